This design comes from an exercise in tuning for small area, a short achievable clock period and few clock cycles per item on the open sky130 flow, not from production work. At most, simulation tests tie the RTL to the original design; equivalence was not proved. Order is by start time. A run may have started before the one above it ended, and the first run may already hold edits. Not every run is shown, and edits may drop behaviour that the tests do not exercise. Function not checked in runs 2 to 7, 14 and 16: the RTL went through the layout flow alone. No activity file was given, so power comes from the tool's default toggle rates.

**flow/design.v**
```verilog
module fastpfor_bitlen (
    input  wire [31:0] v,
    output reg  [5:0]  n
);
    integer i;
    always @(*) begin
        n = 6'd0;
        for (i = 0; i < 32; i = i + 1)
            if (v[i]) n = i[5:0] + 6'd1;
    end
endmodule
module fastpfor_planner (
    input  wire         clk,
    input  wire         rst,
    input  wire         in_valid,
    output wire         in_ready,
    input  wire [127:0] in_data,
    output wire         out_valid,
    input  wire         out_ready,
    output wire [5:0]   out_bw,
    output wire [7:0]   out_cex,
    output wire [5:0]   out_maxb
);
    localparam S_COLLECT = 2'd0;
    localparam S_INIT    = 2'd1;
    localparam S_SEARCH  = 2'd2;
    localparam S_OUT     = 2'd3;
    reg [1:0]  state;
    reg [5:0]  beat;
    reg [5:0]  maxb;
    reg [5:0]  b;
    reg [8:0]  c;
    reg [5:0]  bestb;
    reg [7:0]  bestc;
    reg [13:0] bestcost;
    wire accept = in_valid && in_ready;
    wire clear  = (state == S_OUT) && out_ready;
    assign in_ready  = (state == S_COLLECT);
    assign out_valid = (state == S_OUT);
    assign out_bw    = bestb;
    assign out_cex   = bestc;
    assign out_maxb  = maxb;
    wire [5:0] bl0, bl1, bl2, bl3;
    fastpfor_bitlen u_bl0 (.v(in_data[31:0]),   .n(bl0));
    fastpfor_bitlen u_bl1 (.v(in_data[63:32]),  .n(bl1));
    fastpfor_bitlen u_bl2 (.v(in_data[95:64]),  .n(bl2));
    fastpfor_bitlen u_bl3 (.v(in_data[127:96]), .n(bl3));
    wire [9*33-1:0] freq;
    genvar k;
    generate
        for (k = 0; k <= 32; k = k + 1) begin : g_hist
            reg  [8:0] cnt;
            wire [2:0] hits = {2'b00, bl0 == k} + {2'b00, bl1 == k}
                            + {2'b00, bl2 == k} + {2'b00, bl3 == k};
            always @(posedge clk) begin
                if (rst || clear)
                    cnt <= 9'd0;
                else if (accept)
                    cnt <= cnt + {6'd0, hits};
            end
            assign freq[9*k +: 9] = cnt;
        end
    endgenerate
    reg [5:0] top;
    integer j;
    always @(*) begin
        top = 6'd0;
        for (j = 1; j <= 32; j = j + 1)
            if (freq[9*j +: 9] != 9'd0) top = j[5:0];
    end
    wire [5:0]  bp1    = b + 6'd1;
    wire [8:0]  fnext  = freq[9*bp1 +: 9];
    wire [8:0]  cn     = c + fnext;
    wire [5:0]  dw     = maxb - b;
    wire [13:0] cost_a = {2'b00, cn, 3'b000} + cn * dw + {b, 8'd0} + 14'd8;
    wire [13:0] cost   = (dw == 6'd1) ? cost_a - {5'd0, cn} : cost_a;
    always @(posedge clk) begin
        if (rst) begin
            state    <= S_COLLECT;
            beat     <= 6'd0;
            maxb     <= 6'd0;
            b        <= 6'd0;
            c        <= 9'd0;
            bestb    <= 6'd0;
            bestc    <= 8'd0;
            bestcost <= 14'd0;
        end else begin
            case (state)
                S_COLLECT: begin
                    if (accept) begin
                        beat <= beat + 6'd1;
                        if (beat == 6'd63)
                            state <= S_INIT;
                    end
                end
                S_INIT: begin
                    maxb     <= top;
                    bestb    <= top;
                    bestc    <= 8'd0;
                    bestcost <= {top, 8'd0} + 14'd8;
                    c        <= 9'd0;
                    b        <= top - 6'd1;
                    state    <= (top == 6'd0) ? S_OUT : S_SEARCH;
                end
                S_SEARCH: begin
                    if (cn == 9'd256) begin
                        state <= S_OUT;
                    end else begin
                        if (cost < bestcost) begin
                            bestcost <= cost;
                            bestb    <= b;
                            bestc    <= cn[7:0];
                        end
                        c <= cn;
                        b <= b - 6'd1;
                        if (b == 6'd0)
                            state <= S_OUT;
                    end
                end
                S_OUT: begin
                    if (out_ready) begin
                        state <= S_COLLECT;
                        beat  <= 6'd0;
                    end
                end
            endcase
        end
    end
endmodule
```
**flow/run.sh**
```bash
#!/bin/bash
# synth_recipe.tcl (not shown) runs the flow's synth.tcl, then flattens the netlist and writes it again
# the make line also repeats each setting of config.mk as NAME=value (left out here)
make -C /OpenROAD-flow-scripts/flow DESIGN_CONFIG=/design/flow/config.mk WORK_HOME=/design/flow/orfs CLKGATE_MAP_FILE= SYNTH_SCRIPT=/design/flow/synth_recipe.tcl finish
```
**flow/config.mk**
```make
export PLATFORM = sky130hd
export DESIGN_NAME = fastpfor_planner
export DESIGN_NICKNAME = fastpfor_planner
export VERILOG_FILES = /design/flow/design.v
export SDC_FILE = /design/flow/constraint.sdc
export NUM_CORES = 4
export LEC_CHECK = 0
export CAP_MARGIN = 20
export CORE_MARGIN = 2
export CORE_UTILIZATION = 40
export SLEW_MARGIN = 20
```
**flow/constraint.sdc**
```tcl
create_clock -name core_clock -period 12.0 [get_ports {clk}]
set_input_delay 2.4000 -clock core_clock [delete_from_list [all_inputs] [get_ports {clk}]]
set_output_delay 2.4000 -clock core_clock [all_outputs]
set_load 0.01 [all_outputs]
```
==> results.yml, run 1 <==
global_route:
  grt_pass1_vias: 22000
  grt_max_degree: 92
  grt_pass1_wl_um: 128000
  track_usage_pct: 24.0
  gr-total-overflow: 0
  antenna_found_initial: 0
worst_setup_path:
  r2r_cells: 42
  startpoint: "b[1]$_SDFFE_PP0P_"
  worstReg2RegStart: "b[1]$_SDFFE_PP0P_"
  cp.required_ps: 12470
  cp_slowest_cell: "fa_1"
  crit_type: "register to register"
  worst_path_most_repeated_cell: "fa_1"
  crit_path_end: "bestcost[8]$_SDFFE_PP0P_"
  ff2ff_setup_slack_ps: 760
  cp.arrival_ps: 11700
  critPathLaunchType: "register"
  worst_setup_path_end_kind: "register"
  slowest_delay_ps: 550
  critPathMaxFanout: 28
  timing.rr.end: "bestcost[8]$_SDFFE_PP0P_"
power:
  p_int_mw: 2.12
  total_power_mw: 2.88
  p_comb_share_pct: 11.8
  swShare_pct: 26.4
  p_seq_share_pct: 42.0
  p_per_area_nw_per_um2: 95.5
  pwr-share-clk_pct: 46.2
  p_leak_nw: 11.5
  vdd_drop_max_mv: 0.117
  switchingPower_mw: 0.760
final_layout:
  area_growth_pct: 15.1
  antennaDiodeCount: 0
  nFillCells: 6275
  drive_above_1_share_pct: 7.08
  fin_nets: 3587
floorplanning:
  die_h_um: 260
  core_area_sq_um: 64600
  die_area_sq_um: 67500
  die_w_um: 260
  initial_core_util_pct: 40.6
  ioPinCount: 154
  rows: 93
logic_synthesis:
  ys_seq_area_share_pct: 27.1
  ys_seq_elements: 354
  synth.distinct_cells: 69
  synth_edf_count: 0
  synth_area_sq_um: 26200
  ys_warn_count: 2
  avgSynthCellArea_sq_um: 8.45
  synth_cells: 3101
  ys.flop_type: "dfxtp_1"
  syn_nets: 3475
  async_reset_ff_share_pct: 0
place:
  port_buffers: 153
  gp_congestion: 0.916
  hpwlAfterDp_um: 62300
timing:
  finalHoldViolCount: 0
  worst_pin_slew_ps: 989
  grt_setup_unrepaired: "no"
  max_freq_mhz: 89.0
  relSlewSlack_pct: 34.1
  final.period_utilization_pct: 93.6
  drv_slew: 0
  hold_ws_ps: 461
  skew_ps: 29.3
  min_period_ps: 11240
  setup_violations: 0
  setup_tns_ps: 0
clock_network:
  cts.sink_count: 354
  clock_latency_ps: 580
  cts_root_buf: "clkbuf_16"
  clk_pin_slew_ps: 60
  cts_tree: "done"
  ctsHoldBuffers: 0
  max-clock-path-buffers: 3
  cts_max_level: 2
  cts-buffers-inserted: 43
detailed_routing:
  drtPass1Iterations: 5
  drc: 0
  wl_um: 81000
  vias: 22900
  ant_nets: 0
  post_drt_wl_per_cell_um: 19.8
  drtIter0Drc: 1793
  viasPerCell: 5.57
worst_hold_path:
  min_path_type: "register to register"
  hold-path-cell-count: 2
run_status:
  outcome: "finished clean"
run:
  cap_violations: 0
==> placed cells by master (no fill, tap or decap), drive strengths merged, types with 20 or more instances in the layout <==
cell type        n
a211oi          68
a21oi          145
and3            37
and4            37
buf             38
clkbuf          70
clkdlybuf4s50  152
dfxtp          354
fa             143
ha              99
inv            252
mux4            90
nand2          255
nand3          184
nand3b          22
nand4           57
nor2           507
nor3            73
nor4            68
o21ai           58
o31ai           20
or3             24
xnor2           66
xor2           198
==> layer usage <==
metal / wire [um] / track usage [%]
met3: 4570 / 3.05
met5: 0 / 0
met4: 1680 / 5.68
met2: 39600 / 41.0
met1: 35200 / 32.2
==> flip-flops by register name, summed over array words and instances, names as in the netlist <==
name        count
g_hist.cnt    297
bestcost       14
c               9
bestc           8
b               6
beat            6
bestb           6
maxb            6
state           2
==> synthesized netlist by cell type, types with 10 or more instances <==
library cell | n | area share, %
a22oi_1 | 10 | 0.29
nor4_1 | 68 | 1.6
buf_1 | 22 | 0.32
nand3_1 | 184 | 3.5
and2_1 | 18 | 0.43
fa_1 | 143 | 11
nand4_1 | 57 | 1.4
mux4_2 | 90 | 7.7
nor3_1 | 72 | 1.4
nand2_1 | 255 | 3.7
or3_1 | 24 | 0.57
a22o_1 | 11 | 0.37
a21o_1 | 18 | 0.52
nor2b_1 | 12 | 0.29
xor2_1 | 197 | 6.6
or4_1 | 11 | 0.32
and4_1 | 37 | 1.2
mux2i_1 | 13 | 0.50
a21oi_1 | 145 | 2.8
o21ai_0 | 56 | 1.1
nor2_1 | 507 | 7.3
inv_1 | 251 | 3.6
nand3b_1 | 22 | 0.63
and3_1 | 37 | 0.88
xnor2_1 | 65 | 2.2
nand2b_1 | 15 | 0.36
o21bai_1 | 10 | 0.29
dfxtp_1 | 354 | 27
clkbuf_1 | 94 | 1.3
or2_2 | 11 | 0.26
o21a_1 | 11 | 0.32
ha_1 | 99 | 4.7
o31ai_1 | 20 | 0.57
a211oi_1 | 68 | 1.9
==> cell families (layout without fill, tap and decap cells) <==
kind of cell               count (synthesis)  after routing  synth area share (%)
adders and majority gates                242            242                  15.7
AOI/OAI and AO/OA                        419            419                  10.4
and+or+nand+nor                         1339           1339                  24.1
buffers and inverters                    375            521                  5.45
DFF                                      354            354                  27.1
muxes                                    108            108                  8.45
xor gates and xnor gates                 264            264                  8.89
==> power by group through the flow <==
stage	Combinational [mW]	Clock (mW)	Sequential, mW
CTS	0.338	1.36	1.21
finish	0.340	1.33	1.21
global placement	0.333	0	1.23
global route	0.372	1.40	1.21
detailed placement	0.337	0	1.23
floorplan	0.200	0	1.22
==> layout make-up <==
| class | count | area (sq um) | area share [%] |
|---|---|---|---|
| Clock buffer | 69 | 1280 | 4.26 |
| Clock inverter | 10 | 144 | 0.477 |
| Inverter | 251 | 942 | 3.13 |
| Multi-Input combinational cell | 2372 | 17800 | 58.9 |
| Sequential cell | 354 | 7090 | 23.5 |
| Tap cell | 855 | 1070 | 3.55 |
| Timing Repair Buffer | 191 | 1850 | 6.15 |
==> stage by stage <==
stage / instance area (sq um) / instances / worst slack (ps) / util (%)
finish: 30100 / 4102 / 765 / 46.7
global route: 30100 / 4102 / 12.0 / 46.7
global placement: 28700 / 4021 / 633 / 44.4
CTS: 30100 / 4100 / 457 / 46.6
floorplan: 26200 / 3101 / 943 / -
detailed placement: 28700 / 4021 / 484 / 44.4
==> worst max-delay path: cells and delay by family, from the launching register on <==
kind / cells / cell delay (ps)
simple gates: 8 / 1270
xor+xnor: 3 / 680
compound gates: 12 / 2390
buf+inv: 7 / 1150
fa+ha+maj: 9 / 3890
flops: 1 / 450
mux: 3 / 1260
==> timing repair <==
| action | CTS | global route |
|---|---|---|
| gates resized for setup | 0 | 2 |
| endpoints found under the hold margin | 0 | 0 |
| endpoints found under the setup margin | 0 | 13 |
| setup buffers | 0 | 2 |
==> worst min-delay path by stage <==
stage                                  start                       end  slack (ps)
floorplan           bestcost[0]$_SDFFE_PP0P_  bestcost[0]$_SDFFE_PP0P_         430
global placement    bestcost[0]$_SDFFE_PP0P_  bestcost[0]$_SDFFE_PP0P_         450
detailed placement     bestb[5]$_SDFFE_PP0P_     bestb[5]$_SDFFE_PP0P_         460
CTS                        c[0]$_SDFFE_PP0P_         c[0]$_SDFFE_PP0P_         470
global route        bestcost[0]$_SDFFE_PP0P_  bestcost[0]$_SDFFE_PP0P_         480
finish                 bestb[5]$_SDFFE_PP0P_     bestb[5]$_SDFFE_PP0P_         460
Testbench counts, summed over its fixed seeds: cycles 41,202, blocks 512.
==> run 2, diff against run 1 <==
==> flow/design.v (replaced) <==
module fastpfor_planner (
    input  wire         clk,
    input  wire         rst,
    input  wire         in_valid,
    output wire         in_ready,
    input  wire [127:0] in_data,
    output wire         out_valid,
    input  wire         out_ready,
    output wire [5:0]   out_bw,
    output wire [7:0]   out_cex,
    output wire [5:0]   out_maxb
);
    function [5:0] bitlen;
        input [31:0] v;
        integer i;
        begin
            bitlen = 6'd0;
            for (i = 0; i < 32; i = i + 1)
                if (v[i]) bitlen = i[5:0] + 6'd1;
        end
    endfunction
    localparam S_ACC  = 2'd0;
    localparam S_FIN  = 2'd1;
    localparam S_READ = 2'd2;
    reg [1:0]  state;
    reg        first;      
    reg        rdy;        
    reg [5:0]  abeat;      
    reg [4:0]  sb;         
    reg [4:0]  slo;        
    reg [5:0]  sm;         
    reg        slast;      
    reg        ov;
    reg [5:0]  maxb;
    reg [5:0]  bestb;
    reg [7:0]  bestc;
    reg [13:0] bestcost;   
    assign in_ready  = rdy;
    assign out_valid = ov;
    assign out_bw    = bestb;
    assign out_cex   = bestc;
    assign out_maxb  = maxb;
    reg [23:0] bl;         
    reg        bfull;      
    reg        blast;      
    wire take    = in_valid && rdy && !rst;
    wire rdlast  = (state == S_READ) && slast;
    wire consume = bfull && ((state == S_ACC) || rdlast);
    wire hold    = bfull && !consume;
    wire clr     = ((state == S_ACC) && first) || rdlast;
    always @(posedge clk) begin
        if (!hold) begin
            bl    <= take ? {bitlen(in_data[127:96]), bitlen(in_data[95:64]),
                             bitlen(in_data[63:32]),  bitlen(in_data[31:0])} : 24'd0;
            blast <= take && (abeat == 6'd63);
        end
    end
    wire [23:0] ble = consume ? bl : 24'd0;
    wire [255:0] cg;
    genvar k;
    generate
        for (k = 0; k < 32; k = k + 1) begin : g_cnt
            reg  [7:0] cnt;
            wire [2:0] inc = {2'b00, ble[5:0]   > k} + {2'b00, ble[11:6]  > k}
                           + {2'b00, ble[17:12] > k} + {2'b00, ble[23:18] > k};
            always @(posedge clk)
                cnt <= (clr ? 8'd0 : cnt) + {5'd0, inc};
            assign cg[8*k +: 8] = cnt;
        end
    endgenerate
    reg [5:0] fw;
    always @(posedge clk)
        if (consume && clr) fw <= bl[5:0];
    reg [31:0] nz;
    reg [4:0]  hi, lo;
    integer j;
    always @(*) begin
        hi = 5'd0;
        lo = 5'd0;
        for (j = 0; j < 32; j = j + 1) begin
            nz[j] = |cg[8*j +: 8];
            if (nz[j]) hi = j[4:0];
        end
        for (j = 31; j >= 0; j = j - 1)
            if (nz[j]) lo = j[4:0];
    end
    wire any   = |nz;
    wire rfree = !ov || out_ready;
    wire start = (state == S_FIN) && rfree;
    reg        rv, rl;
    reg [7:0]  rc;
    reg [5:0]  rm;
    reg [4:0]  rb;
    reg        mv, ml;
    reg [7:0]  mc;
    reg [4:0]  mb;
    reg [13:0] mcost;
    always @(posedge clk) begin
        rc    <= cg[8*sb +: 8];
        rm    <= sm;
        rb    <= sb;
        mcost <= rc * rm + {rb, 8'd0};
        mc    <= rc;
        mb    <= rb;
        if (state == S_READ) begin
            sb    <= sb - 5'd1;
            sm    <= (sm == 6'd8) ? 6'd10 : sm + 6'd1;
            slast <= (sb == slo + 5'd1);
        end else begin
            sb    <= hi;
            slo   <= lo;
            sm    <= 6'd8;
            slast <= (hi == lo);
        end
        if (start) begin
            maxb     <= any ? {1'b0, hi} + 6'd1 : fw;
            bestb    <= any ? {1'b0, hi} + 6'd1 : fw;
            bestc    <= 8'd0;
            bestcost <= {{1'b0, hi} + 6'd1, 8'd0};
        end else if (mv && mcost < bestcost) begin
            bestcost <= mcost;
            bestb    <= {1'b0, mb};
            bestc    <= mc;
        end
    end
    reg [1:0] state_n;
    reg       bfull_n;
    reg       slast_n;
    always @(*) begin
        state_n = state;
        case (state)
            S_ACC:   if (consume && blast) state_n = S_FIN;
            S_FIN:   if (rfree) state_n = any ? S_READ : S_ACC;
            S_READ:  if (slast) state_n = S_ACC;
            default: state_n = S_ACC;
        endcase
        bfull_n = hold || take;
        slast_n = (state == S_READ) ? (sb == slo + 5'd1) : (hi == lo);
    end
    always @(posedge clk) begin
        if (rst) begin
            state <= S_ACC;
            first <= 1'b1;
            rdy   <= 1'b1;
            abeat <= 6'd0;
            bfull <= 1'b0;
            ov    <= 1'b0;
            rv    <= 1'b0;
            rl    <= 1'b0;
            mv    <= 1'b0;
            ml    <= 1'b0;
        end else begin
            state <= state_n;
            if (take) abeat <= abeat + 6'd1;
            if (!hold) bfull <= take;
            if (consume)
                first <= 1'b0;
            else if ((start && !any) || rdlast)
                first <= 1'b1;
            rdy <= !bfull_n || (state_n == S_ACC) || (state_n == S_READ && slast_n);
            rv <= (state == S_READ);
            rl <= rdlast;
            mv <= rv;
            ml <= rv && rl;
            if (start)
                ov <= !any;
            else if (mv && ml)
                ov <= 1'b1;
            else if (out_ready)
                ov <= 1'b0;
        end
    end
endmodule
==> results.yml, run 2 <==
run_status:
  outcome: "finished clean"
logic_synthesis:
  synthTopCellsByCount: "nor2_1, dfxtp_1, nand2_1"
  synth.distinct_cells: 69
  avgSynthCellArea_sq_um: 8.78
  synth_top_area_share_pct: 27.5
  syn_nets: 3200
  synth_edf_count: 54
  ys_warn_count: 1
  async_reset_ff_share_pct: 0
  synth_area_sq_um: 25200
  ys_seq_area_share_pct: 34.0
  synth_cells: 2865
  yosysTopAreaCell: "dfxtp_1"
  synth_most_common_cell: "nor2_1"
  ys_top_cells_by_area: "dfxtp_1, fa_1, edfxtp_1, nor2_1, xor2_1"
  ys.flop_type: "dfxtp_1"
  ys_seq_elements: 400
global_route:
  grt_pass1_wl_um: 115000
  grt_max_degree: 92
  track_usage_pct: 22.7
  gr-total-overflow: 0
  grt_pass1_vias: 20800
  antenna_found_initial: 1
detailed_routing:
  post_drt_wl_per_cell_um: 19.1
  drtIter0Drc: 1569
  viasPerCell: 5.52
  drc: 0
  drtPass1Iterations: 7
  vias: 21200
  ant_nets: 0
  wl_um: 73400
final_layout:
  mostFrequentLayoutCells: "nor2_1, dfxtp_1, nand2_1"
  area_growth_pct: 15.6
  fin_nets: 3307
  mostFrequentLayoutCell: "nor2_1"
  largest_register_ffs: 256
  drive_above_1_share_pct: 5.42
  largest-register: "g_cnt.cnt"
  antennaDiodeCount: 0
  top_regs: "g_cnt.cnt: 256 flops, bl: 24 flops"
  fin_util_pct: 46.9
power:
  p_leak_nw: 12.2
  total_power_mw: 4.10
  p_per_area_nw_per_um2: 141
  vdd_drop_max_mv: 0.0916
worst_setup_path:
  critPathLaunchType: "register"
  timing.rr.end: "g_cnt[30].cnt[6]$_DFF_P_"
  worst_setup_path_end_kind: "register"
  r2r_cells: 16
  cp.required_ps: 12480
  crit_path_end: "g_cnt[30].cnt[6]$_DFF_P_"
  crit_type: "register to register"
  cp.arrival_ps: 5070
  ff2ff_setup_slack_ps: 7410
  worstReg2RegStart: "state[1]$_SDFF_PP0_"
  critPathMaxFanout: 89
  startpoint: "state[1]$_SDFF_PP0_"
timing:
  setup_violations: 0
  grt_setup_unrepaired: "no"
  relSlewSlack_pct: 30.3
  setup_tns_ps: 0
  hold_ws_ps: 366
  drv_slew: 0
  min_period_ps: 4590
  finalHoldViolCount: 0
  skew_ps: 36.0
  post-route-worst-setup-slack_ps: 7410
  max_freq_mhz: 218
  worst_pin_slew_ps: 1040
  final.period_utilization_pct: 38.3
clock_network:
  cts_setup_buffers: 0
  clock_latency_ps: 610
  cts_resized: 0
  cts_tree: "done"
  cts_max_level: 2
  max-clock-path-buffers: 3
  cts.sink_count: 400
  cts-buffers-inserted: 46
  cts_root_buf: "clkbuf_16"
  clk_pin_slew_ps: 60
  ctsHoldBuffers: 0
floorplanning:
  die_w_um: 255
  rows: 91
  ioPinCount: 154
  die_area_sq_um: 64900
  initial_core_util_pct: 40.6
  die_h_um: 255
  core_area_sq_um: 61900
worst_hold_path:
  min_path_type: "register to register"
  hp-start: "rb[3]$_DFF_P_"
run:
  cap_violations: 0
place:
  port_buffers: 153
  hpwlAfterDp_um: 56100
  post-place-ws_ps: 7050
  gp_congestion: 0.931
==> run 2: changes by cell type after synthesis, moves of 23 or more <==
| cell | previous run | this run |
|---|---|---|
| nor2_1 | 507 | 353 |
| nand3_1 | 184 | 39 |
| o21ai_0 | 56 | 137 |
| and2_1 | 18 | 89 |
| xor2_1 | 197 | 135 |
| mux4_2 | 90 | 32 |
| a211oi_1 | 68 | 14 |
| edfxtp_1 | 0 | 54 |
| nor3_1 | 72 | 18 |
| mux2i_1 | 13 | 64 |
| a21o_1 | 18 | 47 |
| and4_1 | 37 | 10 |
| o22ai_1 | 1 | 24 |
==> run 2: cells by family after synthesis <==
| group | Yosys count | synth area share (%) |
|---|---|---|
| simple gates | 1072 | 20.9 |
| compound gates | 519 | 12.9 |
| flops | 400 | 34.0 |
| buf+inv | 359 | 5.36 |
| xor+xnor | 211 | 7.34 |
| fa+ha+maj | 203 | 13.9 |
| mux | 101 | 5.66 |
==> run 2: report_power, final <==
part	internal [mW]	leakage (nW)	switching, mW	total [mW]
clock network	0.900	0.765	0.599	1.50
logic	0.405	8.07	0.569	0.974
registers	1.46	3.38	0.158	1.62
==> run 2: worst max-delay path: stages, from the launching register on <==
cell and delay, ps:
dfxtp_1 350, nor2b_1 200, nor2_1 250, and2_2 200, buf_4 610, nand2_1 110
nor3_1 350, nand3_1 310, o21bai_1 310, fa_1 500, inv_1 120, fa_1 220
inv_1 70, fa_1 430, and3b_1 250, xnor2_1 120, nor2_1 50
==> run 2: how the worst min path moves through the flow <==
stage / to / slack [ps] / depth (start not counted)
5_1_grt: mb[3]$_DFF_P_ / 370 / 0
4_1_cts: mb[3]$_DFF_P_ / 370 / 0
3_3_place_gp: mb[3]$_DFF_P_ / 360 / 0
6_report: mb[3]$_DFF_P_ / 370 / 0
2_1_floorplan: rb[0]$_DFF_P_ / 330 / 0
3_5_place_dp: mb[3]$_DFF_P_ / 360 / 0
==> run 2: layout make-up <==
| type | instances | area, sq um |
|---|---|---|
| well taps | 837 | 1050 |
| clock buffers | 61 | 1310 |
| clock inverters | 21 | 298 |
| inverters | 248 | 931 |
| fillers | 5975 | 32900 |
| multi-input cells | 2106 | 15300 |
| repair buffers | 170 | 1660 |
| flip-flops and latches | 400 | 8550 |
==> run 2: layer usage <==
layer / global-route usage [%] / routed length (um) / vias up
met4: 6.72 / 1900 / 0
met2: 38.3 / 34700 / 692
met1: 30.0 / 32200 / 10300
met3: 3.34 / 4560 / 117
met5: 0 / 0 / -
li1: - / - / 10100
==> run 2: metrics by stage <==
| step | instances | instance area (sq um) |
|---|---|---|
| after global placement | 3761 | 27500 |
| final | 3843 | 29100 |
| after detailed placement | 3761 | 27500 |
| after CTS | 3843 | 29100 |
| after floorplan | 2865 | 25200 |
| after global routing | 3843 | 29100 |
==> run 3, diff against run 2 <==
==> flow/design.v (replaced) <==
module fastpfor_planner (
    input  wire         clk,
    input  wire         rst,
    input  wire         in_valid,
    output wire         in_ready,
    input  wire [127:0] in_data,
    output wire         out_valid,
    input  wire         out_ready,
    output wire [5:0]   out_bw,
    output wire [7:0]   out_cex,
    output wire [5:0]   out_maxb
);
    function [5:0] bitlen;
        input [31:0] v;
        integer i;
        begin
            bitlen = 6'd0;
            for (i = 0; i < 32; i = i + 1)
                if (v[i]) bitlen = i[5:0] + 6'd1;
        end
    endfunction
    localparam S_ACC  = 2'd0;
    localparam S_FIN  = 2'd1;
    localparam S_READ = 2'd2;
    reg [1:0]  state;
    reg        first;      
    reg        clr;        
    reg        rdy;        
    reg [5:0]  abeat;      
    reg [4:0]  sb;         
    reg [4:0]  slo;        
    reg [5:0]  sm;         
    reg        slast;      
    reg        ov;
    reg [5:0]  maxb;
    reg [5:0]  bestb;
    reg [7:0]  bestc;
    assign in_ready  = rdy;
    assign out_valid = ov;
    assign out_bw    = bestb;
    assign out_cex   = bestc;
    assign out_maxb  = maxb;
    reg [23:0] bl;         
    reg        bv;         
    reg        blast;      
    wire take = in_valid && rdy && !rst;
    always @(posedge clk) begin
        bl <= take ? {bitlen(in_data[127:96]), bitlen(in_data[95:64]),
                      bitlen(in_data[63:32]),  bitlen(in_data[31:0])} : 24'd0;
        blast <= take && (abeat == 6'd63);
    end
    wire [255:0] cg;
    genvar k;
    generate
        for (k = 0; k < 32; k = k + 1) begin : g_cnt
            reg  [7:0] cnt;
            wire [2:0] inc = {2'b00, bl[5:0]   > k} + {2'b00, bl[11:6]  > k}
                           + {2'b00, bl[17:12] > k} + {2'b00, bl[23:18] > k};
            always @(posedge clk)
                cnt <= (clr ? 8'd0 : cnt) + {5'd0, inc};
            assign cg[8*k +: 8] = cnt;
        end
    endgenerate
    reg [5:0] fw;
    always @(posedge clk)
        if (bv && clr) fw <= bl[5:0];
    reg [31:0] nz;
    reg [4:0]  hi, lo;
    reg        ge2, ge3;   
    integer j;
    always @(*) begin
        hi = 5'd0;
        lo = 5'd0;
        for (j = 0; j < 32; j = j + 1) begin
            nz[j] = |cg[8*j +: 8];
            if (nz[j]) hi = j[4:0];
        end
        for (j = 31; j >= 0; j = j - 1)
            if (nz[j]) lo = j[4:0];
        ge2 = 1'b0;
        ge3 = 1'b0;
        for (j = 0; j < 31; j = j + 1)
            ge2 = ge2 | (nz[j] & nz[j+1]);
        for (j = 0; j < 30; j = j + 1)
            ge3 = ge3 | (nz[j] & nz[j+1] & nz[j+2]);
    end
    wire any   = |nz;
    wire rfree = !ov || out_ready;
    wire start = (state == S_FIN) && rfree;
    wire rdlast = (state == S_READ) && slast;
    wire [4:0] rem = sb - slo;
    reg        rv, rl;
    reg [7:0]  rc;
    reg [5:0]  rm;
    reg [4:0]  rb;
    reg        mv, ml;
    reg [7:0]  mc;
    reg [4:0]  mb;
    reg [13:0] mp;
    reg [13:0] rr;
    wire       lt = mp < rr;
    always @(posedge clk) begin
        rc <= cg[8*sb +: 8];
        rm <= sm;
        rb <= sb;
        mp <= rc * rm;
        mc <= rc;
        mb <= rb;
        if (state == S_READ) begin
            sb    <= sb - 5'd1;
            sm    <= (sm == 6'd8) ? 6'd10 : sm + 6'd1;
            slast <= (rem == 5'd1);
        end else begin
            sb    <= hi;
            slo   <= lo;
            sm    <= 6'd8;
            slast <= !ge2;
        end
        if (start) begin
            maxb  <= any ? {1'b0, hi} + 6'd1 : fw;
            bestb <= any ? {1'b0, hi} + 6'd1 : fw;
            bestc <= 8'd0;
            rr    <= 14'd256;
        end else if (mv) begin
            rr <= (lt ? mp : rr) + 14'd256;
            if (lt) begin
                bestb <= {1'b0, mb};
                bestc <= mc;
            end
        end
    end
    reg [1:0] state_n;
    reg       first_n;
    reg       slast_n;
    always @(*) begin
        state_n = state;
        case (state)
            S_ACC:   if (blast) state_n = S_FIN;
            S_FIN:   if (rfree) state_n = any ? S_READ : S_ACC;
            S_READ:  if (slast) state_n = S_ACC;
            default: state_n = S_ACC;
        endcase
        first_n = first;
        if (bv)
            first_n = 1'b0;
        else if ((start && !any) || rdlast)
            first_n = 1'b1;
        slast_n = (state == S_READ) ? (rem == 5'd1) : !ge2;
    end
    always @(posedge clk) begin
        if (rst) begin
            state <= S_ACC;
            first <= 1'b1;
            clr   <= 1'b1;
            rdy   <= 1'b1;
            abeat <= 6'd0;
            bv    <= 1'b0;
            ov    <= 1'b0;
            rv    <= 1'b0;
            rl    <= 1'b0;
            mv    <= 1'b0;
            ml    <= 1'b0;
        end else begin
            state <= state_n;
            first <= first_n;
            clr   <= (state_n == S_READ && slast_n) || (state_n == S_ACC && first_n);
            if (take) abeat <= abeat + 6'd1;
            bv    <= take;
            case (state)
                S_ACC:   rdy <= !(take && abeat == 6'd63) && !blast;
                S_FIN:   rdy <= start && !ge3;
                default: rdy <= (rem <= 5'd2);
            endcase
            rv <= (state == S_READ);
            rl <= rdlast;
            mv <= rv;
            ml <= rv && rl;
            if (start)
                ov <= !any;
            else if (mv && ml)
                ov <= 1'b1;
            else if (out_ready)
                ov <= 1'b0;
        end
    end
endmodule
--- a/flow/config.mk
+++ b/flow/config.mk
@@ -5,6 +5,7 @@
 export SDC_FILE = /design/flow/constraint.sdc
 export NUM_CORES = 4
 export LEC_CHECK = 0
+export ABC_AREA = 1
 export CAP_MARGIN = 20
 export CORE_MARGIN = 2
 export CORE_UTILIZATION = 40
==> results.yml, run 3 <==
power:
  vdd_drop_max_mv: 0.0941
  p_leak_nw: 12.1
  p_per_area_nw_per_um2: 160
  pwr-share-clk_pct: 31.4
  p_seq_share_pct: 35.7
  swShare_pct: 38.0
  switchingPower_mw: 1.73
  p_comb_share_pct: 32.9
  p_int_mw: 2.83
  total_power_mw: 4.56
timing:
  finalHoldViolCount: 0
  hold_ws_ps: 325
  setup_tns_ps: 0
  grt_setup_unrepaired: "no"
  max_freq_mhz: 237
  skew_ps: 30.2
  relSlewSlack_pct: 19.6
  min_period_ps: 4210
  worst_pin_slew_ps: 1190
  final.period_utilization_pct: 35.1
  drv_slew: 0
  post-route-worst-setup-slack_ps: 7790
  setup_violations: 0
clock_network:
  cts_setup_buffers: 0
  ctsHoldBuffers: 0
  cts.sink_count: 401
  cts-buffers-inserted: 45
  clk_pin_slew_ps: 60
  clock_latency_ps: 590
  cts_tree: "done"
  max-clock-path-buffers: 3
  cts_max_level: 2
  cts_root_buf: "clkbuf_16"
  cts_resized: 0
final_layout:
  mostFrequentLayoutCells: "inv_1, nor2_1, nand2_1"
  area_growth_pct: 15.2
  largest_register_ffs: 256
  antennaDiodeCount: 0
  fin_nets: 3856
  largest-register: "g_cnt.cnt"
  drive_above_1_share_pct: 5.17
  top_regs: "g_cnt.cnt: 256 flops, bl: 24 flops"
  final_cells: 4351
  mostFrequentLayoutCell: "inv_1"
  regArea_sq_um: 8270
  multiInputGateArea_sq_um: 13800
  nFillCells: 6257
worst_setup_path:
  critical_path.top_delay_family: "buffers and inverters"
  cp.required_ps: 12460
  crit_type: "input port to register"
  cp.arrival_ps: 4670
  crit_chain: "clkdlybuf4s50_1 > inv_2 > nand3_1 > inv_2 > nand3_1 > nor2_1 > nand2_1 > nor2_1 > nor3_1 > a41oi_1 > o211ai_1"
  crit_buf_inv: 3
  critPathMaxFanout: 10
  slowest_delay_ps: 590
  critPathLaunchType: "input port"
  worst_setup_path_end_kind: "register"
  cp_slowest_cell: "clkdlybuf4s50_1"
logic_synthesis:
  synth.distinct_cells: 57
  async_reset_ff_share_pct: 0
  ys_seq_elements: 401
  synthTopCellsByCount: "inv_1, nor2_1, nand2_1"
  synth_most_common_cell: "inv_1"
  synth_area_sq_um: 24800
  synth_top_area_share_pct: 30.5
  ys.flop_type: "dfxtp_1"
  syn_nets: 3748
  synth_edf_count: 23
  avgSynthCellArea_sq_um: 7.25
  yosysTopAreaCell: "dfxtp_1"
  ys_seq_area_share_pct: 33.3
  ys_top_cells_by_area: "dfxtp_1, fa_1, inv_1, a21oi_1, nor2_1"
  ys_warn_count: 1
  synth_cells: 3417
place:
  placed_cells: 4268
  port_buffers: 153
  post-place-ws_ps: 7170
  hpwlAfterDp_um: 55500
  gp_congestion: 0.966
floorplanning:
  die_area_sq_um: 64000
  die_h_um: 253
  initial_core_util_pct: 40.3
  rows: 91
  die_w_um: 253
  core_area_sq_um: 61500
  ioPinCount: 154
global_route:
  track_usage_pct: 22.7
  antenna_found_initial: 6
  gr-total-overflow: 0
  grt_max_degree: 88
  grt_pass1_vias: 20800
  grt_pass1_wl_um: 114000
detailed_routing:
  drc: 0
  viasPerCell: 5.08
  post_drt_wl_per_cell_um: 16.6
  drtPass1Iterations: 5
  wl_um: 72200
  ant_nets: 0
  drtIter0Drc: 1641
  vias: 22100
run:
  cap_violations: 0
worst_hold_path:
  min_path_type: "register to register"
run_status:
  outcome: "finished clean"
==> run 3: cell count changes after synthesis, sizes merged, moves of 84 or more <==
cell and delta:
inv +368, a21oi +219, nand2 +174, nor2 +112, o21ai +109, and2 -88, nand3 +84
==> run 3: cell type report <==
type / count / share of cell area [%]
repair buffers: 170 / 5.81
clock buffers: 66 / 4.40
flip-flops and latches: 401 / 29.0
inverters: 628 / 8.27
well taps: 790 / 3.46
clock inverters: 17 / 0.894
multi-input cells: 2279 / 48.2
==> run 3: final timing paths <==
kind | startpoint | to | slack [ps] | cells after the start
worst min-delay path | rb[1]$_DFF_P_ | mb[1]$_DFF_P_ | 320 | 0
worst max-delay path | rst | rdy$_SDFF_PP1_ | 7790 | 11
worst max register to register | rc[0]$_DFF_P_ | mp[12]$_DFF_P_ | 7940 | 19
worst min register to register | rb[1]$_DFF_P_ | mb[1]$_DFF_P_ | 320 | 0
==> run 3: through the flow <==
stage | util, % | cell area, sq um
floorplan | - | 24800
global placement | 44.0 | 27000
detailed placement | 44.0 | 27000
finish | 46.4 | 28500
CTS | 46.4 | 28500
global route | 46.4 | 28500
==> run 3: cell families after synthesis <==
family	share of synthesized area, %
AO/OA/AOI/OAI	15.6
XOR/XNOR	5.41
adder cells (fa/ha/maj)	13.7
buffers and inverters	11.2
flip-flops	33.3
AND/OR/NAND/NOR	20.8
==> run 3: power groups by stage <==
stage               logic (mW)  registers, mW  clock network (mW)
floorplan                0.987           1.59                   0
global placement          1.48           1.65                   0
detailed placement        1.48           1.65                   0
CTS                       1.49           1.63                1.46
global route              1.68           1.65                1.52
finish                    1.50           1.63                1.43
==> run 3: metal layers <==
metal | global-route usage [%] | wire length [um] | vias up
li1 | - | - | 11200
met1 | 31.1 | 33200 | 10200
met2 | 37.2 | 32500 | 589
met3 | 2.98 | 4300 | 117
met4 | 6.97 | 2150 | 0
met5 | 0 | 0 | -
==> run 3: worst register-to-register path: stages (launching register included) <==
cell and delay, ps:
dfxtp_1 480, nand2_1 120, fa_1 520, fa_1 520, fa_1 540, inv_1 40, ha_1 340, a21oi_1 160
nand2_1 90, a21oi_1 130, inv_1 50, a21oi_1 200, nor2_1 60, nor2_1 80, inv_1 50, a21oi_1 190
nor2_1 60, o21ai_0 140, nand2_1 80, xor2_1 130
==> run 4, diff against run 3 <==
--- a/flow/config.mk
+++ b/flow/config.mk
@@ -5,7 +5,6 @@
 export SDC_FILE = /design/flow/constraint.sdc
 export NUM_CORES = 4
 export LEC_CHECK = 0
-export ABC_AREA = 1
 export CAP_MARGIN = 20
 export CORE_MARGIN = 2
 export CORE_UTILIZATION = 40
==> results.yml, run 4 <==
final_layout:
  antennaDiodeCount: 0
  drive_above_1_share_pct: 7.95
  area_growth_pct: 15.4
  mostFrequentLayoutCell: "dfxtp_1"
  regArea_sq_um: 8270
  fin_util_pct: 46.8
  multiInputGateArea_sq_um: 15000
  largest_register_ffs: 256
  nFillCells: 5673
  top_regs: "g_cnt.cnt: 256 flops, bl: 24 flops"
  fin_nets: 3128
  mostFrequentLayoutCells: "dfxtp_1, nor2_1, inv_1"
  largest-register: "g_cnt.cnt"
  final_area_sq_um: 28200
clock_network:
  cts-buffers-inserted: 45
  clock_latency_ps: 600
  cts_max_level: 2
  cts_tree: "done"
  cts_root_buf: "clkbuf_16"
  cts_setup_buffers: 0
  ctsHoldBuffers: 0
  max-clock-path-buffers: 3
  cts_resized: 0
  cts.sink_count: 401
  clk_pin_slew_ps: 60
run_status:
  outcome: "finished clean"
place:
  hpwlAfterDp_um: 52800
  placed_cell_area_sq_um: 26700
  gp_congestion: 0.933
  port_buffers: 153
logic_synthesis:
  synthTopCellsByCount: "dfxtp_1, nor2_1, inv_1"
  synth-xor-area-share_pct: 7.23
  yosysTopAreaCell: "dfxtp_1"
  synth-simple-area-share_pct: 21.3
  synth_cells: 2685
  async_reset_ff_share_pct: 0
  synth_area_sq_um: 24500
  synth_edf_count: 23
  synth.area.mux_share_pct: 8.54
  synth_compound_area_share_pct: 10.1
  synth_comb_area_leader: "simple AND/OR/NAND/NOR gates"
  syn_nets: 3016
  synth_most_common_cell: "dfxtp_1"
  ys.flop_type: "dfxtp_1"
  synth_top_area_share_pct: 30.9
  ys_seq_elements: 401
  avgSynthCellArea_sq_um: 9.11
  synth-adder-area-share_pct: 13.9
  ys_seq_area_share_pct: 33.8
  ys_top_cells_by_area: "dfxtp_1, fa_1, mux4_2, nor2_1, xor2_1"
  ys_warn_count: 1
  synth.distinct_cells: 76
timing:
  final.period_utilization_pct: 35.3
  relSlewSlack_pct: 22.2
  drv_slew: 0
  skew_ps: 25.9
  min_period_ps: 4230
  finalHoldViolCount: 0
  worst_pin_slew_ps: 1160
  max_freq_mhz: 236
  setup_violations: 0
  grt_setup_unrepaired: "no"
  setup_tns_ps: 0
floorplanning:
  rows: 90
  initial_core_util_pct: 40.5
  die_h_um: 251
  ioPinCount: 154
  die_area_sq_um: 63100
  core_area_sq_um: 60400
  die_w_um: 251
power:
  pwr-share-clk_pct: 35.5
  switchingPower_mw: 1.31
  p_leak_nw: 11.2
  p_comb_share_pct: 25.0
  p_int_mw: 2.75
  swShare_pct: 32.2
  p_seq_share_pct: 39.5
  vdd_drop_max_mv: 0.0804
  p_per_area_nw_per_um2: 144
worst_setup_path:
  ff2ff_setup_slack_ps: 7770
  critPathLaunchType: "register"
  cp.arrival_ps: 4580
  crit_type: "register to register"
  cp.required_ps: 12350
  cp_slowest_cell: "nor4_1"
  slowest_delay_ps: 1000
  crit_buf_inv: 0
  worst_setup_path_end_kind: "register"
  crit_chain: "or4_1 > nor4_1 > a2111oi_0 > o311ai_0 > a31oi_1 > a21oi_1 > ha_1 > xnor2_1 > o21ai_1 > mux2_2"
  critPathMaxFanout: 3
  critical_path.top_delay_family: "simple AND/OR/NAND/NOR gates"
global_route:
  gr-total-overflow: 0
  grt_pass1_wl_um: 110000
  grt_pass1_vias: 19700
  grt_max_degree: 92
  track_usage_pct: 22.0
  antenna_found_initial: 4
detailed_routing:
  wl_um: 68400
  viasPerCell: 5.44
  drtPass1Iterations: 9
  vias: 19600
  drtIter0Drc: 1600
  drc: 0
  post_drt_wl_per_cell_um: 18.9
  ant_nets: 0
run:
  cap_violations: 0
worst_hold_path:
  min_path_type: "register to register"
run 4: changes by cell type in the layout (fill, tap and decap cells not counted), moves of 54 or more:
cell      delta
a21oi_1    -171
nor2_1     -163
nand2b_1    +54
mux4_2      +78
nor2b_1    +109
o21ai_0    -138
inv_2       -57
inv_1      -324
nand3_1     -68
nand2_1    -238
run 4: power by group through the flow:
stage	combinational [mW]	clock, mW	sequential, mW
2_1_floorplan	0.729	0	1.54
4_1_cts	1.01	1.47	1.60
6_report	1.01	1.44	1.60
3_5_place_dp	1.00	0	1.63
5_1_grt	1.11	1.53	1.62
3_3_place_gp	0.982	0	1.63
run 4: cell type report:
class	instances	share of cell area, %
Multi-Input combinational cell	1953	53.0
Sequential cell	401	29.3
Timing Repair Buffer	162	5.66
Clock buffer	62	4.65
Tap cell	782	3.47
Inverter	234	3.11
Clock inverter	19	0.829
run 4: path summary, 6_finish.rpt:
path / startpoint / to / depth (start not counted)
min reg2reg: rb[1]$_DFF_P_ / mb[1]$_DFF_P_ / 0
min: rb[1]$_DFF_P_ / mb[1]$_DFF_P_ / 0
max: g_cnt[5].cnt[1]$_DFF_P_ / bestb[2]$_DFFE_PP_ / 10
max reg2reg: g_cnt[5].cnt[1]$_DFF_P_ / bestb[2]$_DFFE_PP_ / 10
run 4: worst reg2reg max path, delay by kind of cell (launching register included):
| kind | cells | cell delay, ps |
|---|---|---|
| AND/OR/NAND/NOR | 2 | 1580 |
| multiplexers | 1 | 280 |
| flip-flops | 1 | 340 |
| AO/OA/AOI/OAI | 5 | 1380 |
| adder cells (fa/ha/maj) | 1 | 280 |
| XOR/XNOR | 1 | 140 |
run 4: logic make-up (layout without fill, tap and decap cells):
kind of cell	after synthesis	after routing
and+or+nand+nor	1036	1036
AOI/OAI and AO/OA	410	410
DFF	401	401
buffers and inverters	331	477
xor gates and xnor gates	202	202
adders and majority gates	199	199
muxes	106	106
run 4: routing by layer:
metal	vias to the layer above	share of wire [%]	GRT usage [%]
met4	2	3.3	8.04
met3	109	5.5	3.32
met2	553	47	36.1
met1	9595	44	29.3
li1	9385	-	-
met5	-	0.019	0
run 4: through the flow:
step / setup WS, ps / cells / hold WS [ps] / total power [mW]
floorplan: 8140 / 2685 / 310 / 2.27
global placement: 7330 / 3531 / 311 / 2.61
detailed placement: 7340 / 3531 / 314 / 2.63
CTS: 7880 / 3612 / 327 / 4.08
global route: 7620 / 3613 / 329 / 4.25
finish: 7770 / 3613 / 323 / 4.06
==> run 5, diff against run 4 <==
--- a/flow/config.mk
+++ b/flow/config.mk
@@ -5,6 +5,7 @@
 export SDC_FILE = /design/flow/constraint.sdc
 export NUM_CORES = 4
 export LEC_CHECK = 0
+export ABC_CLOCK_PERIOD_IN_PS = 3000
 export CAP_MARGIN = 20
 export CORE_MARGIN = 2
 export CORE_UTILIZATION = 40
==> results.yml, run 5 <==
run_status:
  outcome: "finished clean"
place:
  gp_congestion: 0.933
  port_buffers: 153
  placed_cell_area_sq_um: 26700
  hpwlAfterDp_um: 52800
  post-place-ws_ps: 7340
clock_network:
  cts_max_level: 2
  clock_latency_ps: 600
  ctsHoldBuffers: 0
  cts_setup_buffers: 0
  max-clock-path-buffers: 3
  cts-buffers-inserted: 45
  clk_pin_slew_ps: 60
  cts.sink_count: 401
  cts_resized: 0
  cts_tree: "done"
  cts_root_buf: "clkbuf_16"
final_layout:
  mostFrequentLayoutCells: "dfxtp_1, nor2_1, inv_1"
  final_area_sq_um: 28200
  mostFrequentLayoutCell: "dfxtp_1"
  antennaDiodeCount: 0
  fin_nets: 3128
  largest_register_ffs: 256
  nFillCells: 5673
  area_growth_pct: 15.4
  drive_above_1_share_pct: 7.95
  top_regs: "g_cnt.cnt: 256 flops, bl: 24 flops"
  largest-register: "g_cnt.cnt"
power:
  swShare_pct: 32.2
  p_per_area_nw_per_um2: 144
  p_leak_nw: 11.2
  total_power_mw: 4.06
  vdd_drop_max_mv: 0.0804
  switchingPower_mw: 1.31
  pwr-share-clk_pct: 35.5
  p_seq_share_pct: 39.5
  p_int_mw: 2.75
  p_comb_share_pct: 25.0
worst_setup_path:
  crit_chain: "or4_1 > nor4_1 > a2111oi_0 > o311ai_0 > a31oi_1 > a21oi_1 > ha_1 > xnor2_1 > o21ai_1 > mux2_2"
  crit_buf_inv: 0
  path_depth: 10
  critPathMaxFanout: 3
  ff2ff_setup_slack_ps: 7770
  cp_slowest_cell: "nor4_1"
  cp.arrival_ps: 4580
  cp.required_ps: 12350
  critical_path.top_delay_family: "simple AND/OR/NAND/NOR gates"
  critPathLaunchType: "register"
  r2r_cells: 10
  worst_setup_path_end_kind: "register"
  crit_type: "register to register"
  slowest_delay_ps: 1000
logic_synthesis:
  ys_top_cells_by_area: "dfxtp_1, fa_1, mux4_2, nor2_1, xor2_1"
  ys_seq_elements: 401
  synthTopCellsByCount: "dfxtp_1, nor2_1, inv_1"
  synth_edf_count: 23
  async_reset_ff_share_pct: 0
  ys.flop_type: "dfxtp_1"
  synth_top_area_share_pct: 30.9
  yosysTopAreaCell: "dfxtp_1"
  ys_warn_count: 1
  synth_cells: 2685
  synth.distinct_cells: 76
  syn_nets: 3016
  ys_seq_area_share_pct: 33.8
  avgSynthCellArea_sq_um: 9.11
  synth_most_common_cell: "dfxtp_1"
  synth_area_sq_um: 24500
floorplanning:
  rows: 90
  die_area_sq_um: 63100
  die_w_um: 251
  die_h_um: 251
  initial_core_util_pct: 40.5
  core_area_sq_um: 60400
  ioPinCount: 154
timing:
  min_period_ps: 4230
  finalHoldViolCount: 0
  grt_setup_unrepaired: "no"
  max_freq_mhz: 236
  relSlewSlack_pct: 22.2
  setup_violations: 0
  final.period_utilization_pct: 35.3
  skew_ps: 25.9
  post-route-worst-setup-slack_ps: 7770
  drv_slew: 0
  setup_tns_ps: 0
  worst_pin_slew_ps: 1160
global_route:
  antenna_found_initial: 4
  grt_max_degree: 92
  gr-total-overflow: 0
  grt_pass1_vias: 19700
  track_usage_pct: 22.0
  grt_pass1_wl_um: 110000
worst_hold_path:
  min_path_type: "register to register"
  hold-path-cell-count: 0
detailed_routing:
  wl_met3_um: 3760
  wl_met1_um: 30200
  drtPass1Iterations: 9
  viasPerCell: 5.44
  post_drt_wl_per_cell_um: 18.9
  ant_nets: 0
  drtIter0Drc: 1600
  dr_wl_met2_um: 32200
  drc: 0
  vias: 19600
  wl_um: 68400
  top_layer: "met5"
run:
  cap_violations: 0
==> run 5: cell counts in the layout (fill, tap and decap cells not counted) <==
No cell type changed its count.
==> run 5: per-stage QoR <==
step                instances  utilization, %  hold slack [ps]
floorplan                2685               -              310
global placement         3531            44.2              311
detailed placement       3531            44.2              314
CTS                      3612            46.7              327
global route             3613            46.8              329
finish                   3613            46.8              323
==> run 5: worst paths after layout <==
check	start	to
worst max register to register	g_cnt[5].cnt[1]$_DFF_P_	bestb[2]$_DFFE_PP_
worst max-delay path	g_cnt[5].cnt[1]$_DFF_P_	bestb[2]$_DFFE_PP_
worst min register to register	rb[1]$_DFF_P_	mb[1]$_DFF_P_
worst min-delay path	rb[1]$_DFF_P_	mb[1]$_DFF_P_
==> run 5: cell families after synthesis <==
group / Yosys count / share of synthesized area [%]
compound gates: 410 / 10.1
xor+xnor: 202 / 7.23
buf+inv: 331 / 5.12
mux: 106 / 8.54
flops: 401 / 33.8
fa+ha+maj: 199 / 13.9
simple gates: 1036 / 21.3
==> run 5: cell type report <==
cell class	instances	area, sq um	area share (%)
Multi-Input combinational cell	1953	15000	53.0
Sequential cell	401	8270	29.3
Timing Repair Buffer	162	1600	5.66
Clock buffer	62	1310	4.65
Tap cell	782	978	3.47
Inverter	234	878	3.11
Clock inverter	19	234	0.829
==> run 5: worst reg2reg max path, delay by kind of cell (launching register included) <==
family          cells  cell delay, ps
flops               1             340
fa+ha+maj           1             280
xor+xnor            1             140
simple gates        2            1580
compound gates      5            1380
mux                 1             280
==> run 5: power by group through the flow <==
stage | registers, mW | clock network [mW] | logic, mW
floorplan | 1.54 | 0 | 0.729
global placement | 1.63 | 0 | 0.982
detailed placement | 1.63 | 0 | 1.00
CTS | 1.60 | 1.47 | 1.01
global route | 1.62 | 1.53 | 1.11
finish | 1.60 | 1.44 | 1.01
==> run 5: per-layer routing <==
metal	global-route usage, %	vias to the layer above
li1	-	9385
met1	29.3	9595
met2	36.1	553
met3	3.32	109
met4	8.04	2
met5	0	-
==> run 6, diff against run 5 <==
==> flow/design.v (replaced) <==
module fastpfor_planner (
    input  wire         clk,
    input  wire         rst,
    input  wire         in_valid,
    output wire         in_ready,
    input  wire [127:0] in_data,
    output wire         out_valid,
    input  wire         out_ready,
    output wire [5:0]   out_bw,
    output wire [7:0]   out_cex,
    output wire [5:0]   out_maxb
);
    function [5:0] bitlen;
        input [31:0] v;
        integer i;
        begin
            bitlen = 6'd0;
            for (i = 0; i < 32; i = i + 1)
                if (v[i]) bitlen = i[5:0] + 6'd1;
        end
    endfunction
    function [5:0] min6;
        input [5:0] a, b;
        min6 = (b < a) ? b : a;
    endfunction
    function [13:0] add14;
        input [13:0] a, b;
        reg [13:0] g, p, gg, pp, g2, p2;
        integer i, s;
        begin
            g = a & b;
            p = a ^ b;
            gg = g;
            pp = p;
            for (s = 1; s < 14; s = s * 2) begin
                g2 = gg;
                p2 = pp;
                for (i = 0; i < 14; i = i + 1)
                    if ((i / s) % 2 == 1) begin
                        g2[i] = gg[i] | (pp[i] & gg[(i / s) * s - 1]);
                        p2[i] = pp[i] & pp[(i / s) * s - 1];
                    end
                gg = g2;
                pp = p2;
            end
            add14 = p ^ {gg[12:0], 1'b0};
        end
    endfunction
    function lt14;
        input [13:0] a, b;
        reg [15:0] lt, eq, lt2, eq2;
        integer i, s;
        begin
            lt = {2'b00, ~a & b};
            eq = {2'b11, ~(a ^ b)};
            for (s = 1; s < 16; s = s * 2) begin
                lt2 = lt;
                eq2 = eq;
                for (i = 0; i < 16; i = i + 2 * s) begin
                    lt2[i] = lt[i + s] | (eq[i + s] & lt[i]);
                    eq2[i] = eq[i + s] & eq[i];
                end
                lt = lt2;
                eq = eq2;
            end
            lt14 = lt[0];
        end
    endfunction
    localparam S_ACC  = 1'b0;
    localparam S_READ = 1'b1;
    reg        state;
    reg        rfirst;     
    reg        first;      
    reg        clr;        
    reg        rdy;        
    reg [5:0]  abeat;      
    reg [5:0]  mxb;        
    reg [5:0]  mnb;        
    reg [4:0]  sb;         
    reg [5:0]  sm;         
    reg        ov;
    reg [5:0]  maxb;
    reg [5:0]  bestb;
    reg [7:0]  bestc;
    assign in_ready  = rdy;
    assign out_valid = ov;
    assign out_bw    = bestb;
    assign out_cex   = bestc;
    assign out_maxb  = maxb;
    reg [23:0] bl;         
    reg [5:0]  bmx;        
    reg        bv;         
    reg        blast;      
    wire take = in_valid && rdy && !rst;
    always @(posedge clk) begin
        bl  <= take ? {bitlen(in_data[127:96]), bitlen(in_data[95:64]),
                       bitlen(in_data[63:32]),  bitlen(in_data[31:0])} : 24'd0;
        bmx <= take ? bitlen(in_data[127:96] | in_data[95:64] |
                             in_data[63:32]  | in_data[31:0]) : 6'd0;
        blast <= take && (abeat == 6'd63);
    end
    wire [255:0] cg;
    genvar k;
    generate
        for (k = 0; k < 32; k = k + 1) begin : g_cnt
            reg  [7:0] cnt;
            wire [2:0] inc = {2'b00, bl[5:0]   > k} + {2'b00, bl[11:6]  > k}
                           + {2'b00, bl[17:12] > k} + {2'b00, bl[23:18] > k};
            always @(posedge clk)
                cnt <= clr ? {5'd0, inc} : cnt + {5'd0, inc};
            assign cg[8*k +: 8] = cnt;
        end
    endgenerate
    wire [5:0] mx_n  = (clr || bmx > mxb) ? bmx : mxb;
    wire [5:0] l0 = bl[5:0], l1 = bl[11:6], l2 = bl[17:12], l3 = bl[23:18];
    wire c01 = l1 < l0, c02 = l2 < l0, c03 = l3 < l0;
    wire c12 = l2 < l1, c13 = l3 < l1, c23 = l3 < l2;
    wire p0 = !c01 && !c02 && !c03;
    wire p1 = c01 && !c12 && !c13;
    wire p2 = c02 && c12 && !c23;
    wire p3 = !p0 && !p1 && !p2;
    wire [5:0] bmn = ({6{p0}} & l0) | ({6{p1}} & l1) | ({6{p2}} & l2) | ({6{p3}} & l3);
    always @(posedge clk) begin
        mxb <= mx_n;
        if (bv) mnb <= clr ? bmn : min6(mnb, bmn);
    end
    wire       any   = (mxb != mnb);            
    wire [4:0] rem   = sb - mnb[4:0];           
    wire       rlast = !any || (rem == 5'd0);   
    wire       go    = (state == S_READ) && !(rfirst && ov);
    wire       start = go && rfirst;
    wire       done  = go && rlast;
    reg        rv, rl;
    reg [7:0]  rc;
    reg [5:0]  rm;
    reg [4:0]  rb;
    reg        mv, ml;
    reg [7:0]  mc;
    reg [4:0]  mb;
    reg [13:0] mp;
    reg [13:0] rr;
    wire       lt = lt14(mp, rr);
    reg [13:0] pp0, pp1, pp2, pp3, pp4, pp5;
    reg [13:0] s1a, c1a, s1b, c1b, s2, c2, s3, c3;
    always @(*) begin
        pp0 = {6'd0, rc & {8{rm[0]}}};
        pp1 = {5'd0, rc & {8{rm[1]}}, 1'b0};
        pp2 = {4'd0, rc & {8{rm[2]}}, 2'b0};
        pp3 = {3'd0, rc & {8{rm[3]}}, 3'b0};
        pp4 = {2'd0, rc & {8{rm[4]}}, 4'b0};
        pp5 = {1'd0, rc & {8{rm[5]}}, 5'b0};
        s1a = pp0 ^ pp1 ^ pp2;
        c1a = {(pp0 & pp1 | pp0 & pp2 | pp1 & pp2), 1'b0};
        s1b = pp3 ^ pp4 ^ pp5;
        c1b = {(pp3 & pp4 | pp3 & pp5 | pp4 & pp5), 1'b0};
        s2  = s1a ^ c1a ^ s1b;
        c2  = {(s1a & c1a | s1a & s1b | c1a & s1b), 1'b0};
        s3  = s2 ^ c2 ^ c1b;
        c3  = {(s2 & c2 | s2 & c1b | c2 & c1b), 1'b0};
    end
    always @(posedge clk) begin
        rc <= cg[8*sb +: 8];
        rm <= sm;
        rb <= sb;
        mp <= add14(s3, c3);
        mc <= rc;
        mb <= rb;
        if (state == S_READ) begin
            if (go) begin
                sb <= sb - 5'd1;
                sm <= (sm == 6'd8) ? 6'd10 : sm + 6'd1;
            end
        end else begin
            sb <= mx_n[4:0] - 5'd1;
            sm <= 6'd8;
        end
        if (start) begin
            maxb  <= mxb;
            bestb <= mxb;
            bestc <= 8'd0;
            rr    <= 14'd256;
        end else if (mv) begin
            rr <= (lt ? mp : rr) + 14'd256;
            if (lt) begin
                bestb <= {1'b0, mb};
                bestc <= mc;
            end
        end
    end
    reg state_n, first_n, done_n;
    always @(*) begin
        state_n = state;
        if (state == S_ACC) begin
            if (blast) state_n = S_READ;
        end else if (done) begin
            state_n = S_ACC;
        end
        first_n = first;
        if (bv)
            first_n = 1'b0;
        else if (done)
            first_n = 1'b1;
        done_n = (state == S_READ) && go && any && (rem == 5'd1);
    end
    always @(posedge clk) begin
        if (rst) begin
            state  <= S_ACC;
            rfirst <= 1'b0;
            first  <= 1'b1;
            clr    <= 1'b1;
            rdy    <= 1'b1;
            abeat  <= 6'd0;
            bv     <= 1'b0;
            ov     <= 1'b0;
            rv     <= 1'b0;
            rl     <= 1'b0;
            mv     <= 1'b0;
            ml     <= 1'b0;
        end else begin
            state  <= state_n;
            rfirst <= (state == S_ACC) ? blast : (rfirst && !go);
            first  <= first_n;
            clr    <= done_n || (state_n == S_ACC && first_n);
            if (take) abeat <= abeat + 6'd1;
            bv     <= take;
            if (state == S_ACC)
                rdy <= !(take && abeat == 6'd63) && !blast;
            else
                rdy <= go && (!any || rem <= 5'd2);
            rv <= go && any;
            rl <= rlast;
            mv <= rv;
            ml <= rv && rl;
            if (start && !any)
                ov <= 1'b1;
            else if (mv && ml)
                ov <= 1'b1;
            else if (out_ready)
                ov <= 1'b0;
        end
    end
endmodule
--- a/flow/config.mk
+++ b/flow/config.mk
@@ -5,7 +5,6 @@
 export SDC_FILE = /design/flow/constraint.sdc
 export NUM_CORES = 4
 export LEC_CHECK = 0
-export ABC_CLOCK_PERIOD_IN_PS = 3000
 export CAP_MARGIN = 20
 export CORE_MARGIN = 2
 export CORE_UTILIZATION = 40
==> results.yml, run 6 <==
power:
  p_per_area_nw_per_um2: 129
  p_comb_share_pct: 20.9
  vdd_drop_max_mv: 0.117
  pwr-share-clk_pct: 38.1
  switchingPower_mw: 1.10
  swShare_pct: 28.6
  p_seq_share_pct: 41.0
  p_int_mw: 2.73
  p_leak_nw: 12.4
global_route:
  top_usage_layer: "met2"
  antenna_found_initial: 8
  track_usage_pct: 23.2
  grt.met2_usage_pct: 39.8
  grt_pass1_vias: 21200
  use_met1_pct: 30.6
  grt_max_degree: 108
  grt_use_met3_pct: 3.11
  gr-total-overflow: 0
  grt_pass1_wl_um: 121000
timing:
  relSlewSlack_pct: 28.9
  skew_ps: 29.1
  grt_setup_unrepaired: "no"
  setup_tns_ps: 0
  worst_pin_slew_ps: 1070
  hold_ws_ps: 327
  min_period_ps: 4490
  drv_slew: 0
  finalHoldViolCount: 0
  final.period_utilization_pct: 37.4
  setup_violations: 0
  max_freq_mhz: 223
final_layout:
  top_regs: "g_cnt.cnt: 256 flops, bl: 24 flops"
  area_growth_pct: 15.2
  mostFrequentLayoutCell: "dfxtp_1"
  drive_above_1_share_pct: 9.14
  largest-register: "g_cnt.cnt"
  fin_nets: 3304
  mostFrequentLayoutCells: "dfxtp_1, nor2_1, nand2_1"
  largest_register_ffs: 256
detailed_routing:
  drc: 0
  ant_nets: 0
  viasPerCell: 5.51
  wl_um: 76500
  post_drt_wl_per_cell_um: 20.5
  vias: 20600
  drtPass1Iterations: 7
  drtIter0Drc: 1580
clock_network:
  max-clock-path-buffers: 3
  clk_pin_slew_ps: 60
  cts_setup_buffers: 0
  clock_latency_ps: 600
  cts_root_buf: "clkbuf_16"
  cts_tree: "done"
  cts.sink_count: 407
  cts_resized: 0
  ctsHoldBuffers: 0
  cts_max_level: 2
  cts-buffers-inserted: 47
worst_setup_path:
  worst_setup_path_end_kind: "register"
  r2r_cells: 15
  cp.arrival_ps: 4770
  critPathMaxFanout: 13
  crit_type: "register to register"
  critPathLaunchType: "register"
  cp.required_ps: 12270
logic_synthesis:
  synthTopCellsByCount: "dfxtp_1, nor2_1, nand2_1"
  ys_seq_elements: 407
  synth.distinct_cells: 76
  synth_area_sq_um: 25900
  async_reset_ff_share_pct: 0
  synth_cells: 2722
  avgSynthCellArea_sq_um: 9.50
  syn_nets: 3187
  synth_edf_count: 24
  ys_seq_area_share_pct: 32.4
  yosysTopAreaCell: "dfxtp_1"
  ys_warn_count: 1
  synth_top_area_share_pct: 29.6
  ys.flop_type: "dfxtp_1"
  ys_top_cells_by_area: "dfxtp_1, ha_1, fa_1, mux4_2, nor2_1"
  synth_most_common_cell: "dfxtp_1"
floorplanning:
  die_area_sq_um: 66700
  die_h_um: 258
  die_w_um: 258
  core_area_sq_um: 64200
  rows: 93
  ioPinCount: 154
  initial_core_util_pct: 40.3
run_status:
  outcome: "finished clean"
place:
  hpwlAfterDp_um: 60300
  gp_congestion: 0.964
  port_buffers: 153
run:
  cap_violations: 0
worst_hold_path:
  hold-path-cell-count: 0
  min_path_type: "register to register"
==> run 6: cell count changes after synthesis, sizes merged, moves of 37 or more <==
cell    before  now
a21o        22   74
ha          77  240
inv        233  118
mux2        16   75
nand2b      54   15
nor2b      110   66
nor4        73   36
o21ai       73  163
==> run 6: area by class of cell <==
cell class                 count  area (sq um)
fill                        6116         34400
multi-input combinational   2100         16600
sequential                   407          8390
timing repair buffer         164          1630
clock buffer                  75          1460
tap                          855          1070
inverter                     119           447
clock inverter                11           143
antenna                        7          17.5
==> run 6: per-stage QoR <==
| step | cells | worst slack [ps] | instance area (sq um) | power, mW | utilization (%) |
|---|---|---|---|---|---|
| floorplan | 2722 | 8050 | 25900 | 2.12 | - |
| global placement | 3644 | 7110 | 28200 | 2.34 | 43.8 |
| detailed placement | 3645 | 7060 | 28200 | 2.39 | 43.9 |
| CTS | 3731 | 7580 | 29800 | 3.87 | 46.4 |
| global route | 3738 | 7180 | 29800 | 4.04 | 46.4 |
| finish | 3738 | 7510 | 29800 | 3.83 | 46.4 |
==> run 6: final timing paths <==
check | startpoint | endpoint | slack [ps]
worst max-delay path | bl[8]$_SDFF_PP0_ | mnb[5]$_DFFE_PP_ | 7510
worst min-delay path | rb[1]$_DFF_P_ | mb[1]$_DFF_P_ | 330
worst max register to register | bl[8]$_SDFF_PP0_ | mnb[5]$_DFFE_PP_ | 7510
worst min register to register | rb[1]$_DFF_P_ | mb[1]$_DFF_P_ | 330
==> run 6: power by group through the flow <==
stage	clock network [mW]	logic, mW	registers, mW
6_report	1.46	0.799	1.57
5_1_grt	1.55	0.901	1.59
4_1_cts	1.49	0.800	1.57
3_5_place_dp	0	0.788	1.60
3_3_place_gp	0	0.744	1.60
2_1_floorplan	0	0.566	1.56
==> run 6: critical path: stages, from the launching register on <==
cell      delay, ps
dfxtp_1         690
clkinv_1        500
ha_1            430
o21a_1          120
nor2_1           50
o31ai_2         370
nor3b_2         480
nor3_2          150
nand2_1          90
nand2_1          70
ha_1            310
a211o_1         290
o22ai_1         130
nor3b_1          70
nor2_1          130
a311o_1         300
==> run 6: cell families (layout without fill, tap and decap cells) <==
logic type | count (synthesis) | count (layout) | share of synthesized area, %
adder cells (fa/ha/maj) | 333 | 333 | 18.8
buffers and inverters | 215 | 369 | 3.23
AO/OA/AOI/OAI | 511 | 511 | 12.3
other | 0 | 7 | 0
XOR/XNOR | 179 | 179 | 6.06
flip-flops | 407 | 407 | 32.4
AND/OR/NAND/NOR | 918 | 918 | 16.8
multiplexers | 159 | 159 | 10.4
==> run 6: per-layer routing <==
layer  up-vias  wire length (um)
met5         -                13
met4         2              1790
met3       110              3880
met2       518             37100
met1     10100             33700
li1       9907                 -
==> run 7, diff against run 6 <==
==> flow/flow/run.sh (new file) <==
#!/bin/bash
set -euo pipefail
bash standard.sh finish \
    "SETUP_SLACK_MARGIN=${MARGIN:-8.4}" \
    "BUFFER_PORTS_ARGS=-buffer_cell sky130_fd_sc_hd__buf_2" \
    > flow_make.log 2>&1
==> flow/standard.sh (new file) <==
#!/bin/bash
# synth_recipe.tcl (not shown) runs the flow's synth.tcl, then flattens the netlist and writes it again
# the make line also repeats each setting of config.mk as NAME=value (left out here)
make -C /OpenROAD-flow-scripts/flow DESIGN_CONFIG=/design/flow/config.mk WORK_HOME=/design/flow/orfs CLKGATE_MAP_FILE= SYNTH_SCRIPT=/design/flow/synth_recipe.tcl "${@:-finish}"
removed: flow/run.sh
==> results.yml, run 7 <==
worst_setup_path:
  crit_chain: "buf_2 > or4_4 > o211ai_1 > a21oi_1 > o211ai_1 > a31oi_1 > nor4bb_1 > o21ai_1"
  critical_path.top_delay_family: "simple AND/OR/NAND/NOR gates"
  ff2ff_setup_slack_ps: 8400
  critPathLaunchType: "input port"
  worst_path_most_repeated_cell: "o211ai_1"
  crit_type: "input port to register"
  startpoint: "in_data[2]"
  r2r_cells: 14
  cp.arrival_ps: 4120
  worst_setup_path_end_kind: "register"
  cp_slowest_cell: "or4_4"
  crit_buf_inv: 1
  slowest_delay_ps: 550
  cp.required_ps: 12480
  timing.rr.end: "mnb[3]$_DFFE_PP_"
  worstReg2RegStart: "bl[11]$_SDFF_PN0_"
  critPathMaxFanout: 3
logic_synthesis:
  synth.distinct_cells: 76
  ys_top_cells_by_area: "dfxtp_1, ha_1, fa_1, mux4_2, nor2_1"
  synth_most_common_cell: "dfxtp_1"
  synthTopCellsByCount: "dfxtp_1, nor2_1, nand2_1"
  yosysTopAreaCell: "dfxtp_1"
  synth_area_sq_um: 25900
  ys_seq_area_share_pct: 32.4
  ys_warn_count: 1
  syn_nets: 3187
  synth_edf_count: 24
  avgSynthCellArea_sq_um: 9.50
  ys.flop_type: "dfxtp_1"
  synth_cells: 2722
  synth_top_area_share_pct: 29.6
  ys_seq_elements: 407
  async_reset_ff_share_pct: 0
clock_network:
  cts_tree: "done"
  cts-buffers-inserted: 46
  ctsHoldBuffers: 0
  clock_latency_ps: 610
  clk_pin_slew_ps: 60
  cts_max_level: 2
  max-clock-path-buffers: 3
  cts_root_buf: "clkbuf_16"
  cts.sink_count: 407
timing:
  grt_setup_unrepaired: "yes"
  max_freq_mhz: 275
  setup_violations: 0
  finalHoldViolCount: 0
  setup_tns_ps: 0
  worst_pin_slew_ps: 1230
  relSlewSlack_pct: 18.1
  drv_slew: 0
  skew_ps: 37.2
  final.period_utilization_pct: 30.3
  hold_ws_ps: 330
  min_period_ps: 3640
run:
  cap_violations: 0
detailed_routing:
  viasPerCell: 5.52
  vias: 21100
  drtIter0Drc: 1566
  post_drt_wl_per_cell_um: 20.8
  drtPass1Iterations: 9
  wl_um: 79200
  ant_nets: 0
  drc: 0
power:
  vdd_drop_max_mv: 0.126
  p_per_area_nw_per_um2: 129
  p_leak_nw: 12.8
final_layout:
  largest-register: "g_cnt.cnt"
  drive_above_1_share_pct: 20.3
  largest_register_ffs: 256
  mostFrequentLayoutCell: "dfxtp_1"
  mostFrequentLayoutCells: "dfxtp_1, nor2_1, nand2_1"
  final_area_sq_um: 30200
  area_growth_pct: 16.8
  fin_nets: 3377
  top_regs: "g_cnt.cnt: 256 flops, bl: 24 flops"
global_route:
  gr-total-overflow: 0
  track_usage_pct: 23.6
  grt_max_degree: 214
  grt_pass1_wl_um: 123000
  antenna_found_initial: 12
  grt_pass1_vias: 21500
place:
  port_buffers: 153
  placed_cell_area_sq_um: 27500
  hpwlAfterDp_um: 61900
  gp_congestion: 0.979
worst_hold_path:
  min_path_type: "register to register"
  hp-start: "rb[3]$_DFF_P_"
  min_delay_worst_endpoint: "mb[3]$_DFF_P_"
  hold-path-cell-count: 0
floorplanning:
  die_area_sq_um: 66700
  die_w_um: 258
  ioPinCount: 154
  core_area_sq_um: 64200
  initial_core_util_pct: 40.3
  die_h_um: 258
  rows: 93
run_status:
  outcome: "finished clean"
## run 7: cell count changes in the layout (fill, tap and decap cells not counted), moves of 13 or more
cell / before / now
buf_2: 0 / 154
clkdlybuf4s50_1: 153 / 0
buf_4: 9 / 76
dfxtp_1: 382 / 347
dfxtp_4: 1 / 26
o21ai_0: 152 / 139
## run 7: cell type report
cell class / count / area (sq um)
fill: 6098 / 34000
timing repair buffer: 238 / 1460
clock inverter: 17 / 263
clock buffer: 68 / 1380
antenna: 8 / 20.0
tap: 855 / 1070
sequential: 407 / 8500
inverter: 119 / 482
multi-input combinational: 2100 / 17100
## run 7: metrics by stage
| stage | cells | utilization (%) | total power [mW] | setup WS (ps) |
|---|---|---|---|---|
| global route | 3811 | 47.0 | 4.11 | 8230 |
| global placement | 3648 | 42.7 | 2.33 | 7810 |
| finish | 3812 | 47.0 | 3.90 | 8360 |
| CTS | 3761 | 45.9 | 3.90 | 8400 |
| floorplan | 2722 | - | 2.12 | 8140 |
| detailed placement | 3648 | 42.7 | 2.37 | 7730 |
## run 7: worst register-to-register path, cell delays in order (launching register included)
cell and delay (ps):
dfxtp_4 400, clkinvlp_4 160, buf_4 180, ha_4 250, o211a_1 150, a221oi_4 320, nor3b_4 110, a222oi_1 370
nand2_1 180, ha_4 300, a211o_1 170, o22ai_2 90, nor3b_2 190, nor2_1 80, a311o_2 390
## run 7: logic make-up after synthesis
logic type	Yosys count	synth area share, %
AOI/OAI and AO/OA	511	12.3
and+or+nand+nor	918	16.8
adders and majority gates	333	18.8
buffers and inverters	215	3.23
muxes	159	10.4
xor gates and xnor gates	179	6.06
DFF	407	32.4
## run 7: worst max path at each step
stage	end	slack (ps)	cells after the start
floorplan	bmx[1]$_SDFF_PP0_	8140	7
global placement	bmx[1]$_SDFF_PP0_	7810	8
detailed placement	bmx[0]$_SDFF_PP0_	7730	8
CTS	mnb[1]$_DFFE_PP_	8400	14
global route	mnb[1]$_DFFE_PP_	8230	14
finish	bmx[1]$_SDFF_PP0_	8360	8
## run 7: per-layer routing
layer	global-route usage, %	share of wire [%]	vias to the layer above
li1	-	-	10000
met3	3.15	5.1	150
met2	40.8	49	578
met4	7.43	3.2	0
met5	0	0	-
met1	30.6	43	10300
## run 7: where the power goes
group / internal [mW] / switching [mW]
Clock: 0.890 / 0.605
Combinational: 0.411 / 0.428
Sequential: 1.47 / 0.0959
## run 7: what timing repair did
action | CTS | global route
setup buffers | 28 | 43
gates resized for setup | 84 | 87
hold endpoints to repair | 0 | 0
endpoints found under the setup margin | 66 | 52
pin swaps | 23 | 35
==> run 8, diff against run 7 <==
--- a/flow/design.v
+++ b/flow/design.v
@@ -18,10 +18,6 @@
             for (i = 0; i < 32; i = i + 1)
                 if (v[i]) bitlen = i[5:0] + 6'd1;
         end
-    endfunction
-    function [5:0] min6;
-        input [5:0] a, b;
-        min6 = (b < a) ? b : a;
     endfunction
     function [13:0] add14;
         input [13:0] a, b;
@@ -88,15 +84,13 @@
     assign out_cex   = bestc;
     assign out_maxb  = maxb;
     reg [23:0] bl;         
-    reg [5:0]  bmx;        
     reg        bv;         
     reg        blast;      
-    wire take = in_valid && rdy && !rst;
-    always @(posedge clk) begin
-        bl  <= take ? {bitlen(in_data[127:96]), bitlen(in_data[95:64]),
-                       bitlen(in_data[63:32]),  bitlen(in_data[31:0])} : 24'd0;
-        bmx <= take ? bitlen(in_data[127:96] | in_data[95:64] |
-                             in_data[63:32]  | in_data[31:0]) : 6'd0;
+    wire offer = in_valid && rdy;
+    wire take  = offer && !rst;
+    always @(posedge clk) begin
+        bl    <= offer ? {bitlen(in_data[127:96]), bitlen(in_data[95:64]),
+                          bitlen(in_data[63:32]),  bitlen(in_data[31:0])} : 24'd0;
         blast <= take && (abeat == 6'd63);
     end
     wire [255:0] cg;
@@ -104,28 +98,52 @@
     generate
         for (k = 0; k < 32; k = k + 1) begin : g_cnt
             reg  [7:0] cnt;
-            wire [2:0] inc = {2'b00, bl[5:0]   > k} + {2'b00, bl[11:6]  > k}
-                           + {2'b00, bl[17:12] > k} + {2'b00, bl[23:18] > k};
+            wire t0 = bl[5:0]   > k;
+            wire t1 = bl[11:6]  > k;
+            wire t2 = bl[17:12] > k;
+            wire t3 = bl[23:18] > k;
+            wire [7:0] c = cnt & {8{~clr}};
+            wire a0 = c[0] ^ t0 ^ t1;
+            wire ca = (c[0] & t0) | (c[0] & t1) | (t0 & t1);
+            wire s0 = a0 ^ t2 ^ t3;
+            wire cb = (a0 & t2) | (a0 & t3) | (t2 & t3);
+            wire s1 = c[1] ^ ca ^ cb;
+            wire cc = (c[1] & ca) | (c[1] & cb) | (ca & cb);
             always @(posedge clk)
-                cnt <= clr ? {5'd0, inc} : cnt + {5'd0, inc};
+                cnt <= {c[7] ^ (cc & (&c[6:2])),
+                        c[6] ^ (cc & (&c[5:2])),
+                        c[5] ^ (cc & (&c[4:2])),
+                        c[4] ^ (cc & (&c[3:2])),
+                        c[3] ^ (cc & c[2]),
+                        c[2] ^ cc,
+                        s1, s0};
             assign cg[8*k +: 8] = cnt;
         end
     endgenerate
-    wire [5:0] mx_n  = (clr || bmx > mxb) ? bmx : mxb;
     wire [5:0] l0 = bl[5:0], l1 = bl[11:6], l2 = bl[17:12], l3 = bl[23:18];
-    wire c01 = l1 < l0, c02 = l2 < l0, c03 = l3 < l0;
-    wire c12 = l2 < l1, c13 = l3 < l1, c23 = l3 < l2;
-    wire p0 = !c01 && !c02 && !c03;
-    wire p1 = c01 && !c12 && !c13;
-    wire p2 = c02 && c12 && !c23;
+    wire g01 = l0 > l1, g02 = l0 > l2, g03 = l0 > l3;
+    wire g12 = l1 > l2, g13 = l1 > l3, g23 = l2 > l3;
+    wire q0 = !(l1 > l0) && !(l2 > l0) && !(l3 > l0);
+    wire q1 = (l1 > l0) && !(l2 > l1) && !(l3 > l1);
+    wire q2 = (l2 > l0) && (l2 > l1) && !(l3 > l2);
+    wire q3 = !q0 && !q1 && !q2;
+    wire [5:0] bmx = ({6{q0}} & l0) | ({6{q1}} & l1) | ({6{q2}} & l2) | ({6{q3}} & l3);
+    wire upx = clr || (q0 && l0 > mxb) || (q1 && l1 > mxb) ||
+                      (q2 && l2 > mxb) || (q3 && l3 > mxb);
+    wire p0 = !g01 && !g02 && !g03;
+    wire p1 = g01 && !g12 && !g13;
+    wire p2 = g02 && g12 && !g23;
     wire p3 = !p0 && !p1 && !p2;
     wire [5:0] bmn = ({6{p0}} & l0) | ({6{p1}} & l1) | ({6{p2}} & l2) | ({6{p3}} & l3);
-    always @(posedge clk) begin
-        mxb <= mx_n;
-        if (bv) mnb <= clr ? bmn : min6(mnb, bmn);
-    end
+    wire upn = clr || (p0 && l0 < mnb) || (p1 && l1 < mnb) ||
+                      (p2 && l2 < mnb) || (p3 && l3 < mnb);
+    always @(posedge clk) begin
+        if (upx) mxb <= bmx;
+        if (bv && upn) mnb <= bmn;
+    end
+    wire [4:0] idx   = rfirst ? mxb[4:0] - 5'd1 : sb;   
     wire       any   = (mxb != mnb);            
-    wire [4:0] rem   = sb - mnb[4:0];           
+    wire [4:0] rem   = idx - mnb[4:0];          
     wire       rlast = !any || (rem == 5'd0);   
     wire       go    = (state == S_READ) && !(rfirst && ov);
     wire       start = go && rfirst;
@@ -159,20 +177,15 @@
         c3  = {(s2 & c2 | s2 & c1b | c2 & c1b), 1'b0};
     end
     always @(posedge clk) begin
-        rc <= cg[8*sb +: 8];
-        rm <= sm;
-        rb <= sb;
+        rc <= cg[8*idx +: 8];
+        rm <= rfirst ? 6'd8 : sm;
+        rb <= idx;
         mp <= add14(s3, c3);
         mc <= rc;
         mb <= rb;
-        if (state == S_READ) begin
-            if (go) begin
-                sb <= sb - 5'd1;
-                sm <= (sm == 6'd8) ? 6'd10 : sm + 6'd1;
-            end
-        end else begin
-            sb <= mx_n[4:0] - 5'd1;
-            sm <= 6'd8;
+        if (go) begin
+            sb <= idx - 5'd1;
+            sm <= rfirst ? 6'd10 : sm + 6'd1;
         end
         if (start) begin
             maxb  <= mxb;
==> flow/flow/run.sh (replaced) <==
#!/bin/bash
set -euo pipefail
bash standard.sh finish \
    "SETUP_SLACK_MARGIN=${MARGIN:-8.8}" \
    "BUFFER_PORTS_ARGS=-buffer_cell sky130_fd_sc_hd__buf_2" \
    > flow_make.log 2>&1
==> results.yml, run 8 <==
global_route:
  track_usage_pct: 22.9
  grt_pass1_wl_um: 114000
  antenna_found_initial: 0
  gr-total-overflow: 0
  grt_pass1_vias: 20700
  grt_max_degree: 76
worst_hold_path:
  hp-start: "rb[0]$_DFF_P_"
  min_path_type: "register to register"
logic_synthesis:
  async_reset_ff_share_pct: 0
  ys_top_cells_by_area: "dfxtp_1, fa_1, ha_1, nand2_1, edfxtp_1"
  synth_area_sq_um: 24100
  synth_most_common_cell: "nand2_1"
  synth_edf_count: 35
  avgSynthCellArea_sq_um: 8.72
  ys.flop_type: "dfxtp_1"
  ys_seq_area_share_pct: 34.7
  synth_top_area_share_pct: 30.4
  synthTopCellsByCount: "nand2_1, dfxtp_1, nor2_1"
  synth.distinct_cells: 68
  yosysTopAreaCell: "dfxtp_1"
  ys_warn_count: 1
  ys_seq_elements: 401
  syn_nets: 3172
  synth_cells: 2764
power:
  vdd_drop_max_mv: 0.109
  p_per_area_nw_per_um2: 143
  p_leak_nw: 11.7
worst_setup_path:
  crit_chain: "and2_1 > fa_1 > fa_1 > fa_1 > fa_2 > a21o_1 > a21o_1 > a21oi_2 > o21ai_2 > a21oi_2 > o21bai_1 > xor2_1"
  crit_type: "register to register"
  slowest_delay_ps: 540
  startpoint: "rc[4]$_DFF_P_"
  cp.arrival_ps: 4010
  cp.required_ps: 12460
  worst_path_most_repeated_cell: "fa_1"
  worstReg2RegStart: "rc[4]$_DFF_P_"
  cp_slowest_cell: "fa_1"
  critPathLaunchType: "register"
  worst_setup_path_end_kind: "register"
  critPathMaxFanout: 6
detailed_routing:
  drc: 0
  post_drt_wl_per_cell_um: 19.4
  drtIter0Drc: 1489
  vias: 20800
  drtPass1Iterations: 7
  viasPerCell: 5.51
  wl_um: 73000
  ant_nets: 0
timing:
  skew_ps: 26.0
  setup_violations: 0
  relSlewSlack_pct: 31.7
  worst_pin_slew_ps: 1020
  hold_ws_ps: 327
  final.period_utilization_pct: 29.6
  min_period_ps: 3550
  finalHoldViolCount: 0
  grt_setup_unrepaired: "yes"
  setup_tns_ps: 0
  max_freq_mhz: 282
  post-route-worst-setup-slack_ps: 8450
  drv_slew: 0
floorplanning:
  ioPinCount: 154
  initial_core_util_pct: 40.2
  rows: 90
  die_h_um: 250
  die_area_sq_um: 62300
  core_area_sq_um: 60000
  die_w_um: 250
run:
  cap_violations: 0
final_layout:
  drive_above_1_share_pct: 18.5
  mostFrequentLayoutCells: "nand2_1, dfxtp_1, nor2_1"
  largest-register: "g_cnt.cnt"
  area_growth_pct: 19.7
  antennaDiodeCount: 0
  fin_nets: 3358
  mostFrequentLayoutCell: "nand2_1"
  largest_register_ffs: 256
  top_regs: "g_cnt.cnt: 256 flops, bl: 24 flops"
place:
  post-place-ws_ps: 7530
  port_buffers: 153
  hpwlAfterDp_um: 49700
  gp_congestion: 0.887
run_status:
  outcome: "finished clean"
clock_network:
  cts_max_level: 2
  cts_root_buf: "clkbuf_16"
  cts.sink_count: 401
  cts_tree: "done"
  clock_latency_ps: 590
  clk_pin_slew_ps: 60
  max-clock-path-buffers: 3
  cts-buffers-inserted: 45
[run 8: path summary, 6_finish.rpt]
path               endpoint  slack, ps  cells after the start
max          mp[13]$_DFF_P_       8450                     12
min reg2reg   mb[0]$_DFF_P_        330                      0
min           mb[0]$_DFF_P_        330                      0
max reg2reg  mp[13]$_DFF_P_       8450                     12
[run 8: power by group]
part	switching, mW	internal (mW)	total, mW
clock	0.590	0.835	1.43
combinational	0.546	0.453	0.999
sequential	0.162	1.55	1.72
[run 8: per-stage QoR]
step / cell area (sq um) / power (mW) / utilization [%] / std cells
6_report: 28900 / 4.14 / 48.1 / 3769
5_1_grt: 28900 / 4.37 / 48.1 / 3769
4_1_cts: 28100 / 4.11 / 46.8 / 3720
3_5_place_dp: 25600 / 2.62 / 42.7 / 3590
3_3_place_gp: 25600 / 2.58 / 42.7 / 3590
2_1_floorplan: 24300 / 2.31 / - / 2764
[run 8: area by class of cell]
type	count	area [sq um]
Clock buffer	65	1360
Clock inverter	19	163
Fill cell	5679	31200
Inverter	131	582
Multi-Input combinational cell	2109	15300
Sequential cell	401	8500
Tap cell	782	978
Timing Repair Buffer	261	1920
Timing Repair inverter	1	11.3
[run 8: metal layers]
layer | wire (um) | GRT usage, % | up-vias
met3 | 4600 | 3.61 | 158
met5 | 0 | 0 | -
met1 | 30800 | 29.4 | 10100
met4 | 2490 | 8.52 | 0
met2 | 35100 | 38.9 | 680
li1 | - | - | 9809
[run 8: cell families (layout without fill, tap and decap cells)]
family,Yosys count,count (layout),share of synthesized area (%)
buffers and inverters,256,477,4.25
flip-flops,401,401,34.7
XOR/XNOR,193,193,7.07
AO/OA/AOI/OAI,431,431,11.8
multiplexers,7,7,0.306
adder cells (fa/ha/maj),276,276,18.2
AND/OR/NAND/NOR,1200,1202,23.6
[run 8: timing repair]
item | in CTS | in global routing
gates cloned | 5 | 3
gates resized for setup | 154 | 103
hold buffers | 0 | 0
pin swaps | 17 | 41
endpoints found under the setup margin | 301 | 110
setup buffers | 41 | 46
[run 8: worst max-delay path, delay by kind of cell, from the launching register on]
| family | cells | cell delay, ps |
|---|---|---|
| fa+ha+maj | 4 | 1820 |
| compound gates | 6 | 870 |
| flops | 1 | 390 |
| simple gates | 1 | 180 |
| xor+xnor | 1 | 150 |
Testbench counts for the RTL of run 8, summed over its fixed seeds: cycles 39,640, blocks 512.
==> run 9, diff against run 8 <==
--- a/flow/design.v
+++ b/flow/design.v
@@ -19,19 +19,20 @@
                 if (v[i]) bitlen = i[5:0] + 6'd1;
         end
     endfunction
-    function [13:0] add14;
-        input [13:0] a, b;
-        reg [13:0] g, p, gg, pp, g2, p2;
+    function [14:0] add15;
+        input [14:0] a, b;
+        input        ci;
+        reg [15:0] g, p, gg, pp, g2, p2;
         integer i, s;
         begin
-            g = a & b;
-            p = a ^ b;
+            g = {a & b, ci};
+            p = {a ^ b, 1'b0};
             gg = g;
             pp = p;
-            for (s = 1; s < 14; s = s * 2) begin
+            for (s = 1; s < 16; s = s * 2) begin
                 g2 = gg;
                 p2 = pp;
-                for (i = 0; i < 14; i = i + 1)
+                for (i = 0; i < 16; i = i + 1)
                     if ((i / s) % 2 == 1) begin
                         g2[i] = gg[i] | (pp[i] & gg[(i / s) * s - 1]);
                         p2[i] = pp[i] & pp[(i / s) * s - 1];
@@ -39,27 +40,7 @@
                 gg = g2;
                 pp = p2;
             end
-            add14 = p ^ {gg[12:0], 1'b0};
-        end
-    endfunction
-    function lt14;
-        input [13:0] a, b;
-        reg [15:0] lt, eq, lt2, eq2;
-        integer i, s;
-        begin
-            lt = {2'b00, ~a & b};
-            eq = {2'b11, ~(a ^ b)};
-            for (s = 1; s < 16; s = s * 2) begin
-                lt2 = lt;
-                eq2 = eq;
-                for (i = 0; i < 16; i = i + 2 * s) begin
-                    lt2[i] = lt[i + s] | (eq[i + s] & lt[i]);
-                    eq2[i] = eq[i + s] & eq[i];
-                end
-                lt = lt2;
-                eq = eq2;
-            end
-            lt14 = lt[0];
+            add15 = p[15:1] ^ gg[14:0];
         end
     endfunction
     localparam S_ACC  = 1'b0;
@@ -72,7 +53,7 @@
     reg [5:0]  abeat;      
     reg [5:0]  mxb;        
     reg [5:0]  mnb;        
-    reg [4:0]  sb;         
+    reg [5:0]  sb;         
     reg [5:0]  sm;         
     reg        ov;
     reg [5:0]  maxb;
@@ -141,13 +122,14 @@
         if (upx) mxb <= bmx;
         if (bv && upn) mnb <= bmn;
     end
-    wire [4:0] idx   = rfirst ? mxb[4:0] - 5'd1 : sb;   
-    wire       any   = (mxb != mnb);            
-    wire [4:0] rem   = idx - mnb[4:0];          
-    wire       rlast = !any || (rem == 5'd0);   
-    wire       go    = (state == S_READ) && !(rfirst && ov);
-    wire       start = go && rfirst;
-    wire       done  = go && rlast;
+    wire [263:0] cgs   = {cg, 8'd0};
+    wire [5:0]   idx   = rfirst ? mxb : sb;     
+    wire         any   = (mxb != mnb);          
+    wire [5:0]   rem1  = idx - mnb;             
+    wire         rlast = !any || (rem1 == 6'd1);   
+    wire         go    = (state == S_READ) && !(rfirst && ov);
+    wire         start = go && rfirst;
+    wire         done  = go && rlast;
     reg        rv, rl;
     reg [7:0]  rc;
     reg [5:0]  rm;
@@ -155,18 +137,18 @@
     reg        mv, ml;
     reg [7:0]  mc;
     reg [4:0]  mb;
-    reg [13:0] mp;
-    reg [13:0] rr;
-    wire       lt = lt14(mp, rr);
-    reg [13:0] pp0, pp1, pp2, pp3, pp4, pp5;
-    reg [13:0] s1a, c1a, s1b, c1b, s2, c2, s3, c3;
+    reg [14:0] ms, mk;
+    reg [13:0] bestcost;   
+    reg [14:0] pp0, pp1, pp2, pp3, pp4, pp5, pb;
+    reg [14:0] s1a, c1a, s1b, c1b, s2, c2, s3, c3, s4, c4;
     always @(*) begin
-        pp0 = {6'd0, rc & {8{rm[0]}}};
-        pp1 = {5'd0, rc & {8{rm[1]}}, 1'b0};
-        pp2 = {4'd0, rc & {8{rm[2]}}, 2'b0};
-        pp3 = {3'd0, rc & {8{rm[3]}}, 3'b0};
-        pp4 = {2'd0, rc & {8{rm[4]}}, 4'b0};
-        pp5 = {1'd0, rc & {8{rm[5]}}, 5'b0};
+        pp0 = {7'd0, rc & {8{rm[0]}}};
+        pp1 = {6'd0, rc & {8{rm[1]}}, 1'b0};
+        pp2 = {5'd0, rc & {8{rm[2]}}, 2'b0};
+        pp3 = {4'd0, rc & {8{rm[3]}}, 3'b0};
+        pp4 = {3'd0, rc & {8{rm[4]}}, 4'b0};
+        pp5 = {2'd0, rc & {8{rm[5]}}, 5'b0};
+        pb  = {2'd0, rb, 8'd0};
         s1a = pp0 ^ pp1 ^ pp2;
         c1a = {(pp0 & pp1 | pp0 & pp2 | pp1 & pp2), 1'b0};
         s1b = pp3 ^ pp4 ^ pp5;
@@ -175,29 +157,36 @@
         c2  = {(s1a & c1a | s1a & s1b | c1a & s1b), 1'b0};
         s3  = s2 ^ c2 ^ c1b;
         c3  = {(s2 & c2 | s2 & c1b | c2 & c1b), 1'b0};
-    end
-    always @(posedge clk) begin
-        rc <= cg[8*idx +: 8];
+        s4  = s3 ^ c3 ^ pb;
+        c4  = {(s3 & c3 | s3 & pb | c3 & pb), 1'b0};
+    end
+    wire [14:0] nb = ~{1'b0, bestcost};
+    wire [14:0] dx = ms ^ mk ^ nb;
+    wire [14:0] dy = {(ms & mk | ms & nb | mk & nb), 1'b0};
+    wire [14:0] dd = add15(dx, dy, 1'b1);
+    wire        lt = dd[14];
+    wire [14:0] cost = add15(ms, mk, 1'b0);
+    always @(posedge clk) begin
+        rc <= cgs[8*idx +: 8];
         rm <= rfirst ? 6'd8 : sm;
-        rb <= idx;
-        mp <= add14(s3, c3);
+        rb <= idx[4:0] - 5'd1;
+        ms <= s4;
+        mk <= c4;
         mc <= rc;
         mb <= rb;
         if (go) begin
-            sb <= idx - 5'd1;
+            sb <= idx - 6'd1;
             sm <= rfirst ? 6'd10 : sm + 6'd1;
         end
         if (start) begin
-            maxb  <= mxb;
-            bestb <= mxb;
-            bestc <= 8'd0;
-            rr    <= 14'd256;
-        end else if (mv) begin
-            rr <= (lt ? mp : rr) + 14'd256;
-            if (lt) begin
-                bestb <= {1'b0, mb};
-                bestc <= mc;
-            end
+            maxb     <= mxb;
+            bestb    <= mxb;
+            bestc    <= 8'd0;
+            bestcost <= {mxb, 8'd0};
+        end else if (mv && lt) begin
+            bestcost <= cost[13:0];
+            bestb    <= {1'b0, mb};
+            bestc    <= mc;
         end
     end
     reg state_n, first_n, done_n;
@@ -213,7 +202,7 @@
             first_n = 1'b0;
         else if (done)
             first_n = 1'b1;
-        done_n = (state == S_READ) && go && any && (rem == 5'd1);
+        done_n = (state == S_READ) && go && any && (rem1 == 6'd2);
     end
     always @(posedge clk) begin
         if (rst) begin
@@ -239,7 +228,7 @@
             if (state == S_ACC)
                 rdy <= !(take && abeat == 6'd63) && !blast;
             else
-                rdy <= go && (!any || rem <= 5'd2);
+                rdy <= go && (!any || rem1 <= 6'd3);
             rv <= go && any;
             rl <= rlast;
             mv <= rv;
==> flow/flow/run.sh (replaced) <==
#!/bin/bash
set -euo pipefail
bash standard.sh finish \
    "SETUP_SLACK_MARGIN=${MARGIN:-8.5}" \
    "BUFFER_PORTS_ARGS=-buffer_cell sky130_fd_sc_hd__buf_2" \
    > flow_make.log 2>&1
--- a/flow/config.mk
+++ b/flow/config.mk
@@ -8,4 +8,5 @@
 export CAP_MARGIN = 20
 export CORE_MARGIN = 2
 export CORE_UTILIZATION = 40
+export CTS_BUF_LIST = sky130_fd_sc_hd__clkbuf_8
 export SLEW_MARGIN = 20
==> results.yml, run 9 <==
logic_synthesis:
  avgSynthCellArea_sq_um: 9.34
  ys.flop_type: "dfxtp_1"
  syn_nets: 3053
  synthTopCellsByCount: "dfxtp_1, nand2_1, nor2_1"
  synth_area_sq_um: 24500
  synth-xor-area-share_pct: 6.81
  synth-adder-area-share_pct: 19.4
  synth_top_area_share_pct: 30.1
  synth_cells: 2624
  synth_compound_area_share_pct: 10.9
  ys_warn_count: 1
  synth_comb_area_leader: "simple AND/OR/NAND/NOR gates"
  synth_edf_count: 42
  synth_most_common_cell: "dfxtp_1"
  ys_seq_area_share_pct: 35.3
  yosysTopAreaCell: "dfxtp_1"
  async_reset_ff_share_pct: 0
  synth.distinct_cells: 73
  ys_top_cells_by_area: "dfxtp_1, fa_1, ha_1, edfxtp_1, nand2_1"
  ys_seq_elements: 411
  synth-simple-area-share_pct: 20.2
  synth.area.mux_share_pct: 3.26
timing:
  worst_pin_slew_ps: 977
  min_period_ps: 3590
  setup_violations: 0
  setup_tns_ps: 0
  drv_slew: 0
  finalHoldViolCount: 0
  grt_setup_unrepaired: "yes"
  final.period_utilization_pct: 29.9
  relSlewSlack_pct: 34.4
  skew_ps: 23.7
  max_freq_mhz: 279
floorplanning:
  die_h_um: 252
  initial_core_util_pct: 40.5
  core_area_sq_um: 60500
  die_area_sq_um: 63300
  die_w_um: 252
  ioPinCount: 154
  rows: 90
clock_network:
  cts_tree: "done"
  max-clock-path-buffers: 3
  clk_pin_slew_ps: 60
  cts.sink_count: 411
  cts_max_level: 3
  cts_root_buf: "clkbuf_8"
  ctsHoldBuffers: 0
  cts-buffers-inserted: 74
  clock_latency_ps: 680
power:
  p_per_area_nw_per_um2: 135
  p_leak_nw: 11.6
  total_power_mw: 3.82
  vdd_drop_max_mv: 0.0935
run:
  cap_violations: 0
detailed_routing:
  wl_met3_um: 3900
  top_layer: "met4"
  drc: 0
  wl_um: 68000
  viasPerCell: 5.44
  drtIter0Drc: 1287
  ant_nets: 0
  drtPass1Iterations: 6
  wl_met1_um: 30300
  dr_wl_met2_um: 31600
  post_drt_wl_per_cell_um: 18.7
  vias: 19800
worst_setup_path:
  critical_path.top_delay_family: "flip-flops"
  worstReg2RegStart: "bl[1]$_SDFF_PP0_"
  crit_buf_inv: 1
  crit_chain: "buf_2"
  slowest_delay_ps: 370
  critPathMaxFanout: 1
  critPathLaunchType: "register"
  worst_setup_path_end_kind: "output port"
  ff2ff_setup_slack_ps: 8580
  cp.arrival_ps: 1190
  crit_type: "register to output port"
  startpoint: "maxb[3]$_DFFE_PP_"
  cp_slowest_cell: "edfxtp_1"
  cp.required_ps: 9600
global_route:
  grt_pass1_wl_um: 109000
  gr-total-overflow: 0
  antenna_found_initial: 0
  grt_pass1_vias: 20200
  track_usage_pct: 21.7
  grt_max_degree: 62
final_layout:
  largest-register: "g_cnt.cnt"
  drive_above_1_share_pct: 14.4
  area_growth_pct: 15.2
  top_regs: "g_cnt.cnt: 256 flops, bl: 24 flops"
  fin_nets: 3226
  nFillCells: 5755
  mostFrequentLayoutCells: "dfxtp_1, nand2_1, nor2_1"
  mostFrequentLayoutCell: "dfxtp_1"
  antennaDiodeCount: 0
  fin_util_pct: 46.7
  largest_register_ffs: 256
place:
  port_buffers: 153
  hpwlAfterDp_um: 48200
  gp_congestion: 0.939
worst_hold_path:
  min_path_type: "register to register"
  hp-start: "rb[4]$_DFF_P_"
run_status:
  outcome: "finished clean"
[run 9: changes by cell type after synthesis, sizes merged, moves of 15 or more]
cell,change
and3,-26
inv,+23
nand3,-15
a31oi,-22
nor3,-15
nand2,-128
mux4,+32
a31o,-17
clkbuf,-16
a21oi,+17
[run 9: stage by stage]
step	setup WS (ps)	std cells	instance area [sq um]	hold slack, ps
after CTS	8350	3619	28100	360
final	8410	3634	28200	358
after global routing	8340	3634	28200	378
after global placement	6880	3478	26000	342
after detailed placement	6740	3478	26000	350
after floorplan	8440	2624	24500	331
[run 9: kinds of logic after synthesis]
group / count (synthesis)
compound gates: 415
mux: 38
flops: 411
simple gates: 1019
buf+inv: 255
fa+ha+maj: 297
xor+xnor: 189
[run 9: routing by layer]
metal  up-vias  GRT usage (%)
met1      9666           28.7
met3       158           3.91
li1       9358              -
met4         0           7.94
met2       590           35.5
met5         -              0
[run 9: where the power goes]
| part | leakage, nW | switching, mW | internal [mW] | total, mW |
|---|---|---|---|---|
| clock network | 0.902 | 0.613 | 0.824 | 1.44 |
| registers | 3.43 | 0.125 | 1.55 | 1.67 |
| logic | 7.29 | 0.390 | 0.325 | 0.715 |
| total | 11.6 | 1.13 | 2.70 | 3.82 |
[run 9: final cells by class]
class | count | area, sq um | area share [%]
Clock buffer | 89 | 1220 | 4.34
Clock inverter | 42 | 372 | 1.32
Inverter | 152 | 589 | 2.09
Multi-Input combinational cell | 1958 | 15000 | 53.2
Sequential cell | 411 | 8690 | 30.8
Tap cell | 782 | 978 | 3.46
Timing Repair Buffer | 199 | 1370 | 4.84
Timing Repair inverter | 1 | 5.00 | 0.0177
[run 9: what timing repair did]
item / in CTS / in global routing
gates resized for setup: 72 / 14
pin swaps: 1 / 3
setup buffers: 8 / 13
setup endpoints to repair: 270 / 88
cloned: 2 / 2
[run 9: worst paths after layout]
path                               to  cells after the start
max reg2reg  g_cnt[16].cnt[7]$_DFF_P_                     13
min                     mb[4]$_DFF_P_                      0
max                       out_maxb[3]                      1
min reg2reg             mb[4]$_DFF_P_                      0
Testbench counts for the RTL of run 9, summed over its fixed seeds: cycles 39,640, blocks 512.
==> run 10, diff against run 9 <==
==> flow/design.v: back to that of run 8 <==
--- a/flow/config.mk
+++ b/flow/config.mk
@@ -8,5 +8,4 @@
 export CAP_MARGIN = 20
 export CORE_MARGIN = 2
 export CORE_UTILIZATION = 40
-export CTS_BUF_LIST = sky130_fd_sc_hd__clkbuf_8
 export SLEW_MARGIN = 20
==> results.yml, run 10 <==
floorplanning:
  initial_core_util_pct: 40.2
  ioPinCount: 154
  die_w_um: 250
  die_area_sq_um: 62300
  rows: 90
  core_area_sq_um: 60000
  die_h_um: 250
clock_network:
  cts_tree: "done"
  clock_latency_ps: 590
  clk_pin_slew_ps: 60
  max-clock-path-buffers: 3
  cts-buffers-inserted: 46
  cts_max_level: 2
  cts_root_buf: "clkbuf_16"
  cts.sink_count: 401
worst_setup_path:
  slowest_delay_ps: 550
  critPathLaunchType: "register"
  critPathMaxFanout: 6
  cp_slowest_cell: "fa_2"
  worst_path_most_repeated_cell: "fa_2"
  cp.required_ps: 12460
  crit_chain: "buf_4 > and2_4 > fa_2 > fa_2 > ha_2 > ha_2 > fa_2 > a21o_1 > a21o_1 > a21oi_2 > o21ai_2 > a21oi_2 > o21bai_1 > xor2_1"
  cp.arrival_ps: 4060
  worst_setup_path_end_kind: "register"
  crit_type: "register to register"
final_layout:
  nFillCells: 5783
  top_regs: "g_cnt.cnt: 256 flops, bl: 24 flops"
  fin_nets: 3295
  largest_register_ffs: 256
  area_growth_pct: 14.8
  antennaDiodeCount: 0
  drive_above_1_share_pct: 13.9
  final_area_sq_um: 27700
  largest-register: "g_cnt.cnt"
  mostFrequentLayoutCells: "nand2_1, dfxtp_1, nor2_1"
  final_cells: 3704
  mostFrequentLayoutCell: "nand2_1"
place:
  hpwlAfterDp_um: 50700
  post-place-ws_ps: 7390
  placed_cell_area_sq_um: 25500
  port_buffers: 153
  gp_congestion: 0.939
  placed_cells: 3589
timing:
  skew_ps: 15.1
  worst_pin_slew_ps: 1060
  drv_slew: 0
  grt_setup_unrepaired: "yes"
  final.period_utilization_pct: 30.0
  relSlewSlack_pct: 29.4
  min_period_ps: 3600
  post-route-worst-setup-slack_ps: 8400
  max_freq_mhz: 278
  setup_violations: 0
  finalHoldViolCount: 0
  setup_tns_ps: 0
detailed_routing:
  post_drt_wl_per_cell_um: 19.5
  ant_nets: 0
  drc: 0
  drtPass1Iterations: 8
  drtIter0Drc: 1550
  vias: 20400
  viasPerCell: 5.51
  wl_um: 72200
power:
  switchingPower_mw: 1.26
  p_comb_share_pct: 22.9
  p_seq_share_pct: 42.2
  p_per_area_nw_per_um2: 147
  p_leak_nw: 11.3
  pwr-share-clk_pct: 34.9
  p_int_mw: 2.81
  vdd_drop_max_mv: 0.125
  swShare_pct: 31.1
logic_synthesis:
  ys_warn_count: 1
  synth_most_common_cell: "nand2_1"
  ys.flop_type: "dfxtp_1"
  avgSynthCellArea_sq_um: 8.72
  synth_top_area_share_pct: 30.4
  ys_seq_area_share_pct: 34.7
  synthTopCellsByCount: "nand2_1, dfxtp_1, nor2_1"
  ys_seq_elements: 401
  async_reset_ff_share_pct: 0
  syn_nets: 3172
  synth_edf_count: 35
  synth_cells: 2764
  synth.distinct_cells: 68
  yosysTopAreaCell: "dfxtp_1"
  ys_top_cells_by_area: "dfxtp_1, fa_1, ha_1, nand2_1, edfxtp_1"
  synth_area_sq_um: 24100
worst_hold_path:
  min_path_type: "register to register"
global_route:
  track_usage_pct: 22.8
  grt_pass1_vias: 20700
  grt_max_degree: 110
  antenna_found_initial: 1
  grt_pass1_wl_um: 114000
  gr-total-overflow: 0
run_status:
  outcome: "finished clean"
run:
  cap_violations: 0
run 10: cell types whose count changed after synthesis, sizes merged, moves of 16 or more:
| cell | delta |
|---|---|
| nand2 | +128 |
| mux4 | -32 |
| and3 | +26 |
| inv | -23 |
| a31oi | +22 |
| a21oi | -17 |
| a31o | +17 |
| clkbuf | +16 |
run 10: final cells by class:
| cell class | count | area [sq um] | area share, % |
|---|---|---|---|
| multi-input cells | 2109 | 15000 | 54.1 |
| well taps | 782 | 978 | 3.54 |
| inverters | 131 | 520 | 1.88 |
| clock inverters | 20 | 158 | 0.570 |
| flip-flops and latches | 401 | 8470 | 30.6 |
| clock buffers | 63 | 1370 | 4.95 |
| repair buffers | 198 | 1220 | 4.40 |
run 10: metal layers:
layer	track usage, %	share of wire, %	up-vias
met4	8.57	3.6	0
met3	3.55	5.9	191
met5	0	0	-
li1	-	-	9674
met2	38.7	47	635
met1	29.1	43	9909
run 10: repair_timing:
action,in CTS,in global routing
hold buffers,0,0
gates cloned,2,1
pin swaps,24,15
setup buffers,20,9
gates resized for setup,97,45
endpoints found under the setup margin,243,79
run 10: worst paths after layout:
check              endpoint  cells after the start  slack (ps)     startpoint
min           mb[3]$_DFF_P_                      0         330  rb[3]$_DFF_P_
max          mp[13]$_DFF_P_                     14        8400  rc[2]$_DFF_P_
min reg2reg   mb[3]$_DFF_P_                      0         330  rb[3]$_DFF_P_
max reg2reg  mp[13]$_DFF_P_                     14        8400  rc[2]$_DFF_P_
run 10: cells by family (layout without fill, tap and decap cells):
kind of cell | after synthesis | after routing | synth area share [%]
flip-flops | 401 | 401 | 34.7
AO/OA/AOI/OAI | 431 | 431 | 11.8
adder cells (fa/ha/maj) | 276 | 276 | 18.2
buffers and inverters | 256 | 412 | 4.25
AND/OR/NAND/NOR | 1200 | 1202 | 23.6
XOR/XNOR | 193 | 193 | 7.07
multiplexers | 7 | 7 | 0.306
run 10: power groups by stage:
stage / combinational, mW / sequential (mW) / clock, mW
after global routing: 1.05 / 1.74 / 1.51
after global placement: 0.825 / 1.75 / 0
after detailed placement: 0.861 / 1.75 / 0
after floorplan: 0.634 / 1.67 / 0
final: 0.931 / 1.72 / 1.42
after CTS: 0.910 / 1.71 / 1.45
run 10: metrics by stage:
stage	power [mW]	utilization (%)	hold slack (ps)
2_1_floorplan	2.31	-	310
3_3_place_gp	2.57	42.4	313
3_5_place_dp	2.61	42.4	316
4_1_cts	4.07	45.7	330
5_1_grt	4.29	46.1	333
6_report	4.07	46.1	328
run 10: worst max-delay path, delay by kind of cell (launching register included):
| family | cells | cell delay [ps] |
|---|---|---|
| adder cells (fa/ha/maj) | 5 | 1730 |
| AO/OA/AOI/OAI | 6 | 900 |
| flip-flops | 1 | 400 |
| buffers and inverters | 1 | 160 |
| AND/OR/NAND/NOR | 1 | 150 |
| XOR/XNOR | 1 | 140 |
Testbench counts for the RTL of run 10, summed over its fixed seeds: cycles 39,640, blocks 512.
==> run 11, diff against run 10 <==
==> flow/design.v: back to that of run 9 <==
==> results.yml, run 11 <==
detailed_routing:
  vias: 19600
  viasPerCell: 5.45
  drc: 0
  ant_nets: 0
  wl_um: 68200
  drtIter0Drc: 1267
  drtPass1Iterations: 6
  post_drt_wl_per_cell_um: 19.0
run_status:
  outcome: "finished clean"
clock_network:
  cts_max_level: 2
  cts_tree: "done"
  max-clock-path-buffers: 3
  clk_pin_slew_ps: 60
  cts.sink_count: 411
  cts_root_buf: "clkbuf_16"
  cts-buffers-inserted: 46
  clock_latency_ps: 580
worst_setup_path:
  crit_type: "register to output port"
  r2r_cells: 9
  crit_buf_inv: 1
  timing.rr.end: "mnb[3]$_DFFE_PP_"
  slowest_delay_ps: 370
  cp_slowest_cell: "edfxtp_1"
  cp.arrival_ps: 1110
  critPathLaunchType: "register"
  worstReg2RegStart: "bl[14]$_SDFF_PP0_"
  critical_path.top_delay_family: "flip-flops"
  worst_setup_path_end_kind: "output port"
  ff2ff_setup_slack_ps: 8600
  critPathMaxFanout: 1
  crit_chain: "buf_2"
  cp.required_ps: 9600
worst_hold_path:
  min_path_type: "register to register"
  hp-start: "rb[4]$_DFF_P_"
  min_delay_worst_endpoint: "mb[4]$_DFF_P_"
  hold-path-cell-count: 0
global_route:
  grt.met2_usage_pct: 35.8
  top_usage_layer: "met2"
  grt_pass1_vias: 20100
  track_usage_pct: 21.6
  grt_max_degree: 62
  grt_pass1_wl_um: 109000
  use_met1_pct: 28.9
  antenna_found_initial: 0
  gr-total-overflow: 0
  grt_use_met3_pct: 2.96
logic_synthesis:
  async_reset_ff_share_pct: 0
  ys_top_cells_by_area: "dfxtp_1, fa_1, ha_1, edfxtp_1, nand2_1"
  synth.distinct_cells: 73
  synth_cells: 2624
  synthTopCellsByCount: "dfxtp_1, nand2_1, nor2_1"
  avgSynthCellArea_sq_um: 9.34
  yosysTopAreaCell: "dfxtp_1"
  ys_seq_elements: 411
  synth_top_area_share_pct: 30.1
  synth_most_common_cell: "dfxtp_1"
  syn_nets: 3053
  synth_area_sq_um: 24500
  ys_seq_area_share_pct: 35.3
  synth_edf_count: 42
  ys_warn_count: 1
  ys.flop_type: "dfxtp_1"
final_layout:
  largest_register_ffs: 256
  mostFrequentLayoutCell: "dfxtp_1"
  area_growth_pct: 14.8
  drive_above_1_share_pct: 13.5
  top_regs: "g_cnt.cnt: 256 flops, bl: 24 flops"
  nFillCells: 5761
  largest-register: "g_cnt.cnt"
  multiInputGateArea_sq_um: 15000
  antennaDiodeCount: 0
  fin_nets: 3201
  regArea_sq_um: 8680
  final_cells: 3591
  mostFrequentLayoutCells: "dfxtp_1, nand2_1, nor2_1"
timing:
  skew_ps: 11.7
  finalHoldViolCount: 0
  max_freq_mhz: 285
  worst_pin_slew_ps: 992
  min_period_ps: 3510
  setup_violations: 0
  final.period_utilization_pct: 29.2
  relSlewSlack_pct: 33.4
  grt_setup_unrepaired: "yes"
  drv_slew: 0
  setup_tns_ps: 0
floorplanning:
  core_area_sq_um: 60500
  rows: 90
  die_h_um: 252
  initial_core_util_pct: 40.5
  die_area_sq_um: 63300
  ioPinCount: 154
  die_w_um: 252
place:
  port_buffers: 153
  hpwlAfterDp_um: 48200
  gp_congestion: 0.939
  placed_cells: 3478
run:
  cap_violations: 0
power:
  vdd_drop_max_mv: 0.0836
  p_leak_nw: 11.5
  p_per_area_nw_per_um2: 136
run 11: what timing repair did:
item	CTS	global route
gates cloned	2	2
resized for setup	52	19
hold buffers	0	0
endpoints found under the setup margin	259	59
setup buffers	10	14
pin swaps	2	2
run 11: kinds of logic after synthesis:
kind of cell | Yosys count | synth area share (%)
mux | 38 | 3.26
flops | 411 | 35.3
xor+xnor | 189 | 6.81
simple gates | 1019 | 20.2
fa+ha+maj | 297 | 19.4
compound gates | 415 | 10.9
buf+inv | 255 | 4.08
run 11: final cells by class:
cell class | count | share of cell area (%)
clock buffers | 66 | 4.87
clock inverters | 19 | 0.551
inverters | 152 | 2.09
multi-input cells | 1958 | 53.4
flip-flops and latches | 411 | 30.9
well taps | 782 | 3.48
repair buffers | 202 | 4.75
repair inverters | 1 | 0.0178
run 11: layer usage:
metal | up-vias | wire length (um)
met1 | 9639 | 30400
li1 | 9290 | -
met5 | - | 0
met4 | 0 | 2090
met3 | 139 | 3620
met2 | 506 | 32100
run 11: worst max-delay path by stage:
| stage | startpoint | endpoint | slack, ps | cells after the start |
|---|---|---|---|---|
| detailed placement | clr$_SDFF_PP1_ | g_cnt[11].cnt[7]$_DFF_P_ | 6740 | 11 |
| global route | maxb[3]$_DFFE_PP_ | out_maxb[3] | 8440 | 1 |
| floorplan | in_data[50] | bl[6]$_SDFF_PP0_ | 8440 | 5 |
| CTS | maxb[3]$_DFFE_PP_ | out_maxb[3] | 8460 | 1 |
| finish | maxb[3]$_DFFE_PP_ | out_maxb[3] | 8490 | 1 |
| global placement | clr$_SDFF_PP1_ | g_cnt[14].cnt[7]$_DFF_P_ | 6880 | 11 |
run 11: stage by stage:
stage,setup slack (ps),util [%],hold slack [ps],instance area (sq um),total power [mW]
detailed placement,6740,43.0,350,26000,2.37
global placement,6880,43.0,342,26000,2.33
CTS,8460,46.2,360,27900,3.82
finish,8490,46.5,358,28100,3.81
global route,8440,46.5,377,28100,4.02
floorplan,8440,-,331,24500,2.13
run 11: power breakdown:
group | internal (mW) | switching, mW
clock | 0.837 | 0.586
sequential | 1.55 | 0.123
combinational | 0.326 | 0.394
total | 2.71 | 1.10
Testbench counts for the RTL of run 11, summed over its fixed seeds: cycles 39,640, blocks 512.
==> run 12, diff against run 11 <==
--- a/flow/config.mk
+++ b/flow/config.mk
@@ -7,5 +7,7 @@
 export LEC_CHECK = 0
 export CAP_MARGIN = 20
 export CORE_MARGIN = 2
-export CORE_UTILIZATION = 40
+export CORE_UTILIZATION = 55
+export CTS_CLUSTER_DIAMETER = 100
+export CTS_CLUSTER_SIZE = 25
 export SLEW_MARGIN = 20
==> results.yml, run 12 <==
clock_network:
  cts.sink_count: 411
  clock_latency_ps: 560
  cts_root_buf: "clkbuf_16"
  cts_tree: "done"
  max-clock-path-buffers: 3
  cts-buffers-inserted: 20
  clk_pin_slew_ps: 110
  cts_max_level: 1
final_layout:
  mostFrequentLayoutCells: "dfxtp_1, nand2_1, nor2_1"
  antennaDiodeCount: 0
  area_growth_pct: 9.41
  final_area_sq_um: 26800
  drive_above_1_share_pct: 11.7
  top_regs: "g_cnt.cnt: 256 flops, bl: 24 flops"
  largest-register: "g_cnt.cnt"
  mostFrequentLayoutCell: "dfxtp_1"
  largest_register_ffs: 256
  fin_nets: 3168
run_status:
  outcome: "finished clean"
power:
  p_leak_nw: 10.9
  p_int_mw: 2.18
  vdd_drop_max_mv: 0.0961
  p_per_area_nw_per_um2: 117
  switchingPower_mw: 0.959
  p_seq_share_pct: 53.1
  p_comb_share_pct: 22.3
  pwr-share-clk_pct: 24.7
  swShare_pct: 30.5
logic_synthesis:
  syn_nets: 3053
  yosysTopAreaCell: "dfxtp_1"
  synthTopCellsByCount: "dfxtp_1, nand2_1, nor2_1"
  synth_cells: 2624
  synth_edf_count: 42
  async_reset_ff_share_pct: 0
  ys_warn_count: 1
  avgSynthCellArea_sq_um: 9.34
  synth_top_area_share_pct: 30.1
  ys_top_cells_by_area: "dfxtp_1, fa_1, ha_1, edfxtp_1, nand2_1"
  synth_area_sq_um: 24500
  ys_seq_elements: 411
  ys_seq_area_share_pct: 35.3
  ys.flop_type: "dfxtp_1"
  synth_most_common_cell: "dfxtp_1"
  synth.distinct_cells: 73
timing:
  finalHoldViolCount: 0
  worst_pin_slew_ps: 1150
  final.period_utilization_pct: 29.1
  max_freq_mhz: 287
  relSlewSlack_pct: 22.9
  setup_tns_ps: 0
  setup_violations: 0
  grt_setup_unrepaired: "yes"
  drv_slew: 0
  skew_ps: 23.2
  min_period_ps: 3490
run:
  cap_violations: 0
global_route:
  gr-total-overflow: 0
  grt_max_degree: 108
  grt_pass1_wl_um: 105000
  track_usage_pct: 28.3
  antenna_found_initial: 0
  grt_pass1_vias: 19300
worst_hold_path:
  min_path_type: "register to register"
worst_setup_path:
  crit_path_end: "out_maxb[5]"
  cp.required_ps: 9600
  startpoint: "maxb[5]$_DFFE_PP_"
  crit_type: "register to output port"
  critPathLaunchType: "register"
  slowest_delay_ps: 390
  ff2ff_setup_slack_ps: 8570
  cp_slowest_cell: "edfxtp_1"
  crit_buf_inv: 1
  worst_setup_path_end_kind: "output port"
  critPathMaxFanout: 1
  critical_path.top_delay_family: "flip-flops"
  cp.arrival_ps: 1090
  crit_chain: "buf_2"
  r2r_cells: 10
  timing.rr.end: "g_cnt[12].cnt[7]$_DFF_P_"
  worstReg2RegStart: "bl[2]$_SDFF_PP0_"
  path_depth: 1
detailed_routing:
  wl_um: 65000
  post_drt_wl_per_cell_um: 19.5
  viasPerCell: 5.77
  ant_nets: 0
  vias: 19300
  drtIter0Drc: 1446
  drtPass1Iterations: 7
  drc: 0
floorplanning:
  core_area_sq_um: 44100
  ioPinCount: 154
  die_h_um: 215
  die_w_um: 215
  initial_core_util_pct: 55.6
  rows: 77
  die_area_sq_um: 46300
place:
  hpwlAfterDp_um: 47100
  port_buffers: 153
  gp_congestion: 1.01
  placed_cell_area_sq_um: 25800
==> run 12: cell counts after synthesis <==
Identical to the previous run, type by type.
==> run 12: area by class of cell <==
class	count	area, sq um
multi-input cells	1959	15000
inverters	152	604
fillers	3939	17300
flip-flops and latches	411	8690
clock buffers	27	548
clock inverters	2	17.5
repair buffers	195	1180
well taps	592	741
==> run 12: kinds of logic after synthesis <==
kind of cell	count (synthesis)	share of synthesized area [%]
adders and majority gates	297	19.4
DFF	411	35.3
xor gates and xnor gates	189	6.81
buffers and inverters	255	4.08
muxes	38	3.26
and+or+nand+nor	1019	20.2
AOI/OAI and AO/OA	415	10.9
==> run 12: how the worst min path moves through the flow <==
stage | start | to | slack [ps] | cells after the start
floorplan | rb[4]$_DFF_P_ | mb[4]$_DFF_P_ | 330 | 0
global placement | rb[4]$_DFF_P_ | mb[4]$_DFF_P_ | 340 | 0
detailed placement | rb[4]$_DFF_P_ | mb[4]$_DFF_P_ | 340 | 0
CTS | rb[4]$_DFF_P_ | mb[4]$_DFF_P_ | 360 | 0
global route | rb[4]$_DFF_P_ | mb[4]$_DFF_P_ | 370 | 0
finish | rb[4]$_DFF_P_ | mb[4]$_DFF_P_ | 360 | 0
==> run 12: stage by stage <==
step	hold WS [ps]	instances	power [mW]	util, %	worst slack (ps)
6_report	365	3338	3.14	60.8	8510
5_1_grt	370	3338	3.32	60.8	8380
4_1_cts	363	3325	3.15	60.2	8460
3_5_place_dp	345	3288	2.36	58.4	7460
3_3_place_gp	345	3288	2.33	58.4	7450
2_1_floorplan	331	2624	2.13	-	8440
==> run 12: timing repair <==
item,CTS,global route
hold buffers,0,0
setup buffers,7,13
gates cloned,1,0
endpoints found under the setup margin,218,80
hold endpoints to repair,0,0
resized for setup,48,36
pin swaps,1,3
==> run 12: power by group through the flow <==
stage	clock network [mW]	logic [mW]	registers, mW
floorplan	0	0.486	1.64
global placement	0	0.632	1.70
CTS	0.796	0.688	1.67
detailed placement	0	0.660	1.70
finish	0.775	0.700	1.67
global route	0.842	0.792	1.69
==> run 12: routing by layer <==
layer	wire, um	GRT usage (%)	vias to the layer above	part of all wire [%]
met4	2350	8.37	0	3.6
met5	0	0	-	0
met1	28400	38.6	9291	44
li1	-	-	9195	-
met3	3930	3.26	161	6.0
met2	30400	47.7	618	47
==> run 13, diff against run 12 <==
--- a/flow/config.mk
+++ b/flow/config.mk
@@ -7,7 +7,7 @@
 export LEC_CHECK = 0
 export CAP_MARGIN = 20
 export CORE_MARGIN = 2
-export CORE_UTILIZATION = 55
+export CORE_UTILIZATION = 40
 export CTS_CLUSTER_DIAMETER = 100
 export CTS_CLUSTER_SIZE = 25
 export SLEW_MARGIN = 20
==> results.yml, run 13 <==
floorplanning:
  core_area_sq_um: 60500
  die_area_sq_um: 63300
  die_w_um: 252
  die_h_um: 252
  rows: 90
  ioPinCount: 154
  initial_core_util_pct: 40.5
logic_synthesis:
  synthTopCellsByCount: "dfxtp_1, nand2_1, nor2_1"
  synth_most_common_cell: "dfxtp_1"
  ys.flop_type: "dfxtp_1"
  ys_warn_count: 1
  synth.distinct_cells: 73
  syn_nets: 3053
  ys_top_cells_by_area: "dfxtp_1, fa_1, ha_1, edfxtp_1, nand2_1"
  synth_edf_count: 42
  async_reset_ff_share_pct: 0
  synth_top_area_share_pct: 30.1
  synth_area_sq_um: 24500
  synth_cells: 2624
  avgSynthCellArea_sq_um: 9.34
  ys_seq_elements: 411
  yosysTopAreaCell: "dfxtp_1"
  ys_seq_area_share_pct: 35.3
clock_network:
  clk_pin_slew_ps: 100
  cts_tree: "done"
  ctsHoldBuffers: 0
  max-clock-path-buffers: 3
  cts-buffers-inserted: 20
  cts_max_level: 1
  cts.sink_count: 411
  cts_root_buf: "clkbuf_16"
  clock_latency_ps: 560
worst_setup_path:
  crit_buf_inv: 1
  r2r_cells: 10
  critical_path.top_delay_family: "flip-flops"
  ff2ff_setup_slack_ps: 8580
  critPathMaxFanout: 1
  critPathLaunchType: "register"
  slowest_delay_ps: 380
  cp_slowest_cell: "edfxtp_1"
  crit_type: "register to output port"
  path_depth: 1
  cp.arrival_ps: 1080
  cp.required_ps: 9600
  crit_chain: "buf_2"
  worst_setup_path_end_kind: "output port"
  timing.rr.end: "rc[2]$_DFF_P_"
  startpoint: "maxb[3]$_DFFE_PP_"
  worstReg2RegStart: "rfirst$_SDFF_PP0_"
timing:
  post-route-worst-setup-slack_ps: 8520
  setup_violations: 0
  finalHoldViolCount: 0
  hold_ws_ps: 363
  skew_ps: 17.5
  max_freq_mhz: 287
  drv_slew: 0
  worst_pin_slew_ps: 977
  relSlewSlack_pct: 34.4
  grt_setup_unrepaired: "yes"
  setup_tns_ps: 0
  min_period_ps: 3480
  final.period_utilization_pct: 29.0
global_route:
  grt_max_degree: 62
  grt_pass1_vias: 19700
  grt_pass1_wl_um: 107000
  antenna_found_initial: 0
  gr-total-overflow: 0
  track_usage_pct: 21.0
final_layout:
  fin_nets: 3165
  drive_above_1_share_pct: 11.6
  multiInputGateArea_sq_um: 15000
  largest_register_ffs: 256
  nFillCells: 5816
  mostFrequentLayoutCells: "dfxtp_1, nand2_1, nor2_1"
  largest-register: "g_cnt.cnt"
  area_growth_pct: 10.6
  antennaDiodeCount: 0
  regArea_sq_um: 8680
  top_regs: "g_cnt.cnt: 256 flops, bl: 24 flops"
  mostFrequentLayoutCell: "dfxtp_1"
  final_area_sq_um: 27100
power:
  p_leak_nw: 10.9
  vdd_drop_max_mv: 0.0774
  p_per_area_nw_per_um2: 116
detailed_routing:
  drtIter0Drc: 1282
  viasPerCell: 5.49
  wl_um: 66600
  vias: 19400
  ant_nets: 0
  post_drt_wl_per_cell_um: 18.9
  drc: 0
  drtPass1Iterations: 6
place:
  port_buffers: 153
  hpwlAfterDp_um: 48200
  placed_cell_area_sq_um: 26000
  gp_congestion: 0.939
  post-place-ws_ps: 6740
run:
  cap_violations: 0
run_status:
  outcome: "finished clean"
worst_hold_path:
  min_delay_worst_endpoint: "mb[4]$_DFF_P_"
  hp-start: "rb[4]$_DFF_P_"
  hold-path-cell-count: 0
  min_path_type: "register to register"
run 13: cell counts after synthesis:
Identical to the previous run, type by type.
run 13: logic make-up after synthesis:
| group | synth area share (%) |
|---|---|
| compound gates | 10.9 |
| xor+xnor | 6.81 |
| fa+ha+maj | 19.4 |
| buf+inv | 4.08 |
| flops | 35.3 |
| mux | 3.26 |
| simple gates | 20.2 |
run 13: worst max-delay path by stage:
stage,endpoint,slack (ps)
2_1_floorplan,bl[6]$_SDFF_PP0_,8440
3_3_place_gp,g_cnt[14].cnt[7]$_DFF_P_,6880
3_5_place_dp,g_cnt[11].cnt[7]$_DFF_P_,6740
4_1_cts,out_maxb[3],8480
5_1_grt,out_maxb[3],8450
6_report,out_maxb[3],8520
run 13: layer usage:
| layer | GRT usage (%) | up-vias | wire length [um] | share of wire [%] |
|---|---|---|---|---|
| met2 | 35.1 | 501 | 31100 | 47 |
| li1 | - | 9185 | - | - |
| met5 | 0 | - | 0 | 0 |
| met1 | 28.3 | 9564 | 30100 | 45 |
| met3 | 2.91 | 123 | 3370 | 5.1 |
| met4 | 6.26 | 0 | 2010 | 3.0 |
run 13: stage by stage:
step / instances / utilization [%] / total power, mW
after floorplan: 2624 / - / 2.13
after global placement: 3478 / 43.0 / 2.33
after detailed placement: 3478 / 43.0 / 2.37
after CTS: 3517 / 44.6 / 3.17
after global routing: 3526 / 44.8 / 3.35
final: 3526 / 44.8 / 3.16
run 13: timing repair:
action,CTS,global route
pin swaps,1,3
gates cloned,2,2
setup endpoints to repair,255,80
setup buffers,7,7
resized for setup,50,26
run 13: layout make-up:
cell class | instances | area share (%)
clock buffers | 27 | 2.06
repair buffers | 192 | 4.62
well taps | 782 | 3.61
inverters | 152 | 2.19
flip-flops and latches | 411 | 32.0
multi-input cells | 1958 | 55.4
clock inverters | 3 | 0.0692
repair inverters | 1 | 0.0185
run 13: where the power goes:
group / switching (mW) / total (mW) / internal, mW
logic: 0.388 / 0.706 / 0.318
registers: 0.125 / 1.67 / 1.54
clock network: 0.451 / 0.781 / 0.331
==> run 14, diff against run 13 <==
--- a/flow/design.v
+++ b/flow/design.v
@@ -43,17 +43,17 @@
             add15 = p[15:1] ^ gg[14:0];
         end
     endfunction
-    localparam S_ACC  = 1'b0;
-    localparam S_READ = 1'b1;
-    reg        state;
-    reg        rfirst;     
+    localparam S_ACC  = 2'd0;
+    localparam S_FIN  = 2'd1;
+    localparam S_READ = 2'd2;
+    reg [1:0]  state;
     reg        first;      
     reg        clr;        
     reg        rdy;        
     reg [5:0]  abeat;      
-    reg [5:0]  mxb;        
-    reg [5:0]  mnb;        
-    reg [5:0]  sb;         
+    reg [5:0]  fw;         
+    reg [4:0]  sb;         
+    reg [4:0]  slo;        
     reg [5:0]  sm;         
     reg        ov;
     reg [5:0]  maxb;
@@ -101,35 +101,32 @@
             assign cg[8*k +: 8] = cnt;
         end
     endgenerate
-    wire [5:0] l0 = bl[5:0], l1 = bl[11:6], l2 = bl[17:12], l3 = bl[23:18];
-    wire g01 = l0 > l1, g02 = l0 > l2, g03 = l0 > l3;
-    wire g12 = l1 > l2, g13 = l1 > l3, g23 = l2 > l3;
-    wire q0 = !(l1 > l0) && !(l2 > l0) && !(l3 > l0);
-    wire q1 = (l1 > l0) && !(l2 > l1) && !(l3 > l1);
-    wire q2 = (l2 > l0) && (l2 > l1) && !(l3 > l2);
-    wire q3 = !q0 && !q1 && !q2;
-    wire [5:0] bmx = ({6{q0}} & l0) | ({6{q1}} & l1) | ({6{q2}} & l2) | ({6{q3}} & l3);
-    wire upx = clr || (q0 && l0 > mxb) || (q1 && l1 > mxb) ||
-                      (q2 && l2 > mxb) || (q3 && l3 > mxb);
-    wire p0 = !g01 && !g02 && !g03;
-    wire p1 = g01 && !g12 && !g13;
-    wire p2 = g02 && g12 && !g23;
-    wire p3 = !p0 && !p1 && !p2;
-    wire [5:0] bmn = ({6{p0}} & l0) | ({6{p1}} & l1) | ({6{p2}} & l2) | ({6{p3}} & l3);
-    wire upn = clr || (p0 && l0 < mnb) || (p1 && l1 < mnb) ||
-                      (p2 && l2 < mnb) || (p3 && l3 < mnb);
-    always @(posedge clk) begin
-        if (upx) mxb <= bmx;
-        if (bv && upn) mnb <= bmn;
-    end
-    wire [263:0] cgs   = {cg, 8'd0};
-    wire [5:0]   idx   = rfirst ? mxb : sb;     
-    wire         any   = (mxb != mnb);          
-    wire [5:0]   rem1  = idx - mnb;             
-    wire         rlast = !any || (rem1 == 6'd1);   
-    wire         go    = (state == S_READ) && !(rfirst && ov);
-    wire         start = go && rfirst;
-    wire         done  = go && rlast;
+    always @(posedge clk)
+        if (bv && clr) fw <= bl[5:0];
+    reg [31:0] nz;
+    reg [4:0]  hi, lo;
+    reg        ge2, ge3;   
+    integer j;
+    always @(*) begin
+        hi = 5'd0;
+        lo = 5'd0;
+        for (j = 0; j < 32; j = j + 1) begin
+            nz[j] = |cg[8*j +: 8];
+            if (nz[j]) hi = j[4:0];
+        end
+        for (j = 31; j >= 0; j = j - 1)
+            if (nz[j]) lo = j[4:0];
+        ge2 = 1'b0;
+        ge3 = 1'b0;
+        for (j = 0; j < 31; j = j + 1)
+            ge2 = ge2 | (nz[j] & nz[j+1]);
+        for (j = 0; j < 30; j = j + 1)
+            ge3 = ge3 | (nz[j] & nz[j+1] & nz[j+2]);
+    end
+    wire any   = |nz;
+    wire start = (state == S_FIN) && !ov;
+    wire [4:0] rem   = sb - slo;                
+    wire       rdlast = (state == S_READ) && (rem == 5'd0);
     reg        rv, rl;
     reg [7:0]  rc;
     reg [5:0]  rm;
@@ -167,70 +164,75 @@
     wire        lt = dd[14];
     wire [14:0] cost = add15(ms, mk, 1'b0);
     always @(posedge clk) begin
-        rc <= cgs[8*idx +: 8];
-        rm <= rfirst ? 6'd8 : sm;
-        rb <= idx[4:0] - 5'd1;
+        rc <= cg[8*sb +: 8];
+        rm <= sm;
+        rb <= sb;
         ms <= s4;
         mk <= c4;
         mc <= rc;
         mb <= rb;
-        if (go) begin
-            sb <= idx - 6'd1;
-            sm <= rfirst ? 6'd10 : sm + 6'd1;
+        if (state == S_READ) begin
+            sb <= sb - 5'd1;
+            sm <= (sm == 6'd8) ? 6'd10 : sm + 6'd1;
+        end else begin
+            sb  <= hi;
+            slo <= lo;
+            sm  <= 6'd8;
         end
         if (start) begin
-            maxb     <= mxb;
-            bestb    <= mxb;
+            maxb     <= any ? {1'b0, hi} + 6'd1 : fw;
+            bestb    <= any ? {1'b0, hi} + 6'd1 : fw;
             bestc    <= 8'd0;
-            bestcost <= {mxb, 8'd0};
+            bestcost <= {{1'b0, hi} + 6'd1, 8'd0};
         end else if (mv && lt) begin
             bestcost <= cost[13:0];
             bestb    <= {1'b0, mb};
             bestc    <= mc;
         end
     end
-    reg state_n, first_n, done_n;
+    reg [1:0] state_n;
+    reg       first_n, rdlast_n;
     always @(*) begin
         state_n = state;
-        if (state == S_ACC) begin
-            if (blast) state_n = S_READ;
-        end else if (done) begin
-            state_n = S_ACC;
-        end
+        case (state)
+            S_ACC:   if (blast) state_n = S_FIN;
+            S_FIN:   if (start) state_n = any ? S_READ : S_ACC;
+            S_READ:  if (rem == 5'd0) state_n = S_ACC;
+            default: state_n = S_ACC;
+        endcase
         first_n = first;
         if (bv)
             first_n = 1'b0;
-        else if (done)
+        else if ((start && !any) || rdlast)
             first_n = 1'b1;
-        done_n = (state == S_READ) && go && any && (rem1 == 6'd2);
+        rdlast_n = (state == S_READ) ? (rem == 5'd1) : (start && any && !ge2);
     end
     always @(posedge clk) begin
         if (rst) begin
-            state  <= S_ACC;
-            rfirst <= 1'b0;
-            first  <= 1'b1;
-            clr    <= 1'b1;
-            rdy    <= 1'b1;
-            abeat  <= 6'd0;
-            bv     <= 1'b0;
-            ov     <= 1'b0;
-            rv     <= 1'b0;
-            rl     <= 1'b0;
-            mv     <= 1'b0;
-            ml     <= 1'b0;
+            state <= S_ACC;
+            first <= 1'b1;
+            clr   <= 1'b1;
+            rdy   <= 1'b1;
+            abeat <= 6'd0;
+            bv    <= 1'b0;
+            ov    <= 1'b0;
+            rv    <= 1'b0;
+            rl    <= 1'b0;
+            mv    <= 1'b0;
+            ml    <= 1'b0;
         end else begin
-            state  <= state_n;
-            rfirst <= (state == S_ACC) ? blast : (rfirst && !go);
-            first  <= first_n;
-            clr    <= done_n || (state_n == S_ACC && first_n);
+            state <= state_n;
+            first <= first_n;
+            clr   <= rdlast_n || (state_n == S_ACC && first_n);
             if (take) abeat <= abeat + 6'd1;
-            bv     <= take;
-            if (state == S_ACC)
-                rdy <= !(take && abeat == 6'd63) && !blast;
-            else
-                rdy <= go && (!any || rem1 <= 6'd3);
-            rv <= go && any;
-            rl <= rlast;
+            bv    <= take;
+            case (state)
+                S_ACC:   rdy <= !(take && abeat == 6'd63) && !blast;
+                S_FIN:   rdy <= start && !ge3;
+                default: rdy <= (rem <= 5'd2);
+            endcase
+            rv <= (state == S_READ);
+            rl <= rdlast;
             mv <= rv;
             ml <= rv && rl;
             if (start && !any)
==> results.yml, run 14 <==
timing:
  max_freq_mhz: 279
  drv_slew: 0
  post-route-worst-setup-slack_ps: 8420
  grt_setup_unrepaired: "yes"
  hold_ws_ps: 359
  min_period_ps: 3580
  setup_violations: 0
  finalHoldViolCount: 0
  final.period_utilization_pct: 29.9
  relSlewSlack_pct: 30.0
  setup_tns_ps: 0
  skew_ps: 43.9
  worst_pin_slew_ps: 1040
clock_network:
  cts_root_buf: "clkbuf_16"
  cts.sink_count: 409
  cts_tree: "done"
  clock_latency_ps: 590
  cts_max_level: 1
  clk_pin_slew_ps: 110
  ctsHoldBuffers: 0
  max-clock-path-buffers: 3
  cts-buffers-inserted: 22
global_route:
  gr-total-overflow: 0
  track_usage_pct: 23.2
  grt_max_degree: 108
  grt_pass1_wl_um: 110000
  grt_pass1_vias: 18900
  antenna_found_initial: 1
logic_synthesis:
  synth_top_area_share_pct: 31.9
  synth_edf_count: 29
  ys_warn_count: 1
  avgSynthCellArea_sq_um: 9.81
  synth_cells: 2433
  async_reset_ff_share_pct: 0
  synth_most_common_cell: "dfxtp_1"
  yosysTopAreaCell: "dfxtp_1"
  ys_seq_area_share_pct: 35.5
  synth.distinct_cells: 69
  syn_nets: 2783
  ys_seq_elements: 409
  ys_top_cells_by_area: "dfxtp_1, fa_1, mux4_2, nor2_1, ha_1"
  synth_area_sq_um: 23900
  synthTopCellsByCount: "dfxtp_1, nor2_1, nand2_1"
  ys.flop_type: "dfxtp_1"
worst_hold_path:
  min_path_type: "register to register"
final_layout:
  top_regs: "g_cnt.cnt: 256 flops, bl: 24 flops"
  drive_above_1_share_pct: 15.7
  largest-register: "g_cnt.cnt"
  fin_nets: 2906
  largest_register_ffs: 256
  antennaDiodeCount: 0
  area_growth_pct: 12.0
  mostFrequentLayoutCells: "dfxtp_1, nor2_1, nand2_1"
  mostFrequentLayoutCell: "dfxtp_1"
place:
  gp_congestion: 1.02
  post-place-ws_ps: 7910
  hpwlAfterDp_um: 54500
  port_buffers: 153
worst_setup_path:
  ff2ff_setup_slack_ps: 8520
  crit_chain: "buf_6"
  crit_type: "register to output port"
  crit_buf_inv: 1
  slowest_delay_ps: 450
  critPathLaunchType: "register"
  critical_path.top_delay_family: "flip-flops"
  worst_setup_path_end_kind: "output port"
  cp.required_ps: 9600
  cp_slowest_cell: "dfxtp_4"
  cp.arrival_ps: 1180
  critPathMaxFanout: 3
power:
  p_per_area_nw_per_um2: 143
  vdd_drop_max_mv: 0.111
  total_power_mw: 3.83
  p_leak_nw: 10.7
detailed_routing:
  post_drt_wl_per_cell_um: 21.4
  vias: 18800
  drtPass1Iterations: 5
  drtIter0Drc: 1369
  viasPerCell: 5.63
  wl_um: 71400
  ant_nets: 0
  drc: 0
floorplanning:
  initial_core_util_pct: 40.4
  ioPinCount: 154
  die_h_um: 248
  rows: 89
  die_area_sq_um: 61600
  die_w_um: 248
  core_area_sq_um: 59000
run_status:
  outcome: "finished clean"
run:
  cap_violations: 0
==> run 14: worst paths after layout <==
check / startpoint / to / cells past startpoint
max reg2reg: g_cnt[18].cnt[1]$_DFF_P_ / bestb[2]$_DFFE_PP_ / 11
min: rb[4]$_DFF_P_ / mb[4]$_DFF_P_ / 0
max: rdy$_SDFF_PP1_ / in_ready / 1
min reg2reg: rb[4]$_DFF_P_ / mb[4]$_DFF_P_ / 0
==> run 14: per-layer routing <==
metal / global-route usage, % / vias up / wire [um]
li1: - / 8677 / -
met1: 31.2 / 9279 / 30400
met2: 37.3 / 711 / 32700
met3: 3.95 / 142 / 5110
met4: 9.00 / 0 / 3220
met5: 0 / - / 0
==> run 14: final cells by class <==
type	count	area [sq um]
fill	5622	32300
sequential	409	8520
tap	773	967
clock inverter	10	124
multi-input combinational	1816	14900
inverter	121	454
timing repair buffer	186	1160
clock buffer	26	586
==> run 14: power by group <==
group	internal (mW)	switching (mW)	total, mW	leakage (nW)
clock	0.384	0.495	0.878	0.348
combinational	0.521	0.701	1.22	6.92
sequential	1.53	0.201	1.73	3.40
==> run 14: kinds of logic after synthesis <==
group	count (synthesis)	share of synthesized area (%)
and+or+nand+nor	985	21.1
DFF	409	35.5
AOI/OAI and AO/OA	324	8.78
adders and majority gates	218	15.8
buffers and inverters	208	3.30
xor gates and xnor gates	180	6.61
muxes	109	8.88
==> run 14: stage by stage <==
| step | std cells | utilization (%) | instance area, sq um |
|---|---|---|---|
| 2_1_floorplan | 2433 | - | 23900 |
| 3_3_place_gp | 3281 | 43.0 | 25300 |
| 3_5_place_dp | 3282 | 43.0 | 25400 |
| 4_1_cts | 3331 | 44.8 | 26400 |
| 5_1_grt | 3341 | 45.3 | 26700 |
| 6_report | 3341 | 45.3 | 26700 |
==> run 14: worst reg2reg max path: cells and delay by family (launching register included) <==
| family | cells | cell delay [ps] |
|---|---|---|
| xor+xnor | 1 | 180 |
| mux | 2 | 530 |
| fa+ha+maj | 1 | 230 |
| simple gates | 4 | 1480 |
| flops | 1 | 340 |
| compound gates | 3 | 510 |
==> run 14: what timing repair did <==
action / in CTS / in global routing
cloned: 2 / 0
setup buffers: 11 / 10
endpoints found under the setup margin: 217 / 68
gates resized for setup: 43 / 47
pin swaps: 5 / 5
endpoints found under the hold margin: 0 / 0
==> run 15, diff against run 14 <==
==> flow/design.v: back to that of run 9 <==
==> flow/flow/run.sh (replaced) <==
#!/bin/bash
set -euo pipefail
bash standard.sh finish \
    "SETUP_SLACK_MARGIN=${MARGIN:-8.65}" \
    "BUFFER_PORTS_ARGS=-buffer_cell sky130_fd_sc_hd__buf_2" \
    > flow_make.log 2>&1
==> results.yml, run 15 <==
global_route:
  antenna_found_initial: 1
  grt_pass1_vias: 19700
  grt_max_degree: 66
  grt_pass1_wl_um: 106000
  track_usage_pct: 21.0
  gr-total-overflow: 0
clock_network:
  cts_tree: "done"
  cts-buffers-inserted: 22
  clk_pin_slew_ps: 100
  max-clock-path-buffers: 3
  cts.sink_count: 411
  cts_root_buf: "clkbuf_16"
  clock_latency_ps: 570
  cts_max_level: 1
logic_synthesis:
  synth_top_area_share_pct: 30.1
  avgSynthCellArea_sq_um: 9.34
  yosysTopAreaCell: "dfxtp_1"
  ys_seq_area_share_pct: 35.3
  ys_seq_elements: 411
  syn_nets: 3053
  synth_edf_count: 42
  ys.flop_type: "dfxtp_1"
  ys_top_cells_by_area: "dfxtp_1, fa_1, ha_1, edfxtp_1, nand2_1"
  synth_cells: 2624
  synthTopCellsByCount: "dfxtp_1, nand2_1, nor2_1"
  ys_warn_count: 1
  synth_most_common_cell: "dfxtp_1"
  synth.distinct_cells: 73
  synth_area_sq_um: 24500
  async_reset_ff_share_pct: 0
power:
  vdd_drop_max_mv: 0.0969
  p_leak_nw: 11.1
  p_per_area_nw_per_um2: 118
detailed_routing:
  post_drt_wl_per_cell_um: 19.0
  wl_um: 67300
  viasPerCell: 5.51
  drtPass1Iterations: 7
  ant_nets: 0
  drc: 0
  vias: 19500
  drtIter0Drc: 1481
final_layout:
  fin_nets: 3186
  mostFrequentLayoutCell: "dfxtp_1"
  largest_register_ffs: 256
  mostFrequentLayoutCells: "dfxtp_1, nand2_1, nor2_1"
  nFillCells: 5732
  largest-register: "g_cnt.cnt"
  top_regs: "g_cnt.cnt: 256 flops, bl: 24 flops"
  multiInputGateArea_sq_um: 15200
  area_growth_pct: 12.7
  regArea_sq_um: 8710
  antennaDiodeCount: 0
  drive_above_1_share_pct: 14.0
floorplanning:
  rows: 90
  die_h_um: 252
  core_area_sq_um: 60500
  die_w_um: 252
  initial_core_util_pct: 40.5
  ioPinCount: 154
  die_area_sq_um: 63300
place:
  gp_congestion: 0.952
  hpwlAfterDp_um: 48200
  port_buffers: 153
worst_setup_path:
  critical_path.top_delay_family: "flip-flops"
  cp.required_ps: 9600
  crit_type: "register to output port"
  crit_chain: "buf_2"
  cp_slowest_cell: "edfxtp_1"
  crit_buf_inv: 1
  critPathMaxFanout: 1
  slowest_delay_ps: 390
  cp.arrival_ps: 1100
  worst_setup_path_end_kind: "output port"
  critPathLaunchType: "register"
  ff2ff_setup_slack_ps: 8750
timing:
  setup_tns_ps: 0
  relSlewSlack_pct: 36.1
  min_period_ps: 3500
  setup_violations: 0
  worst_pin_slew_ps: 952
  hold_ws_ps: 357
  grt_setup_unrepaired: "yes"
  final.period_utilization_pct: 29.1
  drv_slew: 0
  skew_ps: 22.6
  finalHoldViolCount: 0
  max_freq_mhz: 286
run_status:
  outcome: "finished clean"
run:
  cap_violations: 0
worst_hold_path:
  min_path_type: "register to register"
==> run 15: cell types whose count changed after synthesis, sizes merged, moves of 15 or more <==
cell    change
ha         +79
inv        +30
o21bai     -20
a22oi      +15
nor4       -50
nand2     +119
a21oi      +37
nor2       -53
a311oi     +24
mux4       -48
o21ai      +24
nand3      +52
==> run 15: area by class of cell <==
| cell class | count | area share, % |
|---|---|---|
| multi-input cells | 1959 | 54.9 |
| flip-flops and latches | 411 | 31.5 |
| repair buffers | 210 | 5.33 |
| well taps | 782 | 3.54 |
| clock buffers | 28 | 2.15 |
| inverters | 152 | 2.15 |
| clock inverters | 5 | 0.358 |
| repair inverters | 1 | 0.0181 |
==> run 15: final timing paths <==
kind / start / endpoint / cells after the start
worst min register to register: rb[4]$_DFF_P_ / mb[4]$_DFF_P_ / 0
worst max register to register: rfirst$_SDFF_PP0_ / rc[4]$_DFF_P_ / 10
worst max-delay path: bestb[4]$_DFFE_PP_ / out_bw[4] / 1
worst min-delay path: rb[4]$_DFF_P_ / mb[4]$_DFF_P_ / 0
==> run 15: power by group <==
group          switching, mW  internal (mW)
Combinational          0.397          0.330
Sequential             0.126           1.54
Clock                  0.490          0.386
==> run 15: cell families after synthesis <==
| kind of cell | count (synthesis) | share of synthesized area, % |
|---|---|---|
| and+or+nand+nor | 1019 | 20.2 |
| adders and majority gates | 297 | 19.4 |
| muxes | 38 | 3.26 |
| xor gates and xnor gates | 189 | 6.81 |
| buffers and inverters | 255 | 4.08 |
| DFF | 411 | 35.3 |
| AOI/OAI and AO/OA | 415 | 10.9 |
==> run 15: what timing repair did <==
action	in CTS	in global routing
cloned	3	2
setup endpoints to repair	294	103
endpoints found under the hold margin	0	0
hold buffers	0	0
gates resized for setup	90	60
pin swaps	4	13
setup buffers	15	18
==> run 15: per-stage QoR <==
stage	cells	power [mW]	util (%)	area (sq um)	setup WS, ps
after floorplan	2624	2.13	-	24600	8440
after global placement	3477	2.33	43.1	26100	7350
after detailed placement	3477	2.37	43.1	26100	7240
after CTS	3528	3.27	45.1	27300	8470
after global routing	3548	3.45	45.7	27600	8460
final	3548	3.27	45.7	27600	8500
==> run 15: worst reg2reg max path, cell delays in order (launching register included) <==
cell	delay [ps]
dfxtp_1	340
buf_6	260
mux2i_4	310
buf_8	310
inv_2	90
clkbuf_8	350
mux4_2	430
a22oi_1	330
a21oi_1	190
a21oi_1	310
o31ai_1	190
==> run 15: layer usage <==
layer	vias up	track usage, %	routed length [um]
met1	9509	27.3	28900
met4	2	7.53	2500
met5	-	0	13
met3	158	3.73	4250
li1	9234	-	-
met2	630	35.0	31700
Testbench counts for the RTL of run 15, summed over its fixed seeds: cycles 39,640, blocks 512.
==> run 16, diff against run 15 <==
--- a/flow/design.v
+++ b/flow/design.v
@@ -54,7 +54,7 @@
     reg [5:0]  mxb;        
     reg [5:0]  mnb;        
     reg [5:0]  sb;         
-    reg [5:0]  sm;         
+    reg [5:0]  cm;         
     reg        ov;
     reg [5:0]  maxb;
     reg [5:0]  bestb;
@@ -131,9 +131,7 @@
     wire         start = go && rfirst;
     wire         done  = go && rlast;
     reg        rv, rl;
-    reg [7:0]  rc;
-    reg [5:0]  rm;
-    reg [4:0]  rb;
+    reg [7:0]  rc;         
     reg        mv, ml;
     reg [7:0]  mc;
     reg [4:0]  mb;
@@ -142,13 +140,13 @@
     reg [14:0] pp0, pp1, pp2, pp3, pp4, pp5, pb;
     reg [14:0] s1a, c1a, s1b, c1b, s2, c2, s3, c3, s4, c4;
     always @(*) begin
-        pp0 = {7'd0, rc & {8{rm[0]}}};
-        pp1 = {6'd0, rc & {8{rm[1]}}, 1'b0};
-        pp2 = {5'd0, rc & {8{rm[2]}}, 2'b0};
-        pp3 = {4'd0, rc & {8{rm[3]}}, 3'b0};
-        pp4 = {3'd0, rc & {8{rm[4]}}, 4'b0};
-        pp5 = {2'd0, rc & {8{rm[5]}}, 5'b0};
-        pb  = {2'd0, rb, 8'd0};
+        pp0 = {7'd0, rc & {8{cm[0]}}};
+        pp1 = {6'd0, rc & {8{cm[1]}}, 1'b0};
+        pp2 = {5'd0, rc & {8{cm[2]}}, 2'b0};
+        pp3 = {4'd0, rc & {8{cm[3]}}, 3'b0};
+        pp4 = {3'd0, rc & {8{cm[4]}}, 4'b0};
+        pp5 = {2'd0, rc & {8{cm[5]}}, 5'b0};
+        pb  = {2'd0, sb[4:0], 8'd0};
         s1a = pp0 ^ pp1 ^ pp2;
         c1a = {(pp0 & pp1 | pp0 & pp2 | pp1 & pp2), 1'b0};
         s1b = pp3 ^ pp4 ^ pp5;
@@ -168,15 +166,13 @@
     wire [14:0] cost = add15(ms, mk, 1'b0);
     always @(posedge clk) begin
         rc <= cgs[8*idx +: 8];
-        rm <= rfirst ? 6'd8 : sm;
-        rb <= idx[4:0] - 5'd1;
         ms <= s4;
         mk <= c4;
         mc <= rc;
-        mb <= rb;
+        mb <= sb[4:0];
         if (go) begin
             sb <= idx - 6'd1;
-            sm <= rfirst ? 6'd10 : sm + 6'd1;
+            cm <= rfirst ? 6'd8 : (cm == 6'd8) ? 6'd10 : cm + 6'd1;
         end
         if (start) begin
             maxb     <= mxb;
==> flow/flow/run.sh (replaced) <==
#!/bin/bash
set -euo pipefail
bash standard.sh finish \
    "SETUP_SLACK_MARGIN=${MARGIN:-8.5}" \
    "BUFFER_PORTS_ARGS=-buffer_cell sky130_fd_sc_hd__buf_2" \
    > flow_make.log 2>&1
==> results.yml, run 16 <==
clock_network:
  clk_pin_slew_ps: 100
  ctsHoldBuffers: 0
  clock_latency_ps: 580
  cts_tree: "done"
  max-clock-path-buffers: 3
  cts.sink_count: 400
  cts-buffers-inserted: 22
  cts_max_level: 1
  cts_root_buf: "clkbuf_16"
logic_synthesis:
  syn_nets: 3013
  ys.flop_type: "dfxtp_1"
  synth.distinct_cells: 77
  ys_seq_area_share_pct: 34.2
  avgSynthCellArea_sq_um: 9.54
  async_reset_ff_share_pct: 0
  ys_seq_elements: 400
  ys_top_cells_by_area: "dfxtp_1, fa_1, ha_1, edfxtp_1, mux2i_1"
  ys_warn_count: 1
  synth_cells: 2583
  synthTopCellsByCount: "dfxtp_1, nor2_1, nand2_1"
  yosysTopAreaCell: "dfxtp_1"
  synth_most_common_cell: "dfxtp_1"
  synth_edf_count: 42
  synth_top_area_share_pct: 29.1
  synth_area_sq_um: 24600
global_route:
  track_usage_pct: 20.6
  grt_max_degree: 116
  gr-total-overflow: 0
  grt_pass1_vias: 19700
  grt_pass1_wl_um: 105000
  antenna_found_initial: 1
final_layout:
  drive_above_1_share_pct: 11.2
  largest_register_ffs: 256
  mostFrequentLayoutCell: "dfxtp_1"
  top_regs: "g_cnt.cnt: 256 flops, bl: 24 flops"
  fin_nets: 3117
  mostFrequentLayoutCells: "dfxtp_1, nor2_1, nand2_1"
  area_growth_pct: 10.2
  nFillCells: 5810
  antennaDiodeCount: 0
  regArea_sq_um: 8480
  multiInputGateArea_sq_um: 15300
  largest-register: "g_cnt.cnt"
power:
  swShare_pct: 31.3
  total_power_mw: 3.16
  p_seq_share_pct: 51.4
  pwr-share-clk_pct: 26.5
  p_leak_nw: 11.5
  p_comb_share_pct: 22.0
  switchingPower_mw: 0.989
  p_per_area_nw_per_um2: 116
  vdd_drop_max_mv: 0.112
  p_int_mw: 2.17
place:
  gp_congestion: 0.954
  hpwlAfterDp_um: 47800
  port_buffers: 153
floorplanning:
  core_area_sq_um: 60600
  die_area_sq_um: 63600
  initial_core_util_pct: 40.7
  rows: 90
  die_h_um: 252
  die_w_um: 252
  ioPinCount: 154
timing:
  setup_violations: 0
  min_period_ps: 3560
  finalHoldViolCount: 0
  relSlewSlack_pct: 21.4
  grt_setup_unrepaired: "yes"
  worst_pin_slew_ps: 1180
  max_freq_mhz: 281
  final.period_utilization_pct: 29.7
  drv_slew: 0
  skew_ps: 34.4
  setup_tns_ps: 0
worst_setup_path:
  critical_path.top_delay_family: "flip-flops"
  crit_type: "register to output port"
  cp.arrival_ps: 1160
  slowest_delay_ps: 420
  crit_chain: "buf_2"
  cp.required_ps: 9600
  critPathMaxFanout: 1
  crit_buf_inv: 1
  worst_setup_path_end_kind: "output port"
  cp_slowest_cell: "edfxtp_1"
  critPathLaunchType: "register"
detailed_routing:
  drtIter0Drc: 1259
  wl_um: 65900
  vias: 19100
  ant_nets: 0
  drc: 0
  viasPerCell: 5.48
  drtPass1Iterations: 5
  post_drt_wl_per_cell_um: 18.9
worst_hold_path:
  min_path_type: "register to register"
run_status:
  outcome: "finished clean"
run:
  cap_violations: 0
==> run 16: cell count changes after synthesis, moves of 15 or more <==
cell | previous run | this run
a21oi_1 | 108 | 83
a22oi_1 | 16 | 1
a311oi_1 | 25 | 1
mux2i_1 | 3 | 105
mux4_2 | 32 | 16
nand2_1 | 294 | 231
nand3_1 | 105 | 57
==> run 16: timing repair <==
action / 4_1_cts / 5_1_grt
endpoints found under the setup margin: 224 / 87
resized for setup: 32 / 46
cloned: 3 / 1
pin swaps: 0 / 2
setup buffers: 2 / 8
==> run 16: final cells by class <==
cell class / count / area share, %
inverters: 155 / 2.17
flip-flops and latches: 400 / 31.2
multi-input cells: 1928 / 56.4
clock inverters: 8 / 0.378
well taps: 782 / 3.60
repair buffers: 180 / 4.09
clock buffers: 26 / 2.08
==> run 16: metal layers <==
layer | wire length (um) | track usage [%]
met1 | 29000 | 26.5
met3 | 3330 | 2.87
met5 | 0 | 0
met4 | 1780 | 6.20
met2 | 31800 | 35.9
==> run 16: cells by family after synthesis <==
family / count (synthesis) / synth area share (%)
DFF: 400 / 34.2
muxes: 127 / 6.23
buffers and inverters: 255 / 4.13
AOI/OAI and AO/OA: 396 / 10.9
and+or+nand+nor: 920 / 18.4
adders and majority gates: 298 / 19.3
xor gates and xnor gates: 187 / 6.76
==> run 16: through the flow <==
| step | hold slack [ps] | area (sq um) | setup WS (ps) | util [%] | instances |
|---|---|---|---|---|---|
| 2_1_floorplan | 348 | 24600 | 8520 | - | 2583 |
| 3_3_place_gp | 374 | 26100 | 7930 | 43.0 | 3431 |
| 3_5_place_dp | 389 | 26100 | 7920 | 43.0 | 3431 |
| 4_1_cts | 412 | 27000 | 8410 | 44.5 | 3470 |
| 5_1_grt | 429 | 27200 | 8400 | 44.8 | 3479 |
| 6_report | 414 | 27200 | 8440 | 44.8 | 3479 |
==> run 16: power groups by stage <==
stage	Clock, mW	Sequential, mW	Combinational, mW
floorplan	0	1.60	0.482
global placement	0	1.65	0.629
detailed placement	0	1.65	0.661
CTS	0.867	1.62	0.680
global route	0.915	1.64	0.785
finish	0.838	1.62	0.696
==> run 16: path summary, 6_finish.rpt <==
path	start	cells after the start	slack [ps]	to
max	bestb[0]$_DFFE_PP_	1	8440	out_bw[0]
max reg2reg	mxb[1]$_DFFE_PP_	8	8560	rc[1]$_DFF_P_
min	sb[4]$_DFFE_PP_	0	410	mb[4]$_DFF_P_
min reg2reg	sb[4]$_DFFE_PP_	0	410	mb[4]$_DFF_P_
==> run 17, diff against run 16 <==
--- a/flow/design.v
+++ b/flow/design.v
@@ -104,20 +104,18 @@
     wire [5:0] l0 = bl[5:0], l1 = bl[11:6], l2 = bl[17:12], l3 = bl[23:18];
     wire g01 = l0 > l1, g02 = l0 > l2, g03 = l0 > l3;
     wire g12 = l1 > l2, g13 = l1 > l3, g23 = l2 > l3;
-    wire q0 = !(l1 > l0) && !(l2 > l0) && !(l3 > l0);
-    wire q1 = (l1 > l0) && !(l2 > l1) && !(l3 > l1);
-    wire q2 = (l2 > l0) && (l2 > l1) && !(l3 > l2);
+    wire q0 = g01 && g02 && g03;
+    wire q1 = !g01 && g12 && g13;
+    wire q2 = !g02 && !g12 && g23;
     wire q3 = !q0 && !q1 && !q2;
     wire [5:0] bmx = ({6{q0}} & l0) | ({6{q1}} & l1) | ({6{q2}} & l2) | ({6{q3}} & l3);
-    wire upx = clr || (q0 && l0 > mxb) || (q1 && l1 > mxb) ||
-                      (q2 && l2 > mxb) || (q3 && l3 > mxb);
+    wire upx = clr || l0 > mxb || l1 > mxb || l2 > mxb || l3 > mxb;
     wire p0 = !g01 && !g02 && !g03;
     wire p1 = g01 && !g12 && !g13;
     wire p2 = g02 && g12 && !g23;
     wire p3 = !p0 && !p1 && !p2;
     wire [5:0] bmn = ({6{p0}} & l0) | ({6{p1}} & l1) | ({6{p2}} & l2) | ({6{p3}} & l3);
-    wire upn = clr || (p0 && l0 < mnb) || (p1 && l1 < mnb) ||
-                      (p2 && l2 < mnb) || (p3 && l3 < mnb);
+    wire upn = clr || l0 < mnb || l1 < mnb || l2 < mnb || l3 < mnb;
     always @(posedge clk) begin
         if (upx) mxb <= bmx;
         if (bv && upn) mnb <= bmn;
==> results.yml, run 17 <==
run_status:
  outcome: "finished clean"
global_route:
  antenna_found_initial: 1
  gr-total-overflow: 0
  track_usage_pct: 20.8
  grt_max_degree: 113
  grt_pass1_wl_um: 105000
  grt_pass1_vias: 19300
final_layout:
  regArea_sq_um: 8480
  drive_above_1_share_pct: 11.1
  multiInputGateArea_sq_um: 15000
  fin_nets: 3091
  top_regs: "g_cnt.cnt: 256 flops, bl: 24 flops"
  antennaDiodeCount: 0
  largest-register: "g_cnt.cnt"
  mostFrequentLayoutCell: "dfxtp_1"
  area_growth_pct: 9.94
  mostFrequentLayoutCells: "dfxtp_1, nor2_1, nand2_1"
  largest_register_ffs: 256
  nFillCells: 5798
  final_cells: 3451
power:
  p_per_area_nw_per_um2: 114
  total_power_mw: 3.05
  vdd_drop_max_mv: 0.108
  p_leak_nw: 11.3
floorplanning:
  initial_core_util_pct: 40.4
  die_area_sq_um: 62800
  core_area_sq_um: 60200
  die_w_um: 251
  ioPinCount: 154
  die_h_um: 251
  rows: 90
logic_synthesis:
  yosysTopAreaCell: "dfxtp_1"
  synthTopCellsByCount: "dfxtp_1, nor2_1, nand2_1"
  synth_edf_count: 42
  synth_compound_area_share_pct: 11.4
  async_reset_ff_share_pct: 0
  ys_seq_elements: 400
  avgSynthCellArea_sq_um: 9.49
  ys.flop_type: "dfxtp_1"
  synth-simple-area-share_pct: 18.0
  synth-xor-area-share_pct: 6.77
  synth_cells: 2562
  synth_most_common_cell: "dfxtp_1"
  synth_comb_area_leader: "adder cells"
  synth.area.mux_share_pct: 5.44
  ys_warn_count: 1
  synth_top_area_share_pct: 29.5
  synth_area_sq_um: 24300
  synth.distinct_cells: 73
  ys_top_cells_by_area: "dfxtp_1, fa_1, ha_1, edfxtp_1, xor2_1"
  syn_nets: 2992
  synth-adder-area-share_pct: 19.6
  ys_seq_area_share_pct: 34.6
detailed_routing:
  post_drt_wl_per_cell_um: 18.9
  vias: 18700
  viasPerCell: 5.42
  drtIter0Drc: 1336
  drtPass1Iterations: 8
  ant_nets: 0
  wl_um: 65300
  drc: 0
timing:
  final.period_utilization_pct: 29.2
  grt_setup_unrepaired: "yes"
  skew_ps: 17.0
  max_freq_mhz: 286
  relSlewSlack_pct: 18.8
  min_period_ps: 3500
  drv_slew: 0
  finalHoldViolCount: 0
  setup_violations: 0
  hold_ws_ps: 380
  setup_tns_ps: 0
  worst_pin_slew_ps: 1220
clock_network:
  max-clock-path-buffers: 3
  ctsHoldBuffers: 0
  cts_tree: "done"
  cts_max_level: 1
  cts.sink_count: 400
  clk_pin_slew_ps: 100
  cts_root_buf: "clkbuf_16"
  clock_latency_ps: 560
  cts-buffers-inserted: 20
worst_hold_path:
  hold-path-cell-count: 0
  min_path_type: "register to register"
worst_setup_path:
  cp.required_ps: 9600
  critPathMaxFanout: 1
  critical_path.top_delay_family: "flip-flops"
  cp_slowest_cell: "edfxtp_1"
  r2r_cells: 8
  crit_type: "register to output port"
  crit_buf_inv: 1
  ff2ff_setup_slack_ps: 8570
  cp.arrival_ps: 1100
  path_depth: 1
  crit_chain: "buf_2"
  worst_setup_path_end_kind: "output port"
  slowest_delay_ps: 390
  critPathLaunchType: "register"
place:
  hpwlAfterDp_um: 48000
  gp_congestion: 0.922
  placed_cells: 3408
  port_buffers: 153
run:
  cap_violations: 0
==> run 17: worst paths after layout <==
path	start	end
worst max-delay path	maxb[5]$_DFFE_PP_	out_maxb[5]
worst min-delay path	sb[4]$_DFFE_PP_	mb[4]$_DFF_P_
worst max register to register	bl[22]$_SDFF_PP0_	mxb[4]$_DFFE_PP_
worst min register to register	sb[4]$_DFFE_PP_	mb[4]$_DFF_P_
==> run 17: power by group <==
group	switching, mW	leakage [nW]	total, mW	internal, mW
Clock	0.456	0.278	0.783	0.328
Sequential	0.118	3.32	1.61	1.49
Combinational	0.354	7.71	0.649	0.296
==> run 17: layout make-up <==
type	instances	area share [%]
well taps	782	3.66
flip-flops and latches	400	31.7
inverters	153	2.19
repair buffers	179	4.07
clock inverters	3	0.112
clock buffers	27	2.05
multi-input cells	1907	56.2
==> run 17: kinds of logic after synthesis <==
family | Yosys count
flip-flops | 400
AND/OR/NAND/NOR | 890
adder cells (fa/ha/maj) | 298
AO/OA/AOI/OAI | 424
buffers and inverters | 255
XOR/XNOR | 188
multiplexers | 107
==> run 17: layer usage <==
layer	share of wire, %	wire [um]	GRT usage [%]
met5	0.021	14	0
met4	2.6	1720	5.63
met3	4.5	2950	2.34
met2	48	31200	35.5
met1	45	29400	28.0
==> run 17: stage by stage <==
step	utilization, %	instance area [sq um]	setup slack [ps]
after floorplan	-	24300	8520
after global placement	42.8	25800	7810
after detailed placement	42.8	25800	7780
after CTS	44.1	26600	8470
after global routing	44.4	26700	8460
final	44.4	26700	8500
==> run 17: timing repair <==
item                                    CTS  global route
pin swaps                                 1             2
setup buffers                             5             6
endpoints found under the setup margin  220           100
gates resized for setup                  36            39
gates cloned                              2             0
Testbench counts for the RTL of run 17, summed over its fixed seeds: cycles 39,640, blocks 512.
==> run 18, diff against run 17 <==
==> flow/flow/run.sh (replaced) <==
#!/bin/bash
set -euo pipefail
bash standard.sh finish \
    "SETUP_SLACK_MARGIN=${MARGIN:-8.56}" \
    "BUFFER_PORTS_ARGS=-buffer_cell sky130_fd_sc_hd__buf_2" \
    > flow_make.log 2>&1
==> results.yml, run 18 <==
logic_synthesis:
  synth_edf_count: 42
  ys_seq_area_share_pct: 34.6
  synth_most_common_cell: "dfxtp_1"
  ys_warn_count: 1
  async_reset_ff_share_pct: 0
  ys_top_cells_by_area: "dfxtp_1, fa_1, ha_1, edfxtp_1, xor2_1"
  synth.distinct_cells: 73
  synth-xor-area-share_pct: 6.77
  synth-adder-area-share_pct: 19.6
  synth-simple-area-share_pct: 18.0
  syn_nets: 2992
  synth_area_sq_um: 24300
  ys.flop_type: "dfxtp_1"
  avgSynthCellArea_sq_um: 9.49
  synthTopCellsByCount: "dfxtp_1, nor2_1, nand2_1"
  synth.area.mux_share_pct: 5.44
  synth_compound_area_share_pct: 11.4
  ys_seq_elements: 400
  yosysTopAreaCell: "dfxtp_1"
  synth_cells: 2562
  synth_comb_area_leader: "adder cells"
  synth_top_area_share_pct: 29.5
worst_hold_path:
  hp-start: "sb[4]$_DFFE_PP_"
  min_path_type: "register to register"
  min_delay_worst_endpoint: "mb[4]$_DFF_P_"
  hold-path-cell-count: 0
timing:
  final.period_utilization_pct: 28.9
  post-route-worst-setup-slack_ps: 8530
  min_period_ps: 3470
  max_freq_mhz: 288
  worst_pin_slew_ps: 1050
  grt_setup_unrepaired: "yes"
  relSlewSlack_pct: 30.1
  drv_slew: 0
  finalHoldViolCount: 0
  setup_tns_ps: 0
  setup_violations: 0
  skew_ps: 29.2
detailed_routing:
  drc: 0
  drtPass1Iterations: 7
  post_drt_wl_per_cell_um: 19.1
  ant_nets: 0
  drtIter0Drc: 1369
  wl_um: 66100
  vias: 18900
  viasPerCell: 5.44
place:
  port_buffers: 153
  hpwlAfterDp_um: 48800
  post-place-ws_ps: 7590
  gp_congestion: 0.992
floorplanning:
  initial_core_util_pct: 40.4
  die_area_sq_um: 62800
  core_area_sq_um: 60200
  die_w_um: 251
  rows: 90
  ioPinCount: 154
  die_h_um: 251
final_layout:
  antennaDiodeCount: 0
  drive_above_1_share_pct: 11.7
  mostFrequentLayoutCells: "dfxtp_1, nor2_1, nand2_1"
  multiInputGateArea_sq_um: 15000
  fin_nets: 3104
  mostFrequentLayoutCell: "dfxtp_1"
  largest-register: "g_cnt.cnt"
  area_growth_pct: 10.5
  top_regs: "g_cnt.cnt: 256 flops, bl: 24 flops"
  regArea_sq_um: 8470
  nFillCells: 5743
  largest_register_ffs: 256
worst_setup_path:
  worstReg2RegStart: "bl[9]$_SDFF_PP0_"
  crit_buf_inv: 1
  cp.arrival_ps: 1070
  critPathLaunchType: "register"
  ff2ff_setup_slack_ps: 8560
  path_depth: 1
  worst_setup_path_end_kind: "output port"
  critPathMaxFanout: 1
  cp_slowest_cell: "edfxtp_1"
  cp.required_ps: 9600
  crit_type: "register to output port"
  timing.rr.end: "g_cnt[10].cnt[7]$_DFF_P_"
  slowest_delay_ps: 380
  critical_path.top_delay_family: "flip-flops"
  crit_chain: "buf_2"
  r2r_cells: 11
clock_network:
  cts-buffers-inserted: 21
  clock_latency_ps: 560
  cts_root_buf: "clkbuf_16"
  cts_tree: "done"
  cts_max_level: 1
  ctsHoldBuffers: 0
  max-clock-path-buffers: 3
  clk_pin_slew_ps: 100
  cts.sink_count: 400
global_route:
  antenna_found_initial: 0
  grt_pass1_wl_um: 105000
  gr-total-overflow: 0
  track_usage_pct: 20.7
  grt_max_degree: 116
  grt_pass1_vias: 19200
run_status:
  outcome: "finished clean"
run:
  cap_violations: 0
power:
  p_per_area_nw_per_um2: 114
  p_leak_nw: 11.4
  vdd_drop_max_mv: 0.0927
-- run 18: changes by cell type in the layout (fill, tap and decap cells not counted), sizes merged --
cell,before,now
buf,176,190
clkinv,0,3
bufbuf,2,0
clkinvlp,4,3
-- run 18: layout make-up --
class                   instances  share of cell area (%)
inverters                     153                    2.19
repair buffers                191                    4.49
multi-input cells            1907                    55.9
clock buffers                  27                    2.08
well taps                     782                    3.64
clock inverters                 5                   0.219
flip-flops and latches        400                    31.5
-- run 18: metal layers --
layer,GRT usage [%],share of wire [%],vias to the layer above
met5,0,0,-
met3,2.50,5.1,154
li1,-,-,9012
met4,7.60,4.1,0
met2,35.6,48,528
met1,26.6,43,9170
-- run 18: cells by family after synthesis --
kind of cell | Yosys count
simple gates | 890
buf+inv | 255
fa+ha+maj | 298
mux | 107
flops | 400
xor+xnor | 188
compound gates | 424
-- run 18: worst max-delay path by stage --
stage,from,end,slack [ps]
final,maxb[1]$_DFFE_PP_,out_maxb[1],8530
after global routing,bl[10]$_SDFF_PP0_,g_cnt[2].cnt[7]$_DFF_P_,8420
after CTS,maxb[4]$_DFFE_PP_,out_maxb[4],8500
after detailed placement,clr$_SDFF_PP1_,g_cnt[22].cnt[7]$_DFF_P_,7590
after global placement,clr$_SDFF_PP1_,g_cnt[23].cnt[7]$_DFF_P_,7710
after floorplan,in_data[18],bl[0]$_SDFF_PP0_,8600
-- run 18: repair_timing --
item,in CTS,in global routing
resized for setup,51,41
setup buffers,9,11
gates cloned,0,1
setup endpoints to repair,214,102
pin swaps,1,5
-- run 18: where the power goes --
| group | internal [mW] | switching [mW] |
|---|---|---|
| registers | 1.50 | 0.113 |
| logic | 0.301 | 0.362 |
| clock network | 0.339 | 0.465 |
| total | 2.14 | 0.940 |
-- run 18: stage by stage --
stage | instance area, sq um | hold slack [ps] | cells | total power [mW] | util [%]
6_report | 26900 | 381 | 3465 | 3.07 | 44.6
5_1_grt | 26900 | 400 | 3465 | 3.24 | 44.6
4_1_cts | 26700 | 381 | 3453 | 3.09 | 44.2
3_5_place_dp | 25800 | 358 | 3412 | 2.27 | 42.8
3_3_place_gp | 25800 | 357 | 3412 | 2.24 | 42.8
2_1_floorplan | 24300 | 348 | 2562 | 2.04 | -

## afterwards: timing with drivers on the ports
No port has a modelled driver above. Below, the same layouts with a new extraction and two added sets of constraints. Step 1 (the two cells are an assumption about what drives the block):
set clk [get_ports {clk}]
set_driving_cell -lib_cell sky130_fd_sc_hd__clkbuf_16 $clk
set_driving_cell -lib_cell sky130_fd_sc_hd__buf_2 [delete_from_list [all_inputs] $clk]
Step 2, shift: input delay + t, output delay - t, t = (earliest + latest rising clock arrival at the registers) / 2. This alone moves slack from input paths to output paths. a / b / c = ideal ports / drivers / drivers and shift; a / b = the first two.
| run | t, ns | slack for setup (ns) | worst hold slack (ns) | cell pins on the clock port's net |
|---|---|---|---|---|
| run 1 | 0.626 | 0.765 / 0.765 / 0.765 | 0.461 / 0.461 / 0.461 | 1 |
| run 2 | 0.651 | 7.409 / 7.409 / 6.999 | 0.366 / 0.366 / 0.366 | 1 |
| run 3 | 0.638 | 7.787 / 7.816 / 7.178 | 0.325 / 0.325 / 0.325 | 1 |
| run 4 | 0.645 | 7.767 / 7.767 / 7.323 | 0.323 / 0.323 / 0.323 | 1 |
| run 5 | 0.645 | 7.767 / 7.767 / 7.323 | 0.323 / 0.323 / 0.323 | 1 |
| run 6 | 0.649 | 7.506 / 7.506 / 6.992 | 0.327 / 0.327 / 0.327 | 1 |
| run 7 | 0.655 | 8.365 / 8.398 / 7.747 | 0.330 / 0.330 / 0.330 | 1 |
| run 8 | 0.635 | 8.453 / 8.397 / 8.306 | 0.327 / 0.327 / 0.327 | 1 |
| run 9 | 0.722 | 8.414 / 8.361 / 8.137 | 0.358 / 0.358 / 0.358 | 1 |
| run 10 | 0.641 | 8.401 / 8.401 / 8.243 | 0.328 / 0.328 / 0.328 | 1 |
| run 11 | 0.637 | 8.495 / 8.437 / 8.126 | 0.358 / 0.358 / 0.358 | 1 |
| run 12 | 0.609 | 8.512 / 8.453 / 8.045 | 0.365 / 0.365 / 0.365 | 1 |
| run 13 | 0.606 | 8.516 / 8.458 / 8.145 | 0.363 / 0.363 / 0.363 | 1 |
| run 14 | 0.627 | 8.418 / 8.362 / 8.061 | 0.359 / 0.359 / 0.359 | 1 |
| run 15 | 0.621 | 8.503 / 8.444 / 8.158 | 0.357 / 0.357 / 0.357 | 1 |
| run 16 | 0.622 | 8.441 / 8.385 / 8.152 | 0.414 / 0.414 / 0.414 | 1 |
| run 17 | 0.614 | 8.501 / 8.442 / 8.118 | 0.380 / 0.380 / 0.380 | 1 |
| run 18 | 0.601 | 8.531 / 8.475 / 8.059 | 0.381 / 0.381 / 0.381 | 1 |
After both steps setup and hold are still met in every run listed. The setup slack of run 7, which loses most, moves by +0.033 ns with the drivers and by -0.618 ns with both steps.
